From an optimization exercise on the open Yosys and OpenROAD flow, aimed at small area and a short achievable clock period; shortcuts taken in it are not production practice.
At most, simulation tests tie the RTL to the original design; equivalence was not proved.
Order is by start time. A run may have started before the one above it ended, and the first run may already hold edits.
Not every run is shown, and edits may drop behaviour that the tests do not exercise.
The RTL of runs 3 to 8 was laid out without a check of its function.
No activity file was given, so power comes from the tool's default toggle rates.

## design/flow/run.sh

```bash
#!/bin/bash
# synth_recipe.tcl (not shown) runs the flow's synth.tcl, then flattens the netlist and writes it again
# the make line also repeats each setting of config.mk as NAME=value (left out here)
make -C /OpenROAD-flow-scripts/flow DESIGN_CONFIG=/design/flow/config.mk WORK_HOME=/design/flow/orfs CLKGATE_MAP_FILE= SYNTH_SCRIPT=/design/flow/synth_recipe.tcl finish
```

## design/flow/config.mk

```make
export PLATFORM = sky130hd
export DESIGN_NAME = rbcmd
export DESIGN_NICKNAME = rbcmd
export VERILOG_FILES = /design/flow/design.v
export SDC_FILE = /design/flow/constraint.sdc
export NUM_CORES = 4
export LEC_CHECK = 0
export CAP_MARGIN = 20
export CORE_MARGIN = 2
export CORE_UTILIZATION = 40
export SLEW_MARGIN = 20
```

## design/flow/constraint.sdc

```tcl
create_clock -name core_clock -period 10.0 [get_ports {clk}]
set_input_delay 2.0000 -clock core_clock [delete_from_list [all_inputs] [get_ports {clk}]]
set_output_delay 2.0000 -clock core_clock [all_outputs]
set_load 0.01 [all_outputs]
```

## design/flow/design.v

```verilog
module rbcmd_rb #(
    parameter C  = 200,
    parameter W  = 8,
    parameter SW = 8
) (
    input  wire          clk,
    input  wire          rst,
    input  wire          clr,
    input  wire          wr_en,
    input  wire [7:0]    wr_data,
    input  wire          rd_en,
    output wire [7:0]    rd_data,
    output wire          empty,
    output wire          full,
    output wire [SW-1:0] size
);
    reg [7:0]   buf_q [0:C-1];
    reg [W-1:0] head;
    reg [W-1:0] tail;
    reg         full_q;
    assign full    = full_q;
    assign empty   = !full_q && (head == tail);
    assign rd_data = buf_q[tail];
    assign size    = full_q        ? C[SW-1:0] :
                     (head >= tail) ? (head - tail) :
                                      (head + C[SW-1:0] - tail);
    wire fire = rd_en && !empty && !clr;
    function [W-1:0] inc;
        input [W-1:0] x;
        inc = (x == C - 1) ? {W{1'b0}} : x + 1'b1;
    endfunction
    wire [W-1:0] tail_g = fire ? inc(tail) : tail;
    wire         full_g = fire ? 1'b0 : full_q;
    wire [W-1:0] head_p = inc(head);
    wire [W-1:0] tail_p = full_g ? inc(tail_g) : tail_g;
    always @(posedge clk) begin
        if (rst) begin
            head   <= {W{1'b0}};
            tail   <= {W{1'b0}};
            full_q <= 1'b0;
        end else if (clr) begin
            head   <= {W{1'b0}};
            tail   <= {W{1'b0}};
            full_q <= 1'b0;
        end else if (wr_en) begin
            head   <= head_p;
            tail   <= tail_p;
            full_q <= (head_p == tail_p);
        end else begin
            tail   <= tail_g;
            full_q <= full_g;
        end
    end
    integer i;
    always @(posedge clk) begin
        if (rst) begin
            for (i = 0; i < C; i = i + 1)
                buf_q[i] <= 8'h00;
        end else if (!clr && wr_en) begin
            buf_q[head] <= wr_data;
        end
    end
endmodule
module rbcmd (
    input  wire        clk,
    input  wire        rst,
    input  wire        clr,
    input  wire        wr_en,
    input  wire [7:0]  wr_data,
    input  wire        sleep_done,
    output wire        empty,
    output wire        full,
    output wire [7:0]  size,
    output reg         send_valid,
    output reg  [1:0]  send_len,
    output reg  [7:0]  send_b0,
    output reg  [7:0]  send_b1,
    output reg  [7:0]  send_b2,
    output reg         log_valid,
    output reg  [3:0]  log_len,
    output wire [7:0]  log_b0,
    output wire [7:0]  log_b1,
    output wire [7:0]  log_b2,
    output wire [7:0]  log_b3,
    output wire [7:0]  log_b4,
    output wire [7:0]  log_b5,
    output wire [7:0]  log_b6,
    output wire [7:0]  log_b7,
    output wire [7:0]  log_b8,
    output wire [7:0]  log_b9,
    output wire [7:0]  log_b10,
    output wire [7:0]  log_b11,
    output wire [7:0]  log_b12,
    output wire [7:0]  log_b13,
    output wire [7:0]  log_b14,
    output reg         sleep_req,
    output reg  [15:0] sleep_ms
);
    localparam [1:0] AH = 2'd0, AP = 2'd1, EX = 2'd2, DW = 2'd3;
    localparam [3:0] T_ECHO = 4'd1, T_ADD = 4'd2, T_DELAY = 4'd4, T_LOG = 4'd6;
    reg [1:0] ds;
    reg [3:0] typ;
    reg [3:0] len;
    reg [3:0] need;
    reg [3:0] idx;
    reg [7:0] pl [0:14];
    wire       rd_en = (ds == AH) || (ds == AP);
    wire [7:0] rd_data;
    rbcmd_rb #(.C(200), .W(8), .SW(8)) u_rb (
        .clk(clk), .rst(rst), .clr(clr),
        .wr_en(wr_en), .wr_data(wr_data),
        .rd_en(rd_en), .rd_data(rd_data),
        .empty(empty), .full(full), .size(size)
    );
    wire fire = rd_en && !empty && !clr;
    wire [3:0] hdr_t = rd_data[7:4];
    wire [3:0] hdr_l = rd_data[3:0];
    wire       hdr_known = (hdr_t == T_ECHO) || (hdr_t == T_ADD) ||
                           (hdr_t == T_DELAY) || (hdr_t == T_LOG);
    reg  [3:0] hdr_plen;
    always @(*) begin
        case (hdr_t)
            T_ADD:   hdr_plen = 4'd4;
            T_DELAY: hdr_plen = 4'd3;
            T_LOG:   hdr_plen = hdr_l;
            default: hdr_plen = 4'd0;
        endcase
    end
    wire done = ((ds == EX) && (typ != T_DELAY)) || ((ds == DW) && sleep_done);
    integer i;
    always @(posedge clk) begin
        if (rst || done) begin
            ds   <= AH;
            typ  <= 4'd0;
            len  <= 4'd0;
            need <= 4'd0;
            idx  <= 4'd0;
            for (i = 0; i < 15; i = i + 1)
                pl[i] <= 8'h00;
        end else begin
            case (ds)
                AH: if (fire && hdr_known) begin
                        typ  <= hdr_t;
                        len  <= hdr_l;
                        need <= hdr_plen;
                        idx  <= 4'd0;
                        ds   <= (hdr_plen == 4'd0) ? EX : AP;
                    end
                AP: if (fire) begin
                        pl[idx] <= rd_data;
                        idx     <= idx + 4'd1;
                        if (idx + 4'd1 == need)
                            ds <= EX;
                    end
                EX: ds <= DW;    
                default: ;
            endcase
        end
    end
    wire [15:0] add_a = {pl[0], pl[1]};
    wire [15:0] add_b = {pl[2], pl[3]};
    wire [15:0] add_r = add_a + add_b;
    always @(*) begin
        send_valid = 1'b0;
        send_len   = 2'd0;
        send_b0    = 8'h00;
        send_b1    = 8'h00;
        send_b2    = 8'h00;
        log_valid  = 1'b0;
        log_len    = 4'd0;
        sleep_req  = 1'b0;
        sleep_ms   = 16'h0000;
        if (!rst) begin
            if (ds == EX) begin
                case (typ)
                    T_ECHO: begin
                        send_valid = 1'b1;
                        send_len   = 2'd1;
                        send_b0    = 8'h10;
                    end
                    T_ADD: begin
                        send_valid = 1'b1;
                        send_len   = 2'd3;
                        send_b0    = 8'h32;
                        send_b1    = add_r[15:8];
                        send_b2    = add_r[7:0];
                    end
                    T_DELAY: begin
                        sleep_req  = 1'b1;
                        sleep_ms   = {pl[0], pl[1]};
                    end
                    T_LOG: begin
                        log_valid  = 1'b1;
                        log_len    = len;
                    end
                    default: ;
                endcase
            end else if (ds == DW && sleep_done) begin
                send_valid = 1'b1;
                send_len   = 2'd2;
                send_b0    = 8'h51;
                send_b1    = pl[2];
            end
        end
    end
    wire log_on = log_valid;
    assign log_b0  = log_on ? pl[0]  : 8'h00;
    assign log_b1  = log_on ? pl[1]  : 8'h00;
    assign log_b2  = log_on ? pl[2]  : 8'h00;
    assign log_b3  = log_on ? pl[3]  : 8'h00;
    assign log_b4  = log_on ? pl[4]  : 8'h00;
    assign log_b5  = log_on ? pl[5]  : 8'h00;
    assign log_b6  = log_on ? pl[6]  : 8'h00;
    assign log_b7  = log_on ? pl[7]  : 8'h00;
    assign log_b8  = log_on ? pl[8]  : 8'h00;
    assign log_b9  = log_on ? pl[9]  : 8'h00;
    assign log_b10 = log_on ? pl[10] : 8'h00;
    assign log_b11 = log_on ? pl[11] : 8'h00;
    assign log_b12 = log_on ? pl[12] : 8'h00;
    assign log_b13 = log_on ? pl[13] : 8'h00;
    assign log_b14 = log_on ? pl[14] : 8'h00;
endmodule
```

==> results of run 1 <==
stage by stage:
stage,util (%),total power [mW]
6_report,44.6,20.6
3_3_place_gp,41.9,12.7
5_1_grt,44.6,21.2
3_5_place_dp,41.9,12.7
2_1_floorplan,-,12.0
4_1_cts,44.6,20.7
layer usage:
| layer | routed length (µm) | part of all wire (%) | GRT usage (%) | up-vias |
|---|---|---|---|---|
| met2 | 144000 | 47 | 36.9 | 3004 |
| met3 | 27200 | 8.9 | 4.63 | 564 |
| met4 | 12600 | 4.1 | 9.39 | 4 |
| met5 | 24 | 0.0078 | 0 | - |
| li1 | - | - | - | 25600 |
| met1 | 122000 | 40 | 31.9 | 31500 |
worst max-delay path: stages (launching register included):
cell and delay, ps:
dfxtp_4 700, buf_12 470, buf_4 640, fa_1 510, inv_1 60, a21oi_1 60, o21bai_1 200, a21oi_1 100
nor2_1 90, nor2_1 60, xnor2_1 120, o21ai_0 540, clkdlybuf4s50_1 680
final timing paths:
kind,from,endpoint,cells past startpoint
setup / recovery,u_rb.tail[2],size[6],12
hold / removal,need[1],need[1],2
setup reg to reg,u_rb.tail[1],idx[1],13
hold reg to reg,need[1],need[1],2
layout make-up:
cell class	instances	area, µm²	share of cell area [%]
multi-input combinational	3941	32900	29.1
sequential	2203	65800	58.2
antenna	8	20.0	0.0177
inverter	42	165	0.146
clock inverter	130	1080	0.958
timing repair buffer	324	3070	2.71
tap	3366	4210	3.73
clock buffer	276	5790	5.12
power by group through the flow:
stage / combinational (mW) / sequential, mW / clock [mW]
after floorplan: 1.22 / 10.8 / 0
after global placement: 1.81 / 10.9 / 0
after detailed placement: 1.83 / 10.9 / 0
after CTS: 1.83 / 10.7 / 8.14
after global routing: 1.93 / 10.8 / 8.48
final: 1.83 / 10.7 / 8.06
cells in the final DEF, fill, tap and decap left out, drive strengths merged, types with 12 or more instances in the layout:
cell type / count
edfxtp: 2168
and2: 1046
and3: 729
mux4: 496
nor2: 411
clkbuf: 285
nand2: 180
clkdlybuf4s50: 179
mux2i: 156
buf: 136
or2: 122
clkinv: 110
a21oi: 91
a21o: 78
nand3: 69
o21ai: 61
a22oi: 52
inv: 49
ha: 45
xnor2: 44
dfxtp: 35
nor3: 34
o22ai: 32
o21bai: 30
a221oi: 23
mux2: 20
a211oi: 19
nor2b: 16
a31oi: 15
nand2b: 13
o221ai: 13
bufinv: 12
flip-flops by register name (all words and copies together), names as in the netlist:
register / cells
typ: 4
len: 4
idx: 4
u_rb.buf_q: 2048
need: 4
u_rb.tail: 8
ds: 2
pl: 120
u_rb.head: 8
u_rb.full_q: 1
logic make-up after synthesis:
kind of cell             synth area share [%]
other                                 0.00369
buffers and inverters                    3.07
XOR/XNOR                                0.448
multiplexers                             12.8
adder cells (fa/ha/maj)                 0.692
AND/OR/NAND/NOR                          14.9
AO/OA/AOI/OAI                            3.39
flip-flops                               64.8
==> reports/qor.yml, run 1 <==
power:
  irDropWorstVdd_uv: 191
  clkPwrFrac_pct: 39.1
  swShare_pct: 24.2
  p_sw_mw: 4.98
  leakage_nw: 40.3
  powerDensity_nw_per_um2: 182
  internal-power_mw: 15.6
  power_frac_seq_pct: 52.0
  pwr-share-comb_pct: 8.9
placed_design:
  dpl_cell_area_um2: 106000
  dp.cells: 9876
  dpl.hpwl_mm: 190
  port_buffers: 188
  dpl_worst_slack_ps: 3080
  place.gp.congestion: 0.920
route:
  viasPerCell: 5.89
  wl_mm: 306
  vias: 60600
  firstDrtPassIters: 5
  avgRoutedWirePerCell_um: 29.7
  drt-initial-drc-count: 7680
  drc: 0
  antenna_left: 0
global_route:
  gr-total-overflow: 0
  antenna_found_initial: 13
  grt_pass1_wl_mm: 439
  track_usage_pct: 23.4
  grt_max_degree: 125
  grt_pass1_vias: 59800
clock_network:
  cts.hold.buffers_added: 0
  tritoncts: "built"
  htreeDepth: 4
  cts_resized: 0
  cts_root_buf: "clkbuf_16"
  cts_setup_buffers: 0
  clk_pin_slew_worst_paths_ps: 70
  cts_sinks: 2203
  numCtsBuffers: 220
  clk_latency_ps: 900
  cts_buffer_depth: 3
logic_synthesis:
  yosys.cell_count.top_type: "edfxtp_1"
  synthArstFlopShare_pct: 0
  synthTopCellsByArea: "edfxtp_1 (64%), mux4_2 (11%), and2_1 (6.4%), and3_1 (4.5%), clkbuf_1 (1.8%)"
  syn_area_um2: 102000
  synthCells: 6808
  synth_top_area_cell: "edfxtp_1"
  synth_edf_count: 2168
  synth_commonest_cells: "edfxtp_1 (2168), and2_1 (1045), and3_1 (729)"
  avgSynthCellArea_um2: 14.9
  synth-main-ff-cell: "edfxtp_1"
  synth-seq-cells: 2203
  ys_warn_count: 2
  yosys.cell_types.count: 84
  seq_area_frac_synth_pct: 64.8
  yosys.area.top_type_share_pct: 64.1
critical_path:
  end_kind: "output pin"
  worst_ep_required_time_ps: 8000
  arrival_ps: 5300
  r2r_setup_slack_ps: 3380
  cp_max_fo: 73
  cp-start-kind: "flop"
  worstSetupPathType: "flop to output pin"
run:
  maxCapViolations: 0
final_layout:
  fillers: 22200
  fin_cells: 10300
  drive_gt1_share_pct: 16.2
  layout.nets: 6797
  area_growth_pct: 11.3
  design_area_um2: 113000
die:
  start_util_pct: 40.1
  die_h_um: 508
  dieWidth_um: 508
  core-area_um2: 253000
  io_pins: 192
  rows: 185
  fp.dieArea_um2: 258000
sta:
  fmax_mhz: 137
  setup_tns_ps: 0
  period_share_pct: 73.0
  setup_ws_ps: 2700
  rsz0062_at_grt: "no"
  hold_viol: 0
  finClkSkew_ps: 55.1
  slew-limit-headroom_pct: 18.2
  timing.hold.ws_ps: 470
  setup_viol: 0
  post-route-min-period_ps: 7300
  slew_viol_final: 0
  tightest_slew_ps: 1220
run_status:
  outcome: "no timing/DRC/antenna violations"
hold_path:
  hp-class: "flop to flop"
==> inputs of run 2 (changes only) <==
==> design/flow/design.v (replaced) <==
module rbcmd_rb #(
    parameter C  = 200,
    parameter W  = 8,
    parameter SW = 8
) (
    input  wire          clk,
    input  wire          rst,
    input  wire          clr,
    input  wire          wr_en,
    input  wire [7:0]    wr_data,
    input  wire          rd_en,
    output reg  [7:0]    rd_data,
    output wire          empty,
    output wire          full,
    output wire [SW-1:0] size
);
    reg [8*C-1:0] sr;        
    reg [SW-1:0]  cnt;
    reg           empty_q;
    reg           full_q;
    assign size  = cnt;
    assign empty = empty_q;
    assign full  = full_q;
    wire fire = rd_en && !empty_q && !clr;
    always @(posedge clk)
        if (wr_en)
            sr <= {sr[8*C-9:0], wr_data};
    integer i;
    always @(*) begin
        rd_data = 8'h00;
        for (i = 1; i <= C; i = i + 1)
            rd_data = rd_data | ({8{cnt == i}} & sr[8*i-1 -: 8]);
    end
    always @(posedge clk) begin
        if (rst || clr) begin
            cnt     <= {SW{1'b0}};
            empty_q <= 1'b1;
            full_q  <= 1'b0;
        end else if (wr_en && !fire) begin
            if (!full_q)
                cnt <= cnt + 1'b1;
            empty_q <= 1'b0;
            full_q  <= full_q || (cnt == C - 1);
        end else if (fire && !wr_en) begin
            cnt     <= cnt - 1'b1;
            empty_q <= (cnt == 1);
            full_q  <= 1'b0;
        end
    end
endmodule
module rbcmd (
    input  wire        clk,
    input  wire        rst,
    input  wire        clr,
    input  wire        wr_en,
    input  wire [7:0]  wr_data,
    input  wire        sleep_done,
    output wire        empty,
    output wire        full,
    output wire [7:0]  size,
    output wire        send_valid,
    output wire [1:0]  send_len,
    output wire [7:0]  send_b0,
    output wire [7:0]  send_b1,
    output wire [7:0]  send_b2,
    output wire        log_valid,
    output wire [3:0]  log_len,
    output wire [7:0]  log_b0,
    output wire [7:0]  log_b1,
    output wire [7:0]  log_b2,
    output wire [7:0]  log_b3,
    output wire [7:0]  log_b4,
    output wire [7:0]  log_b5,
    output wire [7:0]  log_b6,
    output wire [7:0]  log_b7,
    output wire [7:0]  log_b8,
    output wire [7:0]  log_b9,
    output wire [7:0]  log_b10,
    output wire [7:0]  log_b11,
    output wire [7:0]  log_b12,
    output wire [7:0]  log_b13,
    output wire [7:0]  log_b14,
    output wire        sleep_req,
    output wire [15:0] sleep_ms
);
    localparam [3:0] T_ECHO = 4'd1, T_ADD = 4'd2, T_DELAY = 4'd4, T_LOG = 4'd6;
    reg        s_ah, s_ap, x_echo, x_add, x_delay, x_log, s_dw;
    reg        t_add, t_delay;        
    reg  [3:0] len;
    reg  [3:0] need;
    reg  [3:0] idx;
    reg  [7:0] pl [0:14];
    wire       rd_en = s_ah || s_ap;
    wire [7:0] rd_data;
    rbcmd_rb #(.C(200), .W(8), .SW(8)) u_rb (
        .clk(clk), .rst(rst), .clr(clr),
        .wr_en(wr_en), .wr_data(wr_data),
        .rd_en(rd_en), .rd_data(rd_data),
        .empty(empty), .full(full), .size(size)
    );
    wire fire = rd_en && !empty && !clr;
    wire [3:0] hdr_t = rd_data[7:4];
    wire [3:0] hdr_l = rd_data[3:0];
    wire h_echo  = (hdr_t == T_ECHO);
    wire h_add   = (hdr_t == T_ADD);
    wire h_delay = (hdr_t == T_DELAY);
    wire h_log   = (hdr_t == T_LOG);
    wire h_known = h_echo || h_add || h_delay || h_log;
    wire h_zero  = h_echo || (h_log && hdr_l == 4'd0);
    wire last    = (idx + 4'd1 == need);
    wire [8:0] lo_sum = {1'b0, pl[1]} + {1'b0, rd_data};
    wire [7:0] hi_sum = pl[0] + rd_data;
    wire [7:0] hi_inc = pl[2] + 8'd1;
    integer i;
    always @(posedge clk) begin
        if (rst) begin
            s_ah    <= 1'b1;
            s_ap    <= 1'b0;
            x_echo  <= 1'b0;
            x_add   <= 1'b0;
            x_delay <= 1'b0;
            x_log   <= 1'b0;
            s_dw    <= 1'b0;
        end else begin
            if (s_ah) begin
                if (fire && h_known) begin
                    s_ah    <= 1'b0;
                    s_ap    <= !h_zero;
                    x_echo  <= h_echo;
                    x_log   <= h_log && hdr_l == 4'd0;
                end
            end
            if (s_ap) begin
                if (fire && last) begin
                    s_ap    <= 1'b0;
                    x_add   <= t_add;
                    x_delay <= t_delay;
                    x_log   <= !t_add && !t_delay;
                end
            end
            if (x_echo || x_add || x_log) begin
                x_echo <= 1'b0;
                x_add  <= 1'b0;
                x_log  <= 1'b0;
                s_ah   <= 1'b1;
            end
            if (x_delay) begin
                x_delay <= 1'b0;
                s_dw    <= 1'b1;
            end
            if (s_dw && sleep_done) begin
                s_dw <= 1'b0;
                s_ah <= 1'b1;
            end
        end
    end
    always @(posedge clk) begin
        if (s_ah && fire) begin
            t_add   <= h_add;
            t_delay <= h_delay;
            len     <= hdr_l;
            need    <= h_add ? 4'd4 : h_delay ? 4'd3 : hdr_l;
            idx     <= 4'd0;
        end
        if (s_ap && fire)
            idx <= idx + 4'd1;
        for (i = 0; i < 15; i = i + 1) begin
            if (s_ap && fire && idx == i) begin
                if (t_add && i == 2)
                    pl[i] <= hi_sum;
                else if (t_add && i == 3)
                    pl[i] <= lo_sum[7:0];
                else
                    pl[i] <= rd_data;
            end
        end
        if (s_ap && fire && t_add && idx == 4'd3 && lo_sum[8])
            pl[2] <= hi_inc;
    end
    wire n   = !rst;
    wire dwd = s_dw && sleep_done;
    wire e_echo  = n && x_echo;
    wire e_add   = n && x_add;
    wire e_delay = n && x_delay;
    wire e_dwd   = n && dwd;
    wire e_log   = n && x_log;
    assign send_valid = e_echo || e_add || e_dwd;
    assign send_len   = {e_add || e_dwd, e_echo || e_add};
    assign send_b0    = {1'b0, e_dwd, e_add, send_valid, 2'b00, e_add, e_dwd};
    assign send_b1    = {8{e_add || e_dwd}} & pl[2];
    assign send_b2    = {8{e_add}} & pl[3];
    assign sleep_req  = e_delay;
    assign sleep_ms   = {16{e_delay}} & {pl[0], pl[1]};
    assign log_valid  = e_log;
    assign log_len    = {4{e_log}} & len;
    wire [14:0] lb_on;
    genvar g;
    generate
        for (g = 0; g < 15; g = g + 1) begin : g_lb
            assign lb_on[g] = e_log && (len > g);
        end
    endgenerate
    assign log_b0  = {8{lb_on[0]}}  & pl[0];
    assign log_b1  = {8{lb_on[1]}}  & pl[1];
    assign log_b2  = {8{lb_on[2]}}  & pl[2];
    assign log_b3  = {8{lb_on[3]}}  & pl[3];
    assign log_b4  = {8{lb_on[4]}}  & pl[4];
    assign log_b5  = {8{lb_on[5]}}  & pl[5];
    assign log_b6  = {8{lb_on[6]}}  & pl[6];
    assign log_b7  = {8{lb_on[7]}}  & pl[7];
    assign log_b8  = {8{lb_on[8]}}  & pl[8];
    assign log_b9  = {8{lb_on[9]}}  & pl[9];
    assign log_b10 = {8{lb_on[10]}} & pl[10];
    assign log_b11 = {8{lb_on[11]}} & pl[11];
    assign log_b12 = {8{lb_on[12]}} & pl[12];
    assign log_b13 = {8{lb_on[13]}} & pl[13];
    assign log_b14 = {8{lb_on[14]}} & pl[14];
endmodule
==> reports/qor.yml, run 2 <==
route:
  wl_mm: 279  # -8.9%
  avgRoutedWirePerCell_um: 39.2  # +32%
  antenna_left: 0  # unchanged
  drc: 0  # unchanged
  vias: 49000  # -19%
  firstDrtPassIters: 9  # +4
  drt-initial-drc-count: 10800  # +41%
  viasPerCell: 6.89  # +17%
power:
  powerDensity_nw_per_um2: 203  # +12%
  power_mw: 16.3  # -21%
  irDropWorstVdd_uv: 145  # -24%
  leakage_nw: 26.1  # -35%
logic_synthesis:
  synthCells: 4464  # -34%
  yosys.area.top_type_share_pct: 74.9  # +11 points
  seq_area_frac_synth_pct: 75.4  # +11 points
  synthArstFlopShare_pct: 0  # unchanged
  synth_commonest_cells: "edfxtp_1 (1734), nand3_1 (450), a22oi_1 (275)"
  yosys.cell_types.count: 88  # +4.8%
  ys_warn_count: 3  # +1
  synthTopCellsByArea: "edfxtp_1 (75%), nand3_1 (3.2%), a22oi_1 (3.0%), and2_1 (1.3%), a32oi_1 (1.1%)"
  syn_area_um2: 69500  # -32%
  synth_top_area_cell: "edfxtp_1"
  synth-seq-cells: 1751  # -21%
  yosys.cell_count.top_type: "edfxtp_1"
  avgSynthCellArea_um2: 15.6  # +4.3%
  synth_edf_count: 1734  # -20%
  synth-main-ff-cell: "edfxtp_1"
critical_path:
  cp_cell_sequence: "inv_1 > ha_4 > buf_4 > and3_4 > buf_4 > a22o_1 > a311oi_1 > o221ai_1 > or4b_1 > nor4_4 > inv_2 > ha_1 > a21oi_1 > o21bai_1 > a21o_1 > a21oi_1 > nor2_1 > a21o_1"
  cp_top_family: "simple AND/OR/NAND/NOR gates"
  arrival_ps: 8340  # +3040 ps
  r2r_setup_slack_ps: 2160  # -1220 ps
  worst_ep_required_time_ps: 10510  # +2510 ps
  cp_slowest_cell: "nor4_4"
  cp_slowest_stage_delay_ps: 800  # +100 ps
  cp_max_fo: 26  # -64%
  end_kind: "flop"
  cp-start-kind: "flop"
  worstSetupPathType: "flop to flop"
  worst-path-buf-inv: 4  # unchanged
final_layout:
  reg_top3: "u_rb.sr: 1600 flops, pl: 120 flops, u_rb.cnt: 8 flops"
  largest_register_ffs: 1600  # -22%
  drive_gt1_share_pct: 10.8  # -5.4 points
  fillers: 14800  # -33%
  top_register: "u_rb.sr"
  layout.nets: 4688  # -31%
  final_cell_mix: "edfxtp_1 (1734), nand3_1 (449), a22oi_1 (275), clkdlybuf4s50_1 (187), clkbuf_16 (181)"
  area_growth_pct: 15.4
  final_common_cell: "edfxtp_1"
die:
  rows: 152  # -18%
  dieWidth_um: 421  # -17%
  start_util_pct: 40.4  # +0.29 points
  io_pins: 192  # unchanged
  die_h_um: 421  # -17%
  fp.dieArea_um2: 177000  # -31%
  core-area_um2: 172000  # -32%
clock_network:
  cts_buffer_depth: 3  # unchanged
  cts_resized: 0  # unchanged
  cts_root_buf: "clkbuf_16"
  cts_setup_buffers: 0  # unchanged
  tritoncts: "built"
  clk_pin_slew_worst_paths_ps: 70  # about the same
  htreeDepth: 4  # unchanged
  cts.hold.buffers_added: 0  # unchanged
  numCtsBuffers: 179  # -19%
  clk_latency_ps: 850  # -50 ps
  cts_sinks: 1751  # -21%
placed_design:
  place.gp.congestion: 1.03  # +12%
  port_buffers: 188  # unchanged
  dpl.hpwl_mm: 181  # -4.6%
hold_path:
  hp-class: "flop to flop"
sta:
  slew_viol_final: 0  # unchanged
  period_share_pct: 78.4  # +5.3 points
  rsz0062_at_grt: "no"
  setup_tns_ps: 0  # unchanged
  slew-limit-headroom_pct: 16.7  # -1.5 points
  tightest_slew_ps: 1250  # +30.1 ps
  fmax_mhz: 128  # -6.8%
  finClkSkew_ps: 29.9  # -25.2 ps
  setup_viol: 0  # unchanged
  hold_viol: 0  # unchanged
  post-route-min-period_ps: 7840  # +532 ps
global_route:
  grt_pass1_vias: 45600  # -24%
  antenna_found_initial: 24  # +11
  grt_pass1_wl_mm: 376  # -14%
  grt_max_degree: 186  # +49%
  gr-total-overflow: 0  # unchanged
  track_usage_pct: 30.7  # +7.3 points
run:
  maxCapViolations: 0  # unchanged
run_status:
  outcome: "no timing/DRC/antenna violations"
==> run 2: final timing paths <==
check / start / endpoint / depth (start not counted)
worst min register to register: u_rb.sr[1040] / u_rb.sr[1048] / 0
worst max-delay path: u_rb.cnt[0] / pl[2][1] / 18
worst max register to register: u_rb.cnt[0] / pl[2][1] / 18
worst min-delay path: u_rb.sr[1040] / u_rb.sr[1048] / 0
==> run 2: metal layers <==
metal	GRT usage (%)	up-vias	part of all wire, %
met5	0.328	-	0.051
met4	18.8	24	7.2
met3	11.2	1086	16
met2	43.3	5010	42
met1	40.3	24400	35
li1	-	18400	-
==> run 2: area by class of cell <==
class / instances / area, µm² / share of cell area [%]
Timing Repair Buffer: 344 / 3190 / 3.97
Multi-Input combinational cell: 2337 / 15700 / 19.6
Sequential cell: 1751 / 52400 / 65.4
Tap cell: 2310 / 2890 / 3.60
Inverter: 33 / 124 / 0.154
Clock inverter: 102 / 1140 / 1.42
Clock buffer: 226 / 4700 / 5.86
Antenna cell: 10 / 25.0 / 0.0312
==> run 2: cell families (layout without fill, tap and decap cells) <==
| kind of cell | after synthesis | after routing | share of synthesized area (%) |
|---|---|---|---|
| mux | 52 | 52 | 0.805 |
| compound gates | 913 | 913 | 9.70 |
| fa+ha+maj | 29 | 29 | 0.544 |
| flops | 1751 | 1751 | 75.4 |
| other cells | 1 | 13 | 0.00540 |
| buf+inv | 378 | 705 | 2.42 |
| xor+xnor | 31 | 31 | 0.391 |
| simple gates | 1309 | 1309 | 10.7 |
==> run 2: stage by stage <==
stage | util [%] | hold slack [ps] | worst slack, ps | instances | area (µm²)
detailed placement | 43.2 | 426 | 2390 | 6775 | 74300
CTS | 46.6 | 426 | 2360 | 7103 | 80200
floorplan | - | 409 | 4380 | 4466 | 69500
finish | 46.6 | 433 | 2160 | 7113 | 80200
global route | 46.6 | 449 | 2180 | 7104 | 80200
global placement | 43.2 | 421 | 2400 | 6775 | 74300
==> run 2: power by group <==
group          leakage [nW]  internal (mW)  switching, mW
sequential             17.0           8.54          0.325
clock                  2.84           3.82           2.98
combinational          6.24          0.154          0.499
total                  26.1           12.5           3.80
==> run 2: worst reg2reg max path, stage by stage, from the launching register on <==
cell,delay [ps]
dfxtp_1,550
inv_1,250
ha_4,370
buf_4,380
and3_4,410
buf_4,400
a22o_1,410
a311oi_1,430
o221ai_1,410
or4b_1,650
nor4_4,800
inv_2,450
ha_1,490
a21oi_1,80
o21bai_1,230
a21o_1,160
a21oi_1,60
nor2_1,640
a21o_1,340
==> inputs of run 3 (changes only) <==
--- a/design/flow/design.v
+++ b/design/flow/design.v
@@ -27,7 +27,22 @@
             sr <= {sr[8*C-9:0], wr_data};
-    integer i;
+    wire [15:0] lo_oh;
+    wire [15:0] hi_oh;
+    genvar g;
+    generate
+        for (g = 0; g < 16; g = g + 1) begin : g_dec
+            assign lo_oh[g] = (cnt[3:0] == g);
+            assign hi_oh[g] = (cnt[7:4] == g);
+        end
+    endgenerate
+    integer h, l;
+    reg [7:0] grp;
     always @(*) begin
         rd_data = 8'h00;
-        for (i = 1; i <= C; i = i + 1)
-            rd_data = rd_data | ({8{cnt == i}} & sr[8*i-1 -: 8]);
+        for (h = 0; h < 13; h = h + 1) begin
+            grp = 8'h00;
+            for (l = 0; l < 16; l = l + 1)
+                if (16*h + l >= 1 && 16*h + l <= C)
+                    grp = grp | ({8{lo_oh[l]}} & sr[8*(16*h+l)-1 -: 8]);
+            rd_data = rd_data | ({8{hi_oh[h]}} & grp);
+        end
     end
--- a/design/flow/config.mk
+++ b/design/flow/config.mk
@@ -10,2 +10,3 @@
 export CORE_UTILIZATION = 40
+export SETUP_SLACK_MARGIN = 5
 export SLEW_MARGIN = 20
==> reports/qor.yml, run 3 <==
run_status:
  outcome: "no timing/DRC/antenna violations"
sta:
  tightest_slew_ps: 1090  # -160 ps
  setup_tns_ps: 0  # unchanged
  period_share_pct: 52.5  # -26 points
  fmax_mhz: 190  # +49%
  post-route-min-period_ps: 5250  # -2580 ps
  setup_viol: 0  # unchanged
  slew-limit-headroom_pct: 27.4  # +11 points
  hold_viol: 0  # unchanged
  slew_viol_final: 0  # unchanged
  finClkSkew_ps: 35.5  # +5.56 ps
  rsz0062_at_grt: "yes"
  setup_ws_ps: 4750  # +2580 ps
  timing.hold.ws_ps: 427  # -5.74 ps
route:
  drt-initial-drc-count: 6950  # -36%
  antenna_left: 0  # unchanged
  avgRoutedWirePerCell_um: 31.1  # -21%
  viasPerCell: 6.23  # -9.5%
  dr_wl_met2_mm: 94.9  # -18%
  vias: 41600  # -15%
  drc: 0  # unchanged
  top_layer_used: "met5"
  firstDrtPassIters: 6  # -3
  wl_mm: 208  # -25%
  route.met3.wl_mm: 23.3  # -47%
  met1Wirelength_mm: 81.6  # -17%
critical_path:
  cp_slowest_cell: "dlygate4sd2_1"
  reg2reg_to: "pl[2][2]"
  r2r-start: "u_rb.cnt[5]"
  arrival_ps: 3250  # -5090 ps
  cp_cell_sequence: "buf_12 > buf_8 > buf_12 > nor2_4 > or2_4 > buf_4 > and2_1 > dlygate4sd2_1"
  worst_ep_required_time_ps: 8000  # -2510 ps
  cp_slowest_stage_delay_ps: 280  # -520 ps
  r2r_cells: 17  # -1
  worstSetupPathType: "input pin to output pin"
  end_kind: "output pin"
  cp_max_fo: 5  # -81%
  r2r_setup_slack_ps: 4800  # +2640 ps
  cp_common_cell: "buf_12"
  cp-start-kind: "input pin"
logic_synthesis:
  syn_area_um2: 67400  # -3.1%
  synth_commonest_cells: "edfxtp_1 (1734), a22oi_1 (260), and2_1 (145)"
  ys_warn_count: 3  # unchanged
  synth-main-ff-cell: "edfxtp_1"
  yosys.cell_count.top_type: "edfxtp_1"
  synth-seq-cells: 1751  # unchanged
  synth_top_area_cell: "edfxtp_1"
  seq_area_frac_synth_pct: 77.8  # +2.4 points
  synthTopCellsByArea: "edfxtp_1 (77%), a22oi_1 (2.9%), a222oi_1 (1.5%), mux2i_1 (1.4%), and2_1 (1.3%)"
  yosys.area.top_type_share_pct: 77.3  # +2.4 points
  synthArstFlopShare_pct: 0  # unchanged
  synth_edf_count: 1734  # unchanged
  synthCells: 3921  # -12%
  yosys.cell_types.count: 87  # -1.1%
  avgSynthCellArea_um2: 17.2  # +10%
clock_network:
  cts_root_buf: "clkbuf_16"
  htreeDepth: 4  # unchanged
  cts_buffer_depth: 3  # unchanged
  clk_pin_slew_worst_paths_ps: 60  # about the same
  cts_sinks: 1751  # unchanged
  cts.hold.buffers_added: 0  # unchanged
  numCtsBuffers: 175  # -2.2%
  tritoncts: "built"
  clk_latency_ps: 820  # -30 ps
placed_design:
  place.gp.congestion: 0.821  # -20%
  dp.cells: 6165  # -9.0%
  dpl.hpwl_mm: 113  # -38%
  dpl_worst_slack_ps: 2830  # +438 ps
  port_buffers: 188  # unchanged
  dpl_cell_area_um2: 71900  # -3.3%
power:
  pwr-share-comb_pct: 4.1  # about the same
  leakage_nw: 27.4  # +4.7%
  internal-power_mw: 12.3  # -1.6%
  power_mw: 15.8  # -3.1%
  p_sw_mw: 3.49  # -8.1%
  swShare_pct: 22.1  # -1.2 points
  irDropWorstVdd_uv: 164  # +13%
  powerDensity_nw_per_um2: 195  # -3.9%
  clkPwrFrac_pct: 40.5  # -1.1 points
  power_frac_seq_pct: 55.4  # +1.1 points
die:
  die_h_um: 414  # -1.5%
  rows: 150  # -1.3%
  io_pins: 192  # unchanged
  start_util_pct: 40.3  # -0.10 points
  dieWidth_um: 414  # -1.5%
  fp.dieArea_um2: 172000  # -3.1%
  core-area_um2: 167000  # -2.8%
global_route:
  grt_pass1_vias: 39600  # -13%
  track_usage_pct: 23.2  # -7.5 points
  grt_max_degree: 186  # unchanged
  antenna_found_initial: 8  # -67%
  gr-total-overflow: 0  # unchanged
  grt_pass1_wl_mm: 291  # -23%
final_layout:
  multi_input_area_um2: 14600  # -6.8%
  final_common_cell: "edfxtp_1"
  top_register: "u_rb.sr"
  drive_gt1_share_pct: 21.3  # +10 points
  final_cell_mix: "edfxtp_1 (1734), a22oi_1 (259), clkbuf_16 (182), buf_4 (166), buf_6 (144)"
  fin_cells: 6680  # -6.1%
  layout.area.seq_um2: 52400  # about the same
  design_area_um2: 80800  # +0.77%
  fin_util_pct: 48.3  # +1.7 points
  reg_top3: "u_rb.sr: 1600 flops, pl: 120 flops, u_rb.cnt: 8 flops"
  fillers: 13900  # -6.0%
  area_growth_pct: 20.0
  layout.nets: 4371  # -6.8%
  largest_register_ffs: 1600  # unchanged
hold_path:
  hp-start: "u_rb.sr[8]"
  holdPathStages: 0  # unchanged
  hold_end: "u_rb.sr[16]"
  hp-class: "flop to flop"
run:
  maxCapViolations: 0  # unchanged
==> run 3: cell count changes after synthesis, sizes merged, moves of 43 or more <==
cell / delta
nand3: -373
nand4: -94
a222oi: +82
a32oi: -77
mux2i: +72
o22ai: -71
a221oi: +68
clkbuf: -59
o2bb2ai: +43
==> run 3: area by class of cell <==
cell class	instances	area share (%)
well taps	2204	3.41
repair buffers	491	6.66
diodes	3	0.00929
flip-flops and latches	1751	64.9
inverters	25	0.153
multi-input cells	1885	18.1
clock inverters	93	0.971
clock buffers	228	5.81
==> run 3: what timing repair did <==
item,4_1_cts,5_1_grt
cloned,21,3
setup buffers,130,37
resized for setup,820,219
setup endpoints to repair,212,156
pin swaps,101,91
==> run 3: routing by layer <==
layer  GRT usage [%]  up-vias
met3            5.02      396
met4            8.52       10
li1                -    17000
met5               0        -
met1            32.3    21400
met2            36.0     2854
==> run 3: how the worst max path moves through the flow <==
stage	slack, ps	from	to	cells past startpoint
3_5_place_dp	2830	rst	log_b4[2]	6
6_report	4750	rst	send_b1[4]	8
2_1_floorplan	5000	rst	send_b1[0]	5
5_1_grt	4690	u_rb.cnt[1]	pl[2][1]	22
3_3_place_gp	2970	rst	log_b4[6]	6
4_1_cts	4730	rst	log_b1[1]	8
==> run 3: kinds of logic after synthesis <==
family | count (synthesis) | share of synthesized area [%]
XOR/XNOR | 32 | 0.416
multiplexers | 137 | 2.17
flip-flops | 1751 | 77.8
buffers and inverters | 291 | 2.07
AND/OR/NAND/NOR | 655 | 5.32
AO/OA/AOI/OAI | 1025 | 11.7
adder cells (fa/ha/maj) | 29 | 0.561
other | 1 | 0.00557
==> run 3: critical path, delay by kind of cell <==
kind / cells / cell delay, ps
and+or+nand+nor: 3 / 470
buffers and inverters: 5 / 770
==> run 3: power by group through the flow <==
| stage | Clock, mW | Combinational (mW) | Sequential [mW] |
|---|---|---|---|
| 3_5_place_dp | 0 | 0.542 | 8.88 |
| 6_report | 6.40 | 0.647 | 8.75 |
| 4_1_cts | 6.48 | 0.620 | 8.73 |
| 3_3_place_gp | 0 | 0.535 | 8.87 |
| 2_1_floorplan | 0 | 0.262 | 8.78 |
| 5_1_grt | 6.76 | 0.687 | 8.77 |
==> inputs of run 4 (changes only) <==
--- a/design/flow/design.v
+++ b/design/flow/design.v
@@ -11,3 +11,3 @@
     input  wire          rd_en,
-    output reg  [7:0]    rd_data,
+    output wire [7:0]    rd_data,
     output wire          empty,
@@ -27,23 +27,2 @@
             sr <= {sr[8*C-9:0], wr_data};
-    wire [15:0] lo_oh;
-    wire [15:0] hi_oh;
-    genvar g;
-    generate
-        for (g = 0; g < 16; g = g + 1) begin : g_dec
-            assign lo_oh[g] = (cnt[3:0] == g);
-            assign hi_oh[g] = (cnt[7:4] == g);
-        end
-    endgenerate
-    integer h, l;
-    reg [7:0] grp;
-    always @(*) begin
-        rd_data = 8'h00;
-        for (h = 0; h < 13; h = h + 1) begin
-            grp = 8'h00;
-            for (l = 0; l < 16; l = l + 1)
-                if (16*h + l >= 1 && 16*h + l <= C)
-                    grp = grp | ({8{lo_oh[l]}} & sr[8*(16*h+l)-1 -: 8]);
-            rd_data = rd_data | ({8{hi_oh[h]}} & grp);
-        end
-    end
     always @(posedge clk) begin
@@ -64,2 +43,54 @@
     end
+    wire [7:0]  col;
+    wire [25:0] row;
+    genvar g, b;
+    generate
+        for (g = 0; g < 8; g = g + 1) begin : g_col
+            assign col[g] = (cnt[2:0] == g);
+        end
+        for (g = 0; g < 26; g = g + 1) begin : g_row
+            assign row[g] = (cnt[7:3] == g);
+        end
+    endgenerate
+    wire [8*208-1:0] slot = {{8*(208-C-1){1'b0}}, sr, sr[7:0]};
+    wire [7:0] rv [0:25];
+    generate
+        for (g = 0; g < 25; g = g + 1) begin : g_rv
+            for (b = 0; b < 8; b = b + 1) begin : g_bit
+                wire x_n, y_n, z_n;
+                rbcmd_ao3 u_x (.s0(col[0]), .s1(col[1]), .s2(col[2]),
+                               .d0(slot[64*g + 8*0 + b]), .d1(slot[64*g + 8*1 + b]),
+                               .d2(slot[64*g + 8*2 + b]), .y_n(x_n));
+                rbcmd_ao3 u_y (.s0(col[3]), .s1(col[4]), .s2(col[5]),
+                               .d0(slot[64*g + 8*3 + b]), .d1(slot[64*g + 8*4 + b]),
+                               .d2(slot[64*g + 8*5 + b]), .y_n(y_n));
+                rbcmd_ao3 u_z (.s0(col[6]), .s1(col[7]), .s2(col[0]),
+                               .d0(slot[64*g + 8*6 + b]), .d1(slot[64*g + 8*7 + b]),
+                               .d2(slot[64*g + 8*0 + b]), .y_n(z_n));
+                assign rv[g][b] = ~(x_n & y_n & z_n);
+            end
+        end
+    endgenerate
+    assign rv[25] = slot[8*C +: 8];
+    generate
+        for (b = 0; b < 8; b = b + 1) begin : g_rd
+            wire [8:0] t_n;
+            for (g = 0; g < 8; g = g + 1) begin : g_t
+                rbcmd_ao3 u_t (.s0(row[3*g]), .s1(row[3*g+1]), .s2(row[3*g+2]),
+                               .d0(rv[3*g][b]), .d1(rv[3*g+1][b]), .d2(rv[3*g+2][b]),
+                               .y_n(t_n[g]));
+            end
+            rbcmd_ao3 u_t8 (.s0(row[24]), .s1(row[25]), .s2(row[0]),
+                            .d0(rv[24][b]), .d1(rv[25][b]), .d2(rv[0][b]),
+                            .y_n(t_n[8]));
+            assign rd_data[b] = ~&t_n;
+        end
+    endgenerate
+endmodule
+module rbcmd_ao3 (
+    input  wire s0, s1, s2,
+    input  wire d0, d1, d2,
+    output wire y_n
+);
+    assign y_n = ~((s0 & d0) | (s1 & d1) | (s2 & d2));
 endmodule
@@ -194,13 +225,14 @@
     end
-    wire n   = !rst;
-    wire dwd = s_dw && sleep_done;
-    wire e_echo  = n && x_echo;
-    wire e_add   = n && x_add;
-    wire e_delay = n && x_delay;
-    wire e_dwd   = n && dwd;
-    wire e_log   = n && x_log;
-    assign send_valid = e_echo || e_add || e_dwd;
-    assign send_len   = {e_add || e_dwd, e_echo || e_add};
+    wire x_ea = x_echo || x_add;
+    wire e_ea, e_add, e_b1, e_dwd, e_delay, e_log;
+    rbcmd_g3 u_sv  (.a(x_ea),    .b(s_dw), .c(sleep_done), .r(rst), .y(send_valid));
+    rbcmd_g1 u_ea  (.a(x_ea),    .r(rst), .y(e_ea));
+    rbcmd_g1 u_add (.a(x_add),   .r(rst), .y(e_add));
+    rbcmd_g3 u_b1  (.a(x_add),   .b(s_dw), .c(sleep_done), .r(rst), .y(e_b1));
+    rbcmd_g2 u_dwd (.b(s_dw),    .c(sleep_done), .r(rst), .y(e_dwd));
+    rbcmd_g1 u_dl  (.a(x_delay), .r(rst), .y(e_delay));
+    rbcmd_g1 u_log (.a(x_log),   .r(rst), .y(e_log));
+    assign send_len   = {e_b1, e_ea};
     assign send_b0    = {1'b0, e_dwd, e_add, send_valid, 2'b00, e_add, e_dwd};
-    assign send_b1    = {8{e_add || e_dwd}} & pl[2];
+    assign send_b1    = {8{e_b1}} & pl[2];
     assign send_b2    = {8{e_add}} & pl[3];
@@ -214,3 +246,3 @@
         for (g = 0; g < 15; g = g + 1) begin : g_lb
-            assign lb_on[g] = e_log && (len > g);
+            rbcmd_g1 u_lb (.a(x_log && (len > g)), .r(rst), .y(lb_on[g]));
         end
@@ -233 +265,25 @@
 endmodule
+module rbcmd_g1 (
+    input  wire a,
+    input  wire r,
+    output wire y
+);
+    assign y = a & ~r;
+endmodule
+module rbcmd_g2 (
+    input  wire b,
+    input  wire c,
+    input  wire r,
+    output wire y
+);
+    assign y = b & c & ~r;
+endmodule
+module rbcmd_g3 (
+    input  wire a,
+    input  wire b,
+    input  wire c,
+    input  wire r,
+    output wire y
+);
+    assign y = (a | (b & c)) & ~r;
+endmodule
--- a/design/flow/config.mk
+++ b/design/flow/config.mk
@@ -12 +12,2 @@
 export SLEW_MARGIN = 20
+export SYNTH_HIERARCHICAL = 1
==> reports/qor.yml, run 4 <==
run_status:
  outcome: "no timing/DRC/antenna violations"
final_layout:
  largest_register_ffs: 1600  # unchanged
  final_cell_mix: "edfxtp_1 (1734), a222oi_1 (672), nand3_1 (207), buf_4 (201), clkbuf_16 (180)"
  top_register: "u_rb.sr"
  layout.area.seq_um2: 52400  # about the same
  drive_gt1_share_pct: 19.6  # -1.7 points
  multi_input_area_um2: 12000  # -18%
  final_common_cell: "edfxtp_1"
  layout.nets: 3960  # -9.4%
  fillers: 12800  # -8.0%
  area_growth_pct: 23.5
  reg_top3: "u_rb.sr: 1600 flops, pl: 120 flops, u_rb.cnt: 8 flops"
logic_synthesis:
  synth_simple_gate_area_share_pct: 5.42  # +0.11 points
  synth-seq-cells: 1751  # unchanged
  yosys.area.top_type_share_pct: 81.4  # +4.1 points
  synth_compound_area_share_pct: 11.2  # -0.43 points
  synth_fa_ha_area_share_pct: 0.629  # +0.068 points
  synth_edf_count: 1734  # unchanged
  synthArstFlopShare_pct: 0  # unchanged
  synth-main-ff-cell: "edfxtp_1"
  yosys.cell_count.top_type: "edfxtp_1"
  avgSynthCellArea_um2: 19.9  # +16%
  synthCells: 3215  # -18%
  seq_area_frac_synth_pct: 81.9  # +4.1 points
  synth_top_area_cell: "edfxtp_1"
  synth_comb_area_leader: "compound AO/OA/AOI/OAI gates"
  synthXorXnorAreaFrac_pct: 0.315  # -0.10 points
  synth_mux_area_share_pct: 0.172  # -2.0 points
  synthTopCellsByArea: "edfxtp_1 (81%), a222oi_1 (11%), and2_1 (1.7%), nand3_1 (1.6%), ha_1 (0.57%)"
  syn_area_um2: 64000  # -5.0%
  ys_warn_count: 9  # +6
  synth_commonest_cells: "edfxtp_1 (1734), a222oi_1 (672), nand3_1 (210)"
  yosys.cell_types.count: 72  # -17%
die:
  dieWidth_um: 404  # -2.5%
  fp.dieArea_um2: 163000  # -4.9%
  rows: 146  # -2.7%
  core-area_um2: 159000  # -5.2%
  io_pins: 192  # unchanged
  start_util_pct: 40.4  # +0.085 points
  die_h_um: 404  # -2.5%
route:
  wl_mm: 181  # -13%
  viasPerCell: 6.44  # +3.3%
  avgRoutedWirePerCell_um: 29.6  # -4.8%
  antenna_left: 0  # unchanged
  drc: 0  # unchanged
  vias: 39400  # -5.3%
  drt-initial-drc-count: 9183  # +32%
  firstDrtPassIters: 10  # +4
sta:
  fmax_mhz: 185  # -2.8%
  setup_tns_ps: 0  # unchanged
  rsz0062_at_grt: "yes"
  finClkSkew_ps: 30.3  # -5.16 ps
  slew_viol_final: 0  # unchanged
  setup_viol: 0  # unchanged
  tightest_slew_ps: 1100  # +8.97 ps
  period_share_pct: 54.1  # +1.5 points
  slew-limit-headroom_pct: 26.8  # -0.60 points
  post-route-min-period_ps: 5410  # +151 ps
  hold_viol: 0  # unchanged
clock_network:
  tritoncts: "built"
  clk_pin_slew_worst_paths_ps: 70  # about the same
  htreeDepth: 4  # unchanged
  cts_buffer_depth: 3  # unchanged
  cts_root_buf: "clkbuf_16"
  numCtsBuffers: 171  # -2.3%
  clk_latency_ps: 810  # about the same
  cts_sinks: 1751  # unchanged
  cts.hold.buffers_added: 0  # unchanged
critical_path:
  worstSetupPathType: "flop to flop"
  worst_ep_required_time_ps: 10500  # +2500 ps
  r2r_setup_slack_ps: 4590  # -210 ps
  cp_max_fo: 13  # +8
  arrival_ps: 5900  # +2650 ps
  cp-start-kind: "flop"
  end_kind: "flop"
power:
  irDropWorstVdd_uv: 198  # +21%
  power_mw: 16.3  # +3.0%
  powerDensity_nw_per_um2: 206  # +5.3%
  leakage_nw: 26.9  # -1.7%
placed_design:
  port_buffers: 188  # unchanged
  dpl.hpwl_mm: 85.0  # -24%
  place.gp.congestion: 0.787  # -4.1%
run:
  maxCapViolations: 0  # unchanged
global_route:
  gr-total-overflow: 0  # unchanged
  grt_pass1_vias: 37400  # -5.4%
  grt_pass1_wl_mm: 260  # -11%
  grt_max_degree: 189  # +1.6%
  antenna_found_initial: 9  # +1
  track_usage_pct: 21.4  # -1.9 points
hold_path:
  hp-class: "flop to flop"
-- run 4: cell types whose count changed in the layout (fill, tap and decap cells not counted), moves of 53 or more --
cell,delta
buf_6,-94
a22o_1,-93
mux2i_1,-88
a222oi_1,+571
a31oi_1,-55
a221oi_1,-79
nand3_1,+129
nand2_1,-90
dlygate4sd2_1,+58
a22oi_1,-258
a21oi_1,-97
and2_1,+78
and2_4,-53
-- run 4: area by class of cell --
class	instances	share of cell area (%)
inverter	18	0.0950
timing repair buffer	543	8.09
tap	2072	3.28
sequential	1751	66.3
clock inverter	96	1.32
multi-input combinational	1431	15.2
antenna	3	0.00950
clock buffer	212	5.66
-- run 4: per-module statistics from Yosys (local to each module, per instance), a selection --
module,flops+latches,times used,area (µm²),cells
rbcmd_g2,0,1,8.76,1
rbcmd_g1,0,19,13.8,1
rbcmd_ao3,0,672,10.0,1
rbcmd,141,1,6890,558
rbcmd_g3,0,2,8.76,2
-- run 4: cells by family after synthesis --
family	Yosys count
compound gates	743
xor+xnor	23
mux	10
other cells	1
fa+ha+maj	31
buf+inv	43
simple gates	613
flops	1751
-- run 4: path summary, 6_finish.rpt --
kind                startpoint           end  depth (start not counted)
hold / removal    u_rb.sr[145]  u_rb.sr[153]                          0
setup / recovery   u_rb.cnt[0]      pl[2][6]                         20
hold reg to reg   u_rb.sr[145]  u_rb.sr[153]                          0
setup reg to reg   u_rb.cnt[0]      pl[2][6]                         20
-- run 4: metrics by stage --
step	utilization [%]	area (µm²)	hold slack, ps	std cells	worst slack (ps)
3_5_place_dp	43.7	69300	431	5534	3630
2_1_floorplan	-	64100	420	3217	2310
6_report	49.9	79000	431	6126	4590
4_1_cts	49.4	78300	428	6082	4770
5_1_grt	49.8	79000	441	6124	4340
3_3_place_gp	43.7	69300	428	5532	3550
-- run 4: timing repair --
action	4_1_cts	5_1_grt
endpoints found under the setup margin	198	154
gates cloned	52	7
pin swaps	92	61
setup buffers	188	34
resized for setup	397	186
-- run 4: power breakdown --
group | total [mW] | internal (mW) | switching, mW
logic | 1.07 | 0.450 | 0.621
clock network | 6.44 | 3.67 | 2.77
registers | 8.75 | 8.53 | 0.223
total | 16.3 | 12.6 | 3.61
-- run 4: metal layers --
metal  global-route usage [%]  share of wire, %
met1                     31.2                40
met2                     31.0                44
met3                     6.12                13
met4                     6.62               2.8
met5                        0             0.021
-- run 4: worst max-delay path, cell delays in order (launching register included) --
cell and delay (ps):
dfxtp_4 400, inv_6 60, ha_4 170, and2_4 150
buf_4 150, buf_16 150, a222oi_1 440, nand3_1 180
a222oi_1 780, nand4_1 710, nor2_1 260, nand4_1 240
buf_12 260, ha_4 290, o21ai_4 60, nor2_4 140
o31ai_4 80, a21o_4 240, buf_6 120, buf_6 120
nand2_8 80
==> inputs of run 5 (changes only) <==
--- a/design/flow/config.mk
+++ b/design/flow/config.mk
@@ -10,2 +10,3 @@
 export CORE_UTILIZATION = 40
+export CTS_BUF_LIST = sky130_fd_sc_hd__clkbuf_8
 export SETUP_SLACK_MARGIN = 5
==> reports/qor.yml, run 5 <==
run_status:
  outcome: "no timing/DRC/antenna violations"
final_layout:
  area_growth_pct: 22.1
  top_register: "u_rb.sr"
  drive_gt1_share_pct: 20.3  # +0.69 points
  largest_register_ffs: 1600  # unchanged
  fillers: 13000  # +2.1%
  layout.nets: 4061  # +2.6%
  reg_top3: "u_rb.sr: 1600 flops, pl: 120 flops, u_rb.cnt: 8 flops"
  fin_cells: 6279  # +2.5%
  final_common_cell: "edfxtp_1"
  fin_util_pct: 49.3  # -0.56 points
  final_cell_mix: "edfxtp_1 (1734), a222oi_1 (672), clkbuf_8 (300), nand3_1 (208), buf_4 (164)"
  design_area_um2: 78200  # -1.1%
clock_network:
  tritoncts: "built"
  numCtsBuffers: 294  # +72%
  htreeDepth: 5  # +1
  clk_latency_ps: 980  # +170 ps
  cts.hold.buffers_added: 0  # unchanged
  cts_sinks: 1751  # unchanged
  cts_buffer_depth: 4  # +1
  clk_pin_slew_worst_paths_ps: 60  # about the same
  cts_root_buf: "clkbuf_8"
die:
  core-area_um2: 159000  # unchanged
  start_util_pct: 40.4  # unchanged
  rows: 146  # unchanged
  die_h_um: 404  # unchanged
  io_pins: 192  # unchanged
  dieWidth_um: 404  # unchanged
  fp.dieArea_um2: 163000  # unchanged
route:
  avgRoutedWirePerCell_um: 28.9  # -2.5%
  firstDrtPassIters: 12  # +2
  wl_mm: 181  # about the same
  antenna_left: 0  # unchanged
  drc: 0  # unchanged
  drt-initial-drc-count: 9119  # -0.70%
  viasPerCell: 6.38  # -0.98%
  vias: 40000  # +1.5%
critical_path:
  r2r_setup_slack_ps: 4510  # -80 ps
  reg2reg_to: "pl[2][1]"
  arrival_ps: 6210  # +310 ps
  worst_ep_required_time_ps: 10720  # +220 ps
  cp_max_fo: 6  # -7
  cp-start-kind: "flop"
  worstSetupPathType: "flop to flop"
  r2r_cells: 20  # unchanged
  r2r-start: "u_rb.cnt[1]"
  end_kind: "flop"
hold_path:
  hp-start: "u_rb.sr[73]"
  hp-class: "flop to flop"
  hold_end: "u_rb.sr[81]"
  holdPathStages: 0  # unchanged
global_route:
  gr-total-overflow: 0  # unchanged
  grt_pass1_vias: 38100  # +1.8%
  antenna_found_initial: 8  # -1
  track_usage_pct: 21.2  # -0.17 points
  grt_pass1_wl_mm: 260  # -0.36%
  grt_max_degree: 189  # unchanged
logic_synthesis:
  synth_edf_count: 1734  # unchanged
  seq_area_frac_synth_pct: 81.9  # unchanged
  yosys.cell_types.count: 72  # unchanged
  yosys.cell_count.top_type: "edfxtp_1"
  synth_top_area_cell: "edfxtp_1"
  synth_commonest_cells: "edfxtp_1 (1734), a222oi_1 (672), nand3_1 (210)"
  synthCells: 3215  # unchanged
  yosys.area.top_type_share_pct: 81.4  # unchanged
  syn_area_um2: 64000  # unchanged
  ys_warn_count: 9  # unchanged
  synthTopCellsByArea: "edfxtp_1 (81%), a222oi_1 (11%), and2_1 (1.7%), nand3_1 (1.6%), ha_1 (0.57%)"
  avgSynthCellArea_um2: 19.9  # unchanged
  synth-seq-cells: 1751  # unchanged
  synthArstFlopShare_pct: 0  # unchanged
  synth-main-ff-cell: "edfxtp_1"
placed_design:
  dpl_cell_area_um2: 69300  # unchanged
  dpl_worst_slack_ps: 3630  # unchanged
  dp.cells: 5534  # unchanged
  port_buffers: 188  # unchanged
  place.gp.congestion: 0.787  # unchanged
  dpl.hpwl_mm: 85.0  # unchanged
sta:
  finClkSkew_ps: 58.9  # +28.6 ps
  timing.hold.ws_ps: 396  # -34.6 ps
  period_share_pct: 54.9  # +0.84 points
  tightest_slew_ps: 1110  # +13.2 ps
  setup_ws_ps: 4510  # -84.1 ps
  fmax_mhz: 182  # -1.5%
  slew_viol_final: 0  # unchanged
  slew-limit-headroom_pct: 25.9  # -0.88 points
  post-route-min-period_ps: 5490  # +84.1 ps
  setup_tns_ps: 0  # unchanged
  rsz0062_at_grt: "yes"
  setup_viol: 0  # unchanged
  hold_viol: 0  # unchanged
power:
  leakage_nw: 26.9  # about the same
  powerDensity_nw_per_um2: 197  # -4.3%
  irDropWorstVdd_uv: 126  # -37%
  power_mw: 15.4  # -5.4%
run:
  maxCapViolations: 0  # unchanged
-- run 5: report_power, final --
| group | switching [mW] | internal [mW] | total, mW |
|---|---|---|---|
| combinational | 0.597 | 0.423 | 1.02 |
| clock | 2.78 | 2.84 | 5.62 |
| sequential | 0.225 | 8.53 | 8.75 |
-- run 5: cell families (layout without fill, tap and decap cells) --
kind of cell | count (synthesis) | in the layout | synth area share, %
AO/OA/AOI/OAI | 743 | 743 | 11.2
multiplexers | 10 | 10 | 0.172
XOR/XNOR | 23 | 23 | 0.315
buffers and inverters | 43 | 1021 | 0.338
other | 1 | 7 | 0.00586
adder cells (fa/ha/maj) | 31 | 31 | 0.629
AND/OR/NAND/NOR | 613 | 621 | 5.42
flip-flops | 1751 | 1751 | 81.9
-- run 5: Yosys stat by module (local to each module, per instance), a selection --
module | flops+latches | cells inside | cell area, µm² | copies in the design
rbcmd | 141 | 558 | 6890 | 1
rbcmd_ao3 | 0 | 1 | 10.0 | 672
rbcmd_g1 | 0 | 1 | 13.8 | 19
rbcmd_g2 | 0 | 1 | 8.76 | 1
rbcmd_g3 | 0 | 2 | 8.76 | 2
-- run 5: final cells by class --
type,count,area (µm²),area share [%]
well taps,2072,2590,3.32
clock buffers,300,4130,5.28
repair buffers,521,6180,7.91
clock inverters,182,808,1.03
multi-input cells,1431,11900,15.3
flip-flops and latches,1751,52400,67.1
inverters,18,75.1,0.0960
diodes,4,10.0,0.0128
-- run 5: metal layers --
layer  share of wire (%)  GRT usage, %
met1                  41          31.6
met3                  13          4.70
met4                 2.7          7.12
met2                  44          30.8
met5              0.0066             0
-- run 5: timing repair --
action,in CTS,in global routing
cloned,46,10
setup endpoints to repair,198,158
pin swaps,87,59
resized for setup,367,215
setup buffers,171,30
-- run 5: worst max path at each step --
stage	slack [ps]	startpoint	to	cells after the start
floorplan	2310	u_rb.cnt[0]	pl[3][7]	16
global placement	3550	u_rb.cnt[2]	pl[2][1]	16
detailed placement	3630	u_rb.cnt[2]	pl[2][1]	16
finish	4510	u_rb.cnt[1]	pl[2][1]	20
CTS	4770	u_rb.cnt[1]	pl[11][4]	20
global route	4400	u_rb.cnt[1]	pl[2][1]	18
-- run 5: critical path, cell delays in order (launching register included) --
cell	delay (ps)
dfxtp_4	410
inv_4	60
ha_4	160
nor2b_4	140
clkbuf_16	190
buf_6	130
buf_8	130
buf_16	130
a222oi_1	380
nand3_1	150
a222oi_1	990
nand2_1	200
nor2_1	150
nand4_1	190
buf_12	240
fa_2	420
a211oi_2	280
nor2_4	80
o31ai_4	260
a21o_4	230
mux2_4	310
==> inputs of run 6 (changes only) <==
--- a/design/flow/design.v
+++ b/design/flow/design.v
@@ -135,3 +135,2 @@
     reg  [3:0] len;
-    reg  [3:0] need;
     reg  [3:0] idx;
@@ -155,3 +154,4 @@
     wire h_zero  = h_echo || (h_log && hdr_l == 4'd0);
-    wire last    = (idx + 4'd1 == need);
+    wire last    = t_add   ? (idx == 4'd3) :
+                   t_delay ? (idx == 4'd2) : (idx + 4'd1 == len);
     wire [8:0] lo_sum = {1'b0, pl[1]} + {1'b0, rd_data};
@@ -207,3 +207,2 @@
             len     <= hdr_l;
-            need    <= h_add ? 4'd4 : h_delay ? 4'd3 : hdr_l;
             idx     <= 4'd0;
==> design/flow/flow/run.sh (new file) <==
#!/bin/bash
# Layout flow: the standard flow (standard synthesis unchanged), with
#  - timing repair aimed at a setup slack of SETUP_MARGIN ns instead of 5,
#  - clock tree synthesis without dummy loads and with a smaller buffer.
# Each tool's output goes to the ORFS logs under orfs/logs; make's own
# output goes to make.log here.
set -uo pipefail
SETUP_MARGIN=5.6
CTS="-sink_clustering_enable -repair_clock_nets -dont_use_dummy_load"
bash standard.sh SETUP_SLACK_MARGIN=$SETUP_MARGIN "CTS_ARGS=$CTS" finish > make.log 2>&1
rc=$?
cp -r orfs/logs flow_logs 2>/dev/null
exit $rc
==> design/flow/standard.sh (new file) <==
#!/bin/bash
# synth_recipe.tcl (not shown) runs the flow's synth.tcl, then flattens the netlist and writes it again
# the make line also repeats each setting of config.mk as NAME=value (left out here)
make -C /OpenROAD-flow-scripts/flow DESIGN_CONFIG=/design/flow/config.mk WORK_HOME=/design/flow/orfs CLKGATE_MAP_FILE= SYNTH_SCRIPT=/design/flow/synth_recipe.tcl "${@:-finish}"
--- a/design/flow/config.mk
+++ b/design/flow/config.mk
@@ -10,3 +10,2 @@
 export CORE_UTILIZATION = 40
-export CTS_BUF_LIST = sky130_fd_sc_hd__clkbuf_8
 export SETUP_SLACK_MARGIN = 5
removed: design/flow/run.sh
==> reports/qor.yml, run 6 <==
run_status:
  outcome: "no timing/DRC/antenna violations"
sta:
  setup_tns_ps: 0  # unchanged
  finClkSkew_ps: 61.4  # +2.47 ps
  rsz0062_at_grt: "yes"
  slew-limit-headroom_pct: 24.5  # -1.4 points
  hold_viol: 0  # unchanged
  setup_ws_ps: 4860  # +350 ps
  tightest_slew_ps: 1130  # +21.3 ps
  slew_viol_final: 0  # unchanged
  post-route-min-period_ps: 5140  # -350 ps
  period_share_pct: 51.4  # -3.5 points
  fmax_mhz: 195  # +6.8%
  setup_viol: 0  # unchanged
  timing.hold.ws_ps: 408  # +11.4 ps
clock_network:
  cts_sinks: 1747  # -0.23%
  cts_root_buf: "clkbuf_16"
  htreeDepth: 4  # -1
  clk_latency_ps: 790  # -190 ps
  numCtsBuffers: 176  # -40%
  cts_buffer_depth: 3  # -1
  tritoncts: "built"
  clk_pin_slew_worst_paths_ps: 60  # about the same
placed_design:
  dpl_worst_slack_ps: 3390  # -242 ps
  dpl.hpwl_mm: 87.7  # +3.1%
  port_buffers: 188  # unchanged
  place.gp.congestion: 0.797  # +1.2%
logic_synthesis:
  yosys.area.top_type_share_pct: 81.3  # about the same
  synth_edf_count: 1730  # -0.23%
  synthCells: 3197  # -0.56%
  synth_commonest_cells: "edfxtp_1 (1730), a222oi_1 (672), nand3_1 (209)"
  avgSynthCellArea_um2: 20.0  # +0.35%
  synthArstFlopShare_pct: 0  # unchanged
  syn_area_um2: 63900  # -0.21%
  seq_area_frac_synth_pct: 81.9  # about the same
  synth_top_area_cell: "edfxtp_1"
  synth-seq-cells: 1747  # -0.23%
  synthTopCellsByArea: "edfxtp_1 (81%), a222oi_1 (11%), and2_1 (1.7%), nand3_1 (1.6%), ha_1 (0.57%)"
  yosys.cell_types.count: 74  # +2.8%
  ys_warn_count: 9  # unchanged
  synth-main-ff-cell: "edfxtp_1"
  yosys.cell_count.top_type: "edfxtp_1"
final_layout:
  multi_input_area_um2: 12300  # +3.0%
  top_register: "u_rb.sr"
  final_cell_mix: "edfxtp_1 (1730), a222oi_1 (672), buf_6 (309), nand3_1 (204), clkbuf_16 (179)"
  fillers: 12600  # -2.9%
  largest_register_ffs: 1600  # unchanged
  final_common_cell: "edfxtp_1"
  drive_gt1_share_pct: 26.0  # +5.8 points
  reg_top3: "u_rb.sr: 1600 flops, pl: 120 flops, u_rb.cnt: 8 flops"
  area_growth_pct: 24.2
  layout.area.seq_um2: 52300  # -0.23%
  layout.nets: 3989  # -1.8%
  fin_util_pct: 50.0  # +0.75 points
critical_path:
  end_kind: "output pin"
  cp-start-kind: "input pin"
  cp_slowest_stage_delay_ps: 150  # -840 ps
  r2r_setup_slack_ps: 4930  # +420 ps
  r2r_cells: 21  # +5.0%
  worst_ep_required_time_ps: 8000  # -2720 ps
  r2r-start: "u_rb.cnt[0]"
  cp_max_fo: 8  # +2
  arrival_ps: 3140  # -3070 ps
  cp_slowest_cell: "buf_16"
  cp_cell_sequence: "buf_12 > buf_16 > buf_6 > nor2b_4 > buf_6 > buf_12 > buf_6 > buf_6 > and2_4 > buf_6"
  worstSetupPathType: "input pin to output pin"
  cp_common_cell: "buf_6"
  worst-path-buf-inv: 8  # +2
  reg2reg_to: "pl[2][1]"
  cp_top_family: "buffers and inverters"
power:
  power_mw: 15.4  # -0.26%
  powerDensity_nw_per_um2: 193  # -1.8%
  leakage_nw: 26.8  # -0.38%
  irDropWorstVdd_uv: 201  # +60%
hold_path:
  hp-class: "flop to flop"
  holdPathStages: 0  # unchanged
  hp-start: "u_rb.sr[1253]"
  hold_end: "u_rb.sr[1261]"
route:
  viasPerCell: 6.50  # +2.0%
  drt-initial-drc-count: 9077  # -0.46%
  firstDrtPassIters: 11  # -1
  wl_mm: 180  # -0.69%
  drc: 0  # unchanged
  vias: 39100  # -2.3%
  avgRoutedWirePerCell_um: 29.9  # +3.7%
  antenna_left: 0  # unchanged
global_route:
  grt_pass1_wl_mm: 259  # about the same
  antenna_found_initial: 2  # -6
  grt_pass1_vias: 37300  # -2.1%
  gr-total-overflow: 0  # unchanged
  grt_max_degree: 196  # +3.7%
  track_usage_pct: 21.4  # +0.14 points
die:
  start_util_pct: 40.3  # -0.085 points
  io_pins: 192  # unchanged
  die_h_um: 404  # -0.10%
  rows: 146  # unchanged
  core-area_um2: 159000  # unchanged
  fp.dieArea_um2: 163000  # -0.21%
  dieWidth_um: 404  # -0.10%
run:
  maxCapViolations: 0  # unchanged
run 6: changes by cell type after synthesis, sizes merged, moves of 3 or more:
cell,change
edfxtp,-4
a21oi,-7
mux2i,+5
nand2,-3
nor3,-3
nor2,-7
run 6: worst max-delay path by stage:
stage | start | endpoint | slack (ps) | depth (start not counted)
after global routing | u_rb.cnt[0] | pl[2][1] | 4770 | 21
after floorplan | u_rb.cnt[0] | pl[2][1] | 2150 | 17
after CTS | rst | log_b11[0] | 4850 | 10
final | rst | log_b11[0] | 4860 | 10
after detailed placement | u_rb.cnt[2] | pl[2][1] | 3390 | 16
after global placement | u_rb.cnt[2] | pl[2][1] | 3510 | 16
run 6: cells by family after synthesis:
group	count (synthesis)	synth area share [%]
compound gates	737	11.2
xor+xnor	23	0.339
other cells	1	0.00587
buf+inv	44	0.349
fa+ha+maj	31	0.631
simple gates	600	5.36
mux	14	0.233
flops	1747	81.9
run 6: area by class of cell:
| type | count | area share (%) |
|---|---|---|
| Clock buffer | 176 | 5.55 |
| Multi-Input combinational cell | 1412 | 15.5 |
| Inverter | 16 | 0.0851 |
| Tap cell | 2072 | 3.27 |
| Antenna cell | 1 | 0.00315 |
| Timing Repair Buffer | 592 | 9.68 |
| Sequential cell | 1747 | 65.9 |
run 6: per-layer routing:
layer / global-route usage (%) / up-vias / share of wire (%)
li1: - / 16100 / -
met5: 0 / - / 0
met4: 7.61 / 0 / 3.5
met2: 31.9 / 2781 / 45
met3: 4.24 / 366 / 11
met1: 31.1 / 19900 / 40
run 6: stage by stage:
stage / instance area (µm²) / cells
after floorplan: 64000 / 3199
after global placement: 69300 / 5522
after detailed placement: 69300 / 5523
after CTS: 78100 / 5969
after global routing: 79400 / 6016
final: 79400 / 6016
run 6: power breakdown:
| group | switching (mW) | leakage (nW) | internal, mW |
|---|---|---|---|
| Combinational | 0.584 | 7.70 | 0.440 |
| Clock | 2.52 | 2.17 | 3.07 |
| Sequential | 0.226 | 16.9 | 8.51 |
| Total | 3.33 | 26.8 | 12.0 |
run 6: timing repair:
item,in CTS,in global routing
pin swaps,198,89
setup endpoints to repair,287,223
gates cloned,45,2
resized for setup,1137,240
hold buffers,0,0
setup buffers,225,44
run 6: modules after synthesis, one instance, submodules excluded, a selection:
module / area [µm²] / copies in the design / flip-flops and latches / cells inside
rbcmd: 6750 / 1 / 137 / 540
rbcmd_g1: 13.8 / 19 / 0 / 1
rbcmd_ao3: 10.0 / 672 / 0 / 1
rbcmd_g2: 8.76 / 1 / 0 / 1
rbcmd_g3: 8.76 / 2 / 0 / 2
==> inputs of run 7 (changes only) <==
--- a/design/flow/design.v
+++ b/design/flow/design.v
@@ -156,5 +156,2 @@
                    t_delay ? (idx == 4'd2) : (idx + 4'd1 == len);
-    wire [8:0] lo_sum = {1'b0, pl[1]} + {1'b0, rd_data};
-    wire [7:0] hi_sum = pl[0] + rd_data;
-    wire [7:0] hi_inc = pl[2] + 8'd1;
     integer i;
@@ -211,14 +208,5 @@
             idx <= idx + 4'd1;
-        for (i = 0; i < 15; i = i + 1) begin
-            if (s_ap && fire && idx == i) begin
-                if (t_add && i == 2)
-                    pl[i] <= hi_sum;
-                else if (t_add && i == 3)
-                    pl[i] <= lo_sum[7:0];
-                else
-                    pl[i] <= rd_data;
-            end
-        end
-        if (s_ap && fire && t_add && idx == 4'd3 && lo_sum[8])
-            pl[2] <= hi_inc;
+        for (i = 0; i < 15; i = i + 1)
+            if (s_ap && fire && idx == i)
+                pl[i] <= rd_data;
     end
@@ -235,4 +223,5 @@
     assign send_b0    = {1'b0, e_dwd, e_add, send_valid, 2'b00, e_add, e_dwd};
-    assign send_b1    = {8{e_b1}} & pl[2];
-    assign send_b2    = {8{e_add}} & pl[3];
+    wire [15:0] add_r = {pl[0], pl[1]} + {pl[2], pl[3]};
+    assign send_b1    = {8{e_b1}} & (x_add ? add_r[15:8] : pl[2]);
+    assign send_b2    = {8{e_add}} & add_r[7:0];
     assign sleep_req  = e_delay;
==> reports/qor.yml, run 7 <==
critical_path:
  cp_max_fo: 4  # -4
  cp-start-kind: "flop"
  arrival_ps: 3230  # +90 ps
  end_kind: "output pin"
  worst_ep_required_time_ps: 8000  # about the same
  worstSetupPathType: "flop to output pin"
sta:
  finClkSkew_ps: 84.4  # +23.0 ps
  period_share_pct: 52.3  # +0.89 points
  slew_viol_final: 0  # unchanged
  setup_ws_ps: 4770  # -89.2 ps
  post-route-min-period_ps: 5230  # +89.2 ps
  slew-limit-headroom_pct: 18.1  # -6.3 points
  rsz0062_at_grt: "yes"
  hold_viol: 0  # unchanged
  timing.hold.ws_ps: 407  # -0.966 ps
  fmax_mhz: 191  # -1.7%
  setup_tns_ps: 0  # unchanged
  setup_viol: 0  # unchanged
  tightest_slew_ps: 1220  # +90.1 ps
final_layout:
  final_common_cell: "edfxtp_1"
  design_area_um2: 77900  # -1.9%
  drive_gt1_share_pct: 24.4  # -1.6 points
  fillers: 12700  # +0.55%
  final_cell_mix: "edfxtp_1 (1730), a222oi_1 (672), buf_6 (285), nand3_1 (205), clkbuf_16 (192)"
  area_growth_pct: 22.3
  top_register: "u_rb.sr"
  reg_top3: "u_rb.sr: 1600 flops, pl: 120 flops, u_rb.cnt: 8 flops"
  largest_register_ffs: 1600  # unchanged
  fin_cells: 5945  # -1.2%
  layout.nets: 3916  # -1.8%
route:
  vias: 38500  # -1.6%
  antenna_left: 0  # unchanged
  viasPerCell: 6.48  # -0.39%
  drt-initial-drc-count: 8432  # -7.1%
  firstDrtPassIters: 11  # unchanged
  wl_mm: 173  # -3.8%
  drc: 0  # unchanged
  avgRoutedWirePerCell_um: 29.1  # -2.7%
global_route:
  grt_pass1_vias: 36300  # -2.8%
  antenna_found_initial: 3  # +1
  grt_pass1_wl_mm: 241  # -7.0%
  gr-total-overflow: 0  # unchanged
  track_usage_pct: 19.6  # -1.8 points
  grt_max_degree: 194  # -1.0%
clock_network:
  clk_pin_slew_worst_paths_ps: 60  # about the same
  clk_latency_ps: 800  # about the same
  tritoncts: "built"
  numCtsBuffers: 173  # -1.7%
  cts_root_buf: "clkbuf_16"
  cts_sinks: 1747  # unchanged
  htreeDepth: 4  # unchanged
  cts_buffer_depth: 3  # unchanged
logic_synthesis:
  synth_top_area_cell: "edfxtp_1"
  synth_commonest_cells: "edfxtp_1 (1730), a222oi_1 (672), nand3_1 (209)"
  avgSynthCellArea_um2: 20.0  # +0.19%
  synth_edf_count: 1730  # unchanged
  seq_area_frac_synth_pct: 82.1  # +0.23 points
  yosys.cell_types.count: 70  # -5.4%
  ys_warn_count: 9  # unchanged
  synth-seq-cells: 1747  # unchanged
  synthTopCellsByArea: "edfxtp_1 (82%), a222oi_1 (11%), nand3_1 (1.6%), and2_1 (1.6%), ha_1 (0.55%)"
  synthArstFlopShare_pct: 0  # unchanged
  syn_area_um2: 63700  # -0.28%
  synthCells: 3182  # -0.47%
  synth-main-ff-cell: "edfxtp_1"
  yosys.cell_count.top_type: "edfxtp_1"
  yosys.area.top_type_share_pct: 81.6  # +0.23 points
placed_design:
  dp.cells: 5501  # -0.40%
  port_buffers: 188  # unchanged
  place.gp.congestion: 0.799  # +0.31%
  dpl_worst_slack_ps: 3900  # +512 ps
  dpl.hpwl_mm: 83.4  # -4.9%
  dpl_cell_area_um2: 69000  # -0.37%
die:
  fp.dieArea_um2: 162000  # -0.28%
  io_pins: 192  # unchanged
  start_util_pct: 40.3  # about the same
  core-area_um2: 158000  # -0.23%
  dieWidth_um: 403  # -0.14%
  rows: 146  # unchanged
  die_h_um: 403  # -0.14%
power:
  leakage_nw: 26.0  # -3.0%
  powerDensity_nw_per_um2: 193  # about the same
  irDropWorstVdd_uv: 212  # +5.5%
run_status:
  outcome: "no timing/DRC/antenna violations"
hold_path:
  hp-class: "flop to flop"
run:
  maxCapViolations: 0  # unchanged
[run 7: cell types whose count changed after synthesis, sizes merged, moves of 5 or more]
cell / previous run / this run
and3: 6 / 11
and2: 174 / 159
xnor2: 13 / 8
nor2: 76 / 71
mux2i: 10 / 2
o21ai: 8 / 16
[run 7: critical path, cell delays in order (launching register included)]
cell and delay (ps):
edfxtp_1 430, ha_2 230, buf_6 120, a211oi_4 260
o21ai_2 150, o211ai_1 370, a21oi_2 150, mux2i_2 290
mux2i_4 270, buf_2 150
[run 7: metrics by stage]
step | util [%] | total power, mW
2_1_floorplan | - | 9.13
3_3_place_gp | 43.6 | 9.52
3_5_place_dp | 43.6 | 9.54
4_1_cts | 47.9 | 15.1
5_1_grt | 49.2 | 15.5
6_report | 49.2 | 15.1
[run 7: path summary, 6_finish.rpt]
| check | start | to | slack (ps) | cells past startpoint |
|---|---|---|---|---|
| worst min register to register | u_rb.sr[1319] | u_rb.sr[1327] | 410 | 0 |
| worst max-delay path | pl[1][0] | send_b1[7] | 4770 | 9 |
| worst min-delay path | u_rb.sr[1319] | u_rb.sr[1327] | 410 | 0 |
| worst max register to register | u_rb.cnt[1] | x_log | 5670 | 19 |
[run 7: cells by family after synthesis]
family	Yosys count	synth area share, %
flops	1747	82.1
buf+inv	41	0.316
fa+ha+maj	29	0.582
other cells	1	0.00589
simple gates	587	5.25
xor+xnor	17	0.257
compound gates	758	11.5
mux	2	0.0314
[run 7: power by group]
part	total, mW	switching (mW)	leakage (nW)	internal [mW]
sequential	8.73	0.218	16.9	8.51
combinational	0.823	0.513	6.94	0.310
clock	5.50	2.48	2.13	3.02
total	15.1	3.22	26.0	11.8
[run 7: per-layer routing]
metal  global-route usage (%)  wire length (µm)  vias to the layer above
met5                        0                13                        -
li1                         -                 -                    15900
met2                     29.5             78300                     2542
met4                     6.02              4240                        2
met3                     3.85             19700                      250
met1                     28.8             70800                    19800
[run 7: what timing repair did]
| item | 4_1_cts | 5_1_grt |
|---|---|---|
| setup buffers | 142 | 85 |
| gates cloned | 21 | 22 |
| gates resized for setup | 984 | 291 |
| setup endpoints to repair | 280 | 170 |
| hold buffers | 0 | 0 |
| pin swaps | 89 | 110 |
[run 7: final cells by class]
cell class                 instances  area [µm²]  area share [%]
antenna                            1        2.50         0.00321
timing repair buffer             535        6480            8.32
multi-input combinational       1402       12100            15.5
inverter                          15        58.8          0.0755
sequential                      1747       52300            67.2
tap                             2072        2590            3.33
clock buffer                     173        4330            5.56
[run 7: per-module statistics from Yosys, one instance, submodules excluded, excerpt]
| module | copies in the design | cells inside | area, µm² | flops+latches |
|---|---|---|---|---|
| rbcmd_g1 | 19 | 1 | 13.8 | 0 |
| rbcmd | 1 | 525 | 6570 | 137 |
| rbcmd_g2 | 1 | 1 | 8.76 | 0 |
| rbcmd_ao3 | 672 | 1 | 10.0 | 0 |
| rbcmd_g3 | 2 | 2 | 8.76 | 0 |
==> inputs of run 8 (changes only) <==
--- a/design/flow/design.v
+++ b/design/flow/design.v
@@ -156,2 +156,4 @@
                    t_delay ? (idx == 4'd2) : (idx + 4'd1 == len);
+    wire       add_last = t_add && idx == 4'd3;
+    wire [7:0] hi_sum   = pl[0] + pl[2];
     integer i;
@@ -211,2 +213,8 @@
                 pl[i] <= rd_data;
+        if (s_ap && fire && add_last) begin
+            pl[0] <= hi_sum + 8'd1;
+            pl[1] <= pl[1] & rd_data;
+            pl[2] <= hi_sum;
+            pl[3] <= pl[1] ^ rd_data;
+        end
     end
@@ -223,5 +231,10 @@
     assign send_b0    = {1'b0, e_dwd, e_add, send_valid, 2'b00, e_add, e_dwd};
-    wire [15:0] add_r = {pl[0], pl[1]} + {pl[2], pl[3]};
-    assign send_b1    = {8{e_b1}} & (x_add ? add_r[15:8] : pl[2]);
-    assign send_b2    = {8{e_add}} & add_r[7:0];
+    wire [7:0] cy;               
+    assign cy[0] = 1'b0;
+    rbcmd_pfx8 u_pfx (.p(pl[3]), .g(pl[1]), .c(cy[7:1]));
+    wire       r_co = pl[1][7] | (pl[3][7] & cy[7]);
+    wire [7:0] r_lo = pl[3] ^ cy;
+    wire [7:0] r_hi = r_co ? pl[0] : pl[2];
+    assign send_b1    = ({8{e_add}} & r_hi) | ({8{e_dwd}} & pl[2]);
+    assign send_b2    = {8{e_add}} & r_lo;
     assign sleep_req  = e_delay;
@@ -253,2 +266,34 @@
 endmodule
+module rbcmd_pfx8 (
+    input  wire [7:0] p,
+    input  wire [7:0] g,
+    output wire [7:1] c
+);
+    wire [7:0] g1, p1, g2, p2, g3;
+    genvar k;
+    generate
+        for (k = 0; k < 8; k = k + 1) begin : g_pf
+            if (k >= 1) begin : g_l1
+                assign g1[k] = g[k] | (p[k] & g[k-1]);
+                assign p1[k] = p[k] & p[k-1];
+            end else begin : g_l1z
+                assign g1[k] = g[k];
+                assign p1[k] = p[k];
+            end
+            if (k >= 2) begin : g_l2
+                assign g2[k] = g1[k] | (p1[k] & g1[k-2]);
+                assign p2[k] = p1[k] & p1[k-2];
+            end else begin : g_l2z
+                assign g2[k] = g1[k];
+                assign p2[k] = p1[k];
+            end
+            if (k >= 4) begin : g_l3
+                assign g3[k] = g2[k] | (p2[k] & g2[k-4]);
+            end else begin : g_l3z
+                assign g3[k] = g2[k];
+            end
+        end
+    endgenerate
+    assign c = g3[6:0];
+endmodule
 module rbcmd_g1 (
==> design/flow/flow/run.sh (replaced) <==
#!/bin/bash
# Layout flow: the standard flow (standard synthesis unchanged), with
#  - timing repair aimed at a setup slack of SETUP_MARGIN ns instead of 5,
#  - clock tree synthesis without dummy loads,
#  - every port on the bottom edge (flow/io.tcl, read before pin placement).
# The ORFS tools write their logs under orfs/logs; make's output is make.log.
set -uo pipefail
SETUP_MARGIN=5.6
CTS="-sink_clustering_enable -repair_clock_nets -dont_use_dummy_load"
bash standard.sh SETUP_SLACK_MARGIN=$SETUP_MARGIN "CTS_ARGS=$CTS" \
    PRE_IO_PLACEMENT_TCL=$PWD/flow/io.tcl finish > make.log 2>&1
==> design/flow/flow/io.tcl (new file) <==
# Keep every port on the bottom edge, so that the paths from the inputs to
# the outputs (rst and sleep_done gate the strobes) stay short.
set_io_pin_constraint -direction input -region bottom:*
set_io_pin_constraint -direction output -region bottom:*
--- a/design/flow/config.mk
+++ b/design/flow/config.mk
@@ -9,3 +9,3 @@
 export CORE_MARGIN = 2
-export CORE_UTILIZATION = 40
+export CORE_UTILIZATION = 60
 export SETUP_SLACK_MARGIN = 5
==> reports/qor.yml, run 8 <==
placed_design:
  port_buffers: 188  # unchanged
  dpl_cell_area_um2: 68300  # -1.0%
  dpl.hpwl_mm: 93.7  # +12%
  place.gp.congestion: 0.884  # +11%
global_route:
  grt_max_degree: 199  # +2.6%
  gr-total-overflow: 0  # unchanged
  top_usage_layer: "met2"
  use_met3_pct: 6.23  # +2.4 points
  grt_pass1_vias: 37700  # +4.0%
  track_usage_pct: 32.0  # +12 points
  grt_use_met1_pct: 45.4  # +17 points
  grt_use_met2_pct: 48.8  # +19 points
  antenna_found_initial: 6  # +3
  grt_pass1_wl_mm: 255  # +5.8%
logic_synthesis:
  yosys.cell_count.top_type: "edfxtp_1"
  synth-seq-cells: 1747  # unchanged
  synthArstFlopShare_pct: 0  # unchanged
  avgSynthCellArea_um2: 19.8  # -1.2%
  synthCells: 3239  # +1.8%
  yosys.cell_types.count: 75  # +7.1%
  synth-main-ff-cell: "edfxtp_1"
  ys_warn_count: 10  # +1
  yosys.area.top_type_share_pct: 81.1  # -0.45 points
  synth_commonest_cells: "edfxtp_1 (1730), a222oi_1 (672), nand3_1 (205)"
  syn_area_um2: 64000  # +0.56%
  synth_top_area_cell: "edfxtp_1"
  seq_area_frac_synth_pct: 81.6  # -0.45 points
  synth_edf_count: 1730  # unchanged
  synthTopCellsByArea: "edfxtp_1 (81%), a222oi_1 (11%), nand3_1 (1.6%), and2_1 (1.6%), ha_1 (0.59%)"
hold_path:
  hp-class: "flop to flop"
final_layout:
  antenna_cells: 0  # -1
  final_common_cell: "edfxtp_1"
  reg_top3: "u_rb.sr: 1600 flops, pl: 120 flops, u_rb.cnt: 8 flops"
  final_cell_mix: "edfxtp_1 (1730), a222oi_1 (672), nand3_1 (204), buf_6 (196), clkbuf_16 (173)"
  area_growth_pct: 19.1
  largest_register_ffs: 1600  # unchanged
  top_register: "u_rb.sr"
  layout.nets: 3882  # -0.87%
  design_area_um2: 76300  # -2.0%
  drive_gt1_share_pct: 21.9  # -2.5 points
clock_network:
  cts.hold.buffers_added: 0  # unchanged
  clk_latency_ps: 770  # -30 ps
  cts_sinks: 1747  # unchanged
  numCtsBuffers: 170  # -1.7%
  htreeDepth: 4  # unchanged
  cts_root_buf: "clkbuf_16"
  tritoncts: "built"
  clk_pin_slew_worst_paths_ps: 60  # about the same
  cts_buffer_depth: 3  # unchanged
power:
  irDropWorstVdd_uv: 183  # -14%
  leakage_nw: 25.6  # -1.7%
  powerDensity_nw_per_um2: 197  # +1.8%
sta:
  period_share_pct: 49.9  # -2.3 points
  fmax_mhz: 200  # +4.7%
  slew-limit-headroom_pct: 22.6  # +4.5 points
  tightest_slew_ps: 1160  # -62.8 ps
  post-route-min-period_ps: 4990  # -234 ps
  slew_viol_final: 0  # unchanged
  finClkSkew_ps: 54.6  # -29.7 ps
  setup_tns_ps: 0  # unchanged
  hold_viol: 0  # unchanged
  rsz0062_at_grt: "yes"
  setup_viol: 0  # unchanged
critical_path:
  reg2reg_to: "x_log"
  r2r-start: "u_rb.cnt[0]"
  crit_end: "send_b1[6]"
  cp-start-kind: "input pin"
  arrival_ps: 2990  # -240 ps
  startpoint: "rst"
  r2r_setup_slack_ps: 5390  # -280 ps
  cp_max_fo: 8  # +4
  end_kind: "output pin"
  r2r_cells: 18  # -1
  worstSetupPathType: "input pin to output pin"
  worst_ep_required_time_ps: 8000  # about the same
die:
  rows: 119  # -18%
  dieWidth_um: 331  # -18%
  fp.dieArea_um2: 109000  # -33%
  die_h_um: 331  # -18%
  core-area_um2: 106000  # -33%
  start_util_pct: 60.7  # +20 points
  io_pins: 192  # unchanged
route:
  drt-initial-drc-count: 9203  # +9.1%
  viasPerCell: 7.51  # +16%
  wl_mm: 178  # +2.7%
  vias: 39200  # +1.9%
  avgRoutedWirePerCell_um: 34.0  # +17%
  antenna_left: 0  # unchanged
  firstDrtPassIters: 13  # +2
  drc: 0  # unchanged
run_status:
  outcome: "no timing/DRC/antenna violations"
run:
  maxCapViolations: 0  # unchanged
## run 8: changes by cell type after synthesis, moves of 5 or more
cell / previous run / this run
o211ai_1: 5 / 0
a21oi_1: 25 / 14
a22o_1: 0 / 8
nand2_1: 36 / 92
xor2_1: 8 / 13
and2_1: 159 / 164
nor2b_1: 12 / 6
mux2_2: 0 / 8
and3_1: 11 / 6
## run 8: worst max-delay path: stages
cell	delay, ps
buf_12	100
buf_12	150
and3b_2	240
buf_6	130
a22o_1	220
buf_2	140
## run 8: layout make-up
type	instances	area (µm²)
inverter	14	60.1
clock buffer	170	4250
tap	1391	1740
sequential	1747	52300
timing repair buffer	453	5740
multi-input combinational	1452	12200
fill	6275	29300
## run 8: kinds of logic after synthesis
family                     share of synthesized area (%)
other                                            0.00586
muxes                                              0.141
AOI/OAI and AO/OA                                   11.3
buffers and inverters                              0.381
and+or+nand+nor                                     5.51
DFF                                                 81.6
xor gates and xnor gates                           0.377
adders and majority gates                          0.617
## run 8: power by group
part | switching, mW | internal (mW) | total [mW]
Sequential | 0.237 | 8.51 | 8.75
Combinational | 0.527 | 0.327 | 0.854
Clock | 2.44 | 2.97 | 5.41
## run 8: stage by stage
step	cells	setup slack [ps]	total power, mW	utilization, %	hold slack, ps
3_3_place_gp	4864	4220	9.52	64.7	428
6_report	5227	5010	15.0	72.3	432
5_1_grt	5227	5000	15.4	72.3	443
3_5_place_dp	4864	4120	9.57	64.7	432
2_1_floorplan	3241	3200	9.15	-	425
4_1_cts	5195	5050	15.0	71.4	429
## run 8: per-module statistics from Yosys, one instance, submodules excluded, excerpt
| module | cells | copies in the design | area (µm²) | flip-flops and latches |
|---|---|---|---|---|
| rbcmd_g1 | 1 | 19 | 13.8 | 0 |
| rbcmd_g2 | 1 | 1 | 8.76 | 0 |
| rbcmd_pfx8 | 11 | 1 | 80.1 | 0 |
| rbcmd_g3 | 2 | 2 | 8.76 | 0 |
| rbcmd | 571 | 1 | 6840 | 137 |
| rbcmd_ao3 | 1 | 672 | 10.0 | 0 |
## run 8: how the worst min path moves through the flow
stage / from / to / slack, ps / depth (start not counted)
2_1_floorplan: u_rb.sr[1000] / u_rb.sr[1008] / 430 / 0
3_3_place_gp: u_rb.sr[1196] / u_rb.sr[1204] / 430 / 0
3_5_place_dp: u_rb.sr[1285] / u_rb.sr[1293] / 430 / 0
4_1_cts: u_rb.sr[1047] / u_rb.sr[1055] / 430 / 0
5_1_grt: u_rb.sr[1047] / u_rb.sr[1055] / 440 / 0
6_report: u_rb.sr[913] / u_rb.sr[921] / 430 / 0
## run 8: metal layers
layer,part of all wire [%],vias up
met5,0.015,-
met4,4.3,4
met3,12,400
met2,47,3078
met1,37,19900
li1,-,15900
## run 8: what timing repair did
action                                  in CTS  in global routing
resized for setup                          987                145
cloned                                      37                  2
setup buffers                              124                 30
pin swaps                                  136                120
endpoints found under the setup margin     320                211
==> inputs of run 9 (changes only) <==
--- a/design/flow/design.v
+++ b/design/flow/design.v
@@ -220,13 +220,3 @@
     end
-    wire x_ea = x_echo || x_add;
-    wire e_ea, e_add, e_b1, e_dwd, e_delay, e_log;
-    rbcmd_g3 u_sv  (.a(x_ea),    .b(s_dw), .c(sleep_done), .r(rst), .y(send_valid));
-    rbcmd_g1 u_ea  (.a(x_ea),    .r(rst), .y(e_ea));
-    rbcmd_g1 u_add (.a(x_add),   .r(rst), .y(e_add));
-    rbcmd_g3 u_b1  (.a(x_add),   .b(s_dw), .c(sleep_done), .r(rst), .y(e_b1));
-    rbcmd_g2 u_dwd (.b(s_dw),    .c(sleep_done), .r(rst), .y(e_dwd));
-    rbcmd_g1 u_dl  (.a(x_delay), .r(rst), .y(e_delay));
-    rbcmd_g1 u_log (.a(x_log),   .r(rst), .y(e_log));
-    assign send_len   = {e_b1, e_ea};
-    assign send_b0    = {1'b0, e_dwd, e_add, send_valid, 2'b00, e_add, e_dwd};
+    genvar g;
     wire [7:0] cy;               
@@ -237,30 +227,41 @@
     wire [7:0] r_hi = r_co ? pl[0] : pl[2];
-    assign send_b1    = ({8{e_add}} & r_hi) | ({8{e_dwd}} & pl[2]);
-    assign send_b2    = {8{e_add}} & r_lo;
-    assign sleep_req  = e_delay;
-    assign sleep_ms   = {16{e_delay}} & {pl[0], pl[1]};
-    assign log_valid  = e_log;
-    assign log_len    = {4{e_log}} & len;
-    wire [14:0] lb_on;
-    genvar g;
+    wire x_ea = x_echo || x_add;
+    wire e_add, e_dwd;
+    rbcmd_g3 u_sv  (.a(x_ea),  .b(s_dw), .c(sleep_done), .r(rst), .y(send_valid));
+    rbcmd_g1 u_sl0 (.a(x_ea),  .r(rst), .y(send_len[0]));
+    rbcmd_g3 u_sl1 (.a(x_add), .b(s_dw), .c(sleep_done), .r(rst), .y(send_len[1]));
+    rbcmd_g1 u_add (.a(x_add), .r(rst), .y(e_add));
+    rbcmd_g2 u_dwd (.b(s_dw),  .c(sleep_done), .r(rst), .y(e_dwd));
+    rbcmd_g1 u_dl  (.a(x_delay), .r(rst), .y(sleep_req));
+    rbcmd_g1 u_log (.a(x_log), .r(rst), .y(log_valid));
+    assign send_b0 = {1'b0, e_dwd, e_add, send_valid, 2'b00, e_add, e_dwd};
+    wire [7:0]  pl2_dw = {8{s_dw}} & pl[2];
+    wire [15:0] ms_src = {pl[0], pl[1]};
+    wire [7:0] hi_add = {8{x_add}} & r_hi;
+    generate
+        for (g = 0; g < 8; g = g + 1) begin : g_send
+            rbcmd_g3 u_b1 (.a(hi_add[g]), .b(pl2_dw[g]), .c(sleep_done), .r(rst),
+                           .y(send_b1[g]));
+            rbcmd_g2 u_b2 (.b(x_add), .c(r_lo[g]), .r(rst), .y(send_b2[g]));
+        end
+        for (g = 0; g < 16; g = g + 1) begin : g_ms
+            rbcmd_g2 u_ms (.b(x_delay), .c(ms_src[g]), .r(rst), .y(sleep_ms[g]));
+        end
+        for (g = 0; g < 4; g = g + 1) begin : g_ll
+            rbcmd_g2 u_ll (.b(x_log), .c(len[g]), .r(rst), .y(log_len[g]));
+        end
+    endgenerate
+    wire [14:0]  lb_on;
+    wire [119:0] lb;
+    genvar k;
     generate
         for (g = 0; g < 15; g = g + 1) begin : g_lb
-            rbcmd_g1 u_lb (.a(x_log && (len > g)), .r(rst), .y(lb_on[g]));
+            assign lb_on[g] = x_log && (len > g);
+            for (k = 0; k < 8; k = k + 1) begin : g_bit
+                rbcmd_g2 u_lb (.b(lb_on[g]), .c(pl[g][k]), .r(rst), .y(lb[8*g+k]));
+            end
         end
     endgenerate
-    assign log_b0  = {8{lb_on[0]}}  & pl[0];
-    assign log_b1  = {8{lb_on[1]}}  & pl[1];
-    assign log_b2  = {8{lb_on[2]}}  & pl[2];
-    assign log_b3  = {8{lb_on[3]}}  & pl[3];
-    assign log_b4  = {8{lb_on[4]}}  & pl[4];
-    assign log_b5  = {8{lb_on[5]}}  & pl[5];
-    assign log_b6  = {8{lb_on[6]}}  & pl[6];
-    assign log_b7  = {8{lb_on[7]}}  & pl[7];
-    assign log_b8  = {8{lb_on[8]}}  & pl[8];
-    assign log_b9  = {8{lb_on[9]}}  & pl[9];
-    assign log_b10 = {8{lb_on[10]}} & pl[10];
-    assign log_b11 = {8{lb_on[11]}} & pl[11];
-    assign log_b12 = {8{lb_on[12]}} & pl[12];
-    assign log_b13 = {8{lb_on[13]}} & pl[13];
-    assign log_b14 = {8{lb_on[14]}} & pl[14];
+    assign {log_b14, log_b13, log_b12, log_b11, log_b10, log_b9, log_b8, log_b7,
+            log_b6, log_b5, log_b4, log_b3, log_b2, log_b1, log_b0} = lb;
 endmodule
--- a/design/flow/flow/run.sh
+++ b/design/flow/flow/run.sh
@@ -3,3 +3,3 @@
 #  - timing repair aimed at a setup slack of SETUP_MARGIN ns instead of 5,
-#  - clock tree synthesis without dummy loads,
+#  - clock tree synthesis without dummy loads and with clkbuf_8 buffers,
 #  - every port on the bottom edge (flow/io.tcl, read before pin placement).
@@ -8,3 +8,3 @@
 SETUP_MARGIN=5.6
-CTS="-sink_clustering_enable -repair_clock_nets -dont_use_dummy_load"
+CTS="-sink_clustering_enable -repair_clock_nets -dont_use_dummy_load -buf_list sky130_fd_sc_hd__clkbuf_8"
 bash standard.sh SETUP_SLACK_MARGIN=$SETUP_MARGIN "CTS_ARGS=$CTS" \
==> reports/qor.yml, run 9 <==
logic_synthesis:
  synthArstFlopShare_pct: 0  # unchanged
  ys_warn_count: 10  # unchanged
  synth-main-ff-cell: "edfxtp_1"
  synthTopCellsByArea: "edfxtp_1 (81%), a222oi_1 (10%), and3b_1 (2.0%), nand3_1 (1.6%), ha_1 (0.58%)"
  synth_commonest_cells: "edfxtp_1 (1730), a222oi_1 (672), nand3_1 (208)"
  synth_edf_count: 1730  # unchanged
  synthCells: 3259  # +0.62%
  synth_top_area_cell: "edfxtp_1"
  yosys.area.top_type_share_pct: 80.8  # -0.32 points
  synth-seq-cells: 1747  # unchanged
  seq_area_frac_synth_pct: 81.3  # -0.32 points
  avgSynthCellArea_um2: 19.7  # -0.22%
  yosys.cell_types.count: 68  # -9.3%
  syn_area_um2: 64300  # +0.39%
  yosys.cell_count.top_type: "edfxtp_1"
final_layout:
  area_growth_pct: 19.4
  final_cell_mix: "edfxtp_1 (1730), a222oi_1 (672), clkbuf_8 (287), nand3_1 (204), buf_4 (141)"
  fillers: 6486  # +3.4%
  fin_util_pct: 72.0  # -0.24 points
  top_register: "u_rb.sr"
  largest_register_ffs: 1600  # unchanged
  final_common_cell: "edfxtp_1"
  drive_gt1_share_pct: 22.4  # +0.54 points
  reg_top3: "u_rb.sr: 1600 flops, pl: 120 flops, u_rb.cnt: 8 flops"
  layout.nets: 4080  # +5.1%
sta:
  hold_viol: 0  # unchanged
  setup_viol: 0  # unchanged
  post-route-min-period_ps: 5040  # +45.5 ps
  slew-limit-headroom_pct: 14.8  # -7.9 points
  finClkSkew_ps: 84.0  # +29.4 ps
  tightest_slew_ps: 1280  # +115 ps
  timing.hold.ws_ps: 386  # -45.9 ps
  period_share_pct: 50.4  # +0.45 points
  slew_viol_final: 0  # unchanged
  rsz0062_at_grt: "yes"
  fmax_mhz: 198  # -0.90%
  setup_tns_ps: 0  # unchanged
route:
  firstDrtPassIters: 11  # -2
  wl_mm: 191  # +7.2%
  viasPerCell: 7.58  # +1.1%
  drt-initial-drc-count: 9567  # +4.0%
  drc: 0  # unchanged
  avgRoutedWirePerCell_um: 35.0  # +3.0%
  antenna_left: 0  # unchanged
  vias: 41300  # +5.2%
clock_network:
  clk_latency_ps: 970  # +200 ps
  clk_pin_slew_worst_paths_ps: 60  # about the same
  cts_root_buf: "clkbuf_8"
  cts.hold.buffers_added: 0  # unchanged
  cts_sinks: 1747  # unchanged
  numCtsBuffers: 287  # +69%
  cts_buffer_depth: 4  # +1
  tritoncts: "built"
  htreeDepth: 5  # +1
power:
  powerDensity_nw_per_um2: 192  # -2.2%
  power_mw: 14.8  # -1.6%
  leakage_nw: 26.6  # +4.1%
  irDropWorstVdd_uv: 149  # -18%
die:
  rows: 120  # +0.84%
  die_h_um: 331  # +0.20%
  fp.dieArea_um2: 110000  # +0.39%
  core-area_um2: 107000  # +0.98%
  dieWidth_um: 331  # +0.20%
  start_util_pct: 60.3  # -0.35 points
  io_pins: 192  # unchanged
global_route:
  grt_max_degree: 188  # -5.5%
  grt_pass1_vias: 40200  # +6.7%
  antenna_found_initial: 1  # -5
  grt_pass1_wl_mm: 270  # +5.8%
  gr-total-overflow: 0  # unchanged
  track_usage_pct: 33.3  # +1.3 points
placed_design:
  port_buffers: 188  # unchanged
  place.gp.congestion: 0.836  # -5.5%
  dpl.hpwl_mm: 91.9  # -2.0%
run:
  maxCapViolations: 0  # unchanged
critical_path:
  arrival_ps: 3040  # +50 ps
  worstSetupPathType: "flop to output pin"
  cp_max_fo: 4  # -4
  end_kind: "output pin"
  worst_ep_required_time_ps: 8000  # about the same
  cp-start-kind: "flop"
hold_path:
  hp-class: "flop to flop"
run_status:
  outcome: "no timing/DRC/antenna violations"
run 9: worst max-delay path, stage by stage, from the launching register on:
cell and delay, ps:
edfxtp_1 420, a21o_1 230, nand4_1 130, nand3_2 100, a31o_1 220, ha_4 180, nor2_4 120, buf_6 140
nand2_4 50, a21boi_4 220, a21oi_2 60, nor2_1 120, buf_2 140
run 9: what timing repair did:
action,4_1_cts,5_1_grt
setup buffers,134,38
gates cloned,62,17
setup endpoints to repair,297,209
gates resized for setup,933,128
pin swaps,77,96
run 9: Yosys stat by module, one instance, submodules excluded, excerpt:
| module | cells | cell area (µm²) | flip-flops and latches |
|---|---|---|---|
| rbcmd_g3 | 2 | 8.76 | 0 |
| rbcmd_pfx8 | 11 | 80.1 | 0 |
| rbcmd_g1 | 1 | 13.8 | 0 |
| rbcmd | 442 | 5930 | 137 |
| rbcmd_ao3 | 1 | 10.0 | 0 |
| rbcmd_g2 | 1 | 8.76 | 0 |
run 9: final timing paths:
path / start / end / slack (ps) / depth (start not counted)
hold / removal: u_rb.sr[604] / u_rb.sr[612] / 390 / 0
setup reg to reg: u_rb.cnt[0] / x_log / 5080 / 19
hold reg to reg: u_rb.sr[604] / u_rb.sr[612] / 390 / 0
setup / recovery: pl[3][1] / send_b1[7] / 4960 / 12
run 9: layout make-up:
cell class	instances	area (µm²)	area share (%)
Sequential cell	1747	52300	68.1
Clock buffer	287	3950	5.14
Antenna cell	2	5.00	0.00652
Multi-Input combinational cell	1472	12300	16.0
Tap cell	1403	1760	2.29
Timing Repair Buffer	511	6380	8.31
Inverter	17	71.3	0.0929
run 9: kinds of logic (layout without fill, tap and decap cells):
family	after synthesis	count (layout)	synth area share (%)
AOI/OAI and AO/OA	761	761	11.3
xor gates and xnor gates	25	25	0.364
and+or+nand+nor	644	648	5.93
DFF	1747	1747	81.3
muxes	4	4	0.0662
buffers and inverters	46	815	0.350
other	1	5	0.00583
adders and majority gates	31	31	0.615
run 9: per-layer routing:
metal | share of wire (%) | vias to the layer above | global-route usage, %
met5 | 0 | - | 0
met3 | 13 | 456 | 7.45
met2 | 46 | 3493 | 50.3
met4 | 4.5 | 0 | 16.2
li1 | - | 16400 | -
met1 | 36 | 20900 | 46.5
run 9: metrics by stage:
step / setup WS (ps) / cell area (µm²) / instances
after global placement: 4150 / 68600 / 4896
after detailed placement: 4150 / 68700 / 4899
after CTS: 4970 / 75700 / 5382
final: 4960 / 76800 / 5439
after global routing: 4890 / 76800 / 5438
after floorplan: 3010 / 64400 / 3261
run 9: where the power goes:
part	internal (mW)	total, mW	switching [mW]
Clock	2.54	5.04	2.50
Combinational	0.409	0.989	0.580
Sequential	8.51	8.75	0.236
==> inputs of run 10 (changes only) <==
==> design/flow/flow/run.sh (replaced) <==
#!/bin/bash
# Layout flow: the standard flow (standard synthesis unchanged), with
#  - timing repair aimed at a setup slack of SETUP_MARGIN ns instead of 5,
#  - clock tree synthesis without dummy loads and with clkbuf_4/8 buffers,
#  - every port on the bottom edge (flow/io.tcl, read before pin placement).
# The ORFS tools write their logs under orfs/logs; make's output is make.log.
set -uo pipefail
SETUP_MARGIN=5.25
CTS="-sink_clustering_enable -repair_clock_nets -dont_use_dummy_load -buf_list {sky130_fd_sc_hd__clkbuf_4 sky130_fd_sc_hd__clkbuf_8}"
bash standard.sh SETUP_SLACK_MARGIN=$SETUP_MARGIN "CTS_ARGS=$CTS" \
    PRE_IO_PLACEMENT_TCL=$PWD/flow/io.tcl finish > make.log 2>&1
==> reports/qor.yml, run 10 <==
global_route:
  grt_pass1_wl_mm: 253  # -6.3%
  grt_max_degree: 189  # +0.53%
  gr-total-overflow: 0  # unchanged
  antenna_found_initial: 7  # +6
  track_usage_pct: 30.9  # -2.4 points
  grt_pass1_vias: 38900  # -3.4%
logic_synthesis:
  synth_edf_count: 1730  # unchanged
  syn_area_um2: 64300  # unchanged
  yosys.cell_count.top_type: "edfxtp_1"
  seq_area_frac_synth_pct: 81.3  # unchanged
  ys_warn_count: 10  # unchanged
  yosys.cell_types.count: 68  # unchanged
  avgSynthCellArea_um2: 19.7  # unchanged
  synth-main-ff-cell: "edfxtp_1"
  synthTopCellsByArea: "edfxtp_1 (81%), a222oi_1 (10%), and3b_1 (2.0%), nand3_1 (1.6%), ha_1 (0.58%)"
  synth-seq-cells: 1747  # unchanged
  synth_commonest_cells: "edfxtp_1 (1730), a222oi_1 (672), nand3_1 (208)"
  synthCells: 3259  # unchanged
  synthArstFlopShare_pct: 0  # unchanged
  yosys.area.top_type_share_pct: 80.8  # unchanged
  synth_top_area_cell: "edfxtp_1"
route:
  drt-initial-drc-count: 8541  # -11%
  drc: 0  # unchanged
  vias: 40100  # -2.8%
  viasPerCell: 7.51  # -1.0%
  avgRoutedWirePerCell_um: 34.1  # -2.6%
  firstDrtPassIters: 8  # -3
  wl_mm: 182  # -4.4%
  antenna_left: 0  # unchanged
final_layout:
  multi_input_area_um2: 12200  # -1.1%
  fillers: 6704  # +3.4%
  top_register: "u_rb.sr"
  area_growth_pct: 16.1
  drive_gt1_share_pct: 18.9  # -3.6 points
  final_cell_mix: "edfxtp_1 (1730), a222oi_1 (672), clkbuf_8 (289), nand3_1 (207), and3b_1 (149)"
  design_area_um2: 74600  # -2.8%
  fin_cells: 5341  # -1.8%
  reg_top3: "u_rb.sr: 1600 flops, pl: 120 flops, u_rb.cnt: 8 flops"
  largest_register_ffs: 1600  # unchanged
  layout.area.seq_um2: 52300  # about the same
  final_common_cell: "edfxtp_1"
  layout.nets: 3982  # -2.4%
sta:
  hold_viol: 0  # unchanged
  post-route-min-period_ps: 5080  # +43.0 ps
  rsz0062_at_grt: "yes"
  setup_ws_ps: 4920  # -43.0 ps
  setup_viol: 0  # unchanged
  tightest_slew_ps: 1120  # -151 ps
  slew-limit-headroom_pct: 24.7  # +10 points
  setup_tns_ps: 0  # unchanged
  finClkSkew_ps: 80.0  # -3.95 ps
  slew_viol_final: 0  # unchanged
  fmax_mhz: 197  # -0.85%
  period_share_pct: 50.8  # +0.43 points
critical_path:
  cp-start-kind: "flop"
  worstSetupPathType: "flop to output pin"
  cp_cell_sequence: "a21o_1 > nand4_1 > nand3_2 > a31o_1 > ha_4 > nor2_4 > buf_6 > buf_6 > nand2_1 > a21boi_1 > a21oi_1 > nor2_1 > buf_2"
  r2r_setup_slack_ps: 5240  # +160 ps
  arrival_ps: 3080  # +40 ps
  cp_slowest_cell: "edfxtp_1"
  cp_common_cell: "buf_6"
  end_kind: "output pin"
  cp_max_fo: 5  # +1
  cp_slowest_stage_delay_ps: 440  # +20 ps
  worst-path-buf-inv: 3  # +1
  r2r_cells: 16  # -3
  r2r-start: "u_rb.cnt[1]"
  worst_ep_required_time_ps: 8000  # about the same
  cp_top_family: "compound AO/OA/AOI/OAI gates"
  reg2reg_to: "s_ap"
clock_network:
  cts_buffer_depth: 4  # unchanged
  tritoncts: "built"
  cts_sinks: 1747  # unchanged
  htreeDepth: 5  # unchanged
  numCtsBuffers: 289  # +0.70%
  clk_pin_slew_worst_paths_ps: 60  # about the same
  cts_root_buf: "clkbuf_8"
  clk_latency_ps: 940  # -30 ps
  cts.hold.buffers_added: 0  # unchanged
die:
  fp.dieArea_um2: 110000  # unchanged
  dieWidth_um: 331  # unchanged
  io_pins: 192  # unchanged
  start_util_pct: 60.3  # unchanged
  die_h_um: 331  # unchanged
  rows: 120  # unchanged
  core-area_um2: 107000  # unchanged
hold_path:
  hp-start: "u_rb.sr[150]"
  hold_end: "u_rb.sr[158]"
  holdPathStages: 0  # unchanged
  hp-class: "flop to flop"
power:
  irDropWorstVdd_uv: 144  # -3.1%
  leakage_nw: 25.7  # -3.5%
  powerDensity_nw_per_um2: 196  # +2.0%
placed_design:
  dp.cells: 4896  # -0.061%
  place.gp.congestion: 0.884  # +5.7%
  port_buffers: 188  # unchanged
  dpl_cell_area_um2: 68600  # about the same
  dpl_worst_slack_ps: 4140  # -10.3 ps
  dpl.hpwl_mm: 91.3  # -0.67%
run_status:
  outcome: "no timing/DRC/antenna violations"
run:
  maxCapViolations: 0  # unchanged
-- run 10: changes by cell type in the layout (fill, tap and decap cells not counted), moves of 10 or more --
cell,delta
clkbuf_2,+41
dlygate4sd2_1,+17
buf_8,-15
and3b_1,+20
buf_6,-85
buf_16,-34
buf_2,-10
buf_4,-22
and3b_2,-20
-- run 10: metrics by stage --
stage          hold slack [ps]  total power [mW]  utilization, %
3_5_place_dp               432              9.57            64.4
2_1_floorplan              425              9.15               -
3_3_place_gp               428              9.53            64.4
6_report                   412              14.7            70.0
4_1_cts                    400              14.7            69.3
5_1_grt                    420              15.1            70.0
-- run 10: power by group --
group / switching (mW) / total, mW / internal [mW]
clock: 2.50 / 5.05 / 2.55
sequential: 0.235 / 8.75 / 8.51
combinational: 0.537 / 0.860 / 0.323
total: 3.27 / 14.7 / 11.4
-- run 10: how the worst max path moves through the flow --
stage          cells after the start        start  slack, ps         end
6_report                          13     pl[1][0]       4920  send_b1[6]
5_1_grt                           13     pl[1][0]       4770  send_b1[6]
4_1_cts                           12     pl[1][0]       4940  send_b1[7]
3_5_place_dp                       4          rst       4140   log_b2[3]
3_3_place_gp                       4          rst       4250   log_b3[5]
2_1_floorplan                     14  u_rb.cnt[0]       3010        s_ap
-- run 10: layer usage --
layer / GRT usage, % / vias up / routed length (µm) / share of wire, %
met2: 48.2 / 3262 / 86600 / 48
met4: 13.9 / 4 / 7840 / 4.3
li1: - / 16200 / - / -
met1: 42.4 / 20200 / 66100 / 36
met5: 0 / - / 28 / 0.015
met3: 6.70 / 439 / 21600 / 12
-- run 10: cell type report --
cell class | instances | area share [%]
multi-input cells | 1475 | 16.3
well taps | 1403 | 2.35
clock buffers | 289 | 5.33
diodes | 2 | 0.00671
inverters | 17 | 0.0956
repair buffers | 408 | 5.82
flip-flops and latches | 1747 | 70.1
-- run 10: what timing repair did --
action,in CTS,in global routing
cloned,30,21
setup buffers,52,50
pin swaps,34,42
resized for setup,609,137
endpoints found under the setup margin,248,129
-- run 10: cells by family after synthesis --
| group | synth area share (%) |
|---|---|
| and+or+nand+nor | 5.93 |
| adders and majority gates | 0.615 |
| AOI/OAI and AO/OA | 11.3 |
| xor gates and xnor gates | 0.364 |
| other | 0.00583 |
| muxes | 0.0662 |
| buffers and inverters | 0.350 |
| DFF | 81.3 |
-- run 10: Yosys stat by module (local to each module, per instance), a selection --
module / flops+latches / cells
rbcmd_g3: 0 / 2
rbcmd_g1: 0 / 1
rbcmd_ao3: 0 / 1
rbcmd_g2: 0 / 1
rbcmd: 137 / 442
rbcmd_pfx8: 0 / 11
==> inputs of run 11 (changes only) <==
--- a/design/flow/design.v
+++ b/design/flow/design.v
@@ -221,7 +221,7 @@
     genvar g;
-    wire [7:0] cy;               
+    wire [8:0] cy;               
     assign cy[0] = 1'b0;
-    rbcmd_pfx8 u_pfx (.p(pl[3]), .g(pl[1]), .c(cy[7:1]));
-    wire       r_co = pl[1][7] | (pl[3][7] & cy[7]);
-    wire [7:0] r_lo = pl[3] ^ cy;
+    rbcmd_pfx8 u_pfx (.p(pl[3]), .g(pl[1]), .c(cy[8:1]));
+    wire       r_co = cy[8];
+    wire [7:0] r_lo = pl[3] ^ cy[7:0];
     wire [7:0] r_hi = r_co ? pl[0] : pl[2];
@@ -270,3 +270,3 @@
     input  wire [7:0] g,
-    output wire [7:1] c
+    output wire [8:1] c
 );
@@ -297,3 +297,3 @@
     endgenerate
-    assign c = g3[6:0];
+    assign c = g3;
 endmodule
==> design/flow/flow/run.sh (replaced) <==
#!/bin/bash
# Layout flow: the standard flow (standard synthesis unchanged), with
#  - timing repair aimed at a setup slack of SETUP_MARGIN ns instead of 5,
#  - clock tree synthesis without dummy loads,
#  - every port on the bottom edge (flow/io.tcl, read before pin placement).
# The ORFS tools write their logs under orfs/logs; make's output is make.log.
set -uo pipefail
SETUP_MARGIN=5.6
CTS="-sink_clustering_enable -repair_clock_nets -dont_use_dummy_load"
bash standard.sh SETUP_SLACK_MARGIN=$SETUP_MARGIN "CTS_ARGS=$CTS" \
    PRE_IO_PLACEMENT_TCL=$PWD/flow/io.tcl finish > make.log 2>&1
==> reports/qor.yml, run 11 <==
die:
  die_h_um: 331  # about the same
  core-area_um2: 107000  # +0.14%
  start_util_pct: 60.2  # -0.075 points
  dieWidth_um: 331  # about the same
  fp.dieArea_um2: 110000  # about the same
  io_pins: 192  # unchanged
  rows: 120  # unchanged
final_layout:
  largest_register_ffs: 1600  # unchanged
  drive_gt1_share_pct: 18.7  # -0.18 points
  area_growth_pct: 18.6
  top_register: "u_rb.sr"
  layout.nets: 3917  # -1.6%
  final_cell_mix: "edfxtp_1 (1730), a222oi_1 (672), nand3_1 (205), clkbuf_16 (177), and3b_1 (146)"
  reg_top3: "u_rb.sr: 1600 flops, pl: 120 flops, u_rb.cnt: 8 flops"
  final_common_cell: "edfxtp_1"
  multi_input_area_um2: 12300  # +0.90%
  fillers: 6446  # -3.8%
  layout.area.seq_um2: 52300  # unchanged
sta:
  hold_viol: 0  # unchanged
  period_share_pct: 51.3  # +0.45 points
  slew-limit-headroom_pct: 10.9  # -14 points
  post-route-min-period_ps: 5130  # +44.9 ps
  fmax_mhz: 195  # -0.87%
  slew_viol_final: 0  # unchanged
  rsz0062_at_grt: "yes"
  setup_tns_ps: 0  # unchanged
  tightest_slew_ps: 1330  # +208 ps
  timing.hold.ws_ps: 431  # +18.9 ps
  setup_viol: 0  # unchanged
  finClkSkew_ps: 108  # +27.8 ps
  setup_ws_ps: 4870  # -44.9 ps
run_status:
  outcome: "no timing/DRC/antenna violations"
logic_synthesis:
  synth-main-ff-cell: "edfxtp_1"
  yosys.cell_count.top_type: "edfxtp_1"
  yosys.area.top_type_share_pct: 80.8  # about the same
  avgSynthCellArea_um2: 19.8  # +0.17%
  synth_edf_count: 1730  # unchanged
  seq_area_frac_synth_pct: 81.3  # about the same
  synth_commonest_cells: "edfxtp_1 (1730), a222oi_1 (672), nand3_1 (207)"
  synthTopCellsByArea: "edfxtp_1 (81%), a222oi_1 (10%), and3b_1 (2.0%), nand3_1 (1.6%), ha_1 (0.56%)"
  synth-seq-cells: 1747  # unchanged
  ys_warn_count: 10  # unchanged
  syn_area_um2: 64300  # about the same
  synthCells: 3254  # -0.15%
  synthArstFlopShare_pct: 0  # unchanged
  yosys.cell_types.count: 71  # +4.4%
  synth_top_area_cell: "edfxtp_1"
route:
  antenna_left: 0  # unchanged
  firstDrtPassIters: 9  # +1
  avgRoutedWirePerCell_um: 34.4  # +0.95%
  vias: 40100  # -0.090%
  drt-initial-drc-count: 9116  # +6.7%
  viasPerCell: 7.59  # +1.1%
  drc: 0  # unchanged
  wl_mm: 182  # -0.20%
power:
  leakage_nw: 26.4  # +2.6%
  power_mw: 15.2  # +3.4%
  powerDensity_nw_per_um2: 199  # +1.1%
  irDropWorstVdd_uv: 169  # +17%
clock_network:
  numCtsBuffers: 171  # -41%
  cts_sinks: 1747  # unchanged
  clk_pin_slew_worst_paths_ps: 60  # about the same
  htreeDepth: 4  # -1
  cts_buffer_depth: 3  # -1
  tritoncts: "built"
  clk_latency_ps: 770  # -170 ps
  cts_root_buf: "clkbuf_16"
  cts.hold.buffers_added: 0  # unchanged
critical_path:
  cp_cell_sequence: "inv_4 > ha_4 > nor2b_4 > buf_12 > buf_4 > buf_8 > buf_16 > buf_12 > a222oi_1 > nand3_1 > a222oi_1 > nand4_1 > nor2_4 > nand4_1 > buf_6 > buf_8 > nor3_1 > nor3_4 > nand2_1 > mux2_4 > and4b_1"
  cp_slowest_cell: "a222oi_1"
  worst_ep_required_time_ps: 10620  # +2620 ps
  cp_max_fo: 8  # +3
  worst-path-buf-inv: 8  # +5
  cp_top_family: "simple AND/OR/NAND/NOR gates"
  cp_slowest_stage_delay_ps: 850  # +410 ps
  worstSetupPathType: "flop to flop"
  arrival_ps: 5750  # +2670 ps
  end_kind: "flop"
  cp-start-kind: "flop"
placed_design:
  place.gp.congestion: 0.860  # -2.7%
  dpl_worst_slack_ps: 3840  # -297 ps
  dpl.hpwl_mm: 91.0  # -0.26%
  port_buffers: 188  # unchanged
global_route:
  gr-total-overflow: 0  # unchanged
  grt_pass1_wl_mm: 262  # +3.3%
  track_usage_pct: 32.1  # +1.2 points
  antenna_found_initial: 4  # -3
  grt_pass1_vias: 38600  # -0.78%
  grt_max_degree: 206  # +9.0%
hold_path:
  hp-class: "flop to flop"
run:
  maxCapViolations: 0  # unchanged
## run 11: logic make-up after synthesis
logic type               synth area share [%]
flip-flops                               81.3
AO/OA/AOI/OAI                            11.2
AND/OR/NAND/NOR                          5.92
buffers and inverters                   0.348
adder cells (fa/ha/maj)                 0.595
XOR/XNOR                                0.377
multiplexers                            0.197
other                                 0.00583
## run 11: worst reg2reg max path: cells and delay by family, from the launching register on
kind,cells,cell delay (ps)
and+or+nand+nor,9,1810
adders and majority gates,1,160
muxes,1,330
AOI/OAI and AO/OA,2,1160
buffers and inverters,8,1100
DFF,1,410
## run 11: final cells by class
type	instances	area share (%)
Sequential cell	1747	68.6
Multi-Input combinational cell	1466	16.1
Timing Repair Buffer	470	7.31
Clock buffer	171	5.61
Tap cell	1403	2.30
Inverter	18	0.103
Antenna cell	5	0.0164
## run 11: what timing repair did
action / in CTS / in global routing
pin swaps: 61 / 57
resized for setup: 878 / 97
endpoints found under the setup margin: 296 / 209
setup buffers: 111 / 39
cloned: 55 / 6
## run 11: worst paths after layout
| path | start | end | slack (ps) | cells after the start |
|---|---|---|---|---|
| hold reg to reg | u_rb.sr[964] | u_rb.sr[972] | 430 | 0 |
| setup / recovery | u_rb.cnt[1] | s_ap | 4870 | 21 |
| setup reg to reg | u_rb.cnt[1] | s_ap | 4870 | 21 |
| hold / removal | u_rb.sr[964] | u_rb.sr[972] | 430 | 0 |
## run 11: power breakdown
part | internal (mW) | switching [mW]
Clock | 2.99 | 2.45
Combinational | 0.408 | 0.565
Sequential | 8.51 | 0.236
## run 11: layer usage
metal | vias up | routed length [µm] | track usage [%]
met5 | - | 16 | 0
met4 | 2 | 6930 | 13.0
met3 | 375 | 20000 | 6.07
met2 | 3019 | 86500 | 49.2
met1 | 20500 | 68300 | 46.1
li1 | 16100 | - | -
## run 11: through the flow
stage	std cells	instance area [µm²]	utilization, %
3_5_place_dp	4891	68600	64.3
5_1_grt	5276	76300	71.5
6_report	5280	76300	71.5
2_1_floorplan	3256	64400	-
3_3_place_gp	4889	68600	64.3
4_1_cts	5228	75300	70.6
## run 11: per-module statistics from Yosys (local to each module, per instance), a selection
module	cell area [µm²]	cells inside	flip-flops and latches	times used
rbcmd	5920	435	137	1
rbcmd_ao3	10.0	1	0	672
rbcmd_g1	13.8	1	0	4
rbcmd_g2	8.76	1	0	149
rbcmd_g3	8.76	2	0	10
rbcmd_pfx8	103	13	0	1
==> inputs of run 12 (changes only) <==
--- a/design/flow/design.v
+++ b/design/flow/design.v
@@ -27,5 +27,15 @@
             sr <= {sr[8*C-9:0], wr_data};
+    reg [SW-1:0] cnt_n;
+    always @(*) begin
+        cnt_n = cnt;
+        if (rst || clr)
+            cnt_n = {SW{1'b0}};
+        else if (wr_en && !fire && !full_q)
+            cnt_n = cnt + 1'b1;
+        else if (fire && !wr_en)
+            cnt_n = cnt - 1'b1;
+    end
     always @(posedge clk) begin
+        cnt <= cnt_n;
         if (rst || clr) begin
-            cnt     <= {SW{1'b0}};
             empty_q <= 1'b1;
@@ -33,4 +43,2 @@
         end else if (wr_en && !fire) begin
-            if (!full_q)
-                cnt <= cnt + 1'b1;
             empty_q <= 1'b0;
@@ -38,3 +46,2 @@
         end else if (fire && !wr_en) begin
-            cnt     <= cnt - 1'b1;
             empty_q <= (cnt == 1);
@@ -43,13 +50,12 @@
     end
-    wire [7:0]  col;
-    wire [25:0] row;
+    reg  [7:0]  col;
+    reg  [25:0] row;
+    integer j;
+    always @(posedge clk) begin
+        for (j = 0; j < 8; j = j + 1)
+            col[j] <= (cnt_n[2:0] == j);
+        for (j = 0; j < 26; j = j + 1)
+            row[j] <= (cnt_n[7:3] == j);
+    end
     genvar g, b;
-    generate
-        for (g = 0; g < 8; g = g + 1) begin : g_col
-            assign col[g] = (cnt[2:0] == g);
-        end
-        for (g = 0; g < 26; g = g + 1) begin : g_row
-            assign row[g] = (cnt[7:3] == g);
-        end
-    endgenerate
     wire [8*208-1:0] slot = {{8*(208-C-1){1'b0}}, sr, sr[7:0]};
==> reports/qor.yml, run 12 <==
run_status:
  outcome: "no timing/DRC/antenna violations"
route:
  avgRoutedWirePerCell_um: 34.4  # -0.20%
  firstDrtPassIters: 11  # +2
  vias: 39800  # -0.73%
  wl_mm: 180  # -1.1%
  drt-initial-drc-count: 9091  # -0.27%
  drc: 0  # unchanged
  antenna_left: 0  # unchanged
  viasPerCell: 7.60  # +0.20%
logic_synthesis:
  synthTopCellsByArea: "edfxtp_1 (80%), a222oi_1 (10%), and3b_1 (2.0%), nand3_1 (1.6%), dfxtp_1 (1.6%)"
  yosys.area.top_type_share_pct: 79.9  # -0.87 points
  synth-seq-cells: 1781  # +1.9%
  synthCells: 3290  # +1.1%
  avgSynthCellArea_um2: 19.8  # about the same
  seq_area_frac_synth_pct: 81.5  # +0.17 points
  ys_warn_count: 10  # unchanged
  synth_edf_count: 1730  # unchanged
  synth_commonest_cells: "edfxtp_1 (1730), a222oi_1 (672), nand3_1 (214)"
  yosys.cell_types.count: 69  # -2.8%
  synth_top_area_cell: "edfxtp_1"
  syn_area_um2: 65000  # +1.1%
  synthArstFlopShare_pct: 0  # unchanged
  synth-main-ff-cell: "edfxtp_1"
  yosys.cell_count.top_type: "edfxtp_1"
sta:
  hold_viol: 0  # unchanged
  slew_viol_final: 0  # unchanged
  fmax_mhz: 211  # +7.9%
  timing.hold.ws_ps: 401  # -30.6 ps
  period_share_pct: 47.5  # -3.8 points
  post-route-min-period_ps: 4750  # -377 ps
  setup_tns_ps: 0  # unchanged
  setup_viol: 0  # unchanged
  slew-limit-headroom_pct: 29.1  # +18 points
  finClkSkew_ps: 59.9  # -48.0 ps
  rsz0062_at_grt: "yes"
  tightest_slew_ps: 1060  # -269 ps
run:
  maxCapViolations: 0  # unchanged
placed_design:
  dpl.hpwl_mm: 94.5  # +3.8%
  place.gp.congestion: 0.849  # -1.2%
  port_buffers: 188  # unchanged
die:
  io_pins: 192  # unchanged
  rows: 120  # unchanged
  dieWidth_um: 333  # +0.54%
  fp.dieArea_um2: 111000  # +1.1%
  die_h_um: 333  # +0.54%
  start_util_pct: 60.6  # +0.40 points
  core-area_um2: 107000  # +0.42%
global_route:
  grt_max_degree: 193  # -6.3%
  track_usage_pct: 31.4  # -0.70 points
  grt_pass1_wl_mm: 257  # -1.7%
  gr-total-overflow: 0  # unchanged
  grt_pass1_vias: 38000  # -1.4%
  antenna_found_initial: 11  # +7
critical_path:
  r2r-start: "u_rb.col[3]"
  end_kind: "output pin"
  r2r_cells: 14  # -33%
  worst_ep_required_time_ps: 8000  # -2620 ps
  reg2reg_to: "s_ap"
  cp-start-kind: "flop"
  r2r_setup_slack_ps: 5490  # +620 ps
  cp_max_fo: 6  # -2
  worstSetupPathType: "flop to output pin"
  arrival_ps: 2750  # -3000 ps
clock_network:
  numCtsBuffers: 171  # unchanged
  cts_buffer_depth: 3  # unchanged
  clk_pin_slew_worst_paths_ps: 60  # about the same
  tritoncts: "built"
  htreeDepth: 4  # unchanged
  cts.hold.buffers_added: 0  # unchanged
  clk_latency_ps: 770  # about the same
  cts_sinks: 1781  # +1.9%
  cts_root_buf: "clkbuf_16"
final_layout:
  final_cell_mix: "edfxtp_1 (1730), a222oi_1 (672), nand3_1 (212), clkbuf_16 (176), and3b_1 (149)"
  fillers: 6640  # +3.0%
  top_register: "u_rb.sr"
  layout.area.seq_um2: 53000  # +1.3%
  area_growth_pct: 16.5
  multi_input_area_um2: 12000  # -2.6%
  final_common_cell: "edfxtp_1"
  layout.nets: 3868  # -1.3%
  drive_gt1_share_pct: 16.0  # -2.7 points
  reg_top3: "u_rb.sr: 1600 flops, pl: 120 flops, u_rb.row: 26 flops"
  largest_register_ffs: 1600  # unchanged
power:
  leakage_nw: 26.0  # -1.5%
  irDropWorstVdd_uv: 176  # +4.0%
  powerDensity_nw_per_um2: 198  # -0.32%
hold_path:
  holdPathStages: 0  # unchanged
  hp-class: "flop to flop"
  hp-start: "u_rb.sr[655]"
  hold_end: "u_rb.sr[663]"
[run 12: cell count changes after synthesis, sizes merged, moves of 4 or more]
cell    previous run  this run
o21ai             20        15
nand3            208       214
dfxtp             17        51
clkbuf            12         7
nand4             17        23
ha                29        25
nor2              81        89
[run 12: metal layers]
| metal | GRT usage (%) | vias up | routed length, µm |
|---|---|---|---|
| met2 | 48.9 | 3076 | 85500 |
| li1 | - | 16100 | - |
| met3 | 6.11 | 360 | 21300 |
| met4 | 11.6 | 14 | 5950 |
| met1 | 44.6 | 20200 | 66900 |
| met5 | 0 | - | 91 |
[run 12: cells by family (layout without fill, tap and decap cells)]
| group | Yosys count | after routing | share of synthesized area (%) |
|---|---|---|---|
| flops | 1781 | 1781 | 81.5 |
| compound gates | 740 | 740 | 11.1 |
| simple gates | 661 | 661 | 6.04 |
| buf+inv | 45 | 580 | 0.356 |
| fa+ha+maj | 26 | 26 | 0.512 |
| xor+xnor | 25 | 25 | 0.360 |
| mux | 11 | 11 | 0.171 |
| other cells | 1 | 4 | 0.00577 |
[run 12: cell type report]
cell class	count	share of cell area, %
sequential	1781	70.0
tap	1403	2.32
inverter	18	0.0942
timing repair buffer	391	6.12
clock buffer	171	5.65
multi-input combinational	1466	15.8
antenna	1	0.00331
[run 12: worst max path at each step]
stage                startpoint         end
CTS                    pl[1][0]  send_b1[2]
global route           pl[1][2]  send_b1[3]
detailed placement          rst   log_b2[6]
floorplan           u_rb.col[0]        s_ap
finish                 pl[1][2]  send_b1[2]
global placement     sleep_done  send_b1[3]
[run 12: metrics by stage]
stage / instance area [µm²] / setup WS, ps / util (%) / instances / power [mW]
2_1_floorplan: 65000 / 5600 / - / 3292 / 9.18
4_1_cts: 75200 / 5160 / 70.1 / 5199 / 15.0
5_1_grt: 75700 / 5080 / 70.6 / 5230 / 15.4
3_3_place_gp: 69100 / 4310 / 64.5 / 4916 / 9.52
6_report: 75700 / 5250 / 70.6 / 5231 / 15.0
3_5_place_dp: 69100 / 4270 / 64.5 / 4917 / 9.56
[run 12: critical path, cell delays in order (launching register included)]
cell	delay, ps
edfxtp_1	470
a211oi_2	260
o31ai_2	110
a21o_1	190
a31o_4	260
buf_4	150
mux2i_1	110
nor2b_1	170
a21oi_1	60
nor2_1	90
buf_2	140
[run 12: what timing repair did]
| item | in CTS | in global routing |
|---|---|---|
| endpoints found under the setup margin | 336 | 267 |
| setup buffers | 69 | 24 |
| hold endpoints to repair | 0 | 0 |
| pin swaps | 38 | 35 |
| gates cloned | 42 | 5 |
| resized for setup | 819 | 52 |
[run 12: power breakdown]
part / internal (mW) / switching (mW)
clock: 2.99 / 2.45
combinational: 0.261 / 0.411
sequential: 8.64 / 0.238
total: 11.9 / 3.10
[run 12: per-module statistics from Yosys, one instance, submodules excluded, excerpt]
| module | cells | times used |
|---|---|---|
| rbcmd_g3 | 2 | 10 |
| rbcmd_pfx8 | 13 | 1 |
| rbcmd | 434 | 1 |
| rbcmd_ao3 | 1 | 672 |
| rbcmd_g2 | 1 | 149 |
| rbcmd_g1 | 1 | 4 |
==> inputs of run 13 (changes only) <==
--- a/design/flow/flow/run.sh
+++ b/design/flow/flow/run.sh
@@ -7,3 +7,3 @@
 set -uo pipefail
-SETUP_MARGIN=5.6
+SETUP_MARGIN=5.3
 CTS="-sink_clustering_enable -repair_clock_nets -dont_use_dummy_load"
==> reports/qor.yml, run 13 <==
run_status:
  outcome: "no timing/DRC/antenna violations"
sta:
  setup_tns_ps: 0  # unchanged
  rsz0062_at_grt: "yes"
  hold_viol: 0  # unchanged
  slew-limit-headroom_pct: 19.4  # -9.7 points
  period_share_pct: 48.4  # +0.85 points
  post-route-min-period_ps: 4840  # +84.7 ps
  tightest_slew_ps: 1210  # +146 ps
  timing.hold.ws_ps: 412  # +11.3 ps
  fmax_mhz: 207  # -1.8%
  setup_viol: 0  # unchanged
  finClkSkew_ps: 67.0  # +7.12 ps
  slew_viol_final: 0  # unchanged
logic_synthesis:
  yosys.cell_count.top_type: "edfxtp_1"
  yosys.area.top_type_share_pct: 79.9  # unchanged
  synth_top_area_cell: "edfxtp_1"
  synthCells: 3290  # unchanged
  synth-seq-cells: 1781  # unchanged
  synth-main-ff-cell: "edfxtp_1"
  avgSynthCellArea_um2: 19.8  # unchanged
  synthArstFlopShare_pct: 0  # unchanged
  yosys.cell_types.count: 69  # unchanged
  synth_edf_count: 1730  # unchanged
  seq_area_frac_synth_pct: 81.5  # unchanged
  synth_commonest_cells: "edfxtp_1 (1730), a222oi_1 (672), nand3_1 (214)"
  syn_area_um2: 65000  # unchanged
  synthTopCellsByArea: "edfxtp_1 (80%), a222oi_1 (10%), and3b_1 (2.0%), nand3_1 (1.6%), dfxtp_1 (1.6%)"
  ys_warn_count: 10  # unchanged
final_layout:
  fin_cells: 5176  # -1.1%
  area_growth_pct: 15.0
  layout.nets: 3811  # -1.5%
  largest_register_ffs: 1600  # unchanged
  reg_top3: "u_rb.sr: 1600 flops, pl: 120 flops, u_rb.row: 26 flops"
  top_register: "u_rb.sr"
  drive_gt1_share_pct: 11.5  # -4.5 points
  final_cell_mix: "edfxtp_1 (1730), a222oi_1 (672), nand3_1 (214), clkbuf_16 (178), and3b_1 (148)"
  fillers: 6832  # +2.9%
  fin_util_pct: 69.8  # -0.86 points
  final_common_cell: "edfxtp_1"
placed_design:
  port_buffers: 188  # unchanged
  dpl.hpwl_mm: 91.3  # -3.3%
  dp.cells: 4914  # -0.061%
  place.gp.congestion: 0.837  # -1.5%
clock_network:
  clk_latency_ps: 780  # about the same
  clk_pin_slew_worst_paths_ps: 60  # about the same
  cts_buffer_depth: 3  # unchanged
  cts_root_buf: "clkbuf_16"
  cts_sinks: 1781  # unchanged
  htreeDepth: 4  # unchanged
  numCtsBuffers: 172  # +0.58%
  tritoncts: "built"
power:
  powerDensity_nw_per_um2: 200  # +1.1%
  power_mw: 15.0  # -0.16%
  irDropWorstVdd_uv: 189  # +7.4%
  leakage_nw: 25.7  # -1.0%
run:
  maxCapViolations: 0  # unchanged
global_route:
  grt_pass1_wl_mm: 252  # -2.1%
  antenna_found_initial: 4  # -7
  track_usage_pct: 30.6  # -0.73 points
  gr-total-overflow: 0  # unchanged
  grt_pass1_vias: 37900  # -0.41%
  grt_max_degree: 193  # unchanged
route:
  wl_mm: 175  # -2.6%
  vias: 39200  # -1.5%
  antenna_left: 0  # unchanged
  viasPerCell: 7.57  # -0.48%
  firstDrtPassIters: 11  # unchanged
  drt-initial-drc-count: 8756  # -3.7%
  avgRoutedWirePerCell_um: 33.8  # -1.6%
  drc: 0  # unchanged
die:
  die_h_um: 333  # unchanged
  dieWidth_um: 333  # unchanged
  core-area_um2: 107000  # unchanged
  fp.dieArea_um2: 111000  # unchanged
  io_pins: 192  # unchanged
  rows: 120  # unchanged
  start_util_pct: 60.6  # unchanged
critical_path:
  worst_ep_required_time_ps: 8000  # about the same
  arrival_ps: 2840  # +90 ps
  end_kind: "output pin"
  worstSetupPathType: "flop to output pin"
  cp_max_fo: 8  # +2
  cp-start-kind: "flop"
hold_path:
  hp-class: "flop to flop"
-- run 13: cell counts after synthesis --
Identical to the previous run, type by type.
-- run 13: per-layer routing --
metal | track usage (%) | vias up | wire, µm
li1 | - | 15900 | -
met3 | 5.76 | 304 | 20300
met2 | 48.0 | 2895 | 83800
met1 | 43.7 | 20000 | 65400
met4 | 11.1 | 4 | 5470
met5 | 0 | - | 18
-- run 13: report_power, final --
group	leakage, nW	switching, mW	internal (mW)
Combinational	6.40	0.402	0.219
Sequential	17.2	0.236	8.64
Clock	2.12	2.47	3.00
-- run 13: area by class of cell --
cell class                      instances  area (µm²)  area share, %
Antenna cell                            3        7.51         0.0100
Clock buffer                          172        4300           5.76
Inverter                               18        67.6         0.0904
Multi-Input combinational cell       1466       11900           16.0
Sequential cell                      1781       53000           70.9
Tap cell                             1403        1760           2.35
Timing Repair Buffer                  333        3710           4.97
-- run 13: modules after synthesis (local to each module, per instance), a selection --
module	area, µm²	copies in the design
rbcmd	5930	1
rbcmd_ao3	10.0	672
rbcmd_g1	13.8	4
rbcmd_g2	8.76	149
rbcmd_g3	8.76	10
rbcmd_pfx8	103	1
-- run 13: path summary, 6_finish.rpt --
kind / start / to / slack (ps) / cells after the start
setup / recovery: pl[1][2] / send_b1[7] / 5160 / 9
hold / removal: u_rb.sr[195] / u_rb.sr[203] / 410 / 0
setup reg to reg: u_rb.col[3] / s_ap / 5300 / 14
hold reg to reg: u_rb.sr[195] / u_rb.sr[203] / 410 / 0
-- run 13: logic make-up (layout without fill, tap and decap cells) --
group                      count (synthesis)  after routing  share of synthesized area [%]
AOI/OAI and AO/OA                        740            740                           11.1
xor gates and xnor gates                  25             25                          0.360
adders and majority gates                 26             26                          0.512
buffers and inverters                     45            523                          0.356
DFF                                     1781           1781                           81.5
muxes                                     11             11                          0.171
other                                      1              6                        0.00577
and+or+nand+nor                          661            661                           6.04
-- run 13: critical path: stages, from the launching register on --
cell and delay, ps:
edfxtp_1 500, a211oi_4 270, o31ai_4 90, a21o_1 210, a31o_4 300, mux2i_1 150, nor2b_2 250, a21oi_2 60
nor2_1 90, buf_2 140
-- run 13: repair_timing --
action / CTS / global route
gates cloned: 21 / 6
pin swaps: 22 / 29
endpoints found under the setup margin: 214 / 191
gates resized for setup: 395 / 36
hold buffers: 0 / 0
setup buffers: 40 / 20
-- run 13: stage by stage --
stage               instance area, µm²  worst slack, ps
finish                           74800             5160
global route                     74800             5080
CTS                              74400             5120
detailed placement               69100             4230
global placement                 69100             4300
floorplan                        65000             5500
==> inputs of run 14 (changes only) <==
--- a/design/flow/design.v
+++ b/design/flow/design.v
@@ -27,15 +27,5 @@
             sr <= {sr[8*C-9:0], wr_data};
-    reg [SW-1:0] cnt_n;
-    always @(*) begin
-        cnt_n = cnt;
-        if (rst || clr)
-            cnt_n = {SW{1'b0}};
-        else if (wr_en && !fire && !full_q)
-            cnt_n = cnt + 1'b1;
-        else if (fire && !wr_en)
-            cnt_n = cnt - 1'b1;
-    end
     always @(posedge clk) begin
-        cnt <= cnt_n;
         if (rst || clr) begin
+            cnt     <= {SW{1'b0}};
             empty_q <= 1'b1;
@@ -43,2 +33,4 @@
         end else if (wr_en && !fire) begin
+            if (!full_q)
+                cnt <= cnt + 1'b1;
             empty_q <= 1'b0;
@@ -46,2 +38,3 @@
         end else if (fire && !wr_en) begin
+            cnt     <= cnt - 1'b1;
             empty_q <= (cnt == 1);
@@ -50,12 +43,13 @@
     end
-    reg  [7:0]  col;
-    reg  [25:0] row;
-    integer j;
-    always @(posedge clk) begin
-        for (j = 0; j < 8; j = j + 1)
-            col[j] <= (cnt_n[2:0] == j);
-        for (j = 0; j < 26; j = j + 1)
-            row[j] <= (cnt_n[7:3] == j);
-    end
+    wire [7:0]  col;
+    wire [25:0] row;
     genvar g, b;
+    generate
+        for (g = 0; g < 8; g = g + 1) begin : g_col
+            assign col[g] = (cnt[2:0] == g);
+        end
+        for (g = 0; g < 26; g = g + 1) begin : g_row
+            assign row[g] = (cnt[7:3] == g);
+        end
+    endgenerate
     wire [8*208-1:0] slot = {{8*(208-C-1){1'b0}}, sr, sr[7:0]};
@@ -227,7 +221,7 @@
     genvar g;
-    wire [8:0] cy;               
+    wire [7:0] cy;               
     assign cy[0] = 1'b0;
-    rbcmd_pfx8 u_pfx (.p(pl[3]), .g(pl[1]), .c(cy[8:1]));
-    wire       r_co = cy[8];
-    wire [7:0] r_lo = pl[3] ^ cy[7:0];
+    rbcmd_pfx8 u_pfx (.p(pl[3]), .g(pl[1]), .c(cy[7:1]));
+    wire       r_co = pl[1][7] | (pl[3][7] & cy[7]);
+    wire [7:0] r_lo = pl[3] ^ cy;
     wire [7:0] r_hi = r_co ? pl[0] : pl[2];
@@ -276,3 +270,3 @@
     input  wire [7:0] g,
-    output wire [8:1] c
+    output wire [7:1] c
 );
@@ -303,3 +297,3 @@
     endgenerate
-    assign c = g3;
+    assign c = g3[6:0];
 endmodule
--- a/design/flow/flow/run.sh
+++ b/design/flow/flow/run.sh
@@ -7,3 +7,3 @@
 set -uo pipefail
-SETUP_MARGIN=5.3
+SETUP_MARGIN=5.6
 CTS="-sink_clustering_enable -repair_clock_nets -dont_use_dummy_load"
==> reports/qor.yml, run 14 <==
run_status:
  outcome: "no timing/DRC/antenna violations"
logic_synthesis:
  synthCells: 3259  # -0.94%
  synthArstFlopShare_pct: 0  # unchanged
  seq_area_frac_synth_pct: 81.3  # -0.16 points
  syn_area_um2: 64300  # -1.1%
  synth-seq-cells: 1747  # -1.9%
  synth_commonest_cells: "edfxtp_1 (1730), a222oi_1 (672), nand3_1 (208)"
  synth_top_area_cell: "edfxtp_1"
  synthTopCellsByArea: "edfxtp_1 (81%), a222oi_1 (10%), and3b_1 (2.0%), nand3_1 (1.6%), ha_1 (0.58%)"
  yosys.area.top_type_share_pct: 80.8  # +0.88 points
  yosys.cell_types.count: 68  # -1.4%
  ys_warn_count: 10  # unchanged
  yosys.cell_count.top_type: "edfxtp_1"
  synth-main-ff-cell: "edfxtp_1"
  avgSynthCellArea_um2: 19.7  # -0.15%
  synth_edf_count: 1730  # unchanged
clock_network:
  tritoncts: "built"
  cts_root_buf: "clkbuf_16"
  cts.hold.buffers_added: 0  # unchanged
  cts_buffer_depth: 3  # unchanged
  clk_pin_slew_worst_paths_ps: 60  # about the same
  numCtsBuffers: 170  # -1.2%
  cts_sinks: 1747  # -1.9%
  htreeDepth: 4  # unchanged
  clk_latency_ps: 770  # about the same
die:
  die_h_um: 331  # -0.54%
  rows: 120  # unchanged
  io_pins: 192  # unchanged
  fp.dieArea_um2: 110000  # -1.1%
  dieWidth_um: 331  # -0.54%
  start_util_pct: 60.3  # -0.33 points
  core-area_um2: 107000  # -0.56%
power:
  leakage_nw: 26.4  # +2.7%
  swShare_pct: 21.5  # +0.80 points
  power_frac_seq_pct: 57.8  # -1.5 points
  internal-power_mw: 11.9  # about the same
  power_mw: 15.1  # +1.0%
  p_sw_mw: 3.26  # +4.9%
  powerDensity_nw_per_um2: 197  # -1.3%
  clkPwrFrac_pct: 35.9  # -0.7 points
  irDropWorstVdd_uv: 171  # -9.8%
  pwr-share-comb_pct: 6.2  # +2.1 points
sta:
  setup_tns_ps: 0  # unchanged
  fmax_mhz: 206  # -0.44%
  period_share_pct: 48.6  # +0.21 points
  rsz0062_at_grt: "yes"
  finClkSkew_ps: 58.6  # -8.35 ps
  slew_viol_final: 0  # unchanged
  slew-limit-headroom_pct: 8.51  # -11 points
  post-route-min-period_ps: 4860  # +21.2 ps
  timing.hold.ws_ps: 413  # +1.48 ps
  hold_viol: 0  # unchanged
  setup_viol: 0  # unchanged
  tightest_slew_ps: 1370  # +163 ps
final_layout:
  final_cell_mix: "edfxtp_1 (1730), a222oi_1 (672), nand3_1 (205), clkbuf_16 (179), and3b_1 (130)"
  top_register: "u_rb.sr"
  design_area_um2: 76600  # +2.4%
  reg_top3: "u_rb.sr: 1600 flops, pl: 120 flops, u_rb.cnt: 8 flops"
  area_growth_pct: 19.1
  largest_register_ffs: 1600  # unchanged
  drive_gt1_share_pct: 19.0  # +7.5 points
  final_common_cell: "edfxtp_1"
  layout.nets: 3924  # +3.0%
critical_path:
  worstSetupPathType: "flop to output pin"
  cp_slowest_cell: "edfxtp_1"
  cp_cell_sequence: "a21o_1 > nand4_1 > nand3_2 > a31o_1 > ha_4 > nor2_4 > buf_4 > buf_6 > nand2_1 > a21boi_2 > a21oi_2 > nor2_1 > buf_2"
  cp_max_fo: 4  # -4
  cp-start-kind: "flop"
  cp_slowest_stage_delay_ps: 400  # -100 ps
  arrival_ps: 2860  # +20 ps
  end_kind: "output pin"
  worst-path-buf-inv: 3  # +2
  cp_top_family: "compound AO/OA/AOI/OAI gates"
  worst_ep_required_time_ps: 8000  # about the same
route:
  wl_mm: 186  # +6.5%
  viasPerCell: 7.69  # +1.7%
  firstDrtPassIters: 13  # +2
  drt-initial-drc-count: 9505  # +8.6%
  avgRoutedWirePerCell_um: 35.3  # +4.3%
  drc: 0  # unchanged
  antenna_left: 0  # unchanged
  vias: 40600  # +3.8%
global_route:
  gr-total-overflow: 0  # unchanged
  grt_pass1_wl_mm: 267  # +6.1%
  track_usage_pct: 32.9  # +2.2 points
  grt_max_degree: 188  # -2.6%
  antenna_found_initial: 5  # +1
  grt_pass1_vias: 39000  # +3.1%
placed_design:
  port_buffers: 188  # unchanged
  dpl.hpwl_mm: 91.9  # +0.61%
  dpl_cell_area_um2: 68700  # -0.65%
  place.gp.congestion: 0.836  # about the same
hold_path:
  hp-class: "flop to flop"
run:
  maxCapViolations: 0  # unchanged
-- run 14: cell count changes in the layout (fill, tap and decap cells not counted), sizes merged, moves of 10 or more --
cell	change
buf	+248
dlygate4sd2	-101
dfxtp	-34
clkdlybuf4s15	-11
o21ai	+11
nor2	-10
-- run 14: metal layers --
layer	part of all wire, %	track usage (%)	up-vias	wire (µm)
li1	-	-	16200	-
met2	46	50.5	3314	86600
met1	37	46.7	20700	68200
met5	0.020	0	-	38
met3	12	6.63	448	22900
met4	4.7	13.5	6	8680
-- run 14: stage by stage --
stage,setup slack [ps],utilization (%),cells
floorplan,3010,-,3261
global placement,4150,64.4,4896
detailed placement,4150,64.4,4899
CTS,5150,71.1,5239
global route,5000,71.8,5281
finish,5140,71.8,5284
-- run 14: cell families (layout without fill, tap and decap cells) --
family / Yosys count / in the layout / synth area share, %
DFF: 1747 / 1747 / 81.3
AOI/OAI and AO/OA: 761 / 761 / 11.3
and+or+nand+nor: 644 / 649 / 5.93
buffers and inverters: 46 / 658 / 0.350
adders and majority gates: 31 / 31 / 0.615
xor gates and xnor gates: 25 / 25 / 0.364
muxes: 4 / 4 / 0.0662
other: 1 / 6 / 0.00583
-- run 14: path summary, 6_finish.rpt --
check,from,end,slack [ps],cells past startpoint
hold / removal,u_rb.sr[717],u_rb.sr[725],410,0
setup / recovery,pl[1][1],send_b1[5],5140,13
setup reg to reg,u_rb.cnt[0],s_ap,5160,17
hold reg to reg,u_rb.sr[717],u_rb.sr[725],410,0
-- run 14: layout make-up --
cell class | count | area (µm²)
multi-input cells | 1473 | 12200
inverters | 17 | 71.3
fillers | 6476 | 30000
diodes | 3 | 7.51
clock buffers | 170 | 4250
repair buffers | 471 | 5940
well taps | 1403 | 1760
flip-flops and latches | 1747 | 52300
-- run 14: Yosys stat by module, one instance, submodules excluded, a selection --
| module | times used | flip-flops and latches |
|---|---|---|
| rbcmd_g2 | 149 | 0 |
| rbcmd_pfx8 | 1 | 0 |
| rbcmd_g3 | 10 | 0 |
| rbcmd_g1 | 4 | 0 |
| rbcmd_ao3 | 672 | 0 |
| rbcmd | 1 | 137 |
-- run 14: timing repair --
action	in CTS	in global routing
endpoints found under the setup margin	296	184
resized for setup	899	100
pin swaps	59	82
setup buffers	102	33
hold endpoints to repair	0	0
gates cloned	68	9
-- run 14: power groups by stage --
stage	logic (mW)	registers (mW)	clock network, mW
2_1_floorplan	0.384	8.77	0
3_3_place_gp	0.683	8.85	0
3_5_place_dp	0.707	8.87	0
4_1_cts	0.878	8.73	5.49
5_1_grt	0.985	8.77	5.75
6_report	0.943	8.74	5.43

## re-timing with driven ports
How much do the figures lean on ideal ports? The routed layouts below were timed once more, with nothing changed but the port constraints. Step 1: set_driving_cell puts a clkbuf_16 on clk and a buf_2 on each other input, an assumption about the parent block. Step 2 adds t to the input delays and takes it off the output delays; t is the mean of the earliest and latest rising clock arrival at the registers after step 1. Input paths then give back, and output paths get back, about the clock's delay inside the block. Slacks: no drivers / after step 1 / after step 2; pairs: no drivers / after step 1.
run	shift t [ns]	setup slack, ns	slew at the worst register clock pin (ns)	worst slew at a driven data input, ns	slew violations	capacitance violations
run 1	0.976	2.695 / 2.592 / 3.109	0.07 / 0.07	0.12	0 / 0	0 / 0
run 2	0.925	2.164 / 2.164 / 2.164	0.07 / 0.07	0.09	0 / 0	0 / 0
run 3	0.875	4.745 / 4.673 / 4.673	0.07 / 0.07	0.10	0 / 0	0 / 0
run 4	0.869	4.594 / 4.594 / 4.594	0.07 / 0.07	0.11	0 / 0	0 / 0
run 5	1.018	4.510 / 4.510 / 4.510	0.07 / 0.07	0.12	0 / 0	0 / 0
run 6	0.849	4.860 / 4.811 / 4.811	0.06 / 0.06	0.12	0 / 0	0 / 0
run 7	0.835	4.771 / 4.700 / 4.786	0.06 / 0.06	0.09	0 / 0	0 / 0
run 8	0.827	5.006 / 4.938 / 4.922	0.06 / 0.06	0.09	0 / 0	0 / 0
run 9	0.993	4.960 / 4.353 / 4.353	0.07 / 0.07	0.98	0 / 0	0 / 0
run 10	0.972	4.917 / 4.847 / 4.951	0.07 / 0.07	0.26	0 / 0	0 / 0
run 11	0.792	4.872 / 4.684 / 4.684	0.07 / 0.07	0.68	0 / 0	0 / 0
run 12	0.810	5.250 / 3.775 / 3.775	0.07 / 0.07	2.30	0 / 1	0 / 1
run 13	0.809	5.165 / 4.967 / 4.815	0.07 / 0.07	0.40	0 / 0	0 / 0
run 14	0.817	5.144 / 4.285 / 4.285	0.07 / 0.07	1.32	0 / 0	0 / 0
After both steps setup and hold are still met in every run listed. With drivers on, slew violations rise in run 12. The drivers bring new capacitance violations in run 12. For run 12, which loses most, drivers alone change the setup slack by -1.475 ns; drivers and shift together by -1.475 ns.
